This design comes from an exercise in tuning for small area and a short achievable clock period on the open sky130 flow, not from production work. RTL that was checked went through simulation tests only; none was proved equivalent to the original. Runs are listed by start time; runs that overlapped did not see each other's results, and the first one shown may already differ from the original design. The series may have gaps, and a smaller design here may also do less where the tests do not look. Only the layout flow was run in runs 3, 4, 11 and 16; the RTL was not checked for function there. Power is estimated from default activity; no workload was simulated.

==> design.v <==
module amaf_core (
    input  wire        clk,
    input  wire        rst,
    input  wire        s_valid,
    input  wire [15:0] s_data,
    output wire        s_ready,
    output wire [15:0] cv_avg,
    input  wire [15:0] cv_mv,
    output wire        o_valid,
    output wire [69:0] o_data
);
    localparam integer N               = 128;
    localparam integer SLOPE_THRESHOLD = 1000;
    localparam integer STEP_SIZE_MV    = 83;
    localparam integer LAST            = 60;
    localparam integer WINDOW          = 20;
    localparam integer CEILING_STEP    = 10;
    localparam [1:0] PATH_INIT  = 2'd1;
    localparam [1:0] PATH_SLOPE = 2'd2;
    localparam [1:0] PATH_SLIDE = 2'd3;
    reg signed [15:0] win [0:N-1];    
    reg signed [22:0] sum;
    reg signed [15:0] avg;
    reg        [6:0]  cur;
    reg               primed;
    reg               err_sticky;
    reg               o_valid_r;
    reg signed [15:0] o_avg;
    reg signed [15:0] o_mv;
    reg signed [15:0] o_rep;
    reg        [5:0]  o_step;
    reg        [5:0]  o_ind;
    reg        [3:0]  o_mag;
    reg               o_act;
    reg               o_chg;
    reg               o_err;
    reg        [1:0]  o_path;
    wire tick = !rst && s_valid;
    wire signed [15:0] raw = s_data;
    wire signed [16:0] diff  = {avg[15], avg} - {raw[15], raw};
    wire        [16:0] delta = diff[16] ? -diff : diff;
    wire               slope = delta > SLOPE_THRESHOLD;
    wire               fill  = !primed || slope;
    wire        [1:0]  path  = !primed ? PATH_INIT : (slope ? PATH_SLOPE : PATH_SLIDE);
    wire signed [15:0] evicted   = win[cur];
    wire signed [22:0] sum_rest  = sum - {{7{evicted[15]}}, evicted};
    wire signed [22:0] sum_slide = sum_rest + {{7{raw[15]}}, raw};
    wire signed [22:0] sum_fill  = {raw, 7'd0};
    wire signed [22:0] sum_next  = fill ? sum_fill : sum_slide;
    wire signed [15:0] avg_next  = sum_next[22:7];    
    assign cv_avg = avg_next;
    wire signed [15:0] mv = cv_mv;
    wire signed [15:0] q_trunc = mv / STEP_SIZE_MV;
    wire signed [15:0] r_trunc = mv % STEP_SIZE_MV;
    wire signed [16:0] q_ext   = q_trunc;
    wire signed [16:0] q_floor = (r_trunc < 0) ? q_ext - 17'sd1 : q_ext;
    wire signed [15:0] rem     = (r_trunc < 0) ? r_trunc + STEP_SIZE_MV : r_trunc;
    wire               up      = (2 * rem) >= STEP_SIZE_MV;
    wire signed [16:0] q_round = up ? q_floor + 17'sd1 : q_floor;
    wire        [5:0]  idx     = (q_round < 0)    ? 6'd0 :
                                 (q_round > LAST) ? LAST[5:0] : q_round[5:0];
    wire               err     = (q_round < 0) || (q_round > LAST);
    wire signed [15:0] rep     = idx * STEP_SIZE_MV;
    wire               chg = !primed || (idx != o_step);
    wire signed [16:0] lo  = rep - WINDOW;
    wire signed [16:0] hi  = rep + WINDOW;
    wire               act = (mv < lo) || (mv > hi);
    wire        [3:0]  mag = act ? ((idx < CEILING_STEP) ? idx[3:0] : CEILING_STEP[3:0]) : 4'd0;
    wire        [5:0]  ind = (idx < 1) ? 6'd1 : idx;
    integer i;
    always @(posedge clk) begin
        if (tick) begin
            for (i = 0; i < N; i = i + 1)
                if (fill || cur == i)
                    win[i] <= raw;
        end
    end
    always @(posedge clk) begin
        if (rst) begin
            sum        <= 23'sd0;
            avg        <= 16'sd0;
            cur        <= 7'd0;
            primed     <= 1'b0;
            err_sticky <= 1'b0;
            o_valid_r  <= 1'b0;
            o_avg      <= 16'sd0;
            o_mv       <= 16'sd0;
            o_rep      <= 16'sd0;
            o_step     <= 6'd0;
            o_ind      <= 6'd0;
            o_mag      <= 4'd0;
            o_act      <= 1'b0;
            o_chg      <= 1'b0;
            o_err      <= 1'b0;
            o_path     <= 2'd0;
        end else if (tick) begin
            sum        <= sum_next;
            avg        <= avg_next;
            cur        <= fill ? 7'd0 : cur + 7'd1;
            primed     <= 1'b1;
            err_sticky <= err_sticky || err;
            o_valid_r  <= 1'b1;
            o_avg      <= avg_next;
            o_mv       <= mv;
            o_rep      <= rep;
            o_step     <= idx;
            o_ind      <= ind;
            o_mag      <= mag;
            o_act      <= act;
            o_chg      <= chg;
            o_err      <= err;
            o_path     <= path;
        end else begin
            o_valid_r  <= 1'b0;
        end
    end
    assign s_ready = 1'b1;
    assign o_valid = o_valid_r;
    assign o_data  = {err_sticky, o_path, o_err, o_chg, o_act, o_mag,
                      o_ind, o_step, o_rep, o_mv, o_avg};
endmodule
==> run.sh <==
#!/bin/bash
# synth_recipe.tcl (not shown) runs the flow's synth.tcl, then flattens the netlist and writes it again
# the make line also repeats each setting of config.mk as NAME=value (left out here)
make -C /OpenROAD-flow-scripts/flow DESIGN_CONFIG=/design/flow/config.mk WORK_HOME=/design/flow/orfs CLKGATE_MAP_FILE= SYNTH_SCRIPT=/design/flow/synth_recipe.tcl finish
==> config.mk <==
export PLATFORM = sky130hd
export DESIGN_NAME = amaf_core
export DESIGN_NICKNAME = amaf_core
export VERILOG_FILES = /design/flow/design.v
export SDC_FILE = /design/flow/constraint.sdc
export NUM_CORES = 4
export LEC_CHECK = 0
export CAP_MARGIN = 20
export CORE_MARGIN = 2
export CORE_UTILIZATION = 40
export SLEW_MARGIN = 20
==> constraint.sdc <==
create_clock -name core_clock -period 20.0 [get_ports {clk}]
set_input_delay 4.0000 -clock core_clock [delete_from_list [all_inputs] [get_ports {clk}]]
set_output_delay 4.0000 -clock core_clock [all_outputs]
set_load 0.01 [all_outputs]
==> flow_metrics.env, run 1 <==
export IMPL_holdPathStages=2
export IMPL_crit_top_cell="ha_1"
export IMPL_cap_violations=0
export IMPL_end_kind="flip-flop"
export IMPL_synth_area_um2=87500
export IMPL_grt_total_usage_pct=39.7
export IMPL_hold_class="flip-flop to flip-flop"
export IMPL_ant_nets=0
export IMPL_rsz0062_at_grt="no"
export IMPL_drtPass1Iterations=10
export IMPL_wire_per_inst_um=48.1
export IMPL_leakage_nw=35.3
export IMPL_ff2ff_path_depth=37
export IMPL_die_area_um2=223000
export IMPL_fin_nets=6576
export IMPL_rrSetupSlack_ns=9.20
export IMPL_status="timing/DRC/antenna clean"
export IMPL_fillCellCount=18489
export IMPL_dr_wl_met3_um=89900
export IMPL_numPlacedInstances=9031
export IMPL_slew_headroom_pct=5.11
export IMPL_worstPathMaxFanout=6
export IMPL_postPlaceCellArea_um2=97300
export IMPL_finalSetupViolCount=0
export IMPL_cts_root_buf="clkbuf_16"
export IMPL_clkTransAtPathRegs_ns=0.06
export IMPL_dr_total_vias=70527
export IMPL_stdcell_count=9471
export IMPL_worst_setup_path_type="primary input to flip-flop"
export IMPL_critical_path_required_ns=20.79
export IMPL_grt_overflow_total=0
export IMPL_async_flop_share_pct=0
export IMPL_drc=0
export IMPL_clock_sinks=2130
export IMPL_cts_tree="built"
export IMPL_htree_levels=4
export IMPL_fmax_mhz=52.3
export IMPL_hold_viol=0
export IMPL_io_pins=123
export IMPL_reg2reg_to="sum[22]"
export IMPL_maxSlewViolCount=0
export IMPL_synth_edf_count=2048
export IMPL_critical_path_startpoint="cv_mv[5]"
export IMPL_ir_drop_uv=623
export IMPL_multiInputGateArea_um2=23900
export IMPL_synth_flop_cell="edfxtp_1"
export IMPL_maxUsedRoutingLayer="met5"
export IMPL_skew_ns=0.0536
export IMPL_via_per_inst=7.45
export IMPL_initial_utilization_pct=40.3
export IMPL_regArea_um2=63100
export IMPL_setup_slack_ns=0.878
export IMPL_antenna_found_initial=68
export IMPL_avgSynthCellArea_um2=15.6
export IMPL_ys_seq_area_share_pct=72.1
export IMPL_cp_arrival_ns=19.91
export IMPL_power_density_nw_per_um2=216
export IMPL_critPathCapture="o_mag[0]"
export IMPL_dr_wl_met2_um=177000
export IMPL_routabilityCongestion=1.09
export IMPL_cp_start_kind="primary input"
export IMPL_routed_wl_um=456000
export IMPL_crit_slowest_cell="or4_4"
export IMPL_num_rows=171
export IMPL_timing_final_crit_share_pct=95.6
export IMPL_first_iter_violations=17538
export IMPL_reg2reg_from="cur[3]"
export IMPL_cp_slowest_stage_delay_ns=0.61
export IMPL_clk_latency_ns=0.89
export IMPL_period_minus_slack_ns=19.12
export IMPL_synth_seq_cells=2130
export IMPL_tightest_slew_ns=1.42
export IMPL_yosysWarningCount=2
export IMPL_die_y_um=472
export IMPL_cts_buffers=202
export IMPL_grt_pass1_vias=61814
export IMPL_netlist_instances=5615
export IMPL_post_route_cell_area_um2=104000
export IMPL_core_area_um2=217000
export IMPL_dp_hpwl_um=289000
export IMPL_ys_types=127
export IMPL_dp_slack_ns=-0.585
export IMPL_grt_max_degree=80
export IMPL_cts_buffer_depth=3
export IMPL_die_x_um=472
export IMPL_ctsHoldBuffers=0
export IMPL_met1_length_um=149000
export IMPL_grt_pass1_wl_um=584000
export IMPL_area_growth_pct=18.9
export IMPL_drive_gt1_share_pct=21.5
export IMPL_port_buffer_count=118
-- synthesized netlist by cell type (29+ instances only) --
cell type  instances  area [um^2]
edfxtp_1        2048        61500
a22oi_1          552         4140
nor2_1           284         1070
a22o_1           265         2320
a221oi_1         226         1980
clkbuf_1         225          845
nand4_1          186         1160
nand2_1          161          604
o21a_1           141         1060
ha_1             117         1460
nand3_1          117          586
xnor2_1          107          937
a21oi_1          106          531
nor4_1           100          626
dfxtp_1           82         1640
o21ai_0           81          405
inv_1             80          300
mux2i_1           63          631
nor3_1            56          280
xor2_1            45          394
buf_4             44          330
o21bai_1          33          248
a21o_1            29          218
-- cell families after synthesis --
family	Yosys count	share of synthesized area [%]
xor+xnor	153	1.54
compound gates	1687	15.1
buf+inv	377	1.86
simple gates	1046	6.14
other cells	2	0.00858
mux	74	0.882
fa+ha+maj	146	2.30
flops	2130	72.1
-- timing repair --
item | 4_1_cts | 5_1_grt
setup endpoints to repair | 0 | 5
setup buffers | 0 | 14
gates resized for setup | 0 | 66
-- placed cells by master (no fill, tap or decap), types with 13 or more instances in the layout --
cell and instances:
xnor2_1 99, fa_1 26, a22oi_1 551, nor2b_1 13
nor3_1 49, diode_2 63, a22o_1 264, nand2_1 159
nor2_2 128, clkbuf_16 204, dfxtp_1 82, or3_1 21
o21a_1 70, clkinv_1 41, edfxtp_1 2048, nor2_1 154
clkdlybuf4s50_1 100, o211ai_1 14, clkbuf_1 56, inv_1 79
o21bai_1 32, ha_1 113, buf_4 746, a31oi_1 22
nand3_1 117, a221oi_1 224, o21a_2 65, and2_1 13
a21oi_1 97, nor4_1 84, o21ai_0 74, xor2_1 42
clkinv_2 34, a21o_1 29, o21ai_1 25, a222oi_1 16
nand4_1 186, mux2i_1 62
-- registers in the layout (all words and copies together) (netlist names), 2 cells and up --
| signal | flops |
|---|---|
| win | 2048 |
| sum | 23 |
| o_mv | 16 |
| o_rep | 12 |
| cur | 7 |
| o_ind | 6 |
| o_step | 6 |
| o_mag | 4 |
| o_path | 2 |
-- final cells by class --
| type | instances | share of cell area, % |
|---|---|---|
| clock buffer | 261 | 5.12 |
| inverter | 88 | 0.329 |
| multi-input combinational | 3111 | 22.9 |
| clock inverter | 99 | 0.801 |
| sequential | 2130 | 60.7 |
| antenna | 63 | 0.152 |
| tap | 2854 | 3.43 |
| timing repair buffer | 865 | 6.56 |
-- worst min-delay path by stage --
| stage | from | to | slack, ns |
|---|---|---|---|
| after detailed placement | o_mag[1] | o_mag[1] | 0.46 |
| final | o_mag[1] | o_mag[1] | 0.46 |
| after floorplan | o_act | o_act | 0.42 |
| after global placement | o_act | o_act | 0.45 |
| after CTS | o_mag[1] | o_mag[1] | 0.46 |
| after global routing | o_mag[1] | o_mag[1] | 0.49 |
-- critical path: cells and delay by family --
kind / cells / cell delay [ns]
and+or+nand+nor: 21 / 5.78
AOI/OAI and AO/OA: 29 / 5.65
adders and majority gates: 7 / 2.15
buffers and inverters: 8 / 1.29
muxes: 3 / 0.88
xor gates and xnor gates: 1 / 0.13
-- layer usage --
| layer | track usage [%] | vias up |
|---|---|---|
| li1 | - | 24888 |
| met3 | 24.5 | 2109 |
| met2 | 52.8 | 8505 |
| met5 | 3.18 | - |
| met1 | 47.1 | 34971 |
| met4 | 26.0 | 54 |
-- per-stage QoR --
step / power, mW / TNS [ns] / util [%] / hold slack, ns
finish: 22.5 / 0 / 47.9 / 0.462
global route: 23.9 / 0 / 47.8 / 0.490
CTS: 21.9 / 0 / 47.6 / 0.465
detailed placement: 18.2 / -2.24 / 44.7 / 0.457
global placement: 18.1 / -1.49 / 44.7 / 0.451
floorplan: 12.7 / 0 / - / 0.423
-- where the power goes --
part / switching, mW / internal (mW) / leakage, nW
logic: 6.99 / 6.54 / 12.4
registers: 0.0714 / 5.14 / 19.9
clock network: 1.76 / 1.99 / 3.01
==> inputs of run 2 (changes only) <==
==> design.v (replaced) <==
module amaf_core (
    input  wire        clk,
    input  wire        rst,
    input  wire        s_valid,
    input  wire [15:0] s_data,
    output wire        s_ready,
    output wire [15:0] cv_avg,
    input  wire [15:0] cv_mv,
    output wire        o_valid,
    output wire [69:0] o_data
);
    localparam integer N  = 128;
    localparam integer DW = 12;
    reg        [DW-1:0] dif [0:N-1];   
    reg signed [15:0]   last_raw;      
    reg signed [15:0]   tail_prev;     
    reg signed [22:0]   sum_rest;      
    reg signed [15:0]   avg;           
    reg        [6:0]    cnt;           
    reg                 wrapped;       
    reg                 err_sticky;
    reg               o_valid_r;
    reg signed [15:0] o_mv;
    reg        [5:0]  o_step;
    reg               o_act;
    reg               o_chg;
    reg               o_err;
    reg        [1:0]  o_path;
    wire primed = |o_path;
    wire tick   = s_valid && !rst;
    wire signed [15:0] raw = s_data;
    wire signed [16:0] hi    = avg + 17'sd1000;
    wire signed [16:0] lo    = avg - 17'sd1000;
    wire               slope = (raw > hi) || (raw < lo);
    wire               fill  = !primed || slope;
    wire        [1:0]  path  = !primed ? 2'd1 : (slope ? 2'd2 : 2'd3);
    wire signed [22:0] sum_slide = sum_rest + raw;
    wire signed [15:0] avg_next  = fill ? raw : sum_slide[22:7];
    assign cv_avg = avg_next;
    wire signed [15:0] d127      = {{(16-DW){dif[N-1][DW-1]}}, dif[N-1]};
    wire signed [15:0] d126      = {{(16-DW){dif[N-2][DW-1]}}, dif[N-2]};
    wire signed [15:0] ev        = wrapped ? tail_prev + d127 : tail_prev;
    wire               wrapped_n = wrapped || (cnt == N - 1);
    wire signed [15:0] ev_next   = wrapped_n ? ev + d126 : ev;
    wire signed [22:0] rest_base = sum_rest - ev_next;
    wire signed [22:0] raw_x128  = {raw, 7'd0};
    wire signed [22:0] rest_next = fill ? raw_x128 - raw : rest_base + raw;
    wire        [15:0] d_new     = raw - last_raw;
    wire signed [15:0] mv     = cv_mv;
    wire               err_lo = mv < -16'sd41;
    wire               err_hi = mv > 16'sd5021;
    wire               err    = err_lo || err_hi;
    wire        [12:0] x      = mv[12:0] + 13'd41;
    wire        [24:0] prod   = x * 13'd6317;
    wire        [5:0]  q      = prod[24:19];
    wire        [6:0]  fr     = prod[18:12];
    wire        [5:0]  idx    = err_lo ? 6'd0 : (err_hi ? 6'd60 : q);
    wire               act    = err || (fr < 7'd32) || (fr >= 7'd95);
    wire               chg    = !primed || (idx != o_step);
    integer i;
    always @(posedge clk) begin
        if (tick) begin
            for (i = N - 1; i > 0; i = i - 1)
                dif[i] <= dif[i-1];
            dif[0] <= d_new[DW-1:0];
        end
    end
    always @(posedge clk) begin
        if (tick) begin
            last_raw  <= raw;
            tail_prev <= fill ? raw : ev;
            sum_rest  <= rest_next;
            cnt       <= fill ? 7'd0 : cnt + 7'd1;
            wrapped   <= fill ? 1'b0 : wrapped_n;
        end
    end
    always @(posedge clk) begin
        if (rst) begin
            avg        <= 16'sd0;
            err_sticky <= 1'b0;
            o_valid_r  <= 1'b0;
            o_mv       <= 16'sd0;
            o_step     <= 6'd0;
            o_act      <= 1'b0;
            o_chg      <= 1'b0;
            o_err      <= 1'b0;
            o_path     <= 2'd0;
        end else if (tick) begin
            avg        <= avg_next;
            err_sticky <= err_sticky || err;
            o_valid_r  <= 1'b1;
            o_mv       <= mv;
            o_step     <= idx;
            o_act      <= act;
            o_chg      <= chg;
            o_err      <= err;
            o_path     <= path;
        end else begin
            o_valid_r  <= 1'b0;
        end
    end
    wire [15:0] o_rep = o_step * 7'd83;
    wire [3:0]  o_mag = !o_act ? 4'd0 : (o_step < 6'd10 ? o_step[3:0] : 4'd10);
    wire [5:0]  o_ind = {o_step[5:1], o_step[0] | (primed && o_step[5:1] == 5'd0)};
    assign s_ready = 1'b1;
    assign o_valid = o_valid_r;
    assign o_data  = {err_sticky, o_path, o_err, o_chg, o_act, o_mag,
                      o_ind, o_step, o_rep, o_mv, avg};
endmodule
==> run 2 against run 1 <==
Flip-flop and latch count down 490. Global-route usage decreased by 27 points. Count of clock-buffer cells in the layout decreased by 62. Area after synthesis decreased by 31%. Die area is 31% lower. Via count down 62%. Clock power fell by 17%. Utilization is 1.3 points lower. Hold slack lost 0.064 ns. Largest cell class unchanged. Highest routed layer unchanged.
==> flow_metrics.env, run 2 <==
export IMPL_status="timing/DRC/antenna clean"
export IMPL_final_cell_mix="edfxtp_1, ha_1, inv_1"
export IMPL_die_y_um=393
export IMPL_fillCellCount=12571
export IMPL_dr_wl_met3_um=5860
export IMPL_netlist_instances=3216
export IMPL_yosys_area_top_type="edfxtp_1"
export IMPL_timing_final_crit_share_pct=61.5
export IMPL_ir_drop_uv=103
export IMPL_routed_wl_um=98600
export IMPL_cts_setup_buffers=0
export IMPL_met1_length_um=48700
export IMPL_dp_hpwl_um=58900
export IMPL_worst_setup_path_type="primary input to primary output"
export IMPL_synth_edf_count=1595
export IMPL_stdcell_count=5639
export IMPL_synth_top_area_share_pct=79.0
export IMPL_io_pins=123
export IMPL_skew_ns=0.0309
export IMPL_cts_buffers=162
export IMPL_port_buffer_count=118
export IMPL_synth_most_common_cell="edfxtp_1"
export IMPL_drive_gt1_share_pct=9.08
export IMPL_clkTransAtPathRegs_ns=0.06
export IMPL_yosysWarningCount=2
export IMPL_cp_buffers_inverters=2
export IMPL_grt_total_usage_pct=12.7
export IMPL_ant_nets=0
export IMPL_avgSynthCellArea_um2=18.8
export IMPL_synth_area_um2=60600
export IMPL_cts_root_buf="clkbuf_16"
export IMPL_critical_path_required_ns=16.00
export IMPL_clk_latency_ns=0.78
export IMPL_ys_seq_area_share_pct=80.5
export IMPL_end_kind="primary output"
export IMPL_yosys_top_cells_area="edfxtp_1, ha_1, fa_1"
export IMPL_period_minus_slack_ns=12.29
export IMPL_num_rows=142
export IMPL_leakage_nw=24.6
export IMPL_routabilityCongestion=0.857
export IMPL_die_area_um2=155000
export IMPL_postPlaceCellArea_um2=64300
export IMPL_crit_slowest_cell="clkdlybuf4s50_1"
export IMPL_grt_pass1_wl_um=152000
export IMPL_drc=0
export IMPL_grt_overflow_total=0
export IMPL_final_common_cell="edfxtp_1"
export IMPL_power_density_nw_per_um2=120
export IMPL_htree_levels=4
export IMPL_die_x_um=393
export IMPL_cts_resized=0
export IMPL_cp_start_kind="primary input"
export IMPL_area_growth_pct=15.3
export IMPL_wire_per_inst_um=17.5
export IMPL_maxSlewViolCount=0
export IMPL_cp_slowest_stage_delay_ns=0.96
export IMPL_cp_arrival_ns=8.29
export IMPL_worstPathMaxFanout=56
export IMPL_grt_max_degree=224
export IMPL_yosys_top_cells_count="edfxtp_1, ha_1, inv_1"
export IMPL_post_route_cell_area_um2=69900
export IMPL_dr_wl_met2_um=41300
export IMPL_ctsHoldBuffers=0
export IMPL_crit_family="buffers and inverters"
export IMPL_regArea_um2=48800
export IMPL_cp_cell_sequence="clkdlybuf4s50_1, ha_1, a21oi_1, o21ai_1, a2111oi_0, a21oi_1, a21boi_2, o211ai_2, nand2b_4, or3_1, nand2_1, clkdlybuf4s50_1"
export IMPL_maxUsedRoutingLayer="met5"
export IMPL_synth_seq_cells=1640
export IMPL_ys_types=88
export IMPL_largest_reg_flops=1536
export IMPL_tns_ns=0
export IMPL_reg_largest_list="dif: 1536 flops, sum_rest: 23 flops"
export IMPL_grt_pass1_vias=26062
export IMPL_fin_nets=3838
export IMPL_core_area_um2=150000
export IMPL_slew_headroom_pct=29.8
export IMPL_first_iter_violations=2179
export IMPL_antenna_found_initial=3
export IMPL_multiInputGateArea_um2=10800
export IMPL_cts_buffer_depth=3
export IMPL_hold_class="flip-flop to flip-flop"
export IMPL_tightest_slew_ns=1.05
export IMPL_cap_violations=0
export IMPL_synth_flop_cell="edfxtp_1"
export IMPL_rsz0062_at_grt="no"
export IMPL_total_power_mw=8.39
export IMPL_clock_sinks=1640
export IMPL_fmax_mhz=81.4
export IMPL_drtPass1Iterations=7
export IMPL_numPlacedInstances=5335
export IMPL_cts_tree="built"
export IMPL_finalSetupViolCount=0
export IMPL_via_per_inst=4.76
export IMPL_initial_utilization_pct=40.4
export IMPL_async_flop_share_pct=0
export IMPL_dr_total_vias=26851
export IMPL_hold_viol=0
export IMPL_top_register="dif"
[run 2: metal layers]
metal	GRT usage (%)	vias up
met4	4.83	2
met2	17.4	462
li1	-	12759
met5	0	-
met1	19.2	13442
met3	3.67	186
[run 2: cells by family (layout without fill, tap and decap cells)]
logic type | Yosys count | in the layout | share of synthesized area (%)
AOI/OAI and AO/OA | 365 | 365 | 4.05
adders and majority gates | 319 | 319 | 7.37
other | 2 | 5 | 0.0124
DFF | 1640 | 1640 | 80.5
xor gates and xnor gates | 152 | 152 | 2.20
buffers and inverters | 244 | 648 | 1.68
muxes | 39 | 39 | 0.675
and+or+nand+nor | 455 | 455 | 3.50
[run 2: area by class of cell]
cell class,instances,share of cell area (%)
Clock buffer,199,6.17
Sequential cell,1640,69.8
Timing Repair Buffer,150,2.09
Multi-Input combinational cell,1334,15.5
Tap cell,2016,3.61
Antenna cell,1,0.00358
Inverter,196,1.07
Clock inverter,103,1.78
[run 2: power breakdown]
part	leakage (nW)	internal, mW	switching, mW
clock network	2.70	1.80	1.31
registers	15.3	3.93	0.0658
logic	6.55	0.538	0.753
total	24.6	6.26	2.13
[run 2: worst reg2reg max path: cells and delay by family (launching register included)]
family | cells | cell delay (ns)
compound gates | 14 | 3.29
fa+ha+maj | 5 | 1.88
mux | 2 | 0.69
flops | 1 | 0.46
xor+xnor | 2 | 0.30
simple gates | 4 | 0.29
buf+inv | 2 | 0.25
[run 2: path summary, 6_finish.rpt]
path / slack, ns / endpoint / cells after the start / startpoint
worst max register to register: 12.61 / sum_rest[22] / 29 / tail_prev[0]
worst max-delay path: 7.71 / cv_avg[3] / 12 / s_data[10]
worst min-delay path: 0.40 / dif[115][7] / 0 / dif[114][7]
worst min register to register: 0.40 / dif[115][7] / 0 / dif[114][7]
[run 2: through the flow]
| stage | hold WS [ns] | setup slack [ns] | utilization, % |
|---|---|---|---|
| 6_report | 0.398 | 7.71 | 46.6 |
| 5_1_grt | 0.397 | 7.45 | 46.6 |
| 4_1_cts | 0.395 | 7.62 | 46.5 |
| 3_5_place_dp | 0.405 | 7.66 | 42.8 |
| 3_3_place_gp | 0.401 | 7.69 | 42.8 |
| 2_1_floorplan | 0.400 | -8.28 | - |
==> inputs of run 3 (changes only) <==
--- a/design.v
+++ b/design.v
@@ -13,9 +13,9 @@
     localparam integer DW = 12;
     reg        [DW-1:0] dif [0:N-1];   
     reg signed [15:0]   last_raw;      
-    reg signed [15:0]   tail_prev;     
-    reg signed [22:0]   sum_rest;      
+    reg signed [15:0]   ev;            
     reg signed [15:0]   avg;           
+    reg        [6:0]    sum_lo;        
     reg        [6:0]    cnt;           
     reg                 wrapped;       
     reg                 err_sticky;
@@ -29,22 +29,21 @@
     wire primed = |o_path;
     wire tick   = s_valid && !rst;
     wire signed [15:0] raw = s_data;
+    wire signed [22:0] sum = {avg, sum_lo};
     wire signed [16:0] hi    = avg + 17'sd1000;
     wire signed [16:0] lo    = avg - 17'sd1000;
     wire               slope = (raw > hi) || (raw < lo);
     wire               fill  = !primed || slope;
     wire        [1:0]  path  = !primed ? 2'd1 : (slope ? 2'd2 : 2'd3);
+    wire signed [22:0] sum_rest  = sum - ev;
     wire signed [22:0] sum_slide = sum_rest + raw;
-    wire signed [15:0] avg_next  = fill ? raw : sum_slide[22:7];
+    wire signed [22:0] raw_x128  = {raw, 7'd0};
+    wire signed [22:0] sum_next  = fill ? raw_x128 : sum_slide;
+    wire signed [15:0] avg_next  = sum_next[22:7];
     assign cv_avg = avg_next;
-    wire signed [15:0] d127      = {{(16-DW){dif[N-1][DW-1]}}, dif[N-1]};
     wire signed [15:0] d126      = {{(16-DW){dif[N-2][DW-1]}}, dif[N-2]};
-    wire signed [15:0] ev        = wrapped ? tail_prev + d127 : tail_prev;
     wire               wrapped_n = wrapped || (cnt == N - 1);
     wire signed [15:0] ev_next   = wrapped_n ? ev + d126 : ev;
-    wire signed [22:0] rest_base = sum_rest - ev_next;
-    wire signed [22:0] raw_x128  = {raw, 7'd0};
-    wire signed [22:0] rest_next = fill ? raw_x128 - raw : rest_base + raw;
     wire        [15:0] d_new     = raw - last_raw;
     wire signed [15:0] mv     = cv_mv;
     wire               err_lo = mv < -16'sd41;
@@ -68,8 +67,8 @@
     always @(posedge clk) begin
         if (tick) begin
             last_raw  <= raw;
-            tail_prev <= fill ? raw : ev;
-            sum_rest  <= rest_next;
+            ev        <= fill ? raw : ev_next;
+            sum_lo    <= sum_next[6:0];
             cnt       <= fill ? 7'd0 : cnt + 7'd1;
             wrapped   <= fill ? 1'b0 : wrapped_n;
         end
--- a/config.mk
+++ b/config.mk
@@ -8,4 +8,6 @@
 export CAP_MARGIN = 20
 export CORE_MARGIN = 2
 export CORE_UTILIZATION = 40
+export CTS_BUF_LIST = sky130_fd_sc_hd__clkbuf_8
+export CTS_CLUSTER_SIZE = 40
 export SLEW_MARGIN = 20
==> run 3 against run 2 <==
Still clean. Maximum frequency down 0.63%. Flip-flop and latch count shrank 28. Die area fell by 5.0%. Critical endpoint is now cv_avg[15]. Largest power group unchanged.
==> flow_metrics.env, run 3 <==
export IMPL_netlist_instances=2866
export IMPL_dr_total_vias=24441
export IMPL_cts_tree="built"
export IMPL_worst_setup_path_type="primary input to primary output"
export IMPL_setup_slack_ns=7.63
export IMPL_cts_setup_buffers=0
export IMPL_core_area_um2=143000
export IMPL_ir_drop_uv=78.5
export IMPL_drive_gt1_share_pct=10.8
export IMPL_largest_reg_flops=1524
export IMPL_top_register="dif"
export IMPL_tns_ns=0
export IMPL_avgSynthCellArea_um2=20.1
export IMPL_initial_utilization_pct=40.2
export IMPL_die_y_um=383
export IMPL_dp_slack_ns=7.61
export IMPL_cap_violations=0
export IMPL_area_growth_pct=14.2
export IMPL_synth_seq_cells=1612
export IMPL_fillCellCount=12061
export IMPL_p_seq_share_pct=51.2
export IMPL_power_density_nw_per_um2=117
export IMPL_period_minus_slack_ns=12.37
export IMPL_yosys_area_top_type="edfxtp_1"
export IMPL_clkTransAtPathRegs_ns=0.06
export IMPL_total_power_mw=7.66
export IMPL_skew_ns=0.0514
export IMPL_io_pins=123
export IMPL_fmax_mhz=80.8
export IMPL_tightest_slew_ns=1.07
export IMPL_async_flop_share_pct=0
export IMPL_clock_sinks=1612
export IMPL_final_cell_mix="edfxtp_1, inv_1, clkbuf_8"
export IMPL_slew_headroom_pct=28.8
export IMPL_cp_start_kind="primary input"
export IMPL_regArea_um2=48000
export IMPL_critical_path_required_ns=16.00
export IMPL_multiInputGateArea_um2=8360
export IMPL_grt_max_degree=210
export IMPL_hold_class="flip-flop to flip-flop"
export IMPL_yosys_top_cells_count="edfxtp_1, inv_1, ha_1"
export IMPL_clk_latency_ns=0.91
export IMPL_grt_pass1_wl_um=136000
export IMPL_finalSetupViolCount=0
export IMPL_cp_slowest_stage_delay_ns=0.69
export IMPL_port_buffer_count=118
export IMPL_rsz0062_at_grt="no"
export IMPL_hold_viol=0
export IMPL_yosys_top_cells_area="edfxtp_1, ha_1, fa_1"
export IMPL_swShare_pct=25.5
export IMPL_htree_levels=5
export IMPL_p_switching_mw=1.96
export IMPL_synth_edf_count=1567
export IMPL_dp_hpwl_um=46000
export IMPL_die_x_um=383
export IMPL_antenna_found_initial=2
export IMPL_ys_seq_area_share_pct=83.4
export IMPL_worstPathMaxFanout=8
export IMPL_grt_total_usage_pct=11.7
export IMPL_p_int_mw=5.70
export IMPL_fin_nets=3524
export IMPL_ant_nets=0
export IMPL_fin_util_pct=45.9
export IMPL_end_kind="primary output"
export IMPL_cts_buffer_depth=4
export IMPL_maxSlewViolCount=0
export IMPL_num_rows=139
export IMPL_timing_final_crit_share_pct=61.8
export IMPL_power_frac_clock_pct=33.9
export IMPL_synth_top_area_share_pct=81.8
export IMPL_wire_per_inst_um=16.1
export IMPL_synth_flop_cell="edfxtp_1"
export IMPL_grt_overflow_total=0
export IMPL_synth_area_um2=57500
export IMPL_ff2ff_path_depth=17
export IMPL_first_iter_violations=1726
export IMPL_yosysWarningCount=2
export IMPL_cts_buffers=275
export IMPL_drc=0
export IMPL_routabilityCongestion=0.819
export IMPL_synth_most_common_cell="edfxtp_1"
export IMPL_crit_slowest_cell="clkdlybuf4s50_1"
export IMPL_combPwrFrac_pct=14.9
export IMPL_cp_cell_sequence="clkdlybuf4s50_1, inv_1, fa_1, inv_1, ha_1, a21o_1, a2111o_1, o211ai_1, o21ai_0, a31oi_1, xnor2_1, o21ai_0, clkdlybuf4s50_1"
export IMPL_ctsHoldBuffers=0
export IMPL_cp_arrival_ns=8.37
export IMPL_via_per_inst=4.60
export IMPL_drtPass1Iterations=5
export IMPL_final_common_cell="edfxtp_1"
export IMPL_holdPathStages=0
export IMPL_die_area_um2=147000
export IMPL_leakage_nw=23.4
export IMPL_routed_wl_um=85500
export IMPL_cts_resized=0
export IMPL_grt_pass1_vias=24890
export IMPL_status="timing/DRC/antenna clean"
export IMPL_cts_root_buf="clkbuf_8"
export IMPL_ys_types=79
## run 3: cell types whose count changed in the layout (fill, tap and decap cells not counted), sizes merged, moves of 22 or more
| cell | previous run | this run |
|---|---|---|
| inv | 209 | 307 |
| clkbuf | 199 | 281 |
| nand2 | 137 | 64 |
| nor2 | 145 | 89 |
| a21oi | 120 | 65 |
| ha | 256 | 202 |
| edfxtp | 1595 | 1567 |
| xnor2 | 106 | 83 |
| xor2 | 46 | 24 |
## run 3: through the flow
| stage | area, um^2 | hold slack, ns | std cells |
|---|---|---|---|
| 4_1_cts | 65700 | 0.372 | 5313 |
| 6_report | 65700 | 0.374 | 5315 |
| 3_3_place_gp | 60900 | 0.400 | 4851 |
| 5_1_grt | 65700 | 0.388 | 5315 |
| 2_1_floorplan | 57500 | 0.400 | 2868 |
| 3_5_place_dp | 60900 | 0.405 | 4851 |
## run 3: worst max-delay path, delay by kind of cell
kind                       cells  cell delay [ns]
AOI/OAI and AO/OA              6             1.59
xor gates and xnor gates       1             0.12
adders and majority gates      2             0.99
buffers and inverters          4             1.67
## run 3: final timing paths
path         slack (ns)        start     endpoint
min                0.37  dif[114][9]  dif[115][9]
max                7.63   s_data[15]   cv_avg[15]
min reg2reg        0.37  dif[114][9]  dif[115][9]
max reg2reg       15.31       avg[3]        ev[7]
## run 3: area by class of cell
class	count	area share, %
Antenna cell	2	0.00762
Clock buffer	281	5.89
Clock inverter	181	1.37
Inverter	229	1.31
Multi-Input combinational cell	969	12.7
Sequential cell	1612	73.0
Tap cell	1903	3.62
Timing Repair Buffer	138	2.08
## run 3: cell families (layout without fill, tap and decap cells)
group	count (synthesis)	in the layout	share of synthesized area [%]
other	2	6	0.0131
flip-flops	1612	1612	83.4
buffers and inverters	287	829	2.11
AND/OR/NAND/NOR	292	292	2.46
adder cells (fa/ha/maj)	264	264	6.55
multiplexers	38	38	0.672
XOR/XNOR	107	107	1.63
AO/OA/AOI/OAI	264	264	3.19
## run 3: power groups by stage
stage	Clock, mW	Sequential [mW]	Combinational (mW)
final	2.60	3.92	1.14
after global routing	2.88	3.93	1.30
after CTS	2.73	3.92	1.15
after detailed placement	0	3.99	1.14
after global placement	0	3.99	1.12
after floorplan	0	4.10	0.842
## run 3: metal layers
metal	global-route usage (%)	wire, um	part of all wire, %
met1	18.2	44300	52
met2	15.4	34900	41
met3	3.46	4420	5.2
met4	4.35	1850	2.2
met5	0	0	0
==> inputs of run 4 (changes only) <==
--- a/config.mk
+++ b/config.mk
@@ -8,6 +8,5 @@
 export CAP_MARGIN = 20
 export CORE_MARGIN = 2
 export CORE_UTILIZATION = 40
-export CTS_BUF_LIST = sky130_fd_sc_hd__clkbuf_8
-export CTS_CLUSTER_SIZE = 40
+export CTS_BUF_LIST = sky130_fd_sc_hd__clkbuf_4 sky130_fd_sc_hd__clkbuf_8
 export SLEW_MARGIN = 20
==> run 4 against run 3 <==
Critical endpoint unchanged. Final cell count is the same. Non-clock buffer count is the same. First-iteration DRC count grew 0.93%. Sequential share of layout area shrank 0.33 points. Still clean. Clock power grew 5%. Sequential power is essentially flat. Utilization grew 0.21 points. Maximum frequency grew 0.19%. Largest power group unchanged. Design area grew 0.45%.
==> flow_metrics.env, run 4 <==
export IMPL_cp_arrival_ns=8.35
export IMPL_clock_sinks=1612
export IMPL_routed_wl_um=85500
export IMPL_dp_hpwl_um=46000
export IMPL_io_pins=123
export IMPL_fin_nets=3524
export IMPL_drive_gt1_share_pct=13.1
export IMPL_power_density_nw_per_um2=118
export IMPL_grt_overflow_total=0
export IMPL_top_register="dif"
export IMPL_grt_max_degree=210
export IMPL_dp_slack_ns=7.61
export IMPL_setup_slack_ns=7.65
export IMPL_synth_area_um2=57500
export IMPL_hold_class="flip-flop to flip-flop"
export IMPL_cp_buffers_inverters=4
export IMPL_num_rows=139
export IMPL_final_cell_mix="edfxtp_1, clkbuf_8, inv_1"
export IMPL_synth_xor_area_share_pct=1.63
export IMPL_synth_comb_area_leader="adder cells"
export IMPL_cp_start_kind="primary input"
export IMPL_core_area_um2=143000
export IMPL_leakage_nw=23.4
export IMPL_cts_tree="built"
export IMPL_grt_total_usage_pct=11.7
export IMPL_crit_slowest_cell="clkdlybuf4s50_1"
export IMPL_slew_headroom_pct=29.2
export IMPL_drtPass1Iterations=5
export IMPL_die_area_um2=147000
export IMPL_die_x_um=383
export IMPL_port_buffer_count=118
export IMPL_tns_ns=0
export IMPL_finalSetupViolCount=0
export IMPL_post_route_cell_area_um2=66000
export IMPL_hold_viol=0
export IMPL_yosys_top_cells_count="edfxtp_1, inv_1, ha_1"
export IMPL_synth_mux_area_share_pct=0.672
export IMPL_status="timing/DRC/antenna clean"
export IMPL_ys_seq_area_share_pct=83.4
export IMPL_wire_per_inst_um=16.1
export IMPL_worst_setup_path_type="primary input to primary output"
export IMPL_cts_resized=0
export IMPL_maxSlewViolCount=0
export IMPL_synth_most_common_cell="edfxtp_1"
export IMPL_grt_pass1_wl_um=136000
export IMPL_rsz0062_at_grt="no"
export IMPL_cap_violations=0
export IMPL_rrSetupSlack_ns=15.35
export IMPL_numPlacedInstances=4851
export IMPL_cts_buffers=275
export IMPL_worstPathMaxFanout=8
export IMPL_synth_edf_count=1567
export IMPL_ys_types=79
export IMPL_synth_top_area_share_pct=81.8
export IMPL_synthSimpleGateAreaFrac_pct=2.46
export IMPL_drc=0
export IMPL_cp_slowest_stage_delay_ns=0.69
export IMPL_dr_total_vias=24448
export IMPL_yosys_area_top_type="edfxtp_1"
export IMPL_ant_nets=0
export IMPL_cp_cell_sequence="clkdlybuf4s50_1, inv_1, fa_1, inv_1, ha_1, a21o_1, a2111o_1, o211ai_1, o21ai_0, a31oi_1, xnor2_1, o21ai_0, clkdlybuf4s50_1"
export IMPL_synth_compound_area_share_pct=3.19
export IMPL_clk_latency_ns=0.91
export IMPL_cts_setup_buffers=0
export IMPL_synth_flop_cell="edfxtp_1"
export IMPL_cts_buffer_depth=4
export IMPL_antenna_found_initial=2
export IMPL_via_per_inst=4.60
export IMPL_async_flop_share_pct=0
export IMPL_period_minus_slack_ns=12.35
export IMPL_avgSynthCellArea_um2=20.1
export IMPL_ctsHoldBuffers=0
export IMPL_die_y_um=383
export IMPL_end_kind="primary output"
export IMPL_final_common_cell="edfxtp_1"
export IMPL_synth_adder_area_share_pct=6.55
export IMPL_ir_drop_uv=78.6
export IMPL_fmax_mhz=81.0
export IMPL_routabilityCongestion=0.819
export IMPL_fin_util_pct=46.1
export IMPL_netlist_instances=2866
export IMPL_first_iter_violations=1742
export IMPL_yosys_top_cells_area="edfxtp_1, ha_1, fa_1"
export IMPL_crit_family="buffers and inverters"
export IMPL_htree_levels=5
export IMPL_tightest_slew_ns=1.06
export IMPL_largest_reg_flops=1524
export IMPL_stdcell_count=5315
export IMPL_initial_utilization_pct=40.2
export IMPL_critical_path_required_ns=16.00
export IMPL_skew_ns=0.0509
export IMPL_grt_pass1_vias=24937
export IMPL_timing_final_crit_share_pct=61.7
export IMPL_postPlaceCellArea_um2=60900
export IMPL_yosysWarningCount=2
export IMPL_area_growth_pct=14.7
export IMPL_synth_seq_cells=1612
export IMPL_clkTransAtPathRegs_ns=0.06
export IMPL_cts_root_buf="clkbuf_8"
## run 4: layout make-up
class	instances	area (um^2)
Sequential cell	1612	48000
Fill cell	12028	77100
Clock inverter	102	604
Inverter	229	863
Tap cell	1903	2380
Multi-Input combinational cell	969	8360
Clock buffer	360	4460
Antenna cell	2	5.00
Timing Repair Buffer	138	1370
## run 4: per-layer routing
| metal | track usage, % | share of wire [%] | vias up |
|---|---|---|---|
| met5 | 0 | 0 | - |
| met4 | 4.35 | 2.2 | 0 |
| met3 | 3.46 | 5.3 | 176 |
| met2 | 15.4 | 41 | 514 |
| met1 | 18.2 | 51 | 12178 |
| li1 | - | - | 11580 |
## run 4: final timing paths
| check | cells past startpoint | end | start |
|---|---|---|---|
| setup / recovery | 13 | cv_avg[15] | s_data[15] |
| hold reg to reg | 0 | dif[115][9] | dif[114][9] |
| hold / removal | 0 | dif[115][9] | dif[114][9] |
| setup reg to reg | 17 | ev[7] | avg[3] |
## run 4: kinds of logic (layout without fill, tap and decap cells)
group,after synthesis,after routing
other,2,6
multiplexers,38,38
AND/OR/NAND/NOR,292,292
AO/OA/AOI/OAI,264,264
flip-flops,1612,1612
buffers and inverters,287,829
adder cells (fa/ha/maj),264,264
XOR/XNOR,107,107
## run 4: power breakdown
group          total [mW]  switching [mW]  leakage [nW]  internal [mW]
Combinational        1.14           0.662          5.66          0.481
Sequential           3.92          0.0600          15.1           3.86
Clock                2.74            1.23          2.65           1.51
## run 4: metrics by stage
stage / hold slack, ns / total power [mW]
final: 0.376 / 7.81
after floorplan: 0.400 / 4.94
after global routing: 0.388 / 8.26
after detailed placement: 0.405 / 5.13
after CTS: 0.372 / 7.95
after global placement: 0.400 / 5.11
==> inputs of run 5 (changes only) <==
--- a/design.v
+++ b/design.v
@@ -49,12 +49,41 @@
     wire               err_lo = mv < -16'sd41;
     wire               err_hi = mv > 16'sd5021;
     wire               err    = err_lo || err_hi;
-    wire        [12:0] x      = mv[12:0] + 13'd41;
-    wire        [24:0] prod   = x * 13'd6317;
-    wire        [5:0]  q      = prod[24:19];
-    wire        [6:0]  fr     = prod[18:12];
+    reg         [5:0]  tq;
+    reg         [6:0]  tr;
+    always @(*) begin
+        case (mv[12:8])
+            5'd0: begin tq = 6'd0; tr = 7'd41; end
+            5'd1: begin tq = 6'd3; tr = 7'd48; end
+            5'd2: begin tq = 6'd6; tr = 7'd55; end
+            5'd3: begin tq = 6'd9; tr = 7'd62; end
+            5'd4: begin tq = 6'd12; tr = 7'd69; end
+            5'd5: begin tq = 6'd15; tr = 7'd76; end
+            5'd6: begin tq = 6'd19; tr = 7'd0; end
+            5'd7: begin tq = 6'd22; tr = 7'd7; end
+            5'd8: begin tq = 6'd25; tr = 7'd14; end
+            5'd9: begin tq = 6'd28; tr = 7'd21; end
+            5'd10: begin tq = 6'd31; tr = 7'd28; end
+            5'd11: begin tq = 6'd34; tr = 7'd35; end
+            5'd12: begin tq = 6'd37; tr = 7'd42; end
+            5'd13: begin tq = 6'd40; tr = 7'd49; end
+            5'd14: begin tq = 6'd43; tr = 7'd56; end
+            5'd15: begin tq = 6'd46; tr = 7'd63; end
+            5'd16: begin tq = 6'd49; tr = 7'd70; end
+            5'd17: begin tq = 6'd52; tr = 7'd77; end
+            5'd18: begin tq = 6'd56; tr = 7'd1; end
+            5'd19: begin tq = 6'd59; tr = 7'd8; end
+            5'd31: begin tq = 6'd61; tr = 7'd34; end
+            default: begin tq = 6'd0; tr = 7'd0; end
+        endcase
+    end
+    wire        [8:0]  s      = tr + mv[7:0];
+    wire        [5:0]  q      = tq + (s >= 9'd83  ? 6'd1 : 6'd0) + (s >= 9'd166 ? 6'd1 : 6'd0)
+                                   + (s >= 9'd249 ? 6'd1 : 6'd0) + (s >= 9'd332 ? 6'd1 : 6'd0);
+    wire               mid    = (s >= 9'd21  && s <= 9'd61)  || (s >= 9'd104 && s <= 9'd144) ||
+                                (s >= 9'd187 && s <= 9'd227) || (s >= 9'd270 && s <= 9'd310);
     wire        [5:0]  idx    = err_lo ? 6'd0 : (err_hi ? 6'd60 : q);
-    wire               act    = err || (fr < 7'd32) || (fr >= 7'd95);
+    wire               act    = err || !mid;
     wire               chg    = !primed || (idx != o_step);
     integer i;
     always @(posedge clk) begin
--- a/config.mk
+++ b/config.mk
@@ -8,5 +8,6 @@
 export CAP_MARGIN = 20
 export CORE_MARGIN = 2
 export CORE_UTILIZATION = 40
-export CTS_BUF_LIST = sky130_fd_sc_hd__clkbuf_4 sky130_fd_sc_hd__clkbuf_8
+export CTS_BUF_LIST = sky130_fd_sc_hd__clkbuf_8
+export CTS_CLUSTER_SIZE = 40
 export SLEW_MARGIN = 20
==> run 5 against run 4 <==
Still clean. Via count down 4.6%. Power down 13%. Critical path depth unchanged. Setup slack better by 0.083 ns. Utilization down 0.22 points. Flip-flop and latch count unchanged. Synthesized cell count down 6.9%. Maximum frequency up 0.68%.
==> flow_metrics.env, run 5 <==
export IMPL_top_register="dif"
export IMPL_cts_tree="built"
export IMPL_skew_ns=0.0304
export IMPL_htree_levels=4
export IMPL_reg2reg_to="ev[6]"
export IMPL_timing_final_crit_share_pct=61.3
export IMPL_period_minus_slack_ns=12.26
export IMPL_clock_sinks=1612
export IMPL_initial_utilization_pct=40.3
export IMPL_clk_latency_ns=0.90
export IMPL_worstPathMaxFanout=5
export IMPL_die_x_um=376
export IMPL_critical_path_required_ns=16.00
export IMPL_whs_ns=0.400
export IMPL_final_cell_mix="edfxtp_1, clkbuf_8, inv_1"
export IMPL_ir_drop_uv=67.9
export IMPL_yosysWarningCount=2
export IMPL_ctsHoldBuffers=0
export IMPL_cts_buffer_depth=3
export IMPL_port_buffer_count=118
export IMPL_fin_nets=3179
export IMPL_antenna_found_initial=6
export IMPL_postPlaceCellArea_um2=58800
export IMPL_cts_root_buf="clkbuf_8"
export IMPL_io_pins=123
export IMPL_total_power_mw=6.77
export IMPL_via_per_inst=4.70
export IMPL_synth_seq_cells=1612
export IMPL_largest_reg_flops=1524
export IMPL_ys_types=83
export IMPL_clkTransAtPathRegs_ns=0.06
export IMPL_synth_flop_cell="edfxtp_1"
export IMPL_critPathCapture="cv_avg[9]"
export IMPL_hold_class="flip-flop to flip-flop"
export IMPL_fin_util_pct=45.9
export IMPL_wire_per_inst_um=16.9
export IMPL_cap_violations=0
export IMPL_cts_resized=0
export IMPL_drc=0
export IMPL_async_flop_share_pct=0
export IMPL_slew_headroom_pct=28.6
export IMPL_dp_hpwl_um=46600
export IMPL_dp_slack_ns=7.78
export IMPL_ys_seq_area_share_pct=86.4
export IMPL_finalSetupViolCount=0
export IMPL_dr_total_vias=23325
export IMPL_tns_ns=0
export IMPL_yosys_top_cells_count="edfxtp_1, inv_1, ha_1"
export IMPL_routed_wl_um=83800
export IMPL_grt_max_degree=207
export IMPL_fillCellCount=11497
export IMPL_cp_start_kind="primary input"
export IMPL_cp_arrival_ns=8.26
export IMPL_stdcell_count=4964
export IMPL_leakage_nw=21.8
export IMPL_synth_edf_count=1567
export IMPL_die_y_um=376
export IMPL_power_density_nw_per_um2=107
export IMPL_synth_most_common_cell="edfxtp_1"
export IMPL_ff2ff_path_depth=17
export IMPL_grt_pass1_vias=22617
export IMPL_ant_nets=0
export IMPL_reg2reg_from="avg[3]"
export IMPL_area_growth_pct=13.8
export IMPL_core_area_um2=138000
export IMPL_rsz0062_at_grt="no"
export IMPL_rrSetupSlack_ns=14.99
export IMPL_cts_buffers=231
export IMPL_post_route_cell_area_um2=63200
export IMPL_cts_setup_buffers=0
export IMPL_grt_total_usage_pct=11.8
export IMPL_drive_gt1_share_pct=10.1
export IMPL_numPlacedInstances=4540
export IMPL_yosys_top_cells_area="edfxtp_1, ha_1, dfxtp_1"
export IMPL_setup_slack_ns=7.74
export IMPL_status="timing/DRC/antenna clean"
export IMPL_num_rows=136
export IMPL_grt_pass1_wl_um=129000
export IMPL_critical_path_startpoint="s_data[1]"
export IMPL_tightest_slew_ns=1.07
export IMPL_synth_top_area_share_pct=84.8
export IMPL_drtPass1Iterations=5
export IMPL_routabilityCongestion=0.850
export IMPL_final_common_cell="edfxtp_1"
export IMPL_maxSlewViolCount=0
export IMPL_end_kind="primary output"
export IMPL_yosys_area_top_type="edfxtp_1"
export IMPL_worst_setup_path_type="primary input to primary output"
export IMPL_synth_area_um2=55500
export IMPL_netlist_instances=2669
export IMPL_hold_viol=0
export IMPL_first_iter_violations=2395
export IMPL_grt_overflow_total=0
export IMPL_avgSynthCellArea_um2=20.8
export IMPL_die_area_um2=142000
export IMPL_fmax_mhz=81.5
-- run 5: logic make-up (layout without fill, tap and decap cells) --
| family | after synthesis | count (layout) | synth area share, % |
|---|---|---|---|
| DFF | 1612 | 1612 | 86.4 |
| xor gates and xnor gates | 83 | 83 | 1.31 |
| and+or+nand+nor | 285 | 285 | 2.43 |
| muxes | 29 | 29 | 0.568 |
| adders and majority gates | 164 | 164 | 4.11 |
| buffers and inverters | 207 | 703 | 1.68 |
| AOI/OAI and AO/OA | 287 | 287 | 3.48 |
| other | 2 | 7 | 0.0135 |
-- run 5: worst max-delay path, stage by stage --
cell and delay [ns]:
clkdlybuf4s50_1 0.63, inv_1 0.16, fa_1 0.55, fa_1 0.46, nor2b_1 0.23, o31a_1 0.25
o2111ai_2 0.17, a21boi_1 0.23, o31a_1 0.20, a31oi_1 0.14, o21a_1 0.20, o41ai_2 0.39
clkdlybuf4s50_1 0.64
-- run 5: power by group --
part / leakage (nW) / internal (mW) / total, mW / switching, mW
Combinational: 4.26 / 0.166 / 0.447 / 0.280
Clock: 2.50 / 1.22 / 2.42 / 1.20
Sequential: 15.1 / 3.85 / 3.91 / 0.0516
Total: 21.8 / 5.24 / 6.77 / 1.53
-- run 5: how the worst min path moves through the flow --
stage                     cells after the start         from          end  slack (ns)
after floorplan                               0   dif[99][0]  dif[100][0]        0.40
after global placement                        0  dif[122][8]  dif[123][8]        0.40
after detailed placement                      0   dif[99][1]  dif[100][1]        0.40
after CTS                                     0   dif[77][0]   dif[78][0]        0.39
after global routing                          0   dif[77][0]   dif[78][0]        0.40
final                                         0   dif[77][0]   dif[78][0]        0.40
-- run 5: metal layers --
layer | GRT usage, % | share of wire [%]
met5 | 0 | 0
met4 | 5.03 | 2.5
met3 | 3.19 | 6.1
met2 | 14.8 | 40
met1 | 18.9 | 52
-- run 5: final cells by class --
type	instances	area, um^2	area share (%)
diodes	3	7.51	0.0119
clock buffers	232	3190	5.05
clock inverters	187	1160	1.84
inverters	145	548	0.867
multi-input cells	852	6620	10.5
flip-flops and latches	1612	48000	75.9
well taps	1794	2240	3.55
repair buffers	139	1440	2.28
==> inputs of run 6 (changes only) <==
==> flow/run.sh (new file) <==
#!/bin/bash
# Standard ORFS layout with a tighter internal repair target and a leaner
# clock tree. The SDC (period, I/O delays, loads) is the standard flow's, unchanged.
set -euo pipefail
bash standard.sh synth > synth.log 2>&1
bash standard.sh \
  REMOVE_ABC_BUFFERS=1 \
  SETUP_SLACK_MARGIN=9 \
  "CTS_ARGS=-sink_clustering_enable -repair_clock_nets -dont_use_dummy_load -buf_list sky130_fd_sc_hd__clkbuf_8" \
  finish > layout.log 2>&1
==> standard.sh (new file) <==
#!/bin/bash
# synth_recipe.tcl (not shown) runs the flow's synth.tcl, then flattens the netlist and writes it again
# the make line also repeats each setting of config.mk as NAME=value (left out here)
make -C /OpenROAD-flow-scripts/flow DESIGN_CONFIG=/design/flow/config.mk WORK_HOME=/design/flow/orfs CLKGATE_MAP_FILE= SYNTH_SCRIPT=/design/flow/synth_recipe.tcl "${@:-finish}"
removed: run.sh
==> run 6 against run 5 <==
Still clean on timing, DRC and antenna. Maximum frequency is 12% higher. Hold slack got worse by 0.048 ns. Power fell by 4.4%. Global-route usage grew 0.19 points. Clock skew increased by 0.045 ns. Register-to-register slack better by 0.32 ns. Combinational power is 15% higher. Setup slack improved by 1.3 ns. Sequential power barely moved. Non-clock buffer count increased by 33. Area after synthesis stayed put. Critical path type unchanged. Largest cell class unchanged.
==> flow_metrics.env, run 6 <==
export IMPL_num_rows=136
export IMPL_timing_final_crit_share_pct=54.8
export IMPL_dr_total_vias=23314
export IMPL_period_minus_slack_ns=10.96
export IMPL_yosysWarningCount=2
export IMPL_async_flop_share_pct=0
export IMPL_use_met3_pct=3.71
export IMPL_cp_start_kind="primary input"
export IMPL_cts_buffer_depth=3
export IMPL_via_per_inst=4.85
export IMPL_cts_tree="built"
export IMPL_use_met1_pct=19.3
export IMPL_grt_use_met2_pct=14.7
export IMPL_clk_latency_ns=0.87
export IMPL_antenna_found_initial=3
export IMPL_crit_slowest_cell="fa_2"
export IMPL_area_growth_pct=12.8
export IMPL_clkTransAtPathRegs_ns=0.06
export IMPL_slew_headroom_pct=27.8
export IMPL_die_y_um=376
export IMPL_power_density_nw_per_um2=103
export IMPL_synth_area_um2=55500
export IMPL_combPwrFrac_pct=7.9
export IMPL_cp_slowest_stage_delay_ns=0.58
export IMPL_final_cell_mix="edfxtp_1, clkbuf_8, inv_1"
export IMPL_wire_per_inst_um=17.8
export IMPL_largest_reg_flops=1524
export IMPL_swShare_pct=21.7
export IMPL_top_usage_layer="met1"
export IMPL_ir_drop_uv=56.9
export IMPL_status="timing/DRC/antenna clean"
export IMPL_synth_flop_cell="edfxtp_1"
export IMPL_clock_sinks=1612
export IMPL_p_int_mw=5.07
export IMPL_netlist_instances=2669
export IMPL_htree_levels=4
export IMPL_holdPathStages=0
export IMPL_hold_viol=0
export IMPL_worstPathMaxFanout=4
export IMPL_core_area_um2=138000
export IMPL_ys_types=83
export IMPL_tightest_slew_ns=1.08
export IMPL_yosys_top_cells_area="edfxtp_1, ha_1, dfxtp_1"
export IMPL_fin_nets=3215
export IMPL_yosys_top_cells_count="edfxtp_1, inv_1, ha_1"
export IMPL_crit_family="compound AO/OA/AOI/OAI gates"
export IMPL_synth_most_common_cell="edfxtp_1"
export IMPL_leakage_nw=21.3
export IMPL_dp_hpwl_um=47200
export IMPL_hold_class="flip-flop to flip-flop"
export IMPL_grt_max_degree=202
export IMPL_final_common_cell="edfxtp_1"
export IMPL_fin_util_pct=45.5
export IMPL_routed_wl_um=85500
export IMPL_ant_nets=0
export IMPL_dp_slack_ns=7.48
export IMPL_end_kind="primary output"
export IMPL_port_buffer_count=118
export IMPL_finalSetupViolCount=0
export IMPL_grt_pass1_vias=22652
export IMPL_first_iter_violations=2238
export IMPL_drc=0
export IMPL_grt_pass1_wl_um=131000
export IMPL_power_frac_clock_pct=31.7
export IMPL_rsz0062_at_grt="yes"
export IMPL_avgSynthCellArea_um2=20.8
export IMPL_cp_arrival_ns=6.96
export IMPL_fmax_mhz=91.3
export IMPL_drive_gt1_share_pct=13.1
export IMPL_skew_ns=0.0757
export IMPL_setup_slack_ns=9.04
export IMPL_routabilityCongestion=0.883
export IMPL_cts_buffers=231
export IMPL_whs_ns=0.353
export IMPL_die_x_um=376
export IMPL_ys_seq_area_share_pct=86.4
export IMPL_yosys_area_top_type="edfxtp_1"
export IMPL_cp_cell_sequence="buf_12, inv_6, fa_2, inv_1, ha_4, a21oi_4, nor2b_2, a311o_2, a311o_1, nand2_2, a31oi_4, a211oi_2, xor2_1, o21ai_2, buf_6"
export IMPL_tns_ns=0
export IMPL_cap_violations=0
export IMPL_p_seq_share_pct=60.4
export IMPL_synth_seq_cells=1612
export IMPL_drtPass1Iterations=7
export IMPL_cp_depth=15
export IMPL_synth_edf_count=1567
export IMPL_fillCellCount=11545
export IMPL_grt_total_usage_pct=12.0
export IMPL_cp_buffers_inverters=4
export IMPL_cts_root_buf="clkbuf_8"
export IMPL_worst_setup_path_type="primary input to primary output"
export IMPL_initial_utilization_pct=40.3
export IMPL_top_register="dif"
export IMPL_ctsHoldBuffers=0
export IMPL_ff2ff_path_depth=14
export IMPL_grt_overflow_total=0
export IMPL_total_power_mw=6.47
export IMPL_die_area_um2=142000
export IMPL_io_pins=123
export IMPL_critical_path_required_ns=16.00
export IMPL_p_switching_mw=1.40
export IMPL_synth_top_area_share_pct=84.8
export IMPL_maxSlewViolCount=0
-- run 6: kinds of logic (layout without fill, tap and decap cells) --
| group | count (synthesis) | after routing | synth area share (%) |
|---|---|---|---|
| multiplexers | 29 | 29 | 0.568 |
| flip-flops | 1612 | 1612 | 86.4 |
| AND/OR/NAND/NOR | 285 | 288 | 2.43 |
| adder cells (fa/ha/maj) | 164 | 164 | 4.11 |
| buffers and inverters | 207 | 548 | 1.68 |
| XOR/XNOR | 83 | 83 | 1.31 |
| other | 2 | 5 | 0.0135 |
| AO/OA/AOI/OAI | 287 | 287 | 3.48 |
-- run 6: final timing paths --
path / start / end / slack (ns)
max: s_data[1] / cv_avg[14] / 9.04
min: dif[85][4] / dif[86][4] / 0.35
max reg2reg: avg[12] / avg[12] / 15.31
min reg2reg: dif[85][4] / dif[86][4] / 0.35
-- run 6: per-stage QoR --
| step | std cells | cell area [um^2] |
|---|---|---|
| final | 4810 | 62600 |
| after global routing | 4810 | 62600 |
| after detailed placement | 4539 | 58700 |
| after global placement | 4539 | 58700 |
| after CTS | 4794 | 62300 |
| after floorplan | 2609 | 55100 |
-- run 6: repair_timing --
action,4_1_cts,5_1_grt
pin swaps,21,33
resized for setup,157,63
setup buffers,21,14
setup endpoints to repair,16,16
cloned,3,0
-- run 6: final cells by class --
type / count / area, um^2 / share of cell area [%]
diodes: 1 / 2.50 / 0.00400
flip-flops and latches: 1612 / 48000 / 76.6
repair buffers: 172 / 1640 / 2.62
well taps: 1794 / 2240 / 3.58
inverters: 145 / 573 / 0.915
multi-input cells: 855 / 7020 / 11.2
clock buffers: 231 / 3180 / 5.08
-- run 6: worst reg2reg max path, stage by stage (launching register included) --
cell       delay [ns]
dfxtp_1          0.66
inv_1            0.25
nor3_1           0.54
nor3b_1          0.30
xnor2_1          0.16
ha_1             0.26
a21o_1           0.18
nand2_1          0.06
nand4b_1         0.14
a2111oi_2        0.40
a21bo_4          0.27
buf_4            0.15
nand4b_2         0.62
a32oi_1          0.44
o31ai_1          0.11
-- run 6: per-layer routing --
metal	share of wire [%]	vias to the layer above	wire, um
met2	39	604	33400
met1	52	11721	44300
li1	-	10805	-
met3	6.6	182	5630
met5	0.021	-	18
met4	2.4	2	2080
-- run 6: power groups by stage --
stage | Combinational (mW) | Sequential (mW) | Clock (mW)
2_1_floorplan | 0.286 | 4.16 | 0
4_1_cts | 0.482 | 3.91 | 2.16
6_report | 0.512 | 3.91 | 2.05
3_3_place_gp | 0.438 | 3.97 | 0
5_1_grt | 0.563 | 3.92 | 2.29
3_5_place_dp | 0.440 | 3.97 | 0
==> inputs of run 7 (changes only) <==
--- a/design.v
+++ b/design.v
@@ -30,16 +30,21 @@
     wire tick   = s_valid && !rst;
     wire signed [15:0] raw = s_data;
     wire signed [22:0] sum = {avg, sum_lo};
-    wire signed [16:0] hi    = avg + 17'sd1000;
-    wire signed [16:0] lo    = avg - 17'sd1000;
-    wire               slope = (raw > hi) || (raw < lo);
-    wire               fill  = !primed || slope;
-    wire        [1:0]  path  = !primed ? 2'd1 : (slope ? 2'd2 : 2'd3);
-    wire signed [22:0] sum_rest  = sum - ev;
-    wire signed [22:0] sum_slide = sum_rest + raw;
-    wire signed [22:0] raw_x128  = {raw, 7'd0};
-    wire signed [22:0] sum_next  = fill ? raw_x128 : sum_slide;
-    wire signed [15:0] avg_next  = sum_next[22:7];
+    wire signed [16:0] hi       = avg + 17'sd1000;
+    wire signed [16:0] lo       = avg - 17'sd1000;
+    wire signed [22:0] sum_rest = sum - ev;
+    wire        [6:0]  top_dn   = sum_rest[22:16] - 7'd1;
+    wire        [6:0]  top_up   = sum_rest[22:16] + 7'd1;
+    wire               slope;
+    wire               fill     = !primed || slope;
+    wire        [1:0]  path     = !primed ? 2'd1 : (slope ? 2'd2 : 2'd3);
+    wire signed [22:0] sum_next;
+    amaf_slide u_slide (
+        .raw(raw), .hi(hi), .lo(lo), .rest_lo(sum_rest[15:0]),
+        .top(sum_rest[22:16]), .top_dn(top_dn), .top_up(top_up), .primed(primed),
+        .slope(slope), .sum_next(sum_next)
+    );
+    wire signed [15:0] avg_next = sum_next[22:7];
     assign cv_avg = avg_next;
     wire signed [15:0] d126      = {{(16-DW){dif[N-2][DW-1]}}, dif[N-2]};
     wire               wrapped_n = wrapped || (cnt == N - 1);
@@ -135,3 +140,22 @@
     assign o_data  = {err_sticky, o_path, o_err, o_chg, o_act, o_mag,
                       o_ind, o_step, o_rep, o_mv, avg};
 endmodule
+module amaf_slide (
+    input  wire signed [15:0] raw,
+    input  wire signed [16:0] hi,
+    input  wire signed [16:0] lo,
+    input  wire        [15:0] rest_lo,
+    input  wire        [6:0]  top,
+    input  wire        [6:0]  top_dn,
+    input  wire        [6:0]  top_up,
+    input  wire               primed,
+    output wire               slope,
+    output wire signed [22:0] sum_next
+);
+    wire        [16:0] low       = {1'b0, rest_lo} + {1'b0, raw};
+    wire        [6:0]  top_sel   = (low[16] == raw[15]) ? top : (low[16] ? top_up : top_dn);
+    wire signed [22:0] sum_slide = {top_sel, low[15:0]};
+    wire signed [22:0] raw_x128  = {raw, 7'd0};
+    assign slope    = (raw > hi) || (raw < lo);
+    assign sum_next = (!primed || slope) ? raw_x128 : sum_slide;
+endmodule
==> flow/run.sh (replaced) <==
#!/bin/bash
# Standard ORFS layout with a tighter internal repair target and a leaner
# clock tree. The SDC (period, I/O delays, loads) is the standard flow's, unchanged.
set -euo pipefail
bash standard.sh synth > synth.log 2>&1
bash standard.sh \
  REMOVE_ABC_BUFFERS=1 \
  SETUP_SLACK_MARGIN=10.5 \
  "CTS_ARGS=-sink_clustering_enable -repair_clock_nets -dont_use_dummy_load -buf_list sky130_fd_sc_hd__clkbuf_8 -sink_clustering_size 16 -sink_clustering_max_diameter 80" \
  finish > layout.log 2>&1
--- a/config.mk
+++ b/config.mk
@@ -9,5 +9,5 @@
 export CORE_MARGIN = 2
 export CORE_UTILIZATION = 40
 export CTS_BUF_LIST = sky130_fd_sc_hd__clkbuf_8
-export CTS_CLUSTER_SIZE = 40
 export SLEW_MARGIN = 20
+export SYNTH_HIERARCHICAL = 1
==> run 7 against run 6 <==
Still clean. Area after synthesis is 1.8% higher. Register-to-register slack worse by 0.15 ns. Via count up 1.1%. Critical endpoint is now cv_avg[12]. Highest routed layer is now met4.
==> flow_metrics.env, run 7 <==
export IMPL_status="timing/DRC/antenna clean"
export IMPL_p_int_mw=4.60
export IMPL_numPlacedInstances=4762
export IMPL_hold_class="flip-flop to flip-flop"
export IMPL_top_register="dif"
export IMPL_fillCellCount=11911
export IMPL_yosys_top_cells_count="edfxtp_1, ha_1, inv_1"
export IMPL_slew_headroom_pct=26.2
export IMPL_core_area_um2=140000
export IMPL_grt_overflow_total=0
export IMPL_grt_total_usage_pct=11.4
export IMPL_fmax_mhz=94.6
export IMPL_htree_levels=3
export IMPL_drc=0
export IMPL_cts_buffer_depth=3
export IMPL_grt_max_degree=207
export IMPL_synth_top_area_share_pct=83.3
export IMPL_hold_viol=0
export IMPL_antenna_found_initial=2
export IMPL_cts_tree="built"
export IMPL_yosys_area_top_type="edfxtp_1"
export IMPL_crit_top_cell="buf_6"
export IMPL_post_route_cell_area_um2=62300
export IMPL_worst_setup_path_type="primary input to primary output"
export IMPL_cp_arrival_ns=6.57
export IMPL_grt_pass1_vias=22670
export IMPL_area_growth_pct=10.3
export IMPL_leakage_nw=21.0
export IMPL_final_common_cell="edfxtp_1"
export IMPL_combPwrFrac_pct=10.0
export IMPL_ir_drop_uv=49.5
export IMPL_crit_slowest_cell="fa_2"
export IMPL_whs_ns=0.353
export IMPL_regArea_um2=48000
export IMPL_skew_ns=0.0922
export IMPL_die_area_um2=144000
export IMPL_stdcell_count=4912
export IMPL_clk_latency_ns=0.79
export IMPL_cts_root_buf="clkbuf_8"
export IMPL_maxSlewViolCount=0
export IMPL_cp_slowest_stage_delay_ns=0.36
export IMPL_initial_utilization_pct=40.4
export IMPL_num_rows=137
export IMPL_tightest_slew_ns=1.11
export IMPL_ys_seq_area_share_pct=84.9
export IMPL_dp_hpwl_um=45800
export IMPL_largest_reg_flops=1524
export IMPL_ant_nets=0
export IMPL_routed_wl_um=83700
export IMPL_ctsHoldBuffers=0
export IMPL_timing_final_crit_share_pct=52.9
export IMPL_worstPathMaxFanout=5
export IMPL_cp_cell_sequence="buf_12, ha_4, inv_2, fa_2, and2b_1, o2111ai_2, and4b_2, o31ai_4, buf_6, buf_12, buf_6, mux2i_1, mux2i_1, mux2_4, buf_6"
export IMPL_fin_util_pct=44.6
export IMPL_clkTransAtPathRegs_ns=0.09
export IMPL_yosysWarningCount=9
export IMPL_fin_nets=3233
export IMPL_die_x_um=380
export IMPL_cap_violations=0
export IMPL_finalSetupViolCount=0
export IMPL_power_frac_clock_pct=24.1
export IMPL_synth_flop_cell="edfxtp_1"
export IMPL_end_kind="primary output"
export IMPL_routabilityCongestion=0.808
export IMPL_critical_path_required_ns=16.00
export IMPL_postPlaceCellArea_um2=59900
export IMPL_synth_most_common_cell="edfxtp_1"
export IMPL_final_cell_mix="edfxtp_1, inv_1, ha_1"
export IMPL_p_switching_mw=1.32
export IMPL_die_y_um=380
export IMPL_drive_gt1_share_pct=10.2
export IMPL_p_seq_share_pct=65.9
export IMPL_tns_ns=0
export IMPL_ys_types=95
export IMPL_wire_per_inst_um=17.0
export IMPL_async_flop_share_pct=0
export IMPL_swShare_pct=22.3
export IMPL_period_minus_slack_ns=10.57
export IMPL_dr_total_vias=23561
export IMPL_port_buffer_count=118
export IMPL_yosys_top_cells_area="edfxtp_1, ha_1, dfxtp_1"
export IMPL_cp_start_kind="primary input"
export IMPL_via_per_inst=4.80
export IMPL_synth_area_um2=56500
export IMPL_rsz0062_at_grt="yes"
export IMPL_multiInputGateArea_um2=8140
export IMPL_grt_pass1_wl_um=131000
export IMPL_synth_edf_count=1567
export IMPL_avgSynthCellArea_um2=20.1
export IMPL_netlist_instances=2813
export IMPL_power_density_nw_per_um2=94.9
export IMPL_clock_sinks=1612
export IMPL_drtPass1Iterations=5
export IMPL_synth_seq_cells=1612
export IMPL_first_iter_violations=2212
export IMPL_io_pins=123
export IMPL_cts_buffers=114
run 7: Yosys stat by module (local to each module, per instance):
module      area, um^2  times used  cells  flip-flops and latches
amaf_slide        2140           1    282                       0
amaf_core        54400           1   2531                    1612
run 7: worst paths after layout:
kind / cells after the start / slack (ns) / endpoint / start
max: 15 / 9.43 / cv_avg[12] / s_data[0]
min: 0 / 0.35 / dif[42][5] / dif[41][5]
max reg2reg: 23 / 15.16 / avg[12] / ev[0]
min reg2reg: 0 / 0.35 / dif[42][5] / dif[41][5]
run 7: worst max-delay path: cells and delay by family:
family,cells,cell delay [ns]
buffers and inverters,6,0.61
and+or+nand+nor,2,0.50
adders and majority gates,2,0.50
muxes,3,0.62
AOI/OAI and AO/OA,2,0.33
run 7: power groups by stage:
stage / combinational [mW] / sequential (mW) / clock, mW
3_5_place_dp: 0.517 / 3.97 / 0
2_1_floorplan: 0.348 / 4.32 / 0
3_3_place_gp: 0.510 / 3.97 / 0
5_1_grt: 0.651 / 3.91 / 1.63
6_report: 0.590 / 3.90 / 1.43
4_1_cts: 0.573 / 3.90 / 1.53
run 7: cell type report:
class                   instances  area share [%]
flip-flops and latches       1612            76.9
inverters                     146           0.891
repair buffers                172            2.84
clock buffers                 114            2.52
diodes                          2         0.00803
well taps                    1876            3.76
multi-input cells             990            13.1
run 7: metrics by stage:
step           worst slack [ns]  total power, mW
2_1_floorplan            -56.45             4.67
3_3_place_gp               7.67             4.48
3_5_place_dp               7.65             4.49
4_1_cts                    9.44             6.00
5_1_grt                    9.33             6.19
6_report                   9.43             5.92
run 7: logic make-up (layout without fill, tap and decap cells):
family / count (synthesis) / count (layout) / synth area share [%]
muxes: 77 / 77 / 1.40
xor gates and xnor gates: 97 / 97 / 1.57
other: 2 / 6 / 0.0133
buffers and inverters: 213 / 432 / 1.65
and+or+nand+nor: 342 / 342 / 2.98
DFF: 1612 / 1612 / 84.9
adders and majority gates: 162 / 162 / 3.73
AOI/OAI and AO/OA: 308 / 308 / 3.79
run 7: per-layer routing:
layer / track usage, % / up-vias / part of all wire, %
met5: 0 / - / 0
met4: 4.07 / 0 / 2.8
met3: 2.45 / 169 / 4.1
met2: 15.1 / 360 / 41
met1: 18.4 / 11966 / 52
li1: - / 11066 / -
run 7: what timing repair did:
action | 4_1_cts | 5_1_grt
gates cloned | 2 | 0
setup endpoints to repair | 19 | 21
gates resized for setup | 275 | 43
pin swaps | 22 | 7
setup buffers | 22 | 10
==> inputs of run 8 (changes only) <==
==> flow/run.sh (replaced) <==
#!/bin/bash
# Standard ORFS layout with a tighter internal repair target and a leaner
# clock tree. The SDC (period, I/O delays, loads) is the standard flow's, unchanged.
set -euo pipefail
bash standard.sh synth > synth.log 2>&1
bash standard.sh \
  REMOVE_ABC_BUFFERS=1 \
  SETUP_SLACK_MARGIN=10.5 \
  "CTS_ARGS=-sink_clustering_enable -repair_clock_nets -dont_use_dummy_load -buf_list sky130_fd_sc_hd__clkbuf_16 -sink_clustering_size 20 -sink_clustering_max_diameter 100" \
  finish > layout.log 2>&1
==> run 8 against run 7 <==
Still clean on timing, DRC and antenna. Synthesized cell count stayed put. Flip-flop and latch count stayed put. Register-to-register slack hardly changed. Sequential share of layout area is 0.89 points lower. Design area is 1.2% higher. Final cell count is 0.49% lower. Global-route usage hardly changed. Maximum frequency is 0.10% lower. Power is 5.7% higher. Wire length is 0.19% lower. Clock skew is 0.022 ns lower. Critical path type unchanged. Critical endpoint unchanged. Largest power group unchanged. Highest routed layer unchanged.
==> flow_metrics.env, run 8 <==
export IMPL_status="timing/DRC/antenna clean"
export IMPL_die_area_um2=144000
export IMPL_diodes=0
export IMPL_skew_ns=0.0700
export IMPL_first_iter_violations=2245
export IMPL_hold_start="dif[43][4]"
export IMPL_swShare_pct=21.6
export IMPL_yosys_top_cells_count="edfxtp_1, ha_1, inv_1"
export IMPL_async_flop_share_pct=0
export IMPL_ir_drop_uv=61.8
export IMPL_initial_utilization_pct=40.4
export IMPL_whs_ns=0.359
export IMPL_maxSlewViolCount=0
export IMPL_die_y_um=380
export IMPL_hold_end="dif[44][4]"
export IMPL_rsz0062_at_grt="yes"
export IMPL_ctsHoldBuffers=0
export IMPL_tightest_slew_ns=1.15
export IMPL_netlist_instances=2813
export IMPL_timing_final_crit_share_pct=52.9
export IMPL_final_common_cell="edfxtp_1"
export IMPL_cts_root_buf="clkbuf_16"
export IMPL_fin_nets=3211
export IMPL_final_cell_mix="edfxtp_1, inv_1, ha_1"
export IMPL_drc=0
export IMPL_finalSetupViolCount=0
export IMPL_grt_max_degree=207
export IMPL_regArea_um2=48000
export IMPL_antenna_found_initial=1
export IMPL_critical_path_required_ns=16.00
export IMPL_yosys_top_cells_area="edfxtp_1, ha_1, dfxtp_1"
export IMPL_slew_headroom_pct=23.4
export IMPL_die_x_um=380
export IMPL_grt_total_usage_pct=11.4
export IMPL_multiInputGateArea_um2=8150
export IMPL_leakage_nw=21.3
export IMPL_yosys_area_top_type="edfxtp_1"
export IMPL_synth_edf_count=1567
export IMPL_grt_overflow_total=0
export IMPL_reg2reg_from="avg[5]"
export IMPL_ys_types=95
export IMPL_drive_gt1_share_pct=9.50
export IMPL_largest_reg_flops=1524
export IMPL_synth_top_area_share_pct=83.3
export IMPL_worstPathMaxFanout=5
export IMPL_combPwrFrac_pct=9.5
export IMPL_clkTransAtPathRegs_ns=0.08
export IMPL_clock_sinks=1612
export IMPL_p_int_mw=4.90
export IMPL_rrSetupSlack_ns=15.17
export IMPL_io_pins=123
export IMPL_drtPass1Iterations=5
export IMPL_fin_util_pct=45.1
export IMPL_via_per_inst=4.80
export IMPL_synth_area_um2=56500
export IMPL_cts_tree="built"
export IMPL_dr_total_vias=23452
export IMPL_fmax_mhz=94.5
export IMPL_wire_per_inst_um=17.1
export IMPL_p_switching_mw=1.35
export IMPL_period_minus_slack_ns=10.58
export IMPL_routabilityCongestion=0.808
export IMPL_synth_most_common_cell="edfxtp_1"
export IMPL_dp_hpwl_um=45800
export IMPL_worst_setup_path_type="primary input to primary output"
export IMPL_reg2reg_to="ev[14]"
export IMPL_ff2ff_path_depth=15
export IMPL_area_growth_pct=11.6
export IMPL_avgSynthCellArea_um2=20.1
export IMPL_fillCellCount=11833
export IMPL_top_register="dif"
export IMPL_holdPathStages=0
export IMPL_tns_ns=0
export IMPL_hold_viol=0
export IMPL_p_seq_share_pct=62.3
export IMPL_ys_seq_area_share_pct=84.9
export IMPL_clk_latency_ns=0.70
export IMPL_synth_seq_cells=1612
export IMPL_power_density_nw_per_um2=99.1
export IMPL_core_area_um2=140000
export IMPL_cts_buffer_depth=3
export IMPL_cap_violations=0
export IMPL_routed_wl_um=83500
export IMPL_yosysWarningCount=9
export IMPL_hold_class="flip-flop to flip-flop"
export IMPL_end_kind="primary output"
export IMPL_synth_flop_cell="edfxtp_1"
export IMPL_cts_buffers=91
export IMPL_num_rows=137
export IMPL_power_frac_clock_pct=28.2
export IMPL_htree_levels=3
export IMPL_port_buffer_count=118
export IMPL_cp_arrival_ns=6.58
export IMPL_cp_start_kind="primary input"
export IMPL_ant_nets=0
export IMPL_total_power_mw=6.25
export IMPL_grt_pass1_wl_um=131000
export IMPL_grt_pass1_vias=22472
run 8: repair_timing:
item | in CTS | in global routing
pin swaps | 22 | 7
setup endpoints to repair | 20 | 19
gates resized for setup | 278 | 49
gates cloned | 2 | 0
hold endpoints to repair | 0 | 0
setup buffers | 22 | 11
run 8: how the worst max path moves through the flow:
stage	end	startpoint	slack (ns)	cells after the start
after floorplan	ev[0]	rst	-56.45	2
after global placement	cv_avg[15]	s_data[1]	7.67	11
after detailed placement	cv_avg[15]	s_data[1]	7.65	11
after CTS	cv_avg[12]	s_data[0]	9.44	15
after global routing	cv_avg[12]	s_data[0]	9.33	15
final	cv_avg[12]	s_data[0]	9.42	15
run 8: stage by stage:
stage | cell area (um^2) | std cells | worst slack [ns]
after floorplan | 56100 | 2748 | -56.45
after global placement | 59900 | 4762 | 7.67
after detailed placement | 59900 | 4762 | 7.65
after CTS | 62800 | 4877 | 9.44
after global routing | 63100 | 4888 | 9.33
final | 63100 | 4888 | 9.42
run 8: power groups by stage:
stage | Combinational (mW) | Sequential [mW] | Clock (mW)
2_1_floorplan | 0.348 | 4.32 | 0
3_5_place_dp | 0.517 | 3.97 | 0
4_1_cts | 0.573 | 3.90 | 1.86
6_report | 0.592 | 3.90 | 1.76
5_1_grt | 0.654 | 3.91 | 1.96
3_3_place_gp | 0.510 | 3.97 | 0
run 8: worst max-delay path, cell delays in order:
cell and delay, ns:
buf_12 0.09, ha_4 0.14, inv_2 0.04, fa_2 0.36
and2b_1 0.23, o2111ai_2 0.13, and4b_2 0.27, o31ai_4 0.20
buf_6 0.14, buf_12 0.11, buf_6 0.10, mux2i_1 0.17
mux2i_1 0.15, mux2_4 0.31, buf_6 0.12
run 8: layout make-up:
| cell class | count | area share (%) |
|---|---|---|
| tap | 1876 | 3.72 |
| timing repair buffer | 173 | 2.84 |
| clock buffer | 91 | 3.61 |
| inverter | 146 | 0.881 |
| multi-input combinational | 990 | 12.9 |
| sequential | 1612 | 76.0 |
run 8: metal layers:
metal	vias up	global-route usage, %	share of wire [%]
met3	138	2.78	4.8
met5	-	0	0
li1	11066	-	-
met4	0	3.51	2.5
met1	11907	18.3	52
met2	341	15.1	41
run 8: logic make-up after synthesis:
family	after synthesis	synth area share (%)
and+or+nand+nor	342	2.98
DFF	1612	84.9
xor gates and xnor gates	97	1.57
buffers and inverters	213	1.65
muxes	77	1.40
AOI/OAI and AO/OA	308	3.79
adders and majority gates	162	3.73
other	2	0.0133
run 8: Yosys stat by module (local to each module, per instance):
module / cell area [um^2] / times used
amaf_slide: 2140 / 1
amaf_core: 54400 / 1
==> inputs of run 9 (changes only) <==
==> flow/run.sh (replaced) <==
#!/bin/bash
# Standard ORFS layout with a tighter internal repair target, plain small
# port buffers and a leaner clock tree. The SDC (period, I/O delays, loads)
# is the standard flow's, unchanged.
set -euo pipefail
bash standard.sh synth > synth.log 2>&1
bash standard.sh \
  REMOVE_ABC_BUFFERS=1 \
  SETUP_SLACK_MARGIN=11.5 \
  "BUFFER_PORTS_ARGS=-buffer_cell sky130_fd_sc_hd__buf_1" \
  "CTS_ARGS=-sink_clustering_enable -repair_clock_nets -dont_use_dummy_load -buf_list sky130_fd_sc_hd__clkbuf_8 -sink_clustering_size 16 -sink_clustering_max_diameter 80" \
  finish > layout.log 2>&1
==> run 9 against run 8 <==
Power down 5.9%. Maximum frequency up 0.25%. Still clean. Largest cell class unchanged. First-iteration DRC count down 9.0%. Clock power down 19%. Count of clock-buffer cells in the layout up 23. Wire length down 0.15%. Critical path type unchanged. Largest power group unchanged. Setup slack better by 0.027 ns.
==> flow_metrics.env, run 9 <==
export IMPL_power_density_nw_per_um2=95.3
export IMPL_finalSetupViolCount=0
export IMPL_worst_setup_path_type="primary input to primary output"
export IMPL_drtPass1Iterations=5
export IMPL_cp_cell_sequence="buf_12, ha_4, inv_2, fa_2, and2b_2, o2111ai_4, and4b_2, o31ai_4, buf_12, buf_8, mux2i_1, mux2i_1, mux2_4, buf_6"
export IMPL_cts_root_buf="clkbuf_8"
export IMPL_wire_per_inst_um=16.9
export IMPL_via_per_inst=4.80
export IMPL_synth_area_um2=56500
export IMPL_postPlaceCellArea_um2=59200
export IMPL_ff2ff_path_depth=22
export IMPL_tns_ns=0
export IMPL_dp_hpwl_um=45500
export IMPL_port_buffer_count=118
export IMPL_die_area_um2=144000
export IMPL_synth_seq_cells=1612
export IMPL_area_growth_pct=9.33
export IMPL_end_kind="primary output"
export IMPL_ys_seq_area_share_pct=84.9
export IMPL_leakage_nw=20.8
export IMPL_netlist_instances=2813
export IMPL_dp_slack_ns=8.37
export IMPL_synth_top_area_share_pct=83.3
export IMPL_grt_overflow_total=0
export IMPL_final_cell_mix="edfxtp_1, inv_1, ha_1"
export IMPL_ys_types=95
export IMPL_period_minus_slack_ns=10.56
export IMPL_hold_start="dif[52][7]"
export IMPL_top_register="dif"
export IMPL_routed_wl_um=83400
export IMPL_clock_sinks=1612
export IMPL_timing_final_crit_share_pct=52.8
export IMPL_io_pins=123
export IMPL_antenna_found_initial=2
export IMPL_yosys_area_top_type="edfxtp_1"
export IMPL_ant_nets=0
export IMPL_crit_family="multiplexers"
export IMPL_ir_drop_uv=58.5
export IMPL_crit_slowest_cell="fa_2"
export IMPL_reg2reg_from="ev[0]"
export IMPL_rrSetupSlack_ns=15.12
export IMPL_skew_ns=0.0971
export IMPL_swShare_pct=22.3
export IMPL_die_y_um=380
export IMPL_async_flop_share_pct=0
export IMPL_synth_flop_cell="edfxtp_1"
export IMPL_hold_end="dif[53][7]"
export IMPL_post_route_cell_area_um2=61800
export IMPL_combPwrFrac_pct=9.4
export IMPL_num_rows=137
export IMPL_status="timing/DRC/antenna clean"
export IMPL_yosys_top_cells_area="edfxtp_1, ha_1, dfxtp_1"
export IMPL_maxSlewViolCount=0
export IMPL_grt_pass1_vias=22617
export IMPL_synth_edf_count=1567
export IMPL_hold_viol=0
export IMPL_grt_max_degree=226
export IMPL_worstPathMaxFanout=4
export IMPL_core_area_um2=140000
export IMPL_fillCellCount=11965
export IMPL_rsz0062_at_grt="yes"
export IMPL_first_iter_violations=2043
export IMPL_largest_reg_flops=1524
export IMPL_critical_path_required_ns=16.00
export IMPL_clk_latency_ns=0.82
export IMPL_htree_levels=3
export IMPL_cts_buffer_depth=3
export IMPL_tightest_slew_ns=1.07
export IMPL_grt_pass1_wl_um=130000
export IMPL_p_seq_share_pct=66.2
export IMPL_cap_violations=0
export IMPL_final_common_cell="edfxtp_1"
export IMPL_power_frac_clock_pct=24.3
export IMPL_grt_total_usage_pct=11.3
export IMPL_avgSynthCellArea_um2=20.1
export IMPL_dr_total_vias=23643
export IMPL_drive_gt1_share_pct=10.9
export IMPL_reg2reg_to="avg[12]"
export IMPL_clkTransAtPathRegs_ns=0.09
export IMPL_cp_buffers_inverters=5
export IMPL_fin_util_pct=44.2
export IMPL_drc=0
export IMPL_holdPathStages=0
export IMPL_initial_utilization_pct=40.4
export IMPL_p_int_mw=4.57
export IMPL_yosysWarningCount=9
export IMPL_p_switching_mw=1.31
export IMPL_cp_slowest_stage_delay_ns=0.38
export IMPL_die_x_um=380
export IMPL_synth_most_common_cell="edfxtp_1"
export IMPL_slew_headroom_pct=29.0
export IMPL_yosys_top_cells_count="edfxtp_1, ha_1, inv_1"
export IMPL_cp_arrival_ns=6.56
export IMPL_routabilityCongestion=0.811
export IMPL_fin_nets=3243
export IMPL_cts_tree="built"
export IMPL_cp_start_kind="primary input"
export IMPL_hold_class="flip-flop to flip-flop"
export IMPL_setup_slack_ns=9.44
export IMPL_cts_buffers=114
export IMPL_ctsHoldBuffers=0
export IMPL_fmax_mhz=94.7
-- run 9: per-module statistics from Yosys, one instance, submodules excluded --
module,cells,flops+latches
amaf_core,2531,1612
amaf_slide,282,0
-- run 9: stage by stage --
stage / hold WS (ns) / cells / power (mW)
3_3_place_gp: 0.401 / 4769 / 4.45
2_1_floorplan: 0.400 / 2748 / 4.67
4_1_cts: 0.314 / 4905 / 5.97
5_1_grt: 0.314 / 4922 / 6.16
3_5_place_dp: 0.405 / 4769 / 4.46
6_report: 0.323 / 4923 / 5.88
-- run 9: kinds of logic after synthesis --
logic type                 after synthesis  synth area share [%]
muxes                                   77                  1.40
adders and majority gates              162                  3.73
xor gates and xnor gates                97                  1.57
other                                    2                0.0133
DFF                                   1612                  84.9
buffers and inverters                  213                  1.65
and+or+nand+nor                        342                  2.98
AOI/OAI and AO/OA                      308                  3.79
-- run 9: timing repair --
| action | CTS | global route |
|---|---|---|
| pin swaps | 26 | 16 |
| setup buffers | 21 | 14 |
| gates cloned | 1 | 0 |
| setup endpoints to repair | 23 | 21 |
| gates resized for setup | 135 | 63 |
-- run 9: final cells by class --
type	count	area [um^2]	share of cell area [%]
sequential	1612	48000	77.6
multi-input combinational	990	8070	13.1
tap	1876	2350	3.80
clock buffer	114	1570	2.54
timing repair buffer	182	1260	2.04
inverter	146	558	0.903
antenna	3	7.51	0.0122
-- run 9: how the worst max path moves through the flow --
stage / from / to / slack (ns) / depth (start not counted)
after floorplan: rst / ev[0] / -56.45 / 2
after global placement: s_data[0] / cv_avg[15] / 8.47 / 12
after detailed placement: s_data[0] / cv_avg[15] / 8.37 / 12
after CTS: s_data[0] / cv_avg[12] / 9.50 / 14
after global routing: s_data[0] / cv_avg[12] / 9.34 / 14
final: s_data[0] / cv_avg[12] / 9.44 / 14
-- run 9: routing by layer --
metal  wire length [um]  global-route usage, %
met3               3760                   2.35
met4               2460                   4.14
met5                  0                      0
met2              33500                   15.0
met1              43700                   18.2
-- run 9: power by group through the flow --
stage | sequential (mW) | clock, mW | combinational [mW]
final | 3.90 | 1.43 | 0.556
after global routing | 3.91 | 1.63 | 0.616
after CTS | 3.90 | 1.53 | 0.535
after detailed placement | 3.97 | 0 | 0.488
after global placement | 3.97 | 0 | 0.480
after floorplan | 4.32 | 0 | 0.348
==> inputs of run 10 (changes only) <==
--- a/flow/run.sh
+++ b/flow/run.sh
@@ -6,7 +6,7 @@
 bash standard.sh synth > synth.log 2>&1
 bash standard.sh \
   REMOVE_ABC_BUFFERS=1 \
-  SETUP_SLACK_MARGIN=11.5 \
+  SETUP_SLACK_MARGIN=10.5 \
   "BUFFER_PORTS_ARGS=-buffer_cell sky130_fd_sc_hd__buf_1" \
   "CTS_ARGS=-sink_clustering_enable -repair_clock_nets -dont_use_dummy_load -buf_list sky130_fd_sc_hd__clkbuf_8 -sink_clustering_size 16 -sink_clustering_max_diameter 80" \
   finish > layout.log 2>&1
==> run 10 against run 9 <==
Area after synthesis stayed put. Sequential power hardly changed. Design area down 0.32%. Via count shrank 0.56%. Hold slack barely moved. Largest cell class unchanged. Largest power group unchanged.
==> flow_metrics.env, run 10 <==
export IMPL_cts_buffer_depth=3
export IMPL_drtPass1Iterations=5
export IMPL_slew_headroom_pct=27.2
export IMPL_ys_types=95
export IMPL_power_density_nw_per_um2=95.4
export IMPL_die_x_um=380
export IMPL_synth_mux_area_share_pct=1.40
export IMPL_via_per_inst=4.79
export IMPL_p_int_mw=4.56
export IMPL_routabilityCongestion=0.811
export IMPL_cts_root_buf="clkbuf_8"
export IMPL_yosys_top_cells_area="edfxtp_1, ha_1, dfxtp_1"
export IMPL_area_growth_pct=8.98
export IMPL_final_common_cell="edfxtp_1"
export IMPL_core_area_um2=140000
export IMPL_synthSimpleGateAreaFrac_pct=2.98
export IMPL_ys_seq_area_share_pct=84.9
export IMPL_yosys_area_top_type="edfxtp_1"
export IMPL_cts_tree="built"
export IMPL_grt_pass1_vias=22589
export IMPL_tns_ns=0
export IMPL_total_power_mw=5.87
export IMPL_yosys_top_cells_count="edfxtp_1, ha_1, inv_1"
export IMPL_drc=0
export IMPL_grt_total_usage_pct=11.3
export IMPL_worstPathMaxFanout=4
export IMPL_first_iter_violations=2032
export IMPL_status="timing/DRC/antenna clean"
export IMPL_synth_adder_area_share_pct=3.73
export IMPL_end_kind="primary output"
export IMPL_yosysWarningCount=9
export IMPL_num_rows=137
export IMPL_p_seq_share_pct=66.4
export IMPL_cp_start_kind="primary input"
export IMPL_maxSlewViolCount=0
export IMPL_combPwrFrac_pct=9.3
export IMPL_skew_ns=0.0993
export IMPL_synth_top_area_share_pct=83.3
export IMPL_hold_class="flip-flop to flip-flop"
export IMPL_finalSetupViolCount=0
export IMPL_initial_utilization_pct=40.4
export IMPL_power_frac_clock_pct=24.4
export IMPL_grt_max_degree=226
export IMPL_largest_reg_flops=1524
export IMPL_antenna_found_initial=2
export IMPL_synth_comb_area_leader="compound AO/OA/AOI/OAI gates"
export IMPL_synth_area_um2=56500
export IMPL_p_switching_mw=1.31
export IMPL_grt_pass1_wl_um=130000
export IMPL_die_y_um=380
export IMPL_synth_compound_area_share_pct=3.79
export IMPL_ant_nets=0
export IMPL_critical_path_required_ns=16.00
export IMPL_synth_xor_area_share_pct=1.57
export IMPL_swShare_pct=22.3
export IMPL_cp_arrival_ns=6.56
export IMPL_ir_drop_uv=58.5
export IMPL_synth_seq_cells=1612
export IMPL_top_register="dif"
export IMPL_final_cell_mix="edfxtp_1, inv_1, ha_1"
export IMPL_hold_viol=0
export IMPL_clk_latency_ns=0.80
export IMPL_fin_nets=3232
export IMPL_drive_gt1_share_pct=9.73
export IMPL_clock_sinks=1612
export IMPL_period_minus_slack_ns=10.56
export IMPL_fmax_mhz=94.7
export IMPL_timing_final_crit_share_pct=52.8
export IMPL_ctsHoldBuffers=0
export IMPL_rsz0062_at_grt="yes"
export IMPL_die_area_um2=144000
export IMPL_tightest_slew_ns=1.09
export IMPL_cap_violations=0
export IMPL_async_flop_share_pct=0
export IMPL_synth_flop_cell="edfxtp_1"
export IMPL_port_buffer_count=118
export IMPL_clkTransAtPathRegs_ns=0.09
export IMPL_synth_edf_count=1567
export IMPL_dr_total_vias=23511
export IMPL_routed_wl_um=83200
export IMPL_grt_overflow_total=0
export IMPL_avgSynthCellArea_um2=20.1
export IMPL_leakage_nw=20.7
export IMPL_htree_levels=3
export IMPL_cts_buffers=114
export IMPL_wire_per_inst_um=16.9
export IMPL_netlist_instances=2813
export IMPL_io_pins=123
export IMPL_dp_hpwl_um=45500
export IMPL_synth_most_common_cell="edfxtp_1"
export IMPL_worst_setup_path_type="primary input to primary output"
-- run 10: modules after synthesis, one instance, submodules excluded --
module	cells	flops+latches	cell area [um^2]	copies in the design
amaf_core	2531	1612	54400	1
amaf_slide	282	0	2140	1
-- run 10: cell families (layout without fill, tap and decap cells) --
group,after synthesis,after routing
adders and majority gates,162,162
muxes,77,77
other,2,6
DFF,1612,1612
and+or+nand+nor,342,342
AOI/OAI and AO/OA,308,308
xor gates and xnor gates,97,97
buffers and inverters,213,431
-- run 10: final timing paths --
check             start         end  slack (ns)  cells past startpoint
max           s_data[0]  cv_avg[12]        9.44                     14
min          dif[52][7]  dif[53][7]        0.32                      0
max reg2reg       ev[0]     avg[12]       15.11                     22
min reg2reg  dif[52][7]  dif[53][7]        0.32                      0
-- run 10: what timing repair did --
action	4_1_cts	5_1_grt
resized for setup	110	49
gates cloned	1	0
endpoints found under the hold margin	0	0
endpoints found under the setup margin	17	20
pin swaps	22	7
setup buffers	17	7
-- run 10: per-stage QoR --
stage | worst slack, ns | hold WS [ns] | util, % | cell area (um^2) | cells
2_1_floorplan | -56.45 | 0.400 | - | 56100 | 2748
3_3_place_gp | 8.47 | 0.401 | 42.3 | 59200 | 4769
3_5_place_dp | 8.37 | 0.405 | 42.3 | 59200 | 4769
4_1_cts | 9.50 | 0.314 | 43.8 | 61300 | 4901
5_1_grt | 9.34 | 0.314 | 44.0 | 61600 | 4911
6_report | 9.44 | 0.323 | 44.0 | 61600 | 4911
-- run 10: layer usage --
metal	global-route usage (%)	share of wire, %	vias up
li1	-	-	11075
met1	18.2	53	11922
met2	15.0	40	363
met3	2.35	4.3	151
met4	4.14	3.0	0
met5	0	0	-
-- run 10: power groups by stage --
stage	Combinational (mW)	Sequential, mW	Clock (mW)
2_1_floorplan	0.348	4.32	0
3_5_place_dp	0.488	3.97	0
3_3_place_gp	0.480	3.97	0
5_1_grt	0.604	3.91	1.63
6_report	0.544	3.90	1.43
4_1_cts	0.531	3.90	1.53
-- run 10: critical path, stage by stage --
cell and delay [ns]:
buf_12 0.09, ha_4 0.13, inv_2 0.04, fa_2 0.38
and2b_2 0.26, o2111ai_4 0.14, and4b_2 0.27, o31ai_4 0.22
buf_12 0.15, buf_8 0.12, mux2i_1 0.18, mux2i_1 0.14
mux2_4 0.30, buf_6 0.12
-- run 10: layout make-up --
type                            count  area, um^2
Clock buffer                      114        1570
Fill cell                       11977       78300
Multi-Input combinational cell    990        7990
Sequential cell                  1612       48000
Timing Repair Buffer              171        1160
Antenna cell                        2        5.00
Inverter                          146         554
Tap cell                         1876        2350
==> inputs of run 11 (changes only) <==
--- a/design.v
+++ b/design.v
@@ -153,7 +153,9 @@
     output wire signed [22:0] sum_next
 );
     wire        [16:0] low       = {1'b0, rest_lo} + {1'b0, raw};
-    wire        [6:0]  top_sel   = (low[16] == raw[15]) ? top : (low[16] ? top_up : top_dn);
+    wire        [6:0]  top_c0    = raw[15] ? top_dn : top;
+    wire        [6:0]  top_c1    = raw[15] ? top : top_up;
+    wire        [6:0]  top_sel   = low[16] ? top_c1 : top_c0;
     wire signed [22:0] sum_slide = {top_sel, low[15:0]};
     wire signed [22:0] raw_x128  = {raw, 7'd0};
     assign slope    = (raw > hi) || (raw < lo);
==> run 11 against run 10 <==
Clock power about the same. Wire length increased by 0.38%. Power about the same. Die area about the same. Combinational power about the same. Sequential share of layout area decreased by 0.58 points. Maximum frequency increased by 2.2%. Utilization increased by 0.33 points. Via count increased by 0.90%. First-iteration DRC count increased by 3.1%. Largest cell class unchanged.
==> flow_metrics.env, run 11 <==
export IMPL_yosys_area_top_type="edfxtp_1"
export IMPL_holdPathStages=0
export IMPL_stdcell_count=4957
export IMPL_top_register="dif"
export IMPL_cts_root_buf="clkbuf_8"
export IMPL_leakage_nw=20.9
export IMPL_fillCellCount=11971
export IMPL_synth_edf_count=1567
export IMPL_use_met1_pct=18.3
export IMPL_top_usage_layer="met1"
export IMPL_wire_per_inst_um=16.8
export IMPL_worst_setup_path_type="primary input to primary output"
export IMPL_cp_cell_sequence="buf_12, ha_4, inv_2, fa_2, nor2b_4, o31a_1, o211a_1, o211a_4, buf_8, buf_6, a211oi_2, nor2_2, o21ai_4, buf_2"
export IMPL_grt_total_usage_pct=11.4
export IMPL_ir_drop_uv=51.7
export IMPL_grt_use_met2_pct=15.1
export IMPL_tightest_slew_ns=1.08
export IMPL_synth_seq_cells=1612
export IMPL_cp_arrival_ns=6.34
export IMPL_numPlacedInstances=4796
export IMPL_ys_types=88
export IMPL_antenna_found_initial=2
export IMPL_slew_headroom_pct=27.8
export IMPL_end_kind="primary output"
export IMPL_postPlaceCellArea_um2=59100
export IMPL_port_buffer_count=118
export IMPL_via_per_inst=4.79
export IMPL_drc=0
export IMPL_largest_reg_flops=1524
export IMPL_final_cell_mix="edfxtp_1, inv_1, ha_1"
export IMPL_dp_hpwl_um=43900
export IMPL_cts_tree="built"
export IMPL_fmax_mhz=96.7
export IMPL_core_area_um2=140000
export IMPL_period_minus_slack_ns=10.34
export IMPL_skew_ns=0.0943
export IMPL_status="timing/DRC/antenna clean"
export IMPL_area_growth_pct=9.81
export IMPL_rsz0062_at_grt="yes"
export IMPL_netlist_instances=2846
export IMPL_hold_viol=0
export IMPL_io_pins=123
export IMPL_avgSynthCellArea_um2=19.9
export IMPL_grt_pass1_vias=22795
export IMPL_ctsHoldBuffers=0
export IMPL_post_route_cell_area_um2=62000
export IMPL_clock_sinks=1612
export IMPL_synth_flop_cell="edfxtp_1"
export IMPL_yosysWarningCount=9
export IMPL_clkTransAtPathRegs_ns=0.09
export IMPL_yosys_top_cells_area="edfxtp_1, ha_1, dfxtp_1"
export IMPL_use_met3_pct=2.29
export IMPL_critical_path_required_ns=16.00
export IMPL_initial_utilization_pct=40.4
export IMPL_synth_top_area_share_pct=83.3
export IMPL_dr_total_vias=23723
export IMPL_grt_max_degree=196
export IMPL_first_iter_violations=2094
export IMPL_grt_overflow_total=0
export IMPL_hold_class="flip-flop to flip-flop"
export IMPL_htree_levels=3
export IMPL_tns_ns=0
export IMPL_fin_util_pct=44.4
export IMPL_cap_violations=0
export IMPL_final_common_cell="edfxtp_1"
export IMPL_drive_gt1_share_pct=10.5
export IMPL_routed_wl_um=83500
export IMPL_maxSlewViolCount=0
export IMPL_cts_buffer_depth=3
export IMPL_synth_most_common_cell="edfxtp_1"
export IMPL_cp_start_kind="primary input"
export IMPL_cp_slowest_stage_delay_ns=0.35
export IMPL_die_y_um=380
export IMPL_ys_seq_area_share_pct=84.9
export IMPL_grt_pass1_wl_um=131000
export IMPL_cts_buffers=114
export IMPL_num_rows=137
export IMPL_drtPass1Iterations=5
export IMPL_die_x_um=380
export IMPL_synth_area_um2=56500
export IMPL_ff2ff_path_depth=22
export IMPL_async_flop_share_pct=0
export IMPL_timing_final_crit_share_pct=51.7
export IMPL_power_density_nw_per_um2=94.6
export IMPL_yosys_top_cells_count="edfxtp_1, ha_1, inv_1"
export IMPL_worstPathMaxFanout=7
export IMPL_clk_latency_ns=0.83
export IMPL_crit_slowest_cell="o31a_1"
export IMPL_fin_nets=3277
export IMPL_finalSetupViolCount=0
export IMPL_ant_nets=0
export IMPL_routabilityCongestion=0.816
export IMPL_die_area_um2=144000
export IMPL_total_power_mw=5.87
## run 11: changes by cell type after synthesis, sizes merged, moves of 3 or more
cell     change
a21oi        +4
xnor2        -5
nor3b        +3
nand2       +31
mux2i       -14
nand2b      +16
nand3        -3
mux2        -10
nor2         +7
o31ai        +4
inv          -5
a2bb2oi      +4
o21ai        +6
## run 11: worst paths after layout
check                   from    endpoint  slack (ns)
hold / removal    dif[55][9]  dif[56][9]        0.33
setup reg to reg      avg[5]      ev[14]       14.36
hold reg to reg   dif[55][9]  dif[56][9]        0.33
setup / recovery   s_data[0]  cv_avg[10]        9.66
## run 11: report_power, final
part	internal [mW]	switching, mW	total [mW]	leakage, nW
registers	3.85	0.0521	3.90	15.1
clock network	0.507	0.925	1.43	0.820
logic	0.206	0.335	0.541	5.00
## run 11: layer usage
metal	part of all wire (%)	wire length [um]
met5	0	0
met4	2.9	2420
met3	3.9	3250
met2	41	34100
met1	52	43700
## run 11: what timing repair did
action / in CTS / in global routing
pin swaps: 35 / 18
cloned: 6 / 0
setup buffers: 31 / 7
endpoints found under the setup margin: 17 / 19
gates resized for setup: 181 / 30
## run 11: kinds of logic after synthesis
kind of cell | share of synthesized area (%)
other cells | 0.0133
flops | 84.9
simple gates | 3.29
mux | 0.943
compound gates | 3.98
buf+inv | 1.64
fa+ha+maj | 3.73
xor+xnor | 1.52
## run 11: per-module statistics from Yosys (local to each module, per instance)
module      cells inside  copies in the design
amaf_slide           315                     1
amaf_core           2531                     1
## run 11: layout make-up
class | instances | area [um^2] | share of cell area [%]
sequential | 1612 | 48000 | 77.3
inverter | 141 | 529 | 0.853
multi-input combinational | 1025 | 8220 | 13.2
timing repair buffer | 186 | 1420 | 2.29
clock buffer | 114 | 1570 | 2.53
tap | 1876 | 2350 | 3.78
antenna | 3 | 7.51 | 0.0121
## run 11: worst max-delay path: cells and delay by family
family | cells | cell delay [ns]
simple gates | 2 | 0.12
compound gates | 5 | 1.25
buf+inv | 5 | 0.59
fa+ha+maj | 2 | 0.36
## run 11: stage by stage
| stage | setup slack, ns | hold WS, ns |
|---|---|---|
| after CTS | 9.67 | 0.317 |
| after global routing | 9.59 | 0.325 |
| after global placement | 8.76 | 0.401 |
| after detailed placement | 8.69 | 0.405 |
| after floorplan | -56.45 | 0.400 |
| final | 9.66 | 0.329 |
==> inputs of run 12 (changes only) <==
--- a/design.v
+++ b/design.v
@@ -132,7 +132,10 @@
             o_valid_r  <= 1'b0;
         end
     end
-    wire [15:0] o_rep = o_step * 7'd83;
+    wire [8:0]  o_x5  = {1'b0, o_step, 2'd0} + {3'd0, o_step};    
+    wire [7:0]  o_x3  = {1'b0, o_step, 1'b0} + {2'd0, o_step};    
+    wire [12:0] o_x83 = {o_x5, 4'd0} + {5'd0, o_x3};              
+    wire [15:0] o_rep = {3'd0, o_x83};
     wire [3:0]  o_mag = !o_act ? 4'd0 : (o_step < 6'd10 ? o_step[3:0] : 4'd10);
     wire [5:0]  o_ind = {o_step[5:1], o_step[0] | (primed && o_step[5:1] == 5'd0)};
     assign s_ready = 1'b1;
==> run 12 against run 11 <==
Still clean. Register-to-register slack worse by 2.7 ns. Area after synthesis is 0.30% lower. Non-clock buffer count increased by 40. Critical endpoint is now cv_avg[15]. Largest cell class unchanged. Largest power group unchanged. Highest routed layer unchanged.
==> flow_metrics.env, run 12 <==
export IMPL_status="timing/DRC/antenna clean"
export IMPL_die_x_um=379
export IMPL_num_rows=137
export IMPL_worstPathMaxFanout=6
export IMPL_clkTransAtPathRegs_ns=0.09
export IMPL_cts_root_buf="clkbuf_8"
export IMPL_cp_cell_sequence="buf_8, buf_12, ha_1, nand3_1, nor4_4, a31oi_2, a211o_4, buf_12, o31ai_4, o31ai_4, buf_2"
export IMPL_ir_drop_uv=50.2
export IMPL_ys_seq_area_share_pct=85.1
export IMPL_crit_slowest_cell="a211o_4"
export IMPL_top_register="dif"
export IMPL_leakage_nw=21.1
export IMPL_largest_reg_flops=1524
export IMPL_tns_ns=0
export IMPL_dp_slack_ns=8.67
export IMPL_worst_setup_path_type="primary input to primary output"
export IMPL_port_buffer_count=118
export IMPL_final_cell_mix="edfxtp_1, nor2_1, inv_1"
export IMPL_synth_area_um2=56300
export IMPL_cp_arrival_ns=6.34
export IMPL_clock_sinks=1612
export IMPL_first_iter_violations=2277
export IMPL_drive_gt1_share_pct=11.7
export IMPL_synth_flop_cell="edfxtp_1"
export IMPL_cap_violations=0
export IMPL_cts_buffers=114
export IMPL_netlist_instances=2842
export IMPL_grt_total_usage_pct=11.3
export IMPL_tightest_slew_ns=1.30
export IMPL_setup_slack_ns=9.66
export IMPL_routabilityCongestion=0.815
export IMPL_avgSynthCellArea_um2=19.8
export IMPL_async_flop_share_pct=0
export IMPL_power_density_nw_per_um2=94.7
export IMPL_yosys_top_cells_count="edfxtp_1, ha_1, nor2_1"
export IMPL_synth_edf_count=1567
export IMPL_fmax_mhz=96.7
export IMPL_grt_overflow_total=0
export IMPL_slew_headroom_pct=13.4
export IMPL_synth_mux_area_share_pct=0.857
export IMPL_die_y_um=379
export IMPL_ant_nets=0
export IMPL_final_common_cell="edfxtp_1"
export IMPL_wire_per_inst_um=16.6
export IMPL_synthSimpleGateAreaFrac_pct=3.38
export IMPL_finalSetupViolCount=0
export IMPL_area_growth_pct=10.8
export IMPL_holdPathStages=0
export IMPL_core_area_um2=140000
export IMPL_clk_latency_ns=0.83
export IMPL_synth_seq_cells=1612
export IMPL_ff2ff_path_depth=54
export IMPL_fin_nets=3298
export IMPL_crit_family="compound AO/OA/AOI/OAI gates"
export IMPL_postPlaceCellArea_um2=58900
export IMPL_post_route_cell_area_um2=62400
export IMPL_period_minus_slack_ns=10.34
export IMPL_die_area_um2=144000
export IMPL_drc=0
export IMPL_grt_pass1_wl_um=128000
export IMPL_synth_comb_area_leader="compound AO/OA/AOI/OAI gates"
export IMPL_yosys_top_cells_area="edfxtp_1, ha_1, dfxtp_1"
export IMPL_critical_path_required_ns=16.00
export IMPL_synth_adder_area_share_pct=3.45
export IMPL_rsz0062_at_grt="yes"
export IMPL_cp_depth=11
export IMPL_yosysWarningCount=9
export IMPL_synth_compound_area_share_pct=3.95
export IMPL_ys_types=89
export IMPL_skew_ns=0.0917
export IMPL_cp_buffers_inverters=4
export IMPL_maxSlewViolCount=0
export IMPL_drtPass1Iterations=5
export IMPL_synth_most_common_cell="edfxtp_1"
export IMPL_dr_total_vias=23764
export IMPL_routed_wl_um=82900
export IMPL_synth_top_area_share_pct=83.5
export IMPL_dp_hpwl_um=43200
export IMPL_cts_tree="built"
export IMPL_antenna_found_initial=2
export IMPL_hold_class="flip-flop to flip-flop"
export IMPL_yosys_area_top_type="edfxtp_1"
export IMPL_end_kind="primary output"
export IMPL_cts_buffer_depth=3
export IMPL_grt_max_degree=209
export IMPL_via_per_inst=4.76
export IMPL_initial_utilization_pct=40.3
export IMPL_cp_start_kind="primary input"
export IMPL_grt_pass1_vias=22445
export IMPL_synth_xor_area_share_pct=1.66
export IMPL_htree_levels=3
export IMPL_io_pins=123
export IMPL_cp_slowest_stage_delay_ns=0.43
export IMPL_hold_viol=0
export IMPL_timing_final_crit_share_pct=51.7
==> run 12: what timing repair did <==
| action | in CTS | in global routing |
|---|---|---|
| gates cloned | 3 | 2 |
| setup buffers | 61 | 18 |
| endpoints found under the setup margin | 16 | 58 |
| hold buffers | 0 | 0 |
| gates resized for setup | 165 | 101 |
| pin swaps | 28 | 37 |
==> run 12: per-layer routing <==
layer  GRT usage, %  up-vias  share of wire [%]  wire, um
met5              0        -                  0         0
met4           3.65        0                2.6      2150
met3           2.26      139                4.1      3430
met2           15.2      386                 42     34500
met1           18.1    11983                 52     42800
li1               -    11256                  -         -
==> run 12: logic make-up after synthesis <==
kind of cell	after synthesis
compound gates	334
xor+xnor	103
fa+ha+maj	148
buf+inv	196
flops	1612
mux	48
other cells	2
simple gates	399
==> run 12: stage by stage <==
stage	power (mW)	hold WS (ns)	util (%)	std cells
4_1_cts	5.97	0.323	44.2	4969
2_1_floorplan	4.50	0.400	-	2773
3_5_place_dp	4.44	0.405	42.2	4791
5_1_grt	6.19	0.340	44.7	4991
3_3_place_gp	4.44	0.401	42.2	4791
6_report	5.91	0.323	44.7	4991
==> run 12: worst paths after layout <==
check | slack, ns | to | start
max | 9.66 | cv_avg[15] | s_data[15]
min | 0.32 | dif[23][7] | dif[22][7]
max reg2reg | 11.66 | ev[14] | avg[5]
min reg2reg | 0.32 | dif[23][7] | dif[22][7]
==> run 12: area by class of cell <==
type / count / area [um^2]
inverter: 125 / 477
antenna: 2 / 5.00
sequential: 1612 / 48000
timing repair buffer: 226 / 1850
clock buffer: 114 / 1570
multi-input combinational: 1036 / 8200
fill: 11723 / 77300
tap: 1876 / 2350
==> run 12: where the power goes <==
group / internal, mW / switching [mW] / total (mW)
Clock: 0.508 / 0.924 / 1.43
Combinational: 0.226 / 0.350 / 0.576
Sequential: 3.85 / 0.0540 / 3.90
==> run 12: per-module statistics from Yosys (local to each module, per instance) <==
| module | flops+latches | times used |
|---|---|---|
| amaf_slide | 0 | 1 |
| amaf_core | 1612 | 1 |
==> run 12: worst reg2reg max path: cells and delay by family, from the launching register on <==
kind	cells	cell delay, ns
compound gates	6	1.24
buf+inv	39	4.13
simple gates	7	1.83
xor+xnor	1	0.14
fa+ha+maj	1	0.32
flops	1	0.55
==> inputs of run 13 (changes only) <==
--- a/config.mk
+++ b/config.mk
@@ -9,5 +9,6 @@
 export CORE_MARGIN = 2
 export CORE_UTILIZATION = 40
 export CTS_BUF_LIST = sky130_fd_sc_hd__clkbuf_8
+export PLACE_DENSITY = 0.75
 export SLEW_MARGIN = 20
 export SYNTH_HIERARCHICAL = 1
==> run 13 against run 12 <==
Still clean on timing, DRC and antenna. Global-route usage shrank 0.24 points. Critical path depth grew 1. Maximum frequency grew 0.32%. Final cell count shrank 0.92%. Area after synthesis is the same. Setup slack gained 0.033 ns. Utilization shrank 0.39 points. Hold slack gained 0.021 ns. Synthesized cell count is the same. Combinational power shrank 3.5%. Critical path type unchanged. Critical endpoint unchanged. Highest routed layer unchanged.
==> flow_metrics.env, run 13 <==
export IMPL_fmax_mhz=97.0
export IMPL_clock_sinks=1612
export IMPL_dp_hpwl_um=43500
export IMPL_leakage_nw=20.8
export IMPL_ir_drop_uv=56.2
export IMPL_end_kind="primary output"
export IMPL_synth_most_common_cell="edfxtp_1"
export IMPL_stdcell_count=4945
export IMPL_timing_final_crit_share_pct=51.5
export IMPL_fin_util_pct=44.3
export IMPL_dp_slack_ns=8.85
export IMPL_grt_total_usage_pct=11.0
export IMPL_final_cell_mix="edfxtp_1, nor2_1, inv_1"
export IMPL_synth_area_um2=56300
export IMPL_slew_headroom_pct=27.0
export IMPL_worstPathMaxFanout=5
export IMPL_routed_wl_um=81400
export IMPL_cp_arrival_ns=6.31
export IMPL_area_growth_pct=9.82
export IMPL_ant_nets=0
export IMPL_top_register="dif"
export IMPL_yosys_top_cells_count="edfxtp_1, ha_1, nor2_1"
export IMPL_cts_root_buf="clkbuf_8"
export IMPL_rsz0062_at_grt="yes"
export IMPL_drc=0
export IMPL_maxSlewViolCount=0
export IMPL_hold_class="flip-flop to flip-flop"
export IMPL_routabilityCongestion=0.832
export IMPL_port_buffer_count=118
export IMPL_drive_gt1_share_pct=10.3
export IMPL_yosys_area_top_type="edfxtp_1"
export IMPL_final_common_cell="edfxtp_1"
export IMPL_cts_buffer_depth=3
export IMPL_largest_reg_flops=1524
export IMPL_power_density_nw_per_um2=95.0
export IMPL_async_flop_share_pct=0
export IMPL_netlist_instances=2842
export IMPL_period_minus_slack_ns=10.31
export IMPL_cts_tree="built"
export IMPL_grt_pass1_wl_um=125000
export IMPL_synth_top_area_share_pct=83.5
export IMPL_io_pins=123
export IMPL_finalSetupViolCount=0
export IMPL_setup_slack_ns=9.69
export IMPL_critical_path_required_ns=16.00
export IMPL_yosysWarningCount=9
export IMPL_ctsHoldBuffers=0
export IMPL_wire_per_inst_um=16.5
export IMPL_core_area_um2=140000
export IMPL_cp_start_kind="primary input"
export IMPL_status="timing/DRC/antenna clean"
export IMPL_dr_total_vias=23758
export IMPL_synth_edf_count=1567
export IMPL_die_area_um2=144000
export IMPL_antenna_found_initial=2
export IMPL_ys_types=89
export IMPL_ys_seq_area_share_pct=85.1
export IMPL_die_x_um=379
export IMPL_via_per_inst=4.80
export IMPL_skew_ns=0.100
export IMPL_avgSynthCellArea_um2=19.8
export IMPL_numPlacedInstances=4788
export IMPL_yosys_top_cells_area="edfxtp_1, ha_1, dfxtp_1"
export IMPL_grt_pass1_vias=22295
export IMPL_clk_latency_ns=0.80
export IMPL_die_y_um=379
export IMPL_fin_nets=3253
export IMPL_synth_seq_cells=1612
export IMPL_num_rows=137
export IMPL_grt_max_degree=206
export IMPL_synth_flop_cell="edfxtp_1"
export IMPL_tns_ns=0
export IMPL_grt_overflow_total=0
export IMPL_first_iter_violations=2168
export IMPL_hold_viol=0
export IMPL_cap_violations=0
export IMPL_htree_levels=3
export IMPL_worst_setup_path_type="primary input to primary output"
export IMPL_whs_ns=0.343
export IMPL_clkTransAtPathRegs_ns=0.09
export IMPL_initial_utilization_pct=40.3
export IMPL_cts_buffers=114
export IMPL_drtPass1Iterations=7
export IMPL_tightest_slew_ns=1.09
-- run 13: cell types whose count changed in the layout (fill, tap and decap cells not counted), sizes merged --
| cell | change |
|---|---|
| buf | -45 |
| diode | -1 |
-- run 13: cell type report --
| class | instances | area [um^2] |
|---|---|---|
| Timing Repair Buffer | 181 | 1410 |
| Tap cell | 1876 | 2350 |
| Sequential cell | 1612 | 48000 |
| Inverter | 125 | 477 |
| Antenna cell | 1 | 2.50 |
| Fill cell | 11605 | 77800 |
| Multi-Input combinational cell | 1036 | 8100 |
| Clock buffer | 114 | 1570 |
-- run 13: what timing repair did --
action / in CTS / in global routing
setup buffers: 22 / 13
resized for setup: 167 / 42
setup endpoints to repair: 16 / 17
pin swaps: 30 / 19
cloned: 6 / 0
-- run 13: per-layer routing --
| layer | vias to the layer above | track usage (%) | wire length, um |
|---|---|---|---|
| met3 | 156 | 2.45 | 4280 |
| met5 | - | 0 | 0 |
| met2 | 478 | 15.2 | 34000 |
| met4 | 0 | 3.40 | 2210 |
| li1 | 11185 | - | - |
| met1 | 11939 | 17.3 | 40900 |
-- run 13: Yosys stat by module (local to each module, per instance) --
| module | flops+latches | times used | cells inside |
|---|---|---|---|
| amaf_slide | 0 | 1 | 315 |
| amaf_core | 1612 | 1 | 2527 |
-- run 13: cells by family after synthesis --
kind of cell               Yosys count  synth area share (%)
xor gates and xnor gates           103                  1.66
muxes                               48                 0.857
AOI/OAI and AO/OA                  334                  3.95
DFF                               1612                  85.1
other                                2                0.0133
and+or+nand+nor                    399                  3.38
adders and majority gates          148                  3.45
buffers and inverters              196                  1.56
-- run 13: power by group --
| group | leakage, nW | switching, mW | internal, mW |
|---|---|---|---|
| Clock | 0.820 | 0.908 | 0.507 |
| Sequential | 15.1 | 0.0563 | 3.85 |
| Combinational | 4.87 | 0.343 | 0.213 |
-- run 13: critical path: stages --
cell and delay [ns]:
buf_8 0.10, buf_12 0.13, ha_4 0.26, nand4_1 0.14, nor3_2 0.24, nor4b_4 0.23
a211oi_2 0.12, a211o_4 0.34, buf_12 0.15, buf_16 0.14, o31ai_4 0.26, clkbuf_2 0.18
-- run 13: final timing paths --
kind         startpoint          to  slack, ns  depth (start not counted)
min reg2reg  dif[86][2]  dif[87][2]       0.34                          0
min          dif[86][2]  dif[87][2]       0.34                          0
max          s_data[15]  cv_avg[15]       9.69                         12
max reg2reg      avg[3]      ev[14]      15.11                         19
-- run 13: metrics by stage --
stage | power [mW] | cell area [um^2]
6_report | 5.87 | 61900
2_1_floorplan | 4.50 | 55900
5_1_grt | 6.13 | 61900
3_3_place_gp | 4.43 | 58900
3_5_place_dp | 4.44 | 58900
4_1_cts | 5.93 | 61600
==> inputs of run 14 (changes only) <==
--- a/config.mk
+++ b/config.mk
@@ -9,6 +9,6 @@
 export CORE_MARGIN = 2
 export CORE_UTILIZATION = 40
 export CTS_BUF_LIST = sky130_fd_sc_hd__clkbuf_8
-export PLACE_DENSITY = 0.75
+export PLACE_DENSITY = 0.85
 export SLEW_MARGIN = 20
 export SYNTH_HIERARCHICAL = 1
==> run 14 against run 13 <==
Still clean. Power up 0.26%. Die area unchanged. Area after synthesis unchanged. Sequential share of layout area down 0.17 points. Non-clock buffer count up 10. Clock power about the same. Critical path depth up 1. Synthesized cell count unchanged. Maximum frequency down 0.20%. Critical endpoint is now cv_avg[10].
==> flow_metrics.env, run 14 <==
export IMPL_status="timing/DRC/antenna clean"
export IMPL_critical_path_required_ns=16.00
export IMPL_yosys_area_top_type="edfxtp_1"
export IMPL_hold_viol=0
export IMPL_synth_flop_cell="edfxtp_1"
export IMPL_clkTransAtPathRegs_ns=0.11
export IMPL_core_area_um2=140000
export IMPL_num_rows=137
export IMPL_critPathCapture="cv_avg[10]"
export IMPL_tns_ns=0
export IMPL_synth_top_area_share_pct=83.5
export IMPL_slew_headroom_pct=28.0
export IMPL_first_iter_violations=2215
export IMPL_final_cell_mix="edfxtp_1, nor2_1, inv_1"
export IMPL_fin_util_pct=44.4
export IMPL_drc=0
export IMPL_cts_buffers=114
export IMPL_routed_wl_um=86700
export IMPL_htree_levels=3
export IMPL_io_pins=123
export IMPL_ant_nets=0
export IMPL_yosys_top_cells_count="edfxtp_1, ha_1, nor2_1"
export IMPL_async_flop_share_pct=0
export IMPL_die_y_um=379
export IMPL_cp_arrival_ns=6.33
export IMPL_clk_latency_ns=0.79
export IMPL_initial_utilization_pct=40.3
export IMPL_area_growth_pct=10.1
export IMPL_top_register="dif"
export IMPL_final_common_cell="edfxtp_1"
export IMPL_dr_total_vias=24068
export IMPL_cap_violations=0
export IMPL_largest_reg_flops=1524
export IMPL_tightest_slew_ns=1.08
export IMPL_ff2ff_path_depth=25
export IMPL_fmax_mhz=96.8
export IMPL_hold_class="flip-flop to flip-flop"
export IMPL_routabilityCongestion=0.849
export IMPL_wire_per_inst_um=17.5
export IMPL_synth_most_common_cell="edfxtp_1"
export IMPL_yosysWarningCount=9
export IMPL_reg2reg_from="avg[5]"
export IMPL_timing_final_crit_share_pct=51.6
export IMPL_yosys_top_cells_area="edfxtp_1, ha_1, dfxtp_1"
export IMPL_ir_drop_uv=54.9
export IMPL_grt_use_met2_pct=17.1
export IMPL_skew_ns=0.0916
export IMPL_drive_gt1_share_pct=10.9
export IMPL_cts_buffer_depth=3
export IMPL_end_kind="primary output"
export IMPL_rsz0062_at_grt="yes"
export IMPL_top_usage_layer="met1"
export IMPL_worst_setup_path_type="primary input to primary output"
export IMPL_netlist_instances=2842
export IMPL_worstPathMaxFanout=5
export IMPL_grt_total_usage_pct=11.6
export IMPL_fin_nets=3264
export IMPL_synth_seq_cells=1612
export IMPL_grt_pass1_vias=23492
export IMPL_hold_start="dif[81][5]"
export IMPL_whs_ns=0.355
export IMPL_port_buffer_count=118
export IMPL_avgSynthCellArea_um2=19.8
export IMPL_drtPass1Iterations=7
export IMPL_synth_area_um2=56300
export IMPL_leakage_nw=20.8
export IMPL_antenna_found_initial=1
export IMPL_ys_seq_area_share_pct=85.1
export IMPL_cts_tree="built"
export IMPL_grt_max_degree=230
export IMPL_period_minus_slack_ns=10.33
export IMPL_grt_pass1_wl_um=131000
export IMPL_via_per_inst=4.86
export IMPL_cp_start_kind="primary input"
export IMPL_use_met3_pct=2.53
export IMPL_die_area_um2=144000
export IMPL_cts_root_buf="clkbuf_8"
export IMPL_maxSlewViolCount=0
export IMPL_power_density_nw_per_um2=95.0
export IMPL_reg2reg_to="ev[14]"
export IMPL_dp_hpwl_um=48100
export IMPL_synth_edf_count=1567
export IMPL_clock_sinks=1612
export IMPL_use_met1_pct=17.1
export IMPL_ys_types=89
export IMPL_finalSetupViolCount=0
export IMPL_grt_overflow_total=0
export IMPL_critical_path_startpoint="s_data[0]"
export IMPL_rrSetupSlack_ns=14.50
export IMPL_die_x_um=379
run 14: per-layer routing:
layer  vias to the layer above  wire length, um
met1                     12098            41200
li1                      11197                -
met3                       153             4620
met2                       620            38600
met5                         -                0
met4                         0             2210
run 14: worst max-delay path: stages:
cell and delay, ns:
buf_12 0.11, ha_4 0.15, inv_2 0.05, fa_2 0.22, nor2b_4 0.05, o31a_1 0.28
o211a_4 0.31, o211a_4 0.29, buf_4 0.15, a211oi_1 0.25, nor2_1 0.14, o21ai_4 0.18
buf_6 0.12
run 14: worst min-delay path by stage:
stage                        to  slack (ns)  depth (start not counted)
floorplan           dif[100][0]        0.40                          0
global placement      dif[5][0]        0.40                          0
detailed placement  dif[104][0]        0.40                          0
CTS                 dif[77][10]        0.35                          0
global route        dif[77][10]        0.36                          0
finish               dif[82][5]        0.36                          0
run 14: power breakdown:
| group | switching [mW] | total, mW | internal [mW] |
|---|---|---|---|
| combinational | 0.358 | 0.574 | 0.216 |
| sequential | 0.0567 | 3.90 | 3.85 |
| clock | 0.905 | 1.41 | 0.508 |
run 14: area by class of cell:
class / instances / area [um^2]
Clock buffer: 114 / 1570
Antenna cell: 1 / 2.50
Tap cell: 1876 / 2350
Inverter: 125 / 477
Multi-Input combinational cell: 1037 / 8170
Fill cell: 11315 / 77700
Sequential cell: 1612 / 48000
Timing Repair Buffer: 191 / 1490
run 14: cell families (layout without fill, tap and decap cells):
| kind of cell | count (synthesis) | in the layout | synth area share [%] |
|---|---|---|---|
| simple gates | 399 | 399 | 3.38 |
| mux | 48 | 48 | 0.857 |
| fa+ha+maj | 148 | 148 | 3.45 |
| buf+inv | 196 | 430 | 1.56 |
| xor+xnor | 103 | 103 | 1.66 |
| other cells | 2 | 5 | 0.0133 |
| flops | 1612 | 1612 | 85.1 |
| compound gates | 334 | 335 | 3.95 |
run 14: stage by stage:
stage	cells	setup slack, ns	cell area, um^2	power, mW
2_1_floorplan	2773	-15.82	55900	4.50
6_report	4956	9.67	62000	5.89
3_5_place_dp	4792	8.89	59000	4.45
5_1_grt	4956	9.68	62000	6.14
3_3_place_gp	4792	8.97	59000	4.43
4_1_cts	4946	9.78	61800	5.94
run 14: timing repair:
item                                    CTS  global route
endpoints found under the setup margin   16            17
hold endpoints to repair                  0             0
gates cloned                              7             0
gates resized for setup                 189            26
pin swaps                                44            26
setup buffers                            33             7
hold buffers                              0             0
run 14: Yosys stat by module (local to each module, per instance):
module,cells inside,area [um^2],copies in the design,flops+latches
amaf_core,2527,54200,1,1612
amaf_slide,315,2130,1,0
==> inputs of run 15 (changes only) <==
--- a/flow/run.sh
+++ b/flow/run.sh
@@ -6,7 +6,7 @@
 bash standard.sh synth > synth.log 2>&1
 bash standard.sh \
   REMOVE_ABC_BUFFERS=1 \
-  SETUP_SLACK_MARGIN=10.5 \
+  SETUP_SLACK_MARGIN=10 \
   "BUFFER_PORTS_ARGS=-buffer_cell sky130_fd_sc_hd__buf_1" \
   "CTS_ARGS=-sink_clustering_enable -repair_clock_nets -dont_use_dummy_load -buf_list sky130_fd_sc_hd__clkbuf_8 -sink_clustering_size 16 -sink_clustering_max_diameter 80" \
   finish > layout.log 2>&1
--- a/config.mk
+++ b/config.mk
@@ -9,6 +9,6 @@
 export CORE_MARGIN = 2
 export CORE_UTILIZATION = 40
 export CTS_BUF_LIST = sky130_fd_sc_hd__clkbuf_8
-export PLACE_DENSITY = 0.85
+export PLACE_DENSITY = 0.75
 export SLEW_MARGIN = 20
 export SYNTH_HIERARCHICAL = 1
==> run 15 against run 14 <==
Still clean on timing, DRC and antenna. First-iteration DRC count is 1.0% lower. Utilization fell by 0.10 points. Sequential power about the same. Synthesized cell count is the same. Largest power group unchanged.
==> flow_metrics.env, run 15 <==
export IMPL_finalSetupViolCount=0
export IMPL_hold_viol=0
export IMPL_ir_drop_uv=56.2
export IMPL_netlist_instances=2842
export IMPL_rrSetupSlack_ns=15.15
export IMPL_cts_root_buf="clkbuf_8"
export IMPL_clkTransAtPathRegs_ns=0.09
export IMPL_top_register="dif"
export IMPL_multiInputGateArea_um2=8100
export IMPL_port_buffer_count=118
export IMPL_leakage_nw=20.8
export IMPL_cp_cell_sequence="buf_8, buf_12, ha_4, nand4_1, nor3_2, nor4b_4, a211oi_2, a211o_4, buf_12, buf_16, o31ai_4, clkbuf_2"
export IMPL_worstPathMaxFanout=5
export IMPL_rsz0062_at_grt="yes"
export IMPL_routabilityCongestion=0.832
export IMPL_ctsHoldBuffers=0
export IMPL_dr_total_vias=23750
export IMPL_crit_top_cell="buf_12"
export IMPL_largest_reg_flops=1524
export IMPL_io_pins=123
export IMPL_core_area_um2=140000
export IMPL_clock_sinks=1612
export IMPL_grt_pass1_vias=22295
export IMPL_maxSlewViolCount=0
export IMPL_die_area_um2=144000
export IMPL_dp_hpwl_um=43500
export IMPL_synth_most_common_cell="edfxtp_1"
export IMPL_timing_final_crit_share_pct=51.5
export IMPL_final_cell_mix="edfxtp_1, nor2_1, inv_1"
export IMPL_avgSynthCellArea_um2=19.8
export IMPL_antenna_found_initial=2
export IMPL_ys_types=89
export IMPL_power_density_nw_per_um2=94.9
export IMPL_drtPass1Iterations=5
export IMPL_holdPathStages=0
export IMPL_period_minus_slack_ns=10.31
export IMPL_tightest_slew_ns=1.09
export IMPL_fillCellCount=11604
export IMPL_drc=0
export IMPL_cap_violations=0
export IMPL_die_y_um=379
export IMPL_ys_seq_area_share_pct=85.1
export IMPL_area_growth_pct=9.81
export IMPL_grt_max_degree=206
export IMPL_postPlaceCellArea_um2=58900
export IMPL_htree_levels=3
export IMPL_regArea_um2=48000
export IMPL_hold_end="dif[87][2]"
export IMPL_yosys_top_cells_count="edfxtp_1, ha_1, nor2_1"
export IMPL_first_iter_violations=2192
export IMPL_routed_wl_um=81400
export IMPL_async_flop_share_pct=0
export IMPL_post_route_cell_area_um2=61900
export IMPL_synth_flop_cell="edfxtp_1"
export IMPL_tns_ns=0
export IMPL_grt_total_usage_pct=11.0
export IMPL_cp_slowest_stage_delay_ns=0.34
export IMPL_synth_edf_count=1567
export IMPL_end_kind="primary output"
export IMPL_fin_nets=3253
export IMPL_critical_path_required_ns=16.00
export IMPL_crit_slowest_cell="a211o_4"
export IMPL_skew_ns=0.100
export IMPL_cts_tree="built"
export IMPL_synth_area_um2=56300
export IMPL_fin_util_pct=44.3
export IMPL_wire_per_inst_um=16.5
export IMPL_setup_slack_ns=9.69
export IMPL_hold_start="dif[86][2]"
export IMPL_worst_setup_path_type="primary input to primary output"
export IMPL_cp_start_kind="primary input"
export IMPL_reg2reg_to="ev[14]"
export IMPL_hold_class="flip-flop to flip-flop"
export IMPL_yosys_area_top_type="edfxtp_1"
export IMPL_fmax_mhz=97.0
export IMPL_cts_buffer_depth=3
export IMPL_final_common_cell="edfxtp_1"
export IMPL_status="timing/DRC/antenna clean"
export IMPL_cp_arrival_ns=6.31
export IMPL_cts_buffers=114
export IMPL_via_per_inst=4.80
export IMPL_initial_utilization_pct=40.3
export IMPL_grt_pass1_wl_um=125000
export IMPL_dp_slack_ns=8.85
export IMPL_drive_gt1_share_pct=10.2
export IMPL_synth_top_area_share_pct=83.5
export IMPL_clk_latency_ns=0.80
export IMPL_grt_overflow_total=0
export IMPL_yosys_top_cells_area="edfxtp_1, ha_1, dfxtp_1"
export IMPL_ff2ff_path_depth=19
export IMPL_synth_seq_cells=1612
export IMPL_num_rows=137
export IMPL_ant_nets=0
export IMPL_slew_headroom_pct=27.0
export IMPL_yosysWarningCount=9
export IMPL_die_x_um=379
export IMPL_reg2reg_from="avg[5]"
==> run 15: cell counts after synthesis <==
No cell type changed its count.
==> run 15: kinds of logic (layout without fill, tap and decap cells) <==
family,Yosys count,in the layout,synth area share (%)
DFF,1612,1612,85.1
other,2,5,0.0133
and+or+nand+nor,399,399,3.38
buffers and inverters,196,420,1.56
AOI/OAI and AO/OA,334,334,3.95
adders and majority gates,148,148,3.45
muxes,48,48,0.857
xor gates and xnor gates,103,103,1.66
==> run 15: worst max-delay path by stage <==
stage,from,end,slack (ns),depth (start not counted)
6_report,s_data[15],cv_avg[15],9.69,12
5_1_grt,s_data[15],cv_avg[14],9.63,13
4_1_cts,s_data[13],cv_avg[14],9.75,9
3_5_place_dp,s_data[1],cv_avg[14],8.85,11
3_3_place_gp,s_data[6],cv_avg[14],8.87,11
2_1_floorplan,rst,cnt[0],-15.82,2
==> run 15: routing by layer <==
layer  part of all wire, %  up-vias  global-route usage, %
met1                    50    11923                   17.3
met4                   2.8        0                   3.40
met2                    42      484                   15.2
met5                     0        -                      0
li1                      -    11185                      -
met3                   5.3      158                   2.45
==> run 15: layout make-up <==
type                       count  area share (%)
antenna                        1         0.00405
clock buffer                 114            2.54
inverter                     125           0.771
multi-input combinational   1036            13.1
sequential                  1612            77.5
tap                         1876            3.79
timing repair buffer         181            2.28
==> run 15: per-stage QoR <==
step	power (mW)	hold slack, ns	cells
detailed placement	4.44	0.405	4788
global placement	4.43	0.401	4788
floorplan	4.50	0.400	2773
CTS	5.93	0.325	4930
finish	5.87	0.343	4945
global route	6.13	0.360	4945
==> run 15: power breakdown <==
| part | internal (mW) | switching (mW) | total (mW) | leakage [nW] |
|---|---|---|---|---|
| Clock | 0.507 | 0.908 | 1.42 | 0.820 |
| Sequential | 3.85 | 0.0562 | 3.90 | 15.1 |
| Combinational | 0.213 | 0.343 | 0.555 | 4.86 |
==> run 15: critical path, delay by kind of cell <==
family / cells / cell delay (ns)
AO/OA/AOI/OAI: 3 / 0.72
AND/OR/NAND/NOR: 3 / 0.61
buffers and inverters: 5 / 0.70
adder cells (fa/ha/maj): 1 / 0.26
==> run 15: timing repair <==
action,CTS,global route
gates resized for setup,167,38
setup buffers,22,13
setup endpoints to repair,16,16
gates cloned,6,0
endpoints found under the hold margin,0,0
pin swaps,30,19
==> run 15: Yosys stat by module (local to each module, per instance) <==
| module | cell area, um^2 | cells inside | copies in the design |
|---|---|---|---|
| amaf_core | 54200 | 2527 | 1 |
| amaf_slide | 2130 | 315 | 1 |
==> inputs of run 16 (changes only) <==
--- a/design.v
+++ b/design.v
@@ -155,7 +155,11 @@
     output wire               slope,
     output wire signed [22:0] sum_next
 );
-    wire        [16:0] low       = {1'b0, rest_lo} + {1'b0, raw};
+    wire        [7:0]  low_lo    = {1'b0, rest_lo[6:0]} + {1'b0, raw[6:0]};
+    wire        [9:0]  low_h0    = {1'b0, rest_lo[15:7]} + {1'b0, raw[15:7]};
+    wire        [9:0]  low_h1    = {1'b0, rest_lo[15:7]} + {1'b0, raw[15:7]} + 10'd1;
+    wire        [9:0]  low_hi    = low_lo[7] ? low_h1 : low_h0;
+    wire        [16:0] low       = {low_hi, low_lo[6:0]};
     wire        [6:0]  top_c0    = raw[15] ? top_dn : top;
     wire        [6:0]  top_c1    = raw[15] ? top : top_up;
     wire        [6:0]  top_sel   = low[16] ? top_c1 : top_c0;
--- a/flow/run.sh
+++ b/flow/run.sh
@@ -6,7 +6,7 @@
 bash standard.sh synth > synth.log 2>&1
 bash standard.sh \
   REMOVE_ABC_BUFFERS=1 \
-  SETUP_SLACK_MARGIN=10 \
+  SETUP_SLACK_MARGIN=10.5 \
   "BUFFER_PORTS_ARGS=-buffer_cell sky130_fd_sc_hd__buf_1" \
   "CTS_ARGS=-sink_clustering_enable -repair_clock_nets -dont_use_dummy_load -buf_list sky130_fd_sc_hd__clkbuf_8 -sink_clustering_size 16 -sink_clustering_max_diameter 80" \
   finish > layout.log 2>&1
==> run 16 against run 15 <==
Via count down 0.83%. Wire length grew 0.85%. Critical path depth rose by 5. First-iteration DRC count grew 4.9%. Count of clock-buffer cells in the layout fell by 1. Hold slack gained 0.0053 ns. Clock power hardly changed. Area after synthesis is 0.13% higher. Sequential power is essentially flat. Critical endpoint is now cv_avg[11]. Largest cell class unchanged.
==> flow_metrics.env, run 16 <==
export IMPL_cts_tree="built"
export IMPL_top_register="dif"
export IMPL_largest_reg_flops=1524
export IMPL_dp_hpwl_um=46200
export IMPL_yosys_top_cells_count="edfxtp_1, ha_1, nor2_1"
export IMPL_cts_buffer_depth=3
export IMPL_grt_pass1_vias=22602
export IMPL_setup_slack_ns=8.99
export IMPL_maxSlewViolCount=0
export IMPL_routabilityCongestion=0.827
export IMPL_postPlaceCellArea_um2=59000
export IMPL_leakage_nw=20.7
export IMPL_fmax_mhz=90.8
export IMPL_end_kind="primary output"
export IMPL_grt_total_usage_pct=11.0
export IMPL_timing_final_crit_share_pct=55.1
export IMPL_cts_root_buf="clkbuf_8"
export IMPL_numPlacedInstances=4785
export IMPL_io_pins=123
export IMPL_avgSynthCellArea_um2=19.9
export IMPL_cp_start_kind="primary input"
export IMPL_tightest_slew_ns=1.13
export IMPL_clock_sinks=1612
export IMPL_grt_overflow_total=0
export IMPL_hold_start="dif[13][6]"
export IMPL_core_area_um2=140000
export IMPL_drive_gt1_share_pct=9.97
export IMPL_fin_util_pct=44.1
export IMPL_power_density_nw_per_um2=99.0
export IMPL_area_growth_pct=9.15
export IMPL_worst_setup_path_type="primary input to primary output"
export IMPL_synth_seq_cells=1612
export IMPL_final_common_cell="edfxtp_1"
export IMPL_clkTransAtPathRegs_ns=0.09
export IMPL_ys_types=86
export IMPL_async_flop_share_pct=0
export IMPL_synth_most_common_cell="edfxtp_1"
export IMPL_first_iter_violations=2299
export IMPL_hold_class="flip-flop to flip-flop"
export IMPL_via_per_inst=4.77
export IMPL_routed_wl_um=82100
export IMPL_die_y_um=380
export IMPL_wire_per_inst_um=16.6
export IMPL_ys_seq_area_share_pct=85.0
export IMPL_drc=0
export IMPL_status="timing/DRC/antenna clean"
export IMPL_grt_max_degree=237
export IMPL_critical_path_required_ns=16.00
export IMPL_port_buffer_count=118
export IMPL_dr_total_vias=23552
export IMPL_fin_nets=3245
export IMPL_drtPass1Iterations=7
export IMPL_netlist_instances=2837
export IMPL_cts_buffers=113
export IMPL_synth_area_um2=56400
export IMPL_cp_arrival_ns=7.01
export IMPL_rsz0062_at_grt="yes"
export IMPL_num_rows=137
export IMPL_ant_nets=0
export IMPL_synth_edf_count=1567
export IMPL_htree_levels=3
export IMPL_die_area_um2=144000
export IMPL_total_power_mw=6.10
export IMPL_hold_viol=0
export IMPL_synth_top_area_share_pct=83.4
export IMPL_stdcell_count=4935
export IMPL_die_x_um=380
export IMPL_period_minus_slack_ns=11.01
export IMPL_clk_latency_ns=0.78
export IMPL_yosysWarningCount=9
export IMPL_ir_drop_uv=47.4
export IMPL_antenna_found_initial=2
export IMPL_final_cell_mix="edfxtp_1, ha_1, nor2_1"
export IMPL_tns_ns=0
export IMPL_worstPathMaxFanout=8
export IMPL_cap_violations=0
export IMPL_critical_path_startpoint="s_data[7]"
export IMPL_finalSetupViolCount=0
export IMPL_post_route_cell_area_um2=61600
export IMPL_skew_ns=0.0917
export IMPL_whs_ns=0.348
export IMPL_synth_flop_cell="edfxtp_1"
export IMPL_slew_headroom_pct=24.6
export IMPL_reg2reg_from="ev[4]"
export IMPL_initial_utilization_pct=40.4
export IMPL_yosys_top_cells_area="edfxtp_1, ha_1, dfxtp_1"
export IMPL_dp_slack_ns=8.20
export IMPL_ctsHoldBuffers=0
export IMPL_grt_pass1_wl_um=126000
export IMPL_yosys_area_top_type="edfxtp_1"
==> run 16: routing by layer <==
layer / GRT usage (%) / part of all wire [%]
met1: 16.6 / 49
met2: 15.5 / 42
met3: 2.57 / 5.6
met4: 3.90 / 3.0
met5: 0 / 0
==> run 16: repair_timing <==
item,in CTS,in global routing
pin swaps,13,25
gates resized for setup,107,65
setup endpoints to repair,16,17
cloned,3,0
setup buffers,12,19
==> run 16: layout make-up <==
type	count	area, um^2
tap	1876	2350
fill	11568	78100
inverter	124	473
multi-input combinational	1032	8020
sequential	1612	48000
antenna	1	2.50
timing repair buffer	177	1210
clock buffer	113	1560
==> run 16: where the power goes <==
group          switching [mW]  internal, mW  total [mW]
Combinational           0.470         0.313       0.784
Clock                   0.898         0.503        1.40
Sequential             0.0617          3.85        3.91
==> run 16: worst max-delay path, stage by stage <==
cell and delay (ns):
buf_1 0.09, buf_6 0.13, ha_4 0.14, inv_2 0.03, fa_2 0.40, nor2b_4 0.19, buf_6 0.11, o21a_1 0.15
nor3_1 0.05, and3b_2 0.27, and4_4 0.26, and3_4 0.28, buf_6 0.13, o21ai_1 0.06, and3_4 0.22, o31ai_4 0.30
buf_2 0.20
==> run 16: modules after synthesis, one instance, submodules excluded <==
module	copies in the design	area [um^2]	cells
amaf_slide	1	2200	310
amaf_core	1	54200	2527
==> run 16: cells by family (layout without fill, tap and decap cells) <==
kind of cell | Yosys count | after routing | share of synthesized area, %
compound gates | 323 | 324 | 3.76
xor+xnor | 115 | 115 | 1.85
fa+ha+maj | 150 | 150 | 3.50
buf+inv | 196 | 414 | 1.58
flops | 1612 | 1612 | 85.0
mux | 46 | 46 | 0.821
other cells | 2 | 5 | 0.0133
simple gates | 393 | 393 | 3.47
==> run 16: path summary, 6_finish.rpt <==
| check | to | slack (ns) | cells after the start |
|---|---|---|---|
| max | cv_avg[11] | 8.99 | 17 |
| min | dif[14][6] | 0.35 | 0 |
| max reg2reg | avg[11] | 15.00 | 24 |
| min reg2reg | dif[14][6] | 0.35 | 0 |
==> inputs of run 17 (changes only) <==
--- a/design.v
+++ b/design.v
@@ -155,11 +155,7 @@
     output wire               slope,
     output wire signed [22:0] sum_next
 );
-    wire        [7:0]  low_lo    = {1'b0, rest_lo[6:0]} + {1'b0, raw[6:0]};
-    wire        [9:0]  low_h0    = {1'b0, rest_lo[15:7]} + {1'b0, raw[15:7]};
-    wire        [9:0]  low_h1    = {1'b0, rest_lo[15:7]} + {1'b0, raw[15:7]} + 10'd1;
-    wire        [9:0]  low_hi    = low_lo[7] ? low_h1 : low_h0;
-    wire        [16:0] low       = {low_hi, low_lo[6:0]};
+    wire        [16:0] low       = {1'b0, rest_lo} + {1'b0, raw};
     wire        [6:0]  top_c0    = raw[15] ? top_dn : top;
     wire        [6:0]  top_c1    = raw[15] ? top : top_up;
     wire        [6:0]  top_sel   = low[16] ? top_c1 : top_c0;
--- a/config.mk
+++ b/config.mk
@@ -5,10 +5,10 @@
 export SDC_FILE = /design/flow/constraint.sdc
 export NUM_CORES = 4
 export LEC_CHECK = 0
-export CAP_MARGIN = 20
+export CAP_MARGIN = 10
 export CORE_MARGIN = 2
 export CORE_UTILIZATION = 40
 export CTS_BUF_LIST = sky130_fd_sc_hd__clkbuf_8
 export PLACE_DENSITY = 0.75
-export SLEW_MARGIN = 20
+export SLEW_MARGIN = 10
 export SYNTH_HIERARCHICAL = 1
==> run 17 against run 16 <==
Setup slack gained 0.71 ns. Critical path depth shrank 5. Critical endpoint is now cv_avg[15]. Flip-flop and latch count is the same.
==> flow_metrics.env, run 17 <==
export IMPL_period_minus_slack_ns=10.30
export IMPL_slew_headroom_pct=26.7
export IMPL_die_y_um=379
export IMPL_synth_mux_area_share_pct=0.857
export IMPL_num_rows=137
export IMPL_largest_reg_flops=1524
export IMPL_stdcell_count=4944
export IMPL_setup_slack_ns=9.70
export IMPL_grt_total_usage_pct=11.0
export IMPL_routed_wl_um=81400
export IMPL_status="timing/DRC/antenna clean"
export IMPL_p_int_mw=4.57
export IMPL_die_x_um=379
export IMPL_fmax_mhz=97.1
export IMPL_synth_area_um2=56300
export IMPL_yosys_area_top_type="edfxtp_1"
export IMPL_grt_pass1_vias=22295
export IMPL_tns_ns=0
export IMPL_grt_max_degree=206
export IMPL_cts_root_buf="clkbuf_8"
export IMPL_combPwrFrac_pct=9.4
export IMPL_ctsHoldBuffers=0
export IMPL_cp_start_kind="primary input"
export IMPL_p_switching_mw=1.31
export IMPL_cp_arrival_ns=6.30
export IMPL_timing_final_crit_share_pct=51.5
export IMPL_synth_compound_area_share_pct=3.95
export IMPL_finalSetupViolCount=0
export IMPL_port_buffer_count=118
export IMPL_numPlacedInstances=4788
export IMPL_maxSlewViolCount=0
export IMPL_ant_nets=0
export IMPL_area_growth_pct=9.76
export IMPL_power_frac_clock_pct=24.1
export IMPL_synth_xor_area_share_pct=1.66
export IMPL_leakage_nw=20.8
export IMPL_power_density_nw_per_um2=95.0
export IMPL_drtPass1Iterations=5
export IMPL_initial_utilization_pct=40.3
export IMPL_rrSetupSlack_ns=15.15
export IMPL_drc=0
export IMPL_fin_nets=3252
export IMPL_synth_top_area_share_pct=83.5
export IMPL_ir_drop_uv=56.2
export IMPL_clkTransAtPathRegs_ns=0.09
export IMPL_grt_overflow_total=0
export IMPL_grt_pass1_wl_um=125000
export IMPL_hold_viol=0
export IMPL_ys_seq_area_share_pct=85.1
export IMPL_async_flop_share_pct=0
export IMPL_critical_path_required_ns=16.00
export IMPL_cts_buffer_depth=3
export IMPL_avgSynthCellArea_um2=19.8
export IMPL_htree_levels=3
export IMPL_synth_adder_area_share_pct=3.45
export IMPL_first_iter_violations=2271
export IMPL_yosysWarningCount=9
export IMPL_p_seq_share_pct=66.4
export IMPL_hold_class="flip-flop to flip-flop"
export IMPL_end_kind="primary output"
export IMPL_yosys_top_cells_area="edfxtp_1, ha_1, dfxtp_1"
export IMPL_dp_slack_ns=8.85
export IMPL_die_area_um2=144000
export IMPL_total_power_mw=5.87
export IMPL_clock_sinks=1612
export IMPL_cap_violations=0
export IMPL_antenna_found_initial=2
export IMPL_final_cell_mix="edfxtp_1, nor2_1, inv_1"
export IMPL_synthSimpleGateAreaFrac_pct=3.38
export IMPL_wire_per_inst_um=16.5
export IMPL_io_pins=123
export IMPL_worst_setup_path_type="primary input to primary output"
export IMPL_drive_gt1_share_pct=10.3
export IMPL_core_area_um2=140000
export IMPL_worstPathMaxFanout=5
export IMPL_clk_latency_ns=0.80
export IMPL_dp_hpwl_um=43500
export IMPL_via_per_inst=4.80
export IMPL_dr_total_vias=23715
export IMPL_routabilityCongestion=0.832
export IMPL_cts_tree="built"
export IMPL_synth_edf_count=1567
export IMPL_final_common_cell="edfxtp_1"
export IMPL_top_register="dif"
export IMPL_netlist_instances=2842
export IMPL_synth_most_common_cell="edfxtp_1"
export IMPL_synth_seq_cells=1612
export IMPL_tightest_slew_ns=1.10
export IMPL_ys_types=89
export IMPL_cts_buffers=114
export IMPL_swShare_pct=22.3
export IMPL_synth_comb_area_leader="compound AO/OA/AOI/OAI gates"
export IMPL_yosys_top_cells_count="edfxtp_1, ha_1, nor2_1"
export IMPL_synth_flop_cell="edfxtp_1"
export IMPL_skew_ns=0.0993
export IMPL_rsz0062_at_grt="yes"
[run 17: modules after synthesis (local to each module, per instance)]
module / times used / cell area, um^2 / cells
amaf_slide: 1 / 2130 / 315
amaf_core: 1 / 54200 / 2527
[run 17: metal layers]
| layer | GRT usage, % | routed length (um) |
|---|---|---|
| met1 | 17.3 | 41000 |
| met2 | 15.2 | 33900 |
| met3 | 2.45 | 4210 |
| met4 | 3.40 | 2250 |
| met5 | 0 | 0 |
[run 17: metrics by stage]
step                      hold slack (ns)  utilization (%)  area (um^2)
after CTS                           0.325             44.1        61600
after detailed placement            0.405             42.2        58900
after global placement              0.401             42.2        58900
after global routing                0.360             44.3        61800
after floorplan                     0.400                -        55900
final                               0.345             44.3        61800
[run 17: final cells by class]
cell class | count | area [um^2]
antenna | 1 | 2.50
clock buffer | 114 | 1570
fill | 11609 | 77900
inverter | 125 | 477
multi-input combinational | 1036 | 8100
sequential | 1612 | 48000
tap | 1876 | 2350
timing repair buffer | 180 | 1380
[run 17: worst paths after layout]
path | from | endpoint | cells after the start
worst max-delay path | s_data[15] | cv_avg[15] | 12
worst min-delay path | dif[86][2] | dif[87][2] | 0
worst max register to register | avg[3] | ev[14] | 19
worst min register to register | dif[86][2] | dif[87][2] | 0
[run 17: worst max-delay path: stages]
cell      delay [ns]
buf_8           0.10
buf_12          0.13
ha_4            0.26
nand4_1         0.14
nor3_2          0.24
nor4b_4         0.23
a211oi_2        0.12
a211o_4         0.34
buf_12          0.15
buf_16          0.14
o31ai_4         0.26
clkbuf_2        0.18
[run 17: cell families (layout without fill, tap and decap cells)]
kind of cell | Yosys count | after routing
and+or+nand+nor | 399 | 399
muxes | 48 | 48
AOI/OAI and AO/OA | 334 | 334
other | 2 | 5
adders and majority gates | 148 | 148
DFF | 1612 | 1612
xor gates and xnor gates | 103 | 103
buffers and inverters | 196 | 419
[run 17: repair_timing]
action,CTS,global route
setup endpoints to repair,16,17
resized for setup,167,42
pin swaps,30,19
cloned,6,0
setup buffers,22,13
[run 17: power by group through the flow]
stage          clock network, mW  registers, mW  logic [mW]
2_1_floorplan                  0           4.16       0.338
3_3_place_gp                   0           3.98       0.457
3_5_place_dp                   0           3.98       0.467
4_1_cts                     1.50           3.91       0.527
5_1_grt                     1.61           3.92       0.609
6_report                    1.42           3.90       0.554
==> inputs of run 18 (changes only) <==
--- a/flow/run.sh
+++ b/flow/run.sh
@@ -8,5 +8,5 @@
   REMOVE_ABC_BUFFERS=1 \
   SETUP_SLACK_MARGIN=10.5 \
   "BUFFER_PORTS_ARGS=-buffer_cell sky130_fd_sc_hd__buf_1" \
-  "CTS_ARGS=-sink_clustering_enable -repair_clock_nets -dont_use_dummy_load -buf_list sky130_fd_sc_hd__clkbuf_8 -sink_clustering_size 16 -sink_clustering_max_diameter 80" \
+  "CTS_ARGS=-sink_clustering_enable -repair_clock_nets -dont_use_dummy_load -buf_list sky130_fd_sc_hd__clkbuf_8 -sink_clustering_size 18 -sink_clustering_max_diameter 90" \
   finish > layout.log 2>&1
--- a/config.mk
+++ b/config.mk
@@ -5,10 +5,10 @@
 export SDC_FILE = /design/flow/constraint.sdc
 export NUM_CORES = 4
 export LEC_CHECK = 0
-export CAP_MARGIN = 10
+export CAP_MARGIN = 20
 export CORE_MARGIN = 2
 export CORE_UTILIZATION = 40
 export CTS_BUF_LIST = sky130_fd_sc_hd__clkbuf_8
 export PLACE_DENSITY = 0.75
-export SLEW_MARGIN = 10
+export SLEW_MARGIN = 20
 export SYNTH_HIERARCHICAL = 1
==> run 18 against run 17 <==
Sequential power hardly changed. Clock skew decreased by 0.0057 ns. Flip-flop and latch count did not move. Count of clock-buffer cells in the layout down 12. Area after synthesis unchanged. Clock power down 5%. Critical path depth stayed put. Highest routed layer unchanged. Global-route usage about the same. Register-to-register slack got worse by 0.02 ns. Still clean.
==> flow_metrics.env, run 18 <==
export IMPL_top_register="dif"
export IMPL_largest_reg_flops=1524
export IMPL_synth_edf_count=1567
export IMPL_postPlaceCellArea_um2=58900
export IMPL_wire_per_inst_um=16.4
export IMPL_drc=0
export IMPL_grt_pass1_wl_um=125000
export IMPL_via_per_inst=4.81
export IMPL_synth_flop_cell="edfxtp_1"
export IMPL_first_iter_violations=2099
export IMPL_cts_tree="built"
export IMPL_avgSynthCellArea_um2=19.8
export IMPL_netlist_instances=2842
export IMPL_post_route_cell_area_um2=61700
export IMPL_combPwrFrac_pct=9.6
export IMPL_power_density_nw_per_um2=94.2
export IMPL_die_area_um2=144000
export IMPL_ys_types=89
export IMPL_ctsHoldBuffers=0
export IMPL_synth_adder_area_share_pct=3.45
export IMPL_rsz0062_at_grt="yes"
export IMPL_swShare_pct=22.3
export IMPL_reg2reg_from="avg[3]"
export IMPL_cp_start_kind="primary input"
export IMPL_critPathCapture="cv_avg[15]"
export IMPL_synth_most_common_cell="edfxtp_1"
export IMPL_io_pins=123
export IMPL_core_area_um2=140000
export IMPL_p_int_mw=4.52
export IMPL_routed_wl_um=81100
export IMPL_final_cell_mix="edfxtp_1, nor2_1, inv_1"
export IMPL_yosysWarningCount=9
export IMPL_finalSetupViolCount=0
export IMPL_die_y_um=379
export IMPL_status="timing/DRC/antenna clean"
export IMPL_ir_drop_uv=50.0
export IMPL_initial_utilization_pct=40.3
export IMPL_synth_seq_cells=1612
export IMPL_maxSlewViolCount=0
export IMPL_drtPass1Iterations=5
export IMPL_hold_class="flip-flop to flip-flop"
export IMPL_ys_seq_area_share_pct=85.1
export IMPL_htree_levels=3
export IMPL_fin_nets=3241
export IMPL_antenna_found_initial=2
export IMPL_clock_sinks=1612
export IMPL_tightest_slew_ns=1.14
export IMPL_cts_root_buf="clkbuf_8"
export IMPL_synthSimpleGateAreaFrac_pct=3.38
export IMPL_cts_buffers=102
export IMPL_grt_pass1_vias=22199
export IMPL_cp_arrival_ns=6.30
export IMPL_yosys_area_top_type="edfxtp_1"
export IMPL_fillCellCount=11602
export IMPL_clkTransAtPathRegs_ns=0.10
export IMPL_grt_max_degree=206
export IMPL_stdcell_count=4934
export IMPL_synth_xor_area_share_pct=1.66
export IMPL_cap_violations=0
export IMPL_yosys_top_cells_count="edfxtp_1, ha_1, nor2_1"
export IMPL_ant_nets=0
export IMPL_cts_buffer_depth=3
export IMPL_fmax_mhz=97.1
export IMPL_synth_area_um2=56300
export IMPL_ff2ff_path_depth=19
export IMPL_slew_headroom_pct=24.0
export IMPL_routabilityCongestion=0.832
export IMPL_dp_hpwl_um=43500
export IMPL_critical_path_startpoint="s_data[15]"
export IMPL_end_kind="primary output"
export IMPL_die_x_um=379
export IMPL_synth_comb_area_leader="compound AO/OA/AOI/OAI gates"
export IMPL_final_common_cell="edfxtp_1"
export IMPL_drive_gt1_share_pct=9.95
export IMPL_reg2reg_to="ev[14]"
export IMPL_port_buffer_count=118
export IMPL_period_minus_slack_ns=10.30
export IMPL_p_switching_mw=1.29
export IMPL_power_frac_clock_pct=23.3
export IMPL_worst_setup_path_type="primary input to primary output"
export IMPL_synth_top_area_share_pct=83.5
export IMPL_hold_viol=0
export IMPL_area_growth_pct=9.53
export IMPL_timing_final_crit_share_pct=51.5
export IMPL_synth_mux_area_share_pct=0.857
export IMPL_skew_ns=0.0937
export IMPL_hold_start="dif[31][5]"
export IMPL_yosys_top_cells_area="edfxtp_1, ha_1, dfxtp_1"
export IMPL_async_flop_share_pct=0
export IMPL_leakage_nw=20.7
export IMPL_worstPathMaxFanout=5
export IMPL_num_rows=137
export IMPL_tns_ns=0
export IMPL_grt_total_usage_pct=11.0
export IMPL_rrSetupSlack_ns=15.13
export IMPL_clk_latency_ns=0.81
export IMPL_critical_path_required_ns=16.00
export IMPL_dr_total_vias=23710
export IMPL_p_seq_share_pct=67.2
export IMPL_numPlacedInstances=4788
export IMPL_synth_compound_area_share_pct=3.95
export IMPL_grt_overflow_total=0
run 18: cell count changes in the layout (fill, tap and decap cells not counted), sizes merged:
cell	previous run	this run
buf	173	174
diode	1	2
clkbuf	120	108
run 18: worst min path at each step:
stage | to | slack, ns | depth (start not counted)
after floorplan | dif[100][0] | 0.40 | 0
after global placement | dif[112][1] | 0.40 | 0
after detailed placement | dif[100][7] | 0.40 | 0
after CTS | dif[32][5] | 0.34 | 0
after global routing | dif[51][5] | 0.35 | 0
final | dif[32][5] | 0.35 | 0
run 18: stage by stage:
stage	util (%)	setup slack, ns	hold WS (ns)	power, mW
after CTS	43.9	9.75	0.339	5.87
after global routing	44.2	9.63	0.346	6.07
after detailed placement	42.2	8.85	0.405	4.44
after floorplan	-	-15.82	0.400	4.50
final	44.2	9.70	0.348	5.81
after global placement	42.2	8.87	0.401	4.43
run 18: logic make-up (layout without fill, tap and decap cells):
group	after synthesis	after routing
muxes	48	48
adders and majority gates	148	148
and+or+nand+nor	399	399
DFF	1612	1612
other	2	6
AOI/OAI and AO/OA	334	334
xor gates and xnor gates	103	103
buffers and inverters	196	408
run 18: repair_timing:
action | in CTS | in global routing
gates resized for setup | 167 | 42
endpoints found under the setup margin | 16 | 17
hold endpoints to repair | 0 | 0
pin swaps | 30 | 19
setup buffers | 22 | 13
gates cloned | 6 | 0
run 18: modules after synthesis, one instance, submodules excluded:
module,cells,area (um^2)
amaf_core,2527,54200
amaf_slide,315,2130
run 18: final cells by class:
type	instances	area, um^2	share of cell area [%]
flip-flops and latches	1612	48000	77.7
repair buffers	181	1410	2.29
well taps	1876	2350	3.80
multi-input cells	1036	8100	13.1
clock buffers	102	1400	2.28
diodes	2	5.00	0.00811
inverters	125	477	0.773
run 18: layer usage:
layer / share of wire, % / GRT usage, % / up-vias
li1: - / - / 11149
met1: 50 / 17.2 / 11966
met2: 42 / 15.2 / 442
met3: 5.2 / 2.47 / 153
met4: 2.6 / 3.32 / 0
met5: 0 / 0 / -
run 18: critical path, stage by stage:
cell,delay (ns)
buf_8,0.10
buf_12,0.13
ha_4,0.26
nand4_1,0.14
nor3_2,0.24
nor4b_4,0.23
a211oi_2,0.12
a211o_4,0.34
buf_12,0.15
buf_16,0.14
o31ai_4,0.25
clkbuf_2,0.18
run 18: power groups by stage:
stage,Clock (mW),Sequential [mW],Combinational (mW)
after floorplan,0,4.16,0.338
after global placement,0,3.98,0.457
after detailed placement,0,3.98,0.467
after CTS,1.43,3.91,0.527
after global routing,1.54,3.92,0.610
final,1.35,3.90,0.555

## what the ideal ports hide
The results above use ideal ports. As a check the final layouts listed here were re-extracted and re-timed, cells and wires unchanged.
Step 1 sets driving cells, clkbuf_16 on the clock port and buf_2 on the other inputs (assumed; they add their load-dependent delay and slew).
Step 2 also shifts input and output timing later by t, the mid clock arrival at the registers, as if the neighbouring blocks saw the same clock.
a / b / c = ideal / step 1 / step 2; a / b = the first two.
| run | t (ns) | setup slack, ns | clock arrival spread, ns | worst register clock-pin slew, ns |
|---|---|---|---|---|
| run 1 | 0.958 | 0.878 / 0.948 / -0.010 | 0.061 / 0.061 | 0.07 / 0.07 |
| run 2 | 0.838 | 7.709 / 7.678 / 7.678 | 0.036 / 0.036 | 0.07 / 0.07 |
| run 3 | 0.956 | 7.631 / 7.492 / 7.492 | 0.068 / 0.068 | 0.08 / 0.08 |
| run 4 | 0.959 | 7.654 / 7.514 / 7.514 | 0.069 / 0.069 | 0.08 / 0.08 |
| run 5 | 0.944 | 7.738 / 7.710 / 7.710 | 0.059 / 0.058 | 0.07 / 0.07 |
| run 6 | 0.902 | 9.044 / 8.959 / 8.585 | 0.115 / 0.115 | 0.07 / 0.07 |
| run 7 | 0.824 | 9.430 / 9.333 / 9.333 | 0.119 / 0.119 | 0.11 / 0.11 |
| run 8 | 0.730 | 9.418 / 9.318 / 9.318 | 0.084 / 0.085 | 0.09 / 0.09 |
| run 9 | 0.814 | 9.445 / 9.346 / 9.346 | 0.148 / 0.148 | 0.11 / 0.11 |
| run 10 | 0.814 | 9.436 / 9.338 / 9.338 | 0.149 / 0.149 | 0.11 / 0.11 |
| run 11 | 0.841 | 9.660 / 9.593 / 9.593 | 0.116 / 0.116 | 0.11 / 0.11 |
| run 12 | 0.833 | 9.661 / 9.616 / 9.496 | 0.137 / 0.137 | 0.10 / 0.10 |
| run 13 | 0.811 | 9.694 / 9.653 / 9.653 | 0.115 / 0.116 | 0.10 / 0.10 |
| run 14 | 0.812 | 9.673 / 9.583 / 9.583 | 0.105 / 0.105 | 0.11 / 0.11 |
| run 15 | 0.811 | 9.693 / 9.652 / 9.652 | 0.116 / 0.115 | 0.10 / 0.10 |
| run 16 | 0.798 | 8.988 / 8.957 / 8.957 | 0.110 / 0.110 | 0.11 / 0.11 |
| run 17 | 0.811 | 9.699 / 9.658 / 9.658 | 0.116 / 0.115 | 0.10 / 0.10 |
| run 18 | 0.798 | 9.702 / 9.663 / 9.663 | 0.147 / 0.147 | 0.12 / 0.12 |
With both steps, setup timing fails in run 1, where it was met with ideal ports. The setup slack of run 1, which loses most, moves by +0.070 ns with the drivers and by -0.888 ns with both steps.
